Source: an optimization exercise on an open RTL-to-GDS flow (aim: small area, a short achievable clock period and few clock cycles). Production flows keep margins and buffers that such runs may drop. At most, simulation tests tie the RTL to the original design; equivalence was not proved. Order is by start time. A run may have started before the one above it ended, and the first run may already hold edits. Not every run is shown, and edits may drop behaviour that the tests do not exercise. No functional check of the RTL was part of runs 1, 2 and 4 to 9. Power and IR drop assume default switching activity.

===== design/flow/run.sh =====
#!/bin/bash
# synth_recipe.tcl (not shown) runs the flow's synth.tcl, then flattens the netlist and writes it again
# the make line also repeats each setting of config.mk as NAME=value (left out here)
make -C /OpenROAD-flow-scripts/flow DESIGN_CONFIG=/design/flow/config.mk WORK_HOME=/design/flow/orfs CLKGATE_MAP_FILE= SYNTH_SCRIPT=/design/flow/synth_recipe.tcl finish

===== design/flow/config.mk =====
export PLATFORM = sky130hd
export DESIGN_NAME = csb
export DESIGN_NICKNAME = csb
export VERILOG_FILES = /design/flow/design.v
export SDC_FILE = /design/flow/constraint.sdc
export NUM_CORES = 4
export LEC_CHECK = 0
export CAP_MARGIN = 20
export CORE_MARGIN = 2
export CORE_UTILIZATION = 40
export PLACE_DENSITY = 0.6
export SLEW_MARGIN = 20

===== design/flow/constraint.sdc =====
create_clock -name core_clock -period 7.0 [get_ports {clk}]
set_input_delay 1.4000 -clock core_clock [delete_from_list [all_inputs] [get_ports {clk}]]
set_output_delay 1.4000 -clock core_clock [all_outputs]
set_load 0.01 [all_outputs]

===== design/flow/design.v =====
module csb (
    input  wire        clk,
    input  wire        rst,                
    input  wire        lockstep_strict,    
    input  wire        req_valid,
    output wire        req_ready,
    input  wire [31:0] req_word,
    output reg         rsp_valid,
    output reg  [2:0]  rsp_code,
    output reg  [15:0] rsp_data,
    output reg         mem_valid,
    output reg         mem_we,
    output reg  [1:0]  mem_dev,
    output reg  [15:0] mem_addr,
    output reg  [7:0]  mem_wdata,
    input  wire        mem_ready,
    input  wire [7:0]  mem_rdata,
    output reg         ntf_valid,
    output reg  [1:0]  ntf_ext,
    output reg  [4:0]  ntf_kind,
    output reg         ntf_level,
    output reg         log_valid,
    output reg  [1:0]  log_inst,
    output reg  [4:0]  log_kind,
    output reg         log_level
);
    localparam N_AGENTS = 16;
    localparam N_CTR    = 8;
    localparam N_FF     = 16;
    localparam N_DFF    = 16;
    localparam N_AND    = 4;
    localparam N_WAND   = 8;
    localparam [17:0] TOD_RELOAD = 18'd160000;
    localparam [17:0] TOD_MID    = 18'd80000;
    localparam [7:0]  BUS_PREV_INIT = 8'h00;
    localparam [15:0] CTR_INIT      = 16'h0000;
    localparam [1:0] DEV_RAM = 2'd0;
    localparam [1:0] DEV_ROM = 2'd1;
    localparam [1:0] DEV_COL = 2'd2;
    localparam [4:0] K_IRQ  = 5'd1;
    localparam [4:0] K_NMI  = 5'd2;
    localparam [4:0] K_RDY  = 5'd3;
    localparam [4:0] K_BA   = 5'd5;
    localparam [4:0] K_CNT  = 5'd7;
    localparam [4:0] K_TOD  = 5'd8;
    localparam [4:0] K_FLAG = 5'd9;
    localparam [4:0] K_DMA  = 5'd17;
    localparam [2:0] R_OK       = 3'd0;
    localparam [2:0] R_ILLEGAL  = 3'd1;
    localparam [2:0] R_NOAGENT  = 3'd2;
    localparam [2:0] R_NOINST   = 3'd3;
    localparam [2:0] R_NOENTRY  = 3'd4;
    localparam [2:0] R_BLOCKED  = 3'd5;
    localparam [2:0] R_FAULT    = 3'd6;
    localparam [5:0] OP_ANNOUNCE = 6'h01, OP_WAIT    = 6'h02, OP_RELEASE = 6'h03,
                     OP_ALLFIN   = 6'h04, OP_START   = 6'h08, OP_STOP    = 6'h09,
                     OP_TICK     = 6'h0A, OP_SETRATE = 6'h0B, OP_GETRATE = 6'h0C,
                     OP_TODREG   = 6'h0D, OP_STORE   = 6'h10, OP_LOAD    = 6'h11,
                     OP_ISINIT   = 6'h12, OP_SETCPU  = 6'h13, OP_SETVIC  = 6'h14,
                     OP_SETCOLOR = 6'h15, OP_CTR_WLO = 6'h18, OP_CTR_WHI = 6'h19,
                     OP_CTR_DEC  = 6'h1A, OP_CTR_CLK = 6'h1B, OP_CTR_ZERO= 6'h1C,
                     OP_CTR_READ = 6'h1D, OP_FF_SET  = 6'h20, OP_FF_RST  = 6'h21,
                     OP_FF_INV   = 6'h22, OP_FF_GET  = 6'h23, OP_DFF_SET = 6'h28,
                     OP_DFF_RST  = 6'h29, OP_DFF_INV = 6'h2A, OP_DFF_CLK = 6'h2B,
                     OP_DFF_GET  = 6'h2C, OP_AND_NTF = 6'h30, OP_WAND_SET= 6'h38,
                     OP_WAND_GET = 6'h39;
    function [26:0] op_mask;   
        input [5:0] opc;
        case (opc)
            OP_ANNOUNCE, OP_WAIT:                         op_mask = {1'b1, 26'h003FFFF};
            OP_RELEASE, OP_ALLFIN, OP_START, OP_STOP,
            OP_TICK, OP_GETRATE, OP_ISINIT:               op_mask = {1'b1, 26'h3FFFFFF};
            OP_SETRATE, OP_SETCPU:                        op_mask = {1'b1, 26'h3FF0000};
            OP_TODREG, OP_SETVIC, OP_SETCOLOR:            op_mask = {1'b1, 26'h3FFFF00};
            OP_STORE:                                     op_mask = {1'b1, 26'h0000000};
            OP_LOAD:                                      op_mask = {1'b1, 26'h0FF0000};
            OP_CTR_WLO, OP_CTR_WHI:                       op_mask = {1'b1, 26'h003FF00};
            OP_CTR_DEC:                                   op_mask = {1'b1, 26'h003FFFE};
            OP_CTR_CLK, OP_CTR_ZERO, OP_CTR_READ,
            OP_FF_SET, OP_FF_RST, OP_FF_INV, OP_FF_GET,
            OP_DFF_SET, OP_DFF_RST, OP_DFF_INV, OP_DFF_CLK,
            OP_DFF_GET, OP_WAND_GET:                      op_mask = {1'b1, 26'h003FFFF};
            OP_AND_NTF:                                   op_mask = {1'b1, 26'h003E0FE};
            OP_WAND_SET:                                  op_mask = {1'b1, 26'h003FEFE};
            default:                                      op_mask = {1'b0, 26'h0000000};
        endcase
    endfunction
    function [1:0] tgt_len;
        input [7:0] id;
        case (id)
            8'd0: tgt_len = 2'd0;
            8'd1: tgt_len = 2'd1;
            8'd2: tgt_len = 2'd2;
            8'd3: tgt_len = 2'd2;
            8'd4: tgt_len = 2'd3;
            8'd5: tgt_len = 2'd2;
            default: tgt_len = 2'd0;
        endcase
    endfunction
    function [2:0] tgt_entry;
        input [7:0] id;
        input [1:0] n;
        case ({id, n})
            {8'd1, 2'd0}: tgt_entry = 3'b000;    
            {8'd2, 2'd0}: tgt_entry = 3'b100;    
            {8'd2, 2'd1}: tgt_entry = 3'b001;    
            {8'd3, 2'd0}: tgt_entry = 3'b000;    
            {8'd3, 2'd1}: tgt_entry = 3'b001;    
            {8'd4, 2'd0}: tgt_entry = 3'b111;    
            {8'd4, 2'd1}: tgt_entry = 3'b100;    
            {8'd4, 2'd2}: tgt_entry = 3'b011;    
            {8'd5, 2'd0}: tgt_entry = 3'b101;    
            {8'd5, 2'd1}: tgt_entry = 3'b101;    
            default:      tgt_entry = 3'b000;
        endcase
    endfunction
    function [17:0] and_cfg;
        input [1:0] i;
        case (i)
            2'd0: and_cfg = {K_TOD, K_CNT,  K_FLAG, 3'b000};    
            2'd1: and_cfg = {K_IRQ, K_NMI,  K_CNT,  3'b100};    
            2'd2: and_cfg = {K_RDY, K_BA,   K_IRQ,  3'b010};    
            default: and_cfg = {K_TOD, K_DMA, K_RDY, 3'b110};   
        endcase
    endfunction
    function [1:0] page_dev;
        input [7:0] table_id;
        input [7:0] page;
        if (table_id >= 8'd2 && page[7:4] == 4'hD)
            page_dev = DEV_ROM;
        else
            page_dev = DEV_RAM;
    endfunction
    reg [15:0]          bar_expected;
    reg [15:0]          bar_pending;
    reg [N_AGENTS-1:0]  bar_blocked;
    reg [15:0]          clk_rate;
    reg                 clk_running;
    reg [17:0]          clk_tod;
    reg [7:0]           clk_targets;      
    reg [7:0]           bus_prev;
    reg [7:0]           cpu_rd_id, cpu_wr_id, vic_rd_id, color_id;
    reg                 cpu_set, vic_set, color_set;
    reg [15:0]          ctr_counter [0:N_CTR-1];
    reg [15:0]          ctr_latch   [0:N_CTR-1];
    reg [N_CTR-1:0]     ctr_dec;
    reg [N_FF-1:0]      ff_state;
    reg [N_DFF-1:0]     dff_in;
    reg [N_DFF-1:0]     dff_out;
    reg [N_AND-1:0]     and_in1, and_in2;
    reg [N_WAND-1:0]    wand_l1, wand_l2;
    localparam [2:0] S_IDLE = 3'd0, S_EXEC = 3'd1, S_MEM = 3'd2,
                     S_DLV  = 3'd3, S_RESP = 3'd4;
    reg [2:0]  state;
    reg [31:0] w;                
    reg        mem_phase;        
    reg [7:0]  load_lo;
    reg        dl_active;        
    reg [2:0]  dl_rcv;
    reg [4:0]  dl_kind;
    reg        dl_level;
    reg        dl_list;          
    reg [1:0]  dl_idx;
    reg        dl_round_level;   
    assign req_ready = (state == S_IDLE);
    wire [5:0]  opc    = w[31:26];
    wire [7:0]  agent  = w[25:18];
    wire [7:0]  inst   = w[25:18];
    wire        view   = w[25];
    wire        aec    = w[24];
    wire [7:0]  value  = w[23:16];
    wire [15:0] addr   = w[15:0];
    wire [15:0] imm16  = w[15:0];
    wire [7:0]  id     = w[7:0];
    wire [7:0]  id_rd  = w[15:8];
    wire [7:0]  id_wr  = w[7:0];
    wire [7:0]  byte_v = w[7:0];
    wire        on_bit = w[0];
    wire [4:0]  kind   = w[12:8];
    wire        level  = w[0];
    wire        line   = w[8];
    wire [26:0] mk        = op_mask(opc);
    wire        legal     = mk[26] && ((w[25:0] & mk[25:0]) == 26'd0);
    wire        bus_init  = cpu_set && vic_set && color_set;
    wire [17:0] tod_next  = clk_tod - 18'd1;
    reg  [2:0]  refuse;
    always @(*) begin
        refuse = R_OK;
        if (!legal)
            refuse = R_ILLEGAL;
        else case (opc)
            OP_ANNOUNCE, OP_WAIT:
                if (agent >= N_AGENTS)               refuse = R_NOAGENT;
                else if (bar_blocked[agent[3:0]])    refuse = R_BLOCKED;
            OP_TODREG:
                if (id > 8'd5)                       refuse = R_NOENTRY;
            OP_SETCPU:
                if (!(id_rd == 8'd0 || id_rd == 8'd2) ||
                    !(id_wr == 8'd1 || id_wr == 8'd3)) refuse = R_NOENTRY;
            OP_SETVIC:
                if (!(id == 8'd0 || id == 8'd2))     refuse = R_NOENTRY;
            OP_SETCOLOR:
                if (id != 8'd0)                      refuse = R_NOENTRY;
            OP_CTR_WLO, OP_CTR_WHI, OP_CTR_DEC, OP_CTR_CLK, OP_CTR_ZERO, OP_CTR_READ:
                if (inst >= N_CTR)                   refuse = R_NOINST;
            OP_FF_SET, OP_FF_RST, OP_FF_INV, OP_FF_GET:
                if (inst >= N_FF)                    refuse = R_NOINST;
            OP_DFF_SET, OP_DFF_RST, OP_DFF_INV, OP_DFF_CLK, OP_DFF_GET:
                if (inst >= N_DFF)                   refuse = R_NOINST;
            OP_AND_NTF:
                if (inst >= N_AND)                   refuse = R_NOINST;
            OP_WAND_SET, OP_WAND_GET:
                if (inst >= N_WAND)                  refuse = R_NOINST;
            default: ;
        endcase
    end
    wire do_op = (state == S_EXEC) && (refuse == R_OK);
    wire [17:0] dcfg     = and_cfg(dl_rcv[1:0]);
    wire [4:0]  d_k1     = dcfg[17:13];
    wire [4:0]  d_k2     = dcfg[12:8];
    wire [4:0]  d_kout   = dcfg[7:3];
    wire [2:0]  d_tgt    = dcfg[2:0];
    wire        dl_and   = (state == S_DLV) && dl_active && dl_rcv[2];
    wire        d_hit1   = dl_and && (dl_kind == d_k1);
    wire        d_hit2   = dl_and && (dl_kind != d_k1) && (dl_kind == d_k2);
    genvar g;
    generate
        for (g = 0; g < N_CTR; g = g + 1) begin : g_ctr
            wire sel = do_op && (inst == g);
            always @(posedge clk) begin
                if (rst) begin
                    ctr_counter[g] <= CTR_INIT;
                    ctr_latch[g]   <= 16'hFFFF;
                    ctr_dec[g]     <= 1'b0;
                end else if (sel) begin
                    case (opc)
                        OP_CTR_WLO: ctr_latch[g][7:0] <= byte_v;
                        OP_CTR_WHI: begin
                            ctr_latch[g][15:8] <= byte_v;
                            if (!ctr_dec[g])
                                ctr_counter[g] <= {byte_v, ctr_latch[g][7:0]};
                        end
                        OP_CTR_DEC: ctr_dec[g] <= on_bit;
                        OP_CTR_CLK:
                            if (ctr_dec[g])
                                ctr_counter[g] <= ctr_counter[g] - 16'd1;
                        default: ;
                    endcase
                end
            end
        end
        for (g = 0; g < N_FF; g = g + 1) begin : g_ff
            wire sel = do_op && (inst == g);
            always @(posedge clk) begin
                if (rst)
                    ff_state[g] <= 1'b0;
                else if (sel) begin
                    case (opc)
                        OP_FF_SET: ff_state[g] <= 1'b1;
                        OP_FF_RST: ff_state[g] <= 1'b0;
                        OP_FF_INV: ff_state[g] <= ~ff_state[g];
                        default: ;
                    endcase
                end
            end
        end
        for (g = 0; g < N_DFF; g = g + 1) begin : g_dff
            wire sel = do_op && (inst == g);
            always @(posedge clk) begin
                if (rst) begin
                    dff_in[g]  <= 1'b0;
                    dff_out[g] <= 1'b0;
                end else if (sel) begin
                    case (opc)
                        OP_DFF_SET: dff_in[g]  <= 1'b1;
                        OP_DFF_RST: dff_in[g]  <= 1'b0;
                        OP_DFF_INV: dff_in[g]  <= ~dff_in[g];
                        OP_DFF_CLK: dff_out[g] <= dff_in[g];
                        default: ;
                    endcase
                end
            end
        end
        for (g = 0; g < N_WAND; g = g + 1) begin : g_wand
            wire sel = do_op && (inst == g) && (opc == OP_WAND_SET);
            always @(posedge clk) begin
                if (rst) begin
                    wand_l1[g] <= 1'b1;
                    wand_l2[g] <= 1'b1;
                end else if (sel) begin
                    if (!line) wand_l1[g] <= level;
                    else       wand_l2[g] <= level;
                end
            end
        end
        for (g = 0; g < N_AND; g = g + 1) begin : g_and
            wire sel = (dl_rcv[1:0] == g);
            always @(posedge clk) begin
                if (rst) begin
                    and_in1[g] <= 1'b1;
                    and_in2[g] <= 1'b1;
                end else begin
                    if (d_hit1 && sel) and_in1[g] <= dl_level;
                    if (d_hit2 && sel) and_in2[g] <= dl_level;
                end
            end
        end
    endgenerate
    always @(posedge clk) begin
        if (rst) begin
            state        <= S_IDLE;
            w            <= 32'd0;
            mem_phase    <= 1'b0;
            load_lo      <= 8'd0;
            dl_active    <= 1'b0;
            dl_rcv       <= 3'd0;
            dl_kind      <= 5'd0;
            dl_level     <= 1'b0;
            dl_list      <= 1'b0;
            dl_idx       <= 2'd0;
            dl_round_level <= 1'b0;
            bar_expected <= 16'd0;
            bar_pending  <= 16'd0;
            bar_blocked  <= {N_AGENTS{1'b0}};
            clk_rate     <= 16'h0100;
            clk_running  <= 1'b0;
            clk_tod      <= TOD_RELOAD;
            clk_targets  <= 8'd0;
            bus_prev     <= BUS_PREV_INIT;
            cpu_rd_id    <= 8'd0;
            cpu_wr_id    <= 8'd0;
            vic_rd_id    <= 8'd0;
            color_id     <= 8'd0;
            cpu_set      <= 1'b0;
            vic_set      <= 1'b0;
            color_set    <= 1'b0;
            rsp_valid    <= 1'b0;
            rsp_code     <= 3'd0;
            rsp_data     <= 16'd0;
            mem_valid    <= 1'b0;
            mem_we       <= 1'b0;
            mem_dev      <= 2'd0;
            mem_addr     <= 16'd0;
            mem_wdata    <= 8'd0;
            ntf_valid    <= 1'b0;
            ntf_ext      <= 2'd0;
            ntf_kind     <= 5'd0;
            ntf_level    <= 1'b0;
            log_valid    <= 1'b0;
            log_inst     <= 2'd0;
            log_kind     <= 5'd0;
            log_level    <= 1'b0;
        end else begin
            rsp_valid <= 1'b0;
            ntf_valid <= 1'b0;
            log_valid <= 1'b0;
            case (state)
            S_IDLE: begin
                if (req_valid) begin
                    w     <= req_word;
                    state <= S_EXEC;
                end
            end
            S_EXEC: begin
                rsp_code <= refuse;
                rsp_data <= 16'd0;
                state    <= S_RESP;
                if (refuse == R_OK) begin
                    case (opc)
                    OP_ANNOUNCE: bar_expected <= bar_expected + 16'd1;
                    OP_WAIT: begin
                        if (bar_pending != 16'd0)
                            bar_pending <= bar_pending - 16'd1;
                        bar_blocked[agent[3:0]] <= 1'b1;
                    end
                    OP_RELEASE: begin
                        bar_pending <= bar_expected;
                        bar_blocked <= {N_AGENTS{1'b0}};
                    end
                    OP_ALLFIN:  rsp_data <= {15'd0, bar_pending == 16'd0};
                    OP_START:   clk_running <= 1'b1;
                    OP_STOP:    clk_running <= 1'b0;
                    OP_TICK: begin
                        if (clk_running && (!lockstep_strict || bar_pending == 16'd0)) begin
                            bar_pending <= bar_expected;
                            bar_blocked <= {N_AGENTS{1'b0}};
                            if (tod_next == 18'd0) begin
                                clk_tod <= TOD_RELOAD;
                                if (tgt_len(clk_targets) != 2'd0) begin
                                    dl_list  <= 1'b1;
                                    dl_idx   <= 2'd0;
                                    dl_round_level <= 1'b1;
                                    state    <= S_DLV;
                                end
                            end else begin
                                clk_tod <= tod_next;
                                if (tod_next == TOD_MID && tgt_len(clk_targets) != 2'd0) begin
                                    dl_list  <= 1'b1;
                                    dl_idx   <= 2'd0;
                                    dl_round_level <= 1'b0;
                                    state    <= S_DLV;
                                end
                            end
                        end
                    end
                    OP_SETRATE: clk_rate <= imm16[15] ? 16'h0100 : imm16;
                    OP_GETRATE: rsp_data <= clk_rate;
                    OP_TODREG:  clk_targets <= id;
                    OP_STORE, OP_LOAD: begin
                        if (!bus_init)
                            rsp_code <= R_FAULT;
                        else if (opc == OP_STORE) begin
                            if (view == 1'b0 && aec) begin
                                mem_valid <= 1'b1;
                                mem_we    <= 1'b1;
                                mem_dev   <= page_dev(cpu_wr_id, addr[15:8]);
                                mem_addr  <= addr;
                                mem_wdata <= value;
                                state     <= S_MEM;
                            end
                        end else begin
                            if (view == 1'b0 && !aec)
                                rsp_data <= 16'h00FF;
                            else if (view == 1'b1 && aec)
                                rsp_data <= {4'd0, bus_prev[3:0], 8'hFF};
                            else begin
                                mem_valid <= 1'b1;
                                mem_we    <= 1'b0;
                                mem_dev   <= page_dev(view ? vic_rd_id : cpu_rd_id, addr[15:8]);
                                mem_addr  <= addr;
                                mem_phase <= 1'b0;
                                state     <= S_MEM;
                            end
                        end
                    end
                    OP_ISINIT:  rsp_data <= {15'd0, bus_init};
                    OP_SETCPU: begin
                        cpu_rd_id <= id_rd;
                        cpu_wr_id <= id_wr;
                        cpu_set   <= 1'b1;
                    end
                    OP_SETVIC: begin
                        vic_rd_id <= id;
                        vic_set   <= 1'b1;
                    end
                    OP_SETCOLOR: begin
                        color_id  <= id;
                        color_set <= 1'b1;
                    end
                    OP_CTR_ZERO: rsp_data <= {15'd0, ctr_counter[inst[2:0]] == 16'd0};
                    OP_CTR_READ: rsp_data <= ctr_counter[inst[2:0]];
                    OP_FF_GET:   rsp_data <= {15'd0, ff_state[inst[3:0]]};
                    OP_DFF_GET:  rsp_data <= {15'd0, dff_out[inst[3:0]]};
                    OP_WAND_GET: rsp_data <= {15'd0, wand_l1[inst[2:0]] & wand_l2[inst[2:0]]};
                    OP_AND_NTF: begin
                        dl_list   <= 1'b0;
                        dl_active <= 1'b1;
                        dl_rcv    <= {1'b1, inst[1:0]};
                        dl_kind   <= kind;
                        dl_level  <= level;
                        state     <= S_DLV;
                    end
                    default: ;
                    endcase
                end
            end
            S_MEM: begin
                if (mem_ready) begin
                    mem_valid <= 1'b0;
                    if (mem_we) begin
                        bus_prev <= mem_wdata;
                        state    <= S_RESP;
                    end else if (view == 1'b0) begin
                        bus_prev <= mem_rdata;
                        rsp_data <= {8'd0, mem_rdata};
                        state    <= S_RESP;
                    end else if (!mem_phase) begin
                        bus_prev  <= mem_rdata;
                        load_lo   <= mem_rdata;
                        mem_phase <= 1'b1;
                        mem_valid <= 1'b1;
                        mem_dev   <= DEV_COL;
                    end else begin
                        rsp_data <= {4'd0, mem_rdata[3:0], load_lo};
                        state    <= S_RESP;
                    end
                end
            end
            S_DLV: begin
                if (dl_active) begin
                    if (!dl_rcv[2]) begin
                        ntf_valid <= 1'b1;
                        ntf_ext   <= dl_rcv[1:0];
                        ntf_kind  <= dl_kind;
                        ntf_level <= dl_level;
                        dl_active <= 1'b0;
                    end else if (d_hit1) begin
                        dl_rcv   <= d_tgt;
                        dl_kind  <= d_kout;
                        dl_level <= dl_level & and_in2[dl_rcv[1:0]];
                    end else if (d_hit2) begin
                        dl_rcv   <= d_tgt;
                        dl_kind  <= d_kout;
                        dl_level <= and_in1[dl_rcv[1:0]] & dl_level;
                    end else begin
                        log_valid <= 1'b1;
                        log_inst  <= dl_rcv[1:0];
                        log_kind  <= dl_kind;
                        log_level <= dl_level;
                        dl_active <= 1'b0;
                    end
                end else if (dl_list && dl_idx < tgt_len(clk_targets)) begin
                    dl_active <= 1'b1;
                    dl_rcv    <= tgt_entry(clk_targets, dl_idx);
                    dl_idx    <= dl_idx + 2'd1;
                    dl_kind   <= K_TOD;
                    dl_level  <= dl_round_level;
                end else begin
                    state <= S_RESP;
                end
            end
            S_RESP: begin
                rsp_valid <= 1'b1;
                state     <= S_IDLE;
            end
            default: state <= S_IDLE;
            endcase
        end
    end
endmodule

==> results by group, run 1 <==
Finish
  • Post-Layout Cell Count: 4491
  • Area growth syn-to-layout: 13.6%
  • Fraction of layout cells with a size suffix above 1: 0.0686
  • Commonest non-fill, non-tap cell in the layout: dfxtp_1
  • Nets: 3586
  • Design area: 0.0314 sq mm
  • Most frequent cells in the layout: dfxtp_1, nand2_1, a21oi_1

Clocking
  • CTS tree: done
  • Clock slew at reported path FFs: 70 ps
  • Maximum clock path buffer count: 3
  • CTS Root Cell: clkbuf_16
  • Num CTS Buffers: 60
  • CTS resizes: 0
  • H-tree Lvls: 2
  • Number of hold buffers added after cts: 0
  • Clock Latency Late Sink: 660 ps
  • Clock sinks: between 500 and 600
  • Post-CTS setup buffer count: 0

Logic synthesis
  • Synthesized flop and latch total: 523
  • Mean Syn Cell Area: 7.72 sq um
  • Distinct cells, synth: 85
  • Ys flop type: dfxtp_1
  • Sequential cell area fraction in the yosys report: 0.378
  • Synth Net Count: 3665
  • Mapped Area: 0.0277 sq mm
  • Cells after Synth: 3587
  • Ys async rst share: 0
  • Number of enable flip-flop cells after synthesis: 0
  • Synth warnings: 3

Hold path
  • Hold/Removal Path Class: flop to flop
  • Critical hold path startpoint: dff_in[10]

Routing
  • DRC viols: 0
  • DR top layer: met4
  • Total number of vias: between 20000 and 30000
  • Starting DRT DRC Count: 3371
  • Drt wl/cell: 21.7 um
  • Met1 wire length: 44.2 mm
  • WL final: 97.6 mm
  • Drt first pass iters: 9
  • Post-DRT Antenna Nets: 0
  • Mean number of vias per cell: 6.17
  • Met2 wire len: 43.5 mm
  • Routed wl met3: 7.17 mm

Setup path
  • Worst setup EP type: flop
  • Crit path launch: w[25]
  • Peak per-stage delay on the critical path: 880 ps
  • CP Max Fanout: 22
  • Worst path cell trace: inv_1 -> ha_1 -> or3b_2 -> nor4_1 -> o221ai_1 -> and4_1 -> buf_4 -> nand4_1 -> nor2_1 -> a221oi_1
  • CP arrival: 5530 ps
  • Reg-to-Reg End: ctr_counter[6][0]
  • CP required: approximately 7500 ps
  • Worst reg2reg path depth: 10
  • Startpoint Class: flop
  • Crit path kind: flop to flop
  • CP max stage cell: dfxtp_1
  • Reg2reg start: w[25]
  • FF-to-FF setup slack: 1920 ps
  • Crit path to: ctr_counter[6][0]

Floorplan
  • Core footprint: 0.0686 sq mm
  • IO Count: 112
  • Num rows: 96
  • Total die area: 0.0713 sq mm
  • Die width: 267 um
  • Initial Utilization: 0.404
  • Die Y: between 200 and 300 um

Pwr
  • Reg power frac: 0.406
  • Maximum VDD drop: between 0.00015 and 0.0002 V
  • Switching Power: 2390 uW
  • Sw frac: 0.306
  • Pwr Density: about 250 mW/mm^2
  • Int Pwr: 5440 uW
  • Total leakage power: about 0.011 uW
  • Comb power frac: 0.160
  • Clock power share: 0.434

STA
  • Final hold vios: 0
  • Part of the cycle the worst path needs: 0.726
  • Max Clock Skew: 46.1 ps
  • Final min period: 5080 ps
  • Fin. max-slew vios: 0
  • Relative slew slack: 0.257
  • Worst-Margin Slew: 1120 ps
  • RSZ-0062 raised after global routing: no
  • F_max: around 200 MHz
  • Post-Route Setup TNS: 0 ps
  • Final setup fails: 0

Global routing
  • Total GRT Usage: 0.266
  • First-pass GRT wire length: between 150 and 200 mm
  • Vias in the first global route: between 20000 and 25000
  • Initial antenna violation count: 0
  • Final global-route overflow total: 0
  • Largest net degree at the start of global routing: 206

Flow run
  • Max cap viols: 0

Placed design
  • Final GP Congestion: 0.908
  • Port buffer count: roughly 110
  • Post-DP HPWL: 65.7 mm
  • Cell Area, Placed: 0.0293 sq mm
  • Placed cells: roughly 4400

Status
  • Status: complete, no violations
==> cell families after synthesis <==
logic type      Yosys count  share of synthesized area
fa+ha+maj                34                     0.0153
flops                   523                      0.378
buf+inv                 392                     0.0545
xor+xnor                 18                    0.00570
mux                      83                     0.0361
simple gates           1354                      0.245
compound gates         1183                      0.265
==> flip-flops by register name (all words and copies together), names as in the netlist, 18 cells and up <==
register / count
clk_tod: 18
ctr_counter: 128
ctr_latch: 64
w: 32
==> area by class of cell <==
cell class | count | area [sq um]
Antenna cell | 1 | 2.50
Clock buffer | 86 | 1730
Clock inverter | 27 | 395
Fill cell | 6792 | 37100
Inverter | 87 | 328
Multi-Input combinational cell | 2672 | 15800
Sequential cell | 523 | 10500
Tap cell | 931 | 1160
Timing Repair Buffer | 164 | 1570
==> how the worst min path moves through the flow <==
stage	end	slack (ps)	cells after the start
after CTS	dff_out[10]	450	2
after global placement	vic_rd_id[6]	440	1
after global routing	vic_rd_id[6]	480	1
after detailed placement	vic_rd_id[6]	440	1
after floorplan	vic_rd_id[6]	420	1
final	dff_out[10]	460	2
==> worst max-delay path: cells and delay by family, from the launching register on <==
family / cells / cell delay (ps)
and+or+nand+nor: 5 / 2490
DFF: 1 / 880
buffers and inverters: 2 / 620
AOI/OAI and AO/OA: 2 / 480
adders and majority gates: 1 / 380
==> synth_stat cells, types with 12 or more instances <==
library cell | n | area share
o21ai_0 | 336 | 0.061
buf_1 | 17 | 0.0023
a21oi_1 | 393 | 0.071
nor3b_1 | 22 | 0.0060
a21o_1 | 15 | 0.0041
nand4_1 | 77 | 0.017
a31o_2 | 15 | 0.0047
and3_1 | 32 | 0.0072
nand3b_1 | 13 | 0.0035
a211oi_1 | 34 | 0.0092
o211ai_1 | 39 | 0.011
mux2i_1 | 57 | 0.021
nand3_1 | 85 | 0.015
mux2_2 | 14 | 0.0057
mux4_2 | 12 | 0.0098
o31ai_1 | 50 | 0.014
nand2_1 | 407 | 0.055
and2_1 | 37 | 0.0084
clkbuf_1 | 273 | 0.037
ha_1 | 33 | 0.015
or3_1 | 40 | 0.0090
a221o_1 | 39 | 0.014
o32ai_1 | 17 | 0.0054
inv_1 | 86 | 0.012
and4_1 | 13 | 0.0041
a221oi_1 | 14 | 0.0044
dfxtp_1 | 523 | 0.38
a31oi_1 | 67 | 0.015
a222oi_1 | 31 | 0.011
o22ai_1 | 13 | 0.0029
nor3_1 | 115 | 0.021
nand2b_1 | 26 | 0.0059
nor2b_1 | 21 | 0.0047
xnor2_1 | 12 | 0.0038
buf_2 | 12 | 0.0022
nor4_1 | 65 | 0.015
nor2_1 | 303 | 0.041
or4_1 | 36 | 0.0098
==> stage by stage <==
stage	setup WS [ps]	hold WS, ps	total power (uW)	util
after floorplan	3290	422	3970	-
after global placement	2250	438	4460	0.427
after detailed placement	2050	438	4460	0.427
after CTS	1970	451	7830	0.458
after global routing	1650	476	8080	0.458
final	1920	456	7830	0.458
==> metal layers <==
metal | vias to the layer above | track usage
met5 | - | 0
met1 | 13300 | 0.382
li1 | 13100 | -
met4 | 0 | 0.0824
met3 | 149 | 0.0343
met2 | 1123 | 0.411
==> power by group through the flow <==
stage	clock, uW	sequential, uW	combinational (uW)
6_report	3400	3180	1250
5_1_grt	3550	3190	1330
4_1_cts	3430	3180	1220
3_5_place_dp	0	3240	1210
3_3_place_gp	0	3240	1210
2_1_floorplan	0	3160	808
==> run 2, diff against run 1 <==
==> design/flow/design.v (replaced) <==
module csb (
    input  wire        clk,
    input  wire        rst,                
    input  wire        lockstep_strict,    
    input  wire        req_valid,
    output wire        req_ready,
    input  wire [31:0] req_word,
    output reg         rsp_valid,
    output reg  [2:0]  rsp_code,
    output reg  [15:0] rsp_data,
    output reg         mem_valid,
    output reg         mem_we,
    output wire [1:0]  mem_dev,
    output reg  [15:0] mem_addr,
    output wire [7:0]  mem_wdata,
    input  wire        mem_ready,
    input  wire [7:0]  mem_rdata,
    output wire        ntf_valid,
    output wire [1:0]  ntf_ext,
    output wire [4:0]  ntf_kind,
    output wire        ntf_level,
    output wire        log_valid,
    output wire [1:0]  log_inst,
    output wire [4:0]  log_kind,
    output wire        log_level
);
    localparam [17:0] TOD_RELOAD = 18'd160000;
    localparam [17:0] TOD_MID    = 18'd80000;
    localparam [4:0] K_IRQ  = 5'd1;
    localparam [4:0] K_NMI  = 5'd2;
    localparam [4:0] K_RDY  = 5'd3;
    localparam [4:0] K_BA   = 5'd5;
    localparam [4:0] K_CNT  = 5'd7;
    localparam [4:0] K_TOD  = 5'd8;
    localparam [4:0] K_FLAG = 5'd9;
    localparam [4:0] K_DMA  = 5'd17;
    localparam [5:0] OP_ANNOUNCE = 6'h01, OP_WAIT    = 6'h02, OP_RELEASE = 6'h03,
                     OP_ALLFIN   = 6'h04, OP_START   = 6'h08, OP_STOP    = 6'h09,
                     OP_TICK     = 6'h0A, OP_SETRATE = 6'h0B, OP_GETRATE = 6'h0C,
                     OP_TODREG   = 6'h0D, OP_STORE   = 6'h10, OP_LOAD    = 6'h11,
                     OP_ISINIT   = 6'h12, OP_SETCPU  = 6'h13, OP_SETVIC  = 6'h14,
                     OP_SETCOLOR = 6'h15, OP_CTR_WLO = 6'h18, OP_CTR_WHI = 6'h19,
                     OP_CTR_DEC  = 6'h1A, OP_CTR_CLK = 6'h1B, OP_CTR_ZERO= 6'h1C,
                     OP_CTR_READ = 6'h1D, OP_FF_SET  = 6'h20, OP_FF_RST  = 6'h21,
                     OP_FF_INV   = 6'h22, OP_FF_GET  = 6'h23, OP_DFF_SET = 6'h28,
                     OP_DFF_RST  = 6'h29, OP_DFF_INV = 6'h2A, OP_DFF_CLK = 6'h2B,
                     OP_DFF_GET  = 6'h2C, OP_AND_NTF = 6'h30, OP_WAND_SET= 6'h38,
                     OP_WAND_GET = 6'h39;
    function [2:0] static_code;
        input [31:0] wd;
        reg   [25:0] mask;
        reg          lg;
        reg   [7:0]  ins;
        begin
            lg   = 1'b1;
            mask = 26'h0;
            case (wd[31:26])
                OP_ANNOUNCE, OP_WAIT:                         mask = 26'h003FFFF;
                OP_RELEASE, OP_ALLFIN, OP_START, OP_STOP,
                OP_TICK, OP_GETRATE, OP_ISINIT:               mask = 26'h3FFFFFF;
                OP_SETRATE, OP_SETCPU:                        mask = 26'h3FF0000;
                OP_TODREG, OP_SETVIC, OP_SETCOLOR:            mask = 26'h3FFFF00;
                OP_STORE:                                     mask = 26'h0000000;
                OP_LOAD:                                      mask = 26'h0FF0000;
                OP_CTR_WLO, OP_CTR_WHI:                       mask = 26'h003FF00;
                OP_CTR_DEC:                                   mask = 26'h003FFFE;
                OP_CTR_CLK, OP_CTR_ZERO, OP_CTR_READ,
                OP_FF_SET, OP_FF_RST, OP_FF_INV, OP_FF_GET,
                OP_DFF_SET, OP_DFF_RST, OP_DFF_INV, OP_DFF_CLK,
                OP_DFF_GET, OP_WAND_GET:                      mask = 26'h003FFFF;
                OP_AND_NTF:                                   mask = 26'h003E0FE;
                OP_WAND_SET:                                  mask = 26'h003FEFE;
                default:                                      lg = 1'b0;
            endcase
            ins = wd[25:18];
            static_code = 3'd0;
            if (!lg || (wd[25:0] & mask) != 26'd0)
                static_code = 3'd1;
            else case (wd[31:26])
                OP_ANNOUNCE, OP_WAIT:
                    if (ins >= 8'd16) static_code = 3'd2;
                OP_TODREG:
                    if (wd[7:0] > 8'd5) static_code = 3'd4;
                OP_SETCPU:
                    if (!(wd[15:8] == 8'd0 || wd[15:8] == 8'd2) ||
                        !(wd[7:0] == 8'd1 || wd[7:0] == 8'd3)) static_code = 3'd4;
                OP_SETVIC:
                    if (!(wd[7:0] == 8'd0 || wd[7:0] == 8'd2)) static_code = 3'd4;
                OP_SETCOLOR:
                    if (wd[7:0] != 8'd0) static_code = 3'd4;
                OP_CTR_WLO, OP_CTR_WHI, OP_CTR_DEC, OP_CTR_CLK, OP_CTR_ZERO, OP_CTR_READ,
                OP_WAND_SET, OP_WAND_GET:
                    if (ins >= 8'd8) static_code = 3'd3;
                OP_FF_SET, OP_FF_RST, OP_FF_INV, OP_FF_GET,
                OP_DFF_SET, OP_DFF_RST, OP_DFF_INV, OP_DFF_CLK, OP_DFF_GET:
                    if (ins >= 8'd16) static_code = 3'd3;
                OP_AND_NTF:
                    if (ins >= 8'd4) static_code = 3'd3;
                default: ;
            endcase
        end
    endfunction
    reg [15:0] bar_expected;
    reg [15:0] bar_pending;
    reg [15:0] bar_blocked;
    reg [14:0] clk_rate;          
    reg        clk_running;
    reg [17:0] clk_tod;
    reg [2:0]  clk_targets;       
    reg [7:0]  bus_prev;          
    reg        cpu_rd2, cpu_wr3, vic_rd2;    
    reg        cpu_set, vic_set, color_set;
    reg [15:0] ctr_counter [0:7];
    reg [15:0] ctr_latch   [0:7];
    reg [7:0]  ctr_dec;
    reg [15:0] ff_state;
    reg [15:0] dff_in;
    reg [15:0] dff_out;
    reg [3:0]  and_in1, and_in2;
    reg [7:0]  wand_l1, wand_l2;
    wire bus_init = cpu_set & vic_set & color_set;
    reg        wv;                
    reg [31:0] w;
    reg [2:0]  w_sc;              
    reg        w_acc;             
    reg        m_vic;             
    reg        m_col;             
    reg        round_busy;        
    reg [1:0]  round_n;
    reg        round_lvl;
    reg        ev_ntf, ev_log;
    reg [1:0]  ev_idx;
    reg [4:0]  ev_kind;
    reg        ev_lvl;
    assign ntf_valid = ev_ntf;
    assign ntf_ext   = ev_idx;
    assign ntf_kind  = ev_kind;
    assign ntf_level = ev_lvl;
    assign log_valid = ev_log;
    assign log_inst  = ev_idx;
    assign log_kind  = ev_kind;
    assign log_level = ev_lvl;
    assign mem_wdata = bus_prev;
    assign mem_dev   = m_col ? 2'd2 :
                       {1'b0, mem_addr[15:12] == 4'hD &&
                              (mem_we ? cpu_wr3 : (m_vic ? vic_rd2 : cpu_rd2))};
    wire m_first   = m_vic & ~m_col;                      
    wire m_done    = mem_valid & mem_ready & ~m_first;    
    wire mem_free  = ~mem_valid | m_done;
    assign req_ready = ~wv | (~w_acc & ~mem_valid & ~round_busy);
    wire   acc       = req_valid & req_ready;
    wire exec   = wv & ~w_acc & ~mem_valid & ~round_busy;
    wire iss_w  = wv & w_acc & mem_free & ~round_busy;
    wire [5:0]  opc    = w[31:26];
    wire [3:0]  inst   = w[21:18];
    wire        view   = w[25];
    wire        aec    = w[24];
    wire [7:0]  value  = w[23:16];
    wire [7:0]  byte_v = w[7:0];
    wire [4:0]  kind   = w[12:8];
    wire        level  = w[0];
    wire        line   = w[8];
    wire ok_s   = (w_sc == 3'd0);
    wire is_bar = (opc == OP_ANNOUNCE) | (opc == OP_WAIT);
    wire blk    = is_bar & bar_blocked[inst];
    wire is_mem = (opc == OP_STORE) | (opc == OP_LOAD);
    wire fault  = is_mem & ~bus_init;
    wire do_op  = exec & ok_s & ~blk & ~fault;
    function do_is;
        input [5:0] o;
        do_is = do_op && (opc == o);
    endfunction
    wire set_cpu = do_is(OP_SETCPU);
    wire set_vic = do_is(OP_SETVIC);
    wire set_col = do_is(OP_SETCOLOR);
    wire cpu_rd2_n = set_cpu ? w[9] : cpu_rd2;
    wire cpu_wr3_n = set_cpu ? w[1] : cpu_wr3;
    wire vic_rd2_n = set_vic ? w[1] : vic_rd2;
    wire bus_init_n = (cpu_set | set_cpu) & (vic_set | set_vic) & (color_set | set_col);
    function is_access;
        input [31:0] wd;
        is_access = (wd[31:26] == OP_STORE && !wd[25] && wd[24]) ||
                    (wd[31:26] == OP_LOAD && wd[23:16] == 8'd0 && (wd[25] ^ wd[24]));
    endfunction
    wire in_acc  = is_access(req_word) & bus_init_n;
    wire round_start;
    wire iss_in  = acc & in_acc & mem_free & ~round_busy & ~round_start;
    wire issue   = iss_in | iss_w;
    wire [31:0] iw = iss_w ? w : req_word;        
    wire [15:0] cs     = ctr_counter[inst[2:0]];
    wire [15:0] cs_dec = cs - 16'd1;
    wire pend_zero = (bar_pending == 16'd0);
    wire tick_en   = do_is(OP_TICK) & clk_running & (~lockstep_strict | pend_zero);
    wire tod_zero  = (clk_tod == 18'd1);
    wire tod_mid   = (clk_tod == TOD_MID + 18'd1);
    wire tod_edge  = tick_en & (tod_zero | tod_mid);
    wire edge_lvl  = tod_zero;
    function [1:0] tgt_len;
        input [2:0] id;
        case (id)
            3'd1: tgt_len = 2'd1;
            3'd2, 3'd3, 3'd5: tgt_len = 2'd2;
            3'd4: tgt_len = 2'd3;
            default: tgt_len = 2'd0;
        endcase
    endfunction
    function [9:0] round_ev;
        input [2:0] id;
        input [1:0] n;
        input       l;
        reg   [2:0] r;     
        begin
            case ({id, n})
                {3'd1, 2'd0}: r = 3'b000;
                {3'd2, 2'd0}: r = 3'b100;
                {3'd2, 2'd1}: r = 3'b001;
                {3'd3, 2'd0}: r = 3'b000;
                {3'd3, 2'd1}: r = 3'b001;
                {3'd4, 2'd0}: r = 3'b111;
                {3'd4, 2'd1}: r = 3'b100;
                {3'd4, 2'd2}: r = 3'b011;
                default:      r = 3'b101;    
            endcase
            case (r)
                3'b100:  round_ev = {2'b10, 2'd0, K_FLAG, l & and_in2[0]};
                3'b111:  round_ev = {2'b10, 2'd2, K_IRQ, l & and_in2[3] & and_in2[2]};
                3'b101:  round_ev = {2'b01, 2'd1, K_TOD, l};
                default: round_ev = {2'b10, r[1:0], K_TOD, l};
            endcase
        end
    endfunction
    assign round_start = tod_edge & (tgt_len(clk_targets) > 2'd1);
    reg [3:0] an_in1, an_in2;    
    reg [9:0] an_ev;
    always @(*) begin
        an_in1 = and_in1;
        an_in2 = and_in2;
        an_ev  = {2'b01, inst[1:0], kind, level};
        case (inst[1:0])
            2'd0: begin
                if (kind == K_TOD) an_in1[0] = level;
                else if (kind == K_CNT) an_in2[0] = level;
                if (kind == K_TOD || kind == K_CNT)
                    an_ev = {2'b10, 2'd0, K_FLAG, an_in1[0] & an_in2[0]};
            end
            2'd1: begin
                if (kind == K_IRQ) an_in1[1] = level;
                else if (kind == K_NMI) an_in2[1] = level;
                if (kind == K_IRQ || kind == K_NMI) begin
                    an_in2[0] = an_in1[1] & an_in2[1];
                    an_ev = {2'b10, 2'd0, K_FLAG, an_in1[0] & an_in2[0]};
                end
            end
            2'd2: begin
                if (kind == K_RDY) an_in1[2] = level;
                else if (kind == K_BA) an_in2[2] = level;
                if (kind == K_RDY || kind == K_BA)
                    an_ev = {2'b10, 2'd2, K_IRQ, an_in1[2] & an_in2[2]};
            end
            default: begin
                if (kind == K_TOD) an_in1[3] = level;
                else if (kind == K_DMA) an_in2[3] = level;
                if (kind == K_TOD || kind == K_DMA) begin
                    an_in1[2] = an_in1[3] & an_in2[3];
                    an_ev = {2'b10, 2'd2, K_IRQ, an_in1[2] & an_in2[2]};
                end
            end
        endcase
    end
    reg [15:0] ex_data;
    always @(*) begin
        ex_data = 16'd0;
        case (opc)
            OP_ALLFIN:   ex_data = {15'd0, pend_zero};
            OP_GETRATE:  ex_data = {1'b0, clk_rate};
            OP_LOAD:     ex_data = view ? {4'd0, bus_prev[3:0], 8'hFF} : 16'h00FF;
            OP_ISINIT:   ex_data = {15'd0, bus_init};
            OP_CTR_ZERO: ex_data = {15'd0, cs == 16'd0};
            OP_CTR_READ: ex_data = cs;
            OP_FF_GET:   ex_data = {15'd0, ff_state[inst]};
            OP_DFF_GET:  ex_data = {15'd0, dff_out[inst]};
            OP_WAND_GET: ex_data = {15'd0, wand_l1[inst[2:0]] & wand_l2[inst[2:0]]};
            default: ;
        endcase
    end
    wire [2:0] ex_code = !ok_s ? w_sc : blk ? 3'd5 : fault ? 3'd6 : 3'd0;
    genvar g;
    generate
        for (g = 0; g < 8; g = g + 1) begin : g_ctr
            wire sel = (inst[2:0] == g);
            always @(posedge clk) begin
                if (rst) begin
                    ctr_counter[g] <= 16'h0000;
                    ctr_latch[g]   <= 16'hFFFF;
                    ctr_dec[g]     <= 1'b0;
                end else if (sel) begin
                    if (do_is(OP_CTR_WLO)) ctr_latch[g][7:0] <= byte_v;
                    if (do_is(OP_CTR_WHI)) begin
                        ctr_latch[g][15:8] <= byte_v;
                        if (!ctr_dec[g]) ctr_counter[g] <= {byte_v, ctr_latch[g][7:0]};
                    end
                    if (do_is(OP_CTR_DEC)) ctr_dec[g] <= w[0];
                    if (do_is(OP_CTR_CLK) && ctr_dec[g]) ctr_counter[g] <= cs_dec;
                end
            end
        end
        for (g = 0; g < 16; g = g + 1) begin : g_ff
            wire sel = (inst == g);
            always @(posedge clk) begin
                if (rst) begin
                    ff_state[g] <= 1'b0;
                    dff_in[g]   <= 1'b0;
                    dff_out[g]  <= 1'b0;
                    bar_blocked[g] <= 1'b0;
                end else begin
                    if (sel && do_is(OP_FF_SET)) ff_state[g] <= 1'b1;
                    if (sel && do_is(OP_FF_RST)) ff_state[g] <= 1'b0;
                    if (sel && do_is(OP_FF_INV)) ff_state[g] <= ~ff_state[g];
                    if (sel && do_is(OP_DFF_SET)) dff_in[g] <= 1'b1;
                    if (sel && do_is(OP_DFF_RST)) dff_in[g] <= 1'b0;
                    if (sel && do_is(OP_DFF_INV)) dff_in[g] <= ~dff_in[g];
                    if (sel && do_is(OP_DFF_CLK)) dff_out[g] <= dff_in[g];
                    if (do_is(OP_RELEASE) || tick_en) bar_blocked[g] <= 1'b0;
                    else if (sel && do_is(OP_WAIT)) bar_blocked[g] <= 1'b1;
                end
            end
        end
        for (g = 0; g < 8; g = g + 1) begin : g_wand
            wire sel = (inst[2:0] == g) && do_is(OP_WAND_SET);
            always @(posedge clk) begin
                if (rst) begin
                    wand_l1[g] <= 1'b1;
                    wand_l2[g] <= 1'b1;
                end else if (sel) begin
                    if (!line) wand_l1[g] <= level;
                    else       wand_l2[g] <= level;
                end
            end
        end
    endgenerate
    wire [1:0] tlen = tgt_len(clk_targets);
    always @(posedge clk) begin
        if (acc) begin
            w    <= req_word;
            w_sc <= static_code(req_word);
        end
        if (mem_free) begin
            mem_addr <= iw[15:0];
            mem_we   <= (iw[31:26] == OP_STORE);
            m_vic    <= iw[25];
            m_col    <= 1'b0;
        end else if (mem_ready && m_first)
            m_col    <= 1'b1;
        rsp_code <= mem_valid ? 3'd0 : ex_code;
        rsp_data <= !mem_valid ? (ok_s & ~blk & ~fault ? ex_data : 16'd0) :
                    mem_we     ? 16'd0 :
                    m_col      ? {4'd0, mem_rdata[3:0], bus_prev} :
                                 {8'd0, mem_rdata};
        if (exec && do_is(OP_AND_NTF))
            {ev_idx, ev_kind, ev_lvl} <= an_ev[7:0];
        else if (round_busy)
            {ev_idx, ev_kind, ev_lvl} <= round_ev(clk_targets, round_n, round_lvl);
        else
            {ev_idx, ev_kind, ev_lvl} <= round_ev(clk_targets, 2'd0, edge_lvl);
        if (rst) begin
            wv          <= 1'b0;
            w_acc       <= 1'b0;
            mem_valid   <= 1'b0;
            rsp_valid   <= 1'b0;
            ev_ntf      <= 1'b0;
            ev_log      <= 1'b0;
            round_busy  <= 1'b0;
            round_n     <= 2'd0;
            round_lvl   <= 1'b0;
            bar_expected <= 16'd0;
            bar_pending  <= 16'd0;
            clk_rate     <= 15'h0100;
            clk_running  <= 1'b0;
            clk_tod      <= TOD_RELOAD;
            clk_targets  <= 3'd0;
            bus_prev     <= 8'h00;
            cpu_rd2      <= 1'b0;
            cpu_wr3      <= 1'b0;
            vic_rd2      <= 1'b0;
            cpu_set      <= 1'b0;
            vic_set      <= 1'b0;
            color_set    <= 1'b0;
            and_in1      <= 4'hF;
            and_in2      <= 4'hF;
        end else begin
            if (acc) begin
                wv    <= ~iss_in;
                w_acc <= in_acc;
            end else if (exec | iss_w)
                wv    <= 1'b0;
            if (issue)
                mem_valid <= 1'b1;
            else if (m_done)
                mem_valid <= 1'b0;
            if (issue && iw[31:26] == OP_STORE)
                bus_prev <= iw[23:16];
            else if (mem_valid && mem_ready && !mem_we && !m_col)
                bus_prev <= mem_rdata;
            rsp_valid <= m_done | (exec & ~tod_edge) | (exec & tod_edge & (tlen < 2'd2)) |
                         (round_busy & (round_n + 2'd1 == tlen));
            ev_ntf <= 1'b0;
            ev_log <= 1'b0;
            if (exec && do_is(OP_AND_NTF)) begin
                ev_ntf <= an_ev[9];
                ev_log <= an_ev[8];
                and_in1 <= an_in1;
                and_in2 <= an_in2;
            end else if (round_busy) begin
                {ev_ntf, ev_log} <= round_ev(clk_targets, round_n, round_lvl) >> 8;
                round_n <= round_n + 2'd1;
                if (round_n + 2'd1 == tlen)
                    round_busy <= 1'b0;
            end else if (tod_edge && tlen != 2'd0) begin
                {ev_ntf, ev_log} <= round_ev(clk_targets, 2'd0, edge_lvl) >> 8;
                round_busy <= round_start;
                round_n    <= 2'd1;
                round_lvl  <= edge_lvl;
                if (clk_targets == 3'd2)
                    and_in1[0] <= edge_lvl;
                if (clk_targets == 3'd4) begin
                    and_in1[0] <= edge_lvl;
                    and_in1[3] <= edge_lvl;
                    and_in1[2] <= edge_lvl & and_in2[3];
                end
            end
            if (do_is(OP_ANNOUNCE))
                bar_expected <= bar_expected + 16'd1;
            if (do_is(OP_RELEASE) || tick_en)
                bar_pending <= bar_expected;
            else if (do_is(OP_WAIT) && !pend_zero)
                bar_pending <= bar_pending - 16'd1;
            if (do_is(OP_START)) clk_running <= 1'b1;
            if (do_is(OP_STOP))  clk_running <= 1'b0;
            if (tick_en)
                clk_tod <= tod_zero ? TOD_RELOAD : clk_tod - 18'd1;
            if (do_is(OP_SETRATE))
                clk_rate <= w[15] ? 15'h0100 : w[14:0];
            if (do_is(OP_TODREG))
                clk_targets <= w[2:0];
            if (set_cpu) begin
                cpu_rd2 <= w[9];
                cpu_wr3 <= w[1];
                cpu_set <= 1'b1;
            end
            if (set_vic) begin
                vic_rd2 <= w[1];
                vic_set <= 1'b1;
            end
            if (set_col)
                color_set <= 1'b1;
        end
    end
endmodule
==> run 2 against run 1 <==
Still clean. Sequential cell count fell by 62. Critical path depth rose by 3. Count of clock-buffer cells in the layout fell by 17. Non-clock buffer count fell by 16.
==> results by group, run 2 <==
Setup path
  • Reg-to-Reg End: ctr_counter[1][6]
  • Reg2reg start: w[19]
  • FF-to-FF setup slack: approximately 2100 ps
  • Worst reg2reg path depth: 13
  • Worst setup EP type: flop
  • Startpoint Class: flop
  • CP arrival: between 5000 and 6000 ps
  • CP required: 7450 ps
  • Crit path kind: flop to flop
  • CP Max Fanout: 47

Global routing
  • Initial antenna violation count: 2
  • Final global-route overflow total: 0
  • First-pass GRT wire length: around 120 mm
  • Vias in the first global route: 19800
  • Total GRT Usage: 0.256
  • Largest net degree at the start of global routing: 112

Logic synthesis
  • Share of the synthesized area in the top cell type: 0.359
  • Top post-synthesis cells by area: dfxtp_1, nand2_1, edfxtp_1
  • Synthesized flop and latch total: 461
  • Sequential cell area fraction in the yosys report: 0.428
  • Area leader, netlist: dfxtp_1
  • Number of enable flip-flop cells after synthesis: 52
  • Ys async rst share: 0
  • Ys flop type: dfxtp_1
  • Mean Syn Cell Area: 8.17 sq um
  • Synth warnings: 3
  • Cells after Synth: 2790
  • Distinct cells, synth: 86
  • Mapped Area: 0.0228 sq mm
  • Synth Net Count: approximately 2800
  • List of most frequent post-synthesis cells: nand2_1, dfxtp_1, nor2_1, a21oi_1, o21ai_0
  • Count leader, synth: nand2_1

STA
  • Post-Route Setup TNS: 0 ps
  • Worst-Margin Slew: 1220 ps
  • Fin. max-slew vios: 0
  • F_max: 204 MHz
  • Final min period: 4890 ps
  • Max Clock Skew: slightly below 30 ps
  • RSZ-0062 raised after global routing: no
  • Final setup fails: 0
  • Relative slew slack: 0.186
  • Final hold vios: 0
  • Part of the cycle the worst path needs: 0.699

Finish
  • Commonest non-fill, non-tap cell in the layout: nand2_1
  • Top Registers: ctr_counter (128), ctr_latch (64), w (31)
  • Storage cell area: 0.00975 sq mm
  • Area growth syn-to-layout: 14.4%
  • Fill cell count: 5504
  • Max reg flops: 128
  • Most frequent cells in the layout: nand2_1, dfxtp_1, nor2_1
  • # diodes: 0
  • Largest register by flop count: ctr_counter
  • Fraction of layout cells with a size suffix above 1: 0.0634
  • Multi-input gate area in the final layout: ~0.012 sq mm
  • Nets: between 2000 and 3000

Clocking
  • Maximum clock path buffer count: 3
  • Clock sinks: 461
  • Num CTS Buffers: slightly above 50
  • Clock slew at reported path FFs: around 60 ps
  • CTS resizes: 0
  • Post-CTS setup buffer count: 0
  • CTS Root Cell: clkbuf_16
  • H-tree Lvls: 2
  • CTS tree: done
  • Number of hold buffers added after cts: 0
  • Clock Latency Late Sink: 620 ps

Pwr
  • Pwr Density: around 230 mW/mm^2
  • Maximum VDD drop: 0.000185 V
  • Total power: 5920 uW
  • Total leakage power: roughly 0.0094 uW

Routing
  • Mean number of vias per cell: 5.98
  • Drt wl/cell: 21.8 um
  • WL final: approximately 78 mm
  • Starting DRT DRC Count: 2023
  • Post-DRT Antenna Nets: 0
  • Drt first pass iters: 6
  • DRC viols: 0
  • Total number of vias: 21400

Floorplan
  • IO Count: 112
  • Core footprint: ~0.056 sq mm
  • Initial Utilization: 0.404
  • Die width: 243 um
  • Total die area: roughly 0.059 sq mm
  • Die Y: 243 um
  • Num rows: 87

Status
  • Status: complete, no violations

Hold path
  • Hold Path Depth: 2
  • Critical hold path startpoint: ctr_counter[5][9]
  • WHS Endpoint: ctr_counter[5][9]
  • Hold/Removal Path Class: flop to flop

Placed design
  • Port buffer count: 111
  • Post-DP HPWL: about 53 mm
  • Final GP Congestion: 0.937

Flow run
  • Max cap viols: 0
run 2: power by group:
group          switching (uW)  leakage [uW]  internal [uW]
registers                32.0       0.00382           2690
logic                     270       0.00471            111
clock network            1160      0.000868           1660
total                    1460       0.00940           4460
run 2: cell families (layout without fill, tap and decap cells):
| kind of cell | count (synthesis) | count (layout) | share of synthesized area |
|---|---|---|---|
| xor gates and xnor gates | 56 | 56 | 0.0215 |
| muxes | 158 | 158 | 0.0787 |
| buffers and inverters | 249 | 284 | 0.0440 |
| adders and majority gates | 13 | 13 | 0.00714 |
| and+or+nand+nor | 1143 | 1143 | 0.229 |
| DFF | 461 | 461 | 0.428 |
| AOI/OAI and AO/OA | 710 | 710 | 0.192 |
run 2: layout make-up:
cell class	instances	share of cell area
clock inverter	26	0.0109
clock buffer	69	0.0563
multi-input combinational	2080	0.463
timing repair buffer	148	0.0534
inverter	41	0.00591
sequential	461	0.374
tap	756	0.0363
run 2: worst max path at each step:
stage / startpoint / to / cells past startpoint
floorplan: mem_ready / mem_addr[0] / 6
global placement: w[19] / ctr_counter[7][4] / 12
detailed placement: w[19] / ctr_counter[1][6] / 13
CTS: w[19] / ctr_counter[1][6] / 13
global route: w[19] / ctr_counter[1][6] / 13
finish: w[19] / ctr_counter[1][6] / 13
run 2: worst max-delay path, cell delays in order, from the launching register on:
cell and delay [ps]:
edfxtp_1 320, buf_4 300, buf_4 660, nor2b_1 700, a221oi_1 200, o22a_1 410
inv_1 220, ha_1 230, nand2_1 60, nor4b_1 500, xor2_1 610, o21ai_0 230
mux2i_1 200, nor2_1 60
run 2: through the flow:
stage | hold WS (ps) | util | std cells | setup slack, ps | instance area, sq um
2_1_floorplan | 416 | - | 2790 | 2410 | 22800
3_3_place_gp | 437 | 0.431 | 3485 | 2210 | 24300
3_5_place_dp | 438 | 0.431 | 3485 | 2250 | 24300
4_1_cts | 452 | 0.462 | 3580 | 2210 | 26000
5_1_grt | 461 | 0.462 | 3581 | 1820 | 26100
6_report | 451 | 0.462 | 3581 | 2110 | 26100
run 2: routing by layer:
layer,track usage,share of wire,vias up
li1,-,-,9924
met1,0.353,0.44,10300
met2,0.407,0.45,988
met3,0.0460,0.085,151
met4,0.0803,0.030,0
met5,0,0,-
==> run 3, diff against run 2 <==
--- a/design/flow/design.v
+++ b/design/flow/design.v
@@ -102,6 +102,7 @@
     endfunction
     reg [15:0] bar_expected;
     reg [15:0] bar_pending;
+    reg        bar_pzero;         
     reg [15:0] bar_blocked;
     reg [14:0] clk_rate;          
     reg        clk_running;
@@ -119,12 +120,16 @@
     reg [3:0]  and_in1, and_in2;
     reg [7:0]  wand_l1, wand_l2;
     wire bus_init = cpu_set & vic_set & color_set;
+    reg        rdy;               
     reg        wv;                
     reg [31:0] w;
     reg [2:0]  w_sc;              
     reg        w_acc;             
+    reg [15:0] cs;                
+    reg        cs_stale;          
     reg        m_vic;             
     reg        m_col;             
+    reg  [1:0] m_dev;
     reg        round_busy;        
     reg [1:0]  round_n;
     reg        round_lvl;
@@ -141,21 +146,17 @@
     assign log_kind  = ev_kind;
     assign log_level = ev_lvl;
     assign mem_wdata = bus_prev;
-    assign mem_dev   = m_col ? 2'd2 :
-                       {1'b0, mem_addr[15:12] == 4'hD &&
-                              (mem_we ? cpu_wr3 : (m_vic ? vic_rd2 : cpu_rd2))};
+    assign mem_dev   = m_dev;
+    assign req_ready = rdy;
     wire m_first   = m_vic & ~m_col;                      
     wire m_done    = mem_valid & mem_ready & ~m_first;    
     wire mem_free  = ~mem_valid | m_done;
-    assign req_ready = ~wv | (~w_acc & ~mem_valid & ~round_busy);
-    wire   acc       = req_valid & req_ready;
-    wire exec   = wv & ~w_acc & ~mem_valid & ~round_busy;
+    wire acc       = req_valid & rdy;
+    wire exec   = wv & ~w_acc & ~mem_valid & ~round_busy & ~cs_stale;
     wire iss_w  = wv & w_acc & mem_free & ~round_busy;
     wire [5:0]  opc    = w[31:26];
     wire [3:0]  inst   = w[21:18];
     wire        view   = w[25];
-    wire        aec    = w[24];
-    wire [7:0]  value  = w[23:16];
     wire [7:0]  byte_v = w[7:0];
     wire [4:0]  kind   = w[12:8];
     wire        level  = w[0];
@@ -165,7 +166,8 @@
     wire blk    = is_bar & bar_blocked[inst];
     wire is_mem = (opc == OP_STORE) | (opc == OP_LOAD);
     wire fault  = is_mem & ~bus_init;
-    wire do_op  = exec & ok_s & ~blk & ~fault;
+    wire ex_ok  = ok_s & ~blk & ~fault;
+    wire do_op  = exec & ex_ok;
     function do_is;
         input [5:0] o;
         do_is = do_op && (opc == o);
@@ -187,10 +189,17 @@
     wire iss_in  = acc & in_acc & mem_free & ~round_busy & ~round_start;
     wire issue   = iss_in | iss_w;
     wire [31:0] iw = iss_w ? w : req_word;        
-    wire [15:0] cs     = ctr_counter[inst[2:0]];
+    wire iw_st   = (iw[31:26] == OP_STORE);
+    wire iw_tbl  = iw_st ? cpu_wr3_n : (iw[25] ? vic_rd2_n : cpu_rd2_n);
+    wire [2:0]  cs_sel = rdy ? req_word[20:18] : w[20:18];
+    wire        w_wr_ctr = (opc == OP_CTR_WHI) | (opc == OP_CTR_CLK);
+    wire        in_rd_ctr = (req_word[31:26] == OP_CTR_CLK) | (req_word[31:27] == 5'b01110);
     wire [15:0] cs_dec = cs - 16'd1;
-    wire pend_zero = (bar_pending == 16'd0);
-    wire tick_en   = do_is(OP_TICK) & clk_running & (~lockstep_strict | pend_zero);
+    wire        whi_nr  = (opc == OP_CTR_WHI) & ~rst;
+    wire [15:0] cdec_nr = cs_dec & {16{~rst}};
+    wire [7:0]  lat_in  = rst ? 8'hFF : byte_v;
+    wire [7:0]  cnt_hi  = whi_nr ? byte_v : cdec_nr[15:8];
+    wire tick_en   = do_is(OP_TICK) & clk_running & (~lockstep_strict | bar_pzero);
     wire tod_zero  = (clk_tod == 18'd1);
     wire tod_mid   = (clk_tod == TOD_MID + 18'd1);
     wire tod_edge  = tick_en & (tod_zero | tod_mid);
@@ -229,7 +238,9 @@
             endcase
         end
     endfunction
-    assign round_start = tod_edge & (tgt_len(clk_targets) > 2'd1);
+    wire [1:0] tlen = tgt_len(clk_targets);
+    assign round_start = tod_edge & (tlen > 2'd1);
+    wire round_last = round_busy & (round_n + 2'd1 == tlen);
     reg [3:0] an_in1, an_in2;    
     reg [9:0] an_ev;
     always @(*) begin
@@ -271,7 +282,7 @@
     always @(*) begin
         ex_data = 16'd0;
         case (opc)
-            OP_ALLFIN:   ex_data = {15'd0, pend_zero};
+            OP_ALLFIN:   ex_data = {15'd0, bar_pzero};
             OP_GETRATE:  ex_data = {1'b0, clk_rate};
             OP_LOAD:     ex_data = view ? {4'd0, bus_prev[3:0], 8'hFF} : 16'h00FF;
             OP_ISINIT:   ex_data = {15'd0, bus_init};
@@ -287,21 +298,18 @@
     genvar g;
     generate
         for (g = 0; g < 8; g = g + 1) begin : g_ctr
-            wire sel = (inst[2:0] == g);
+            wire sel    = (inst[2:0] == g);
+            wire ld_llo = rst | (sel & do_is(OP_CTR_WLO));
+            wire ld_lhi = rst | (sel & do_is(OP_CTR_WHI));
+            wire ld_cnt = rst | (sel & ((do_is(OP_CTR_WHI) & ~ctr_dec[g]) |
+                                        (do_is(OP_CTR_CLK) &  ctr_dec[g])));
+            wire ld_dec = rst | (sel & do_is(OP_CTR_DEC));
+            wire [7:0] cnt_lo = whi_nr ? ctr_latch[g][7:0] : cdec_nr[7:0];
             always @(posedge clk) begin
-                if (rst) begin
-                    ctr_counter[g] <= 16'h0000;
-                    ctr_latch[g]   <= 16'hFFFF;
-                    ctr_dec[g]     <= 1'b0;
-                end else if (sel) begin
-                    if (do_is(OP_CTR_WLO)) ctr_latch[g][7:0] <= byte_v;
-                    if (do_is(OP_CTR_WHI)) begin
-                        ctr_latch[g][15:8] <= byte_v;
-                        if (!ctr_dec[g]) ctr_counter[g] <= {byte_v, ctr_latch[g][7:0]};
-                    end
-                    if (do_is(OP_CTR_DEC)) ctr_dec[g] <= w[0];
-                    if (do_is(OP_CTR_CLK) && ctr_dec[g]) ctr_counter[g] <= cs_dec;
-                end
+                if (ld_llo) ctr_latch[g][7:0]  <= lat_in;
+                if (ld_lhi) ctr_latch[g][15:8] <= lat_in;
+                if (ld_cnt) ctr_counter[g]     <= {cnt_hi, cnt_lo};
+                if (ld_dec) ctr_dec[g]         <= w[0] & ~rst;
             end
         end
         for (g = 0; g < 16; g = g + 1) begin : g_ff
@@ -338,21 +346,30 @@
             end
         end
     endgenerate
-    wire [1:0] tlen = tgt_len(clk_targets);
+    wire wv_n         = acc ? ~iss_in : (wv & ~exec & ~iss_w);
+    wire w_acc_n      = acc ? in_acc : w_acc;
+    wire mem_valid_n  = issue | (mem_valid & ~m_done);
+    wire round_busy_n = round_busy ? ~round_last : (round_start & ~rst);
+    wire cs_stale_n   = acc & exec & w_wr_ctr & (w[20:18] == req_word[20:18]) & in_rd_ctr;
     always @(posedge clk) begin
         if (acc) begin
             w    <= req_word;
             w_sc <= static_code(req_word);
         end
+        cs <= ctr_counter[cs_sel];
         if (mem_free) begin
             mem_addr <= iw[15:0];
-            mem_we   <= (iw[31:26] == OP_STORE);
+            mem_we   <= iw_st;
             m_vic    <= iw[25];
             m_col    <= 1'b0;
-        end else if (mem_ready && m_first)
+            m_dev    <= {1'b0, iw[15:12] == 4'hD && iw_tbl};
+        end else if (mem_ready && m_first) begin
             m_col    <= 1'b1;
-        rsp_code <= mem_valid ? 3'd0 : ex_code;
-        rsp_data <= !mem_valid ? (ok_s & ~blk & ~fault ? ex_data : 16'd0) :
+            m_dev    <= 2'd2;
+        end
+        rsp_code <= (mem_valid | round_busy) ? 3'd0 : ex_code;
+        rsp_data <= round_busy ? 16'd0 :
+                    !mem_valid ? (ex_ok ? ex_data : 16'd0) :
                     mem_we     ? 16'd0 :
                     m_col      ? {4'd0, mem_rdata[3:0], bus_prev} :
                                  {8'd0, mem_rdata};
@@ -363,8 +380,10 @@
         else
             {ev_idx, ev_kind, ev_lvl} <= round_ev(clk_targets, 2'd0, edge_lvl);
         if (rst) begin
+            rdy         <= 1'b1;
             wv          <= 1'b0;
             w_acc       <= 1'b0;
+            cs_stale    <= 1'b0;
             mem_valid   <= 1'b0;
             rsp_valid   <= 1'b0;
             ev_ntf      <= 1'b0;
@@ -374,6 +393,7 @@
             round_lvl   <= 1'b0;
             bar_expected <= 16'd0;
             bar_pending  <= 16'd0;
+            bar_pzero    <= 1'b1;
             clk_rate     <= 15'h0100;
             clk_running  <= 1'b0;
             clk_tod      <= TOD_RELOAD;
@@ -388,21 +408,17 @@
             and_in1      <= 4'hF;
             and_in2      <= 4'hF;
         end else begin
-            if (acc) begin
-                wv    <= ~iss_in;
-                w_acc <= in_acc;
-            end else if (exec | iss_w)
-                wv    <= 1'b0;
-            if (issue)
-                mem_valid <= 1'b1;
-            else if (m_done)
-                mem_valid <= 1'b0;
-            if (issue && iw[31:26] == OP_STORE)
+            wv         <= wv_n;
+            w_acc      <= w_acc_n;
+            cs_stale   <= cs_stale_n;
+            mem_valid  <= mem_valid_n;
+            round_busy <= round_busy_n;
+            rdy        <= ~wv_n | (~w_acc_n & ~mem_valid_n & ~round_busy_n & ~cs_stale_n);
+            if (issue && iw_st)
                 bus_prev <= iw[23:16];
             else if (mem_valid && mem_ready && !mem_we && !m_col)
                 bus_prev <= mem_rdata;
-            rsp_valid <= m_done | (exec & ~tod_edge) | (exec & tod_edge & (tlen < 2'd2)) |
-                         (round_busy & (round_n + 2'd1 == tlen));
+            rsp_valid <= m_done | (exec & ~round_start) | round_last;
             ev_ntf <= 1'b0;
             ev_log <= 1'b0;
             if (exec && do_is(OP_AND_NTF)) begin
@@ -413,11 +429,8 @@
             end else if (round_busy) begin
                 {ev_ntf, ev_log} <= round_ev(clk_targets, round_n, round_lvl) >> 8;
                 round_n <= round_n + 2'd1;
-                if (round_n + 2'd1 == tlen)
-                    round_busy <= 1'b0;
             end else if (tod_edge && tlen != 2'd0) begin
                 {ev_ntf, ev_log} <= round_ev(clk_targets, 2'd0, edge_lvl) >> 8;
-                round_busy <= round_start;
                 round_n    <= 2'd1;
                 round_lvl  <= edge_lvl;
                 if (clk_targets == 3'd2)
@@ -430,10 +443,13 @@
             end
             if (do_is(OP_ANNOUNCE))
                 bar_expected <= bar_expected + 16'd1;
-            if (do_is(OP_RELEASE) || tick_en)
+            if (do_is(OP_RELEASE) || tick_en) begin
                 bar_pending <= bar_expected;
-            else if (do_is(OP_WAIT) && !pend_zero)
+                bar_pzero   <= (bar_expected == 16'd0);
+            end else if (do_is(OP_WAIT) && !bar_pzero) begin
                 bar_pending <= bar_pending - 16'd1;
+                bar_pzero   <= (bar_pending == 16'd1);
+            end
             if (do_is(OP_START)) clk_running <= 1'b1;
             if (do_is(OP_STOP))  clk_running <= 1'b0;
             if (tick_en)
--- a/design/flow/config.mk
+++ b/design/flow/config.mk
@@ -9,4 +9,5 @@
 export CORE_MARGIN = 2
 export CORE_UTILIZATION = 40
 export PLACE_DENSITY = 0.6
+export SETUP_SLACK_MARGIN = 4.0
 export SLEW_MARGIN = 20
==> run 3 against run 2 <==
Still clean. Fmax up 61%. Worst hold slack better by 16 ps. Synthesized cell count down 19%. Global-route usage down 2.8 points. Non-clock buffer count up 32. Largest cell class is now registers.
==> results by group, run 3 <==
Clocking
  • CTS Root Cell: clkbuf_16
  • Maximum clock path buffer count: 3
  • Clock slew at reported path FFs: 60 ps
  • Num CTS Buffers: 50
  • H-tree Lvls: 2
  • CTS tree: done
  • Clock sinks: 481
  • Clock Latency Late Sink: just over 600 ps

Routing
  • Mean number of vias per cell: roughly 5.9
  • Starting DRT DRC Count: between 1500 and 2000
  • Drt wl/cell: 22.3 um
  • WL final: 69.4 mm
  • Post-DRT Antenna Nets: 0
  • DRC viols: 0
  • Total number of vias: 18400
  • Drt first pass iters: 5

Hold path
  • Hold/Removal Path Class: flop to flop
  • Critical hold path startpoint: bar_blocked[3]

Setup path
  • Crit path kind: primary input to flop
  • Peak per-stage delay on the critical path: 590 ps
  • Startpoint Class: primary input
  • CP arrival: roughly 3500 ps
  • CP required: approximately 7500 ps
  • CP max stage cell: nor2_1
  • Crit path launch: rst
  • WP buf/inv: 3
  • Worst setup EP type: flop
  • Most frequent CP cell: buf_4
  • CP Max Fanout: a little under 50
  • Worst path cell trace: buf_4 -> inv_1 -> buf_4 -> nand2_1 -> nor2_1 -> a21o_1
  • Cell family with most CP delay: simple AND/OR/NAND/NOR gates
  • Reg2reg start: cs[6]

STA
  • Final setup fails: 0
  • Worst-Margin Slew: about 960 ps
  • RSZ-0062 raised after global routing: yes
  • Max Clock Skew: 40.2 ps
  • Final hold slack: 467 ps
  • Fin. max-slew vios: 0
  • Part of the cycle the worst path needs: 0.435
  • Relative slew slack: 0.358
  • Final hold vios: 0
  • Final min period: 3040 ps
  • Post-Route Setup TNS: 0 ps
  • F_max: between 300 and 400 MHz

Logic synthesis
  • List of most frequent post-synthesis cells: edfxtp_1, nand2_1, dfxtp_1, nor2_1, o21ai_0
  • Synth warnings: 3
  • Cells after Synth: approximately 2300
  • Synthesized flop and latch total: 481
  • Top post-synthesis cells by area: edfxtp_1, dfxtp_1, nand2_1
  • Mean Syn Cell Area: 10.1 sq um
  • Mapped Area: 0.0227 sq mm
  • Distinct cells, synth: 95
  • Sequential cell area fraction in the yosys report: 0.537
  • Ys flop type: edfxtp_1
  • Count leader, synth: edfxtp_1
  • Area leader, netlist: edfxtp_1
  • Synth Net Count: roughly 2300
  • Share of the synthesized area in the top cell type: 0.335
  • Ys async rst share: 0
  • Number of enable flip-flop cells after synthesis: 253

Global routing
  • Initial antenna violation count: 2
  • Total GRT Usage: 0.228
  • Final global-route overflow total: 0
  • First-pass GRT wire length: 105 mm
  • Largest net degree at the start of global routing: 65
  • Vias in the first global route: ~18000

Floorplan
  • Num rows: 87
  • Die width: 242 um
  • Die Y: 242 um
  • Core footprint: 0.0562 sq mm
  • Initial Utilization: 0.404
  • IO Count: 112
  • Total die area: 0.0586 sq mm

Pwr
  • Total power: approximately 6500 uW
  • Maximum VDD drop: ~0.00019 V
  • Total leakage power: just under 0.01 uW
  • Pwr Density: 242 mW/mm^2

Placed design
  • Final GP Congestion: a little over 0.9
  • Cell Area, Placed: between 0.02 and 0.025 sq mm
  • Post-DP HPWL: around 46 mm
  • Port buffer count: 111

Status
  • Status: complete, no violations

Finish
  • # diodes: 0
  • Fill cell count: 5193
  • Top Registers: ctr_counter (128), ctr_latch (64), w (31)
  • Area growth syn-to-layout: 18.7%
  • Max reg flops: 128
  • Nets: 2384
  • Commonest non-fill, non-tap cell in the layout: edfxtp_1
  • Fraction of layout cells with a size suffix above 1: 0.144
  • Most frequent cells in the layout: edfxtp_1, nand2_1, dfxtp_1
  • Largest register by flop count: ctr_counter
  • Design area: 0.0269 sq mm

Flow run
  • Max cap viols: 0
run 3: cell count changes after synthesis, sizes merged, moves of 50 or more:
cell,change
edfxtp,+201
nand2,-186
dfxtp,-181
a21oi,-140
nor2,-126
mux2i,-92
o21ai,-77
a21o,+66
clkbuf,-50
run 3: worst paths after layout:
path	to	cells past startpoint	slack, ps
setup / recovery	ctr_counter[7][0]	6	3960
hold / removal	bar_blocked[3]	2	470
setup reg to reg	ctr_counter[1][13]	5	4040
hold reg to reg	bar_blocked[3]	2	470
run 3: area by class of cell:
cell class / count / area (sq um) / share of cell area
Clock inverter: 27 / 332 / 0.0123
Sequential cell: 481 / 12200 / 0.453
Tap cell: 756 / 946 / 0.0352
Clock buffer: 65 / 1420 / 0.0526
Multi-Input combinational cell: 1579 / 10200 / 0.381
Inverter: 31 / 120 / 0.00447
Timing Repair Buffer: 180 / 1660 / 0.0618
Timing Repair inverter: 1 / 5.00 / 0.000186
run 3: repair_timing:
| item | in CTS | in global routing |
|---|---|---|
| resized for setup | 97 | 63 |
| pin swaps | 4 | 8 |
| endpoints found under the hold margin | 0 | 0 |
| hold buffers | 0 | 0 |
| setup endpoints to repair | 430 | 414 |
| cloned | 2 | 0 |
| setup buffers | 23 | 21 |
run 3: worst min-delay path: cells and delay by family, from the launching register on:
family,cells,cell delay [ps]
AO/OA/AOI/OAI,1,40
flip-flops,1,330
AND/OR/NAND/NOR,1,70
run 3: per-stage QoR:
| stage | instances | worst slack [ps] | utilization |
|---|---|---|---|
| 3_5_place_dp | 2982 | 2610 | 0.432 |
| 5_1_grt | 3120 | 3850 | 0.479 |
| 3_3_place_gp | 2982 | 2700 | 0.432 |
| 6_report | 3120 | 3960 | 0.479 |
| 4_1_cts | 3099 | 3810 | 0.471 |
| 2_1_floorplan | 2252 | 3890 | - |
run 3: cell families after synthesis:
group                      count (synthesis)  synth area share
DFF                                      481             0.537
buffers and inverters                    193            0.0377
xor gates and xnor gates                  53            0.0205
adders and majority gates                 15           0.00828
muxes                                     67            0.0335
AOI/OAI and AO/OA                        574             0.171
and+or+nand+nor                          869             0.193
run 3: where the power goes:
group          total, uW  internal (uW)  switching [uW]  leakage, uW
clock               2830           1660            1170     0.000867
combinational        494            176             319      0.00457
sequential          3190           3110            78.7      0.00434
run 3: layer usage:
layer  track usage  part of all wire  vias up
met2         0.368              0.47      737
met3        0.0296             0.068      106
met1         0.320              0.44     9034
li1              -                 -     8481
met5             0                 0        -
met4        0.0708             0.026        0
Testbench counts for the RTL of run 3, summed over its fixed seeds: cycles 33,084.
==> run 4, diff against run 3 <==
--- a/design/flow/design.v
+++ b/design/flow/design.v
@@ -120,6 +120,7 @@
     reg [3:0]  and_in1, and_in2;
     reg [7:0]  wand_l1, wand_l2;
     wire bus_init = cpu_set & vic_set & color_set;
+    reg        rst_q;             
     reg        rdy;               
     reg        wv;                
     reg [31:0] w;
@@ -188,6 +189,8 @@
     wire round_start;
     wire iss_in  = acc & in_acc & mem_free & ~round_busy & ~round_start;
     wire issue   = iss_in | iss_w;
+    wire st_in   = acc & (req_word[31:26] == OP_STORE) & ~req_word[25] & req_word[24] &
+                   bus_init_n & mem_free & ~round_busy & ~round_start;
     wire [31:0] iw = iss_w ? w : req_word;        
     wire iw_st   = (iw[31:26] == OP_STORE);
     wire iw_tbl  = iw_st ? cpu_wr3_n : (iw[25] ? vic_rd2_n : cpu_rd2_n);
@@ -195,9 +198,9 @@
     wire        w_wr_ctr = (opc == OP_CTR_WHI) | (opc == OP_CTR_CLK);
     wire        in_rd_ctr = (req_word[31:26] == OP_CTR_CLK) | (req_word[31:27] == 5'b01110);
     wire [15:0] cs_dec = cs - 16'd1;
-    wire        whi_nr  = (opc == OP_CTR_WHI) & ~rst;
-    wire [15:0] cdec_nr = cs_dec & {16{~rst}};
-    wire [7:0]  lat_in  = rst ? 8'hFF : byte_v;
+    wire        whi_nr  = (opc == OP_CTR_WHI) & ~rst_q;
+    wire [15:0] cdec_nr = cs_dec & {16{~rst_q}};
+    wire [7:0]  lat_in  = rst_q ? 8'hFF : byte_v;
     wire [7:0]  cnt_hi  = whi_nr ? byte_v : cdec_nr[15:8];
     wire tick_en   = do_is(OP_TICK) & clk_running & (~lockstep_strict | bar_pzero);
     wire tod_zero  = (clk_tod == 18'd1);
@@ -299,23 +302,23 @@
     generate
         for (g = 0; g < 8; g = g + 1) begin : g_ctr
             wire sel    = (inst[2:0] == g);
-            wire ld_llo = rst | (sel & do_is(OP_CTR_WLO));
-            wire ld_lhi = rst | (sel & do_is(OP_CTR_WHI));
-            wire ld_cnt = rst | (sel & ((do_is(OP_CTR_WHI) & ~ctr_dec[g]) |
+            wire ld_llo = rst_q | (sel & do_is(OP_CTR_WLO));
+            wire ld_lhi = rst_q | (sel & do_is(OP_CTR_WHI));
+            wire ld_cnt = rst_q | (sel & ((do_is(OP_CTR_WHI) & ~ctr_dec[g]) |
                                         (do_is(OP_CTR_CLK) &  ctr_dec[g])));
-            wire ld_dec = rst | (sel & do_is(OP_CTR_DEC));
+            wire ld_dec = rst_q | (sel & do_is(OP_CTR_DEC));
             wire [7:0] cnt_lo = whi_nr ? ctr_latch[g][7:0] : cdec_nr[7:0];
             always @(posedge clk) begin
                 if (ld_llo) ctr_latch[g][7:0]  <= lat_in;
                 if (ld_lhi) ctr_latch[g][15:8] <= lat_in;
                 if (ld_cnt) ctr_counter[g]     <= {cnt_hi, cnt_lo};
-                if (ld_dec) ctr_dec[g]         <= w[0] & ~rst;
+                if (ld_dec) ctr_dec[g]         <= w[0] & ~rst_q;
             end
         end
         for (g = 0; g < 16; g = g + 1) begin : g_ff
             wire sel = (inst == g);
             always @(posedge clk) begin
-                if (rst) begin
+                if (rst_q) begin
                     ff_state[g] <= 1'b0;
                     dff_in[g]   <= 1'b0;
                     dff_out[g]  <= 1'b0;
@@ -336,7 +339,7 @@
         for (g = 0; g < 8; g = g + 1) begin : g_wand
             wire sel = (inst[2:0] == g) && do_is(OP_WAND_SET);
             always @(posedge clk) begin
-                if (rst) begin
+                if (rst_q) begin
                     wand_l1[g] <= 1'b1;
                     wand_l2[g] <= 1'b1;
                 end else if (sel) begin
@@ -379,8 +382,9 @@
             {ev_idx, ev_kind, ev_lvl} <= round_ev(clk_targets, round_n, round_lvl);
         else
             {ev_idx, ev_kind, ev_lvl} <= round_ev(clk_targets, 2'd0, edge_lvl);
+        rst_q <= rst;
         if (rst) begin
-            rdy         <= 1'b1;
+            rdy         <= 1'b0;
             wv          <= 1'b0;
             w_acc       <= 1'b0;
             cs_stale    <= 1'b0;
@@ -391,31 +395,17 @@
             round_busy  <= 1'b0;
             round_n     <= 2'd0;
             round_lvl   <= 1'b0;
-            bar_expected <= 16'd0;
-            bar_pending  <= 16'd0;
-            bar_pzero    <= 1'b1;
-            clk_rate     <= 15'h0100;
-            clk_running  <= 1'b0;
-            clk_tod      <= TOD_RELOAD;
-            clk_targets  <= 3'd0;
-            bus_prev     <= 8'h00;
-            cpu_rd2      <= 1'b0;
-            cpu_wr3      <= 1'b0;
-            vic_rd2      <= 1'b0;
-            cpu_set      <= 1'b0;
-            vic_set      <= 1'b0;
-            color_set    <= 1'b0;
-            and_in1      <= 4'hF;
-            and_in2      <= 4'hF;
         end else begin
             wv         <= wv_n;
             w_acc      <= w_acc_n;
             cs_stale   <= cs_stale_n;
             mem_valid  <= mem_valid_n;
             round_busy <= round_busy_n;
-            rdy        <= ~wv_n | (~w_acc_n & ~mem_valid_n & ~round_busy_n & ~cs_stale_n);
-            if (issue && iw_st)
-                bus_prev <= iw[23:16];
+            rdy        <= rst_q | ~wv_n | (~w_acc_n & ~mem_valid_n & ~round_busy_n & ~cs_stale_n);
+            if (st_in)
+                bus_prev <= req_word[23:16];
+            else if (iss_w && opc == OP_STORE)
+                bus_prev <= w[23:16];
             else if (mem_valid && mem_ready && !mem_we && !m_col)
                 bus_prev <= mem_rdata;
             rsp_valid <= m_done | (exec & ~round_start) | round_last;
@@ -441,6 +431,25 @@
                     and_in1[2] <= edge_lvl & and_in2[3];
                 end
             end
+        end
+        if (rst_q) begin
+            bar_expected <= 16'd0;
+            bar_pending  <= 16'd0;
+            bar_pzero    <= 1'b1;
+            clk_rate     <= 15'h0100;
+            clk_running  <= 1'b0;
+            clk_tod      <= TOD_RELOAD;
+            clk_targets  <= 3'd0;
+            bus_prev     <= 8'h00;
+            cpu_rd2      <= 1'b0;
+            cpu_wr3      <= 1'b0;
+            vic_rd2      <= 1'b0;
+            cpu_set      <= 1'b0;
+            vic_set      <= 1'b0;
+            color_set    <= 1'b0;
+            and_in1      <= 4'hF;
+            and_in2      <= 4'hF;
+        end else begin
             if (do_is(OP_ANNOUNCE))
                 bar_expected <= bar_expected + 16'd1;
             if (do_is(OP_RELEASE) || tick_en) begin
==> design/flow/flow/run.sh (new file) <==
#!/bin/bash
# The standard layout (standard.sh), with the port buffers that buffer_ports
# inserts made from buf_2 cells instead of the delay cells it picks by default.
export BUFFER_PORTS_ARGS="-buffer_cell sky130_fd_sc_hd__buf_2"
bash standard.sh > standard.log 2>&1
==> design/flow/standard.sh (new file) <==
#!/bin/bash
# synth_recipe.tcl (not shown) runs the flow's synth.tcl, then flattens the netlist and writes it again
# the make line also repeats each setting of config.mk as NAME=value (left out here)
make -C /OpenROAD-flow-scripts/flow DESIGN_CONFIG=/design/flow/config.mk WORK_HOME=/design/flow/orfs CLKGATE_MAP_FILE= SYNTH_SCRIPT=/design/flow/synth_recipe.tcl "${@:-finish}"
--- a/design/flow/config.mk
+++ b/design/flow/config.mk
@@ -9,5 +9,5 @@
 export CORE_MARGIN = 2
 export CORE_UTILIZATION = 40
 export PLACE_DENSITY = 0.6
-export SETUP_SLACK_MARGIN = 4.0
+export SETUP_SLACK_MARGIN = 4.5
 export SLEW_MARGIN = 20
removed: design/flow/run.sh
==> run 4 against run 3 <==
Global-route usage increased by 2.5 points. First-iteration DRC count is 7.8% higher. Clock power shrank 7.4%. Register-to-register slack got worse by 80 ps. Clock skew fell by 28 ps. Sequential power about the same. Non-clock buffer count increased by 220. Synthesized cell count fell by 3.8%. Sequential share of layout area is 4.7 points lower. Combinational power rose by 34%. Setup slack improved by 0.63 ps. Worst hold slack worse by 16 ps.
==> results by group, run 4 <==
Floorplan
  • Num rows: 86
  • IO Count: approximately 110
  • Initial Utilization: 0.404
  • Die Y: 240 um
  • Core footprint: 0.0550 sq mm
  • Total die area: 0.0574 sq mm
  • Die width: 240 um

Clocking
  • CTS Root Cell: clkbuf_16
  • H-tree Lvls: 2
  • Clock slew at reported path FFs: roughly 60 ps
  • CTS tree: done
  • Clock Latency Late Sink: 610 ps
  • Num CTS Buffers: 50
  • Maximum clock path buffer count: 3
  • Clock sinks: 482

Finish
  • Design area: 0.0302 sq mm
  • Commonest non-fill, non-tap cell in the layout: edfxtp_1
  • Multi-input gate area in the final layout: 0.0113 sq mm
  • Most frequent cells in the layout: edfxtp_1, nand2_1, dfxtp_1
  • Storage cell area: 0.0122 sq mm
  • Top Registers: ctr_counter (128), ctr_latch (64), w (31)
  • Area growth syn-to-layout: 36.0%
  • Fraction of layout cells with a size suffix above 1: 0.345
  • Nets: approximately 2500
  • Largest register by flop count: ctr_counter
  • Max reg flops: 128
  • Post-Layout Cell Count: approximately 3300
  • Fill cell count: roughly 4500
  • # diodes: 0

Logic synthesis
  • List of most frequent post-synthesis cells: nand2_1, edfxtp_1, dfxtp_1, nor2_1, a21oi_1
  • Cells after Synth: 2166
  • Sequential cell area fraction in the yosys report: 0.549
  • Mean Syn Cell Area: 10.3 sq um
  • Synth warnings: 3
  • Top post-synthesis cells by area: edfxtp_1, dfxtp_1, nand2_1
  • Mapped Area: 0.0222 sq mm
  • Area leader, netlist: edfxtp_1
  • Count leader, synth: nand2_1
  • Distinct cells, synth: 103
  • Synthesized flop and latch total: 482
  • Share of the synthesized area in the top cell type: 0.342
  • Synth Net Count: around 2200
  • Number of enable flip-flop cells after synthesis: 253
  • Ys async rst share: 0
  • Ys flop type: edfxtp_1

STA
  • Final hold slack: between 400 and 500 ps
  • Post-Route Setup TNS: 0 ps
  • Worst-Margin Slew: 1000 ps
  • Relative slew slack: 0.334
  • Max Clock Skew: 12.2 ps
  • Final setup fails: 0
  • F_max: about 330 MHz
  • Final min period: 3040 ps
  • Part of the cycle the worst path needs: 0.435
  • Final hold vios: 0
  • Fin. max-slew vios: 0
  • RSZ-0062 raised after global routing: yes

Hold path
  • Hold/Removal Path Class: flop to flop
  • Critical hold path startpoint: bar_blocked[4]

Setup path
  • CP arrival: 3580 ps
  • WP depth: 10
  • Cell family with most CP delay: compound AO/OA/AOI/OAI gates
  • CP max stage cell: nor3b_1
  • Worst path cell trace: buf_6 -> buf_4 -> buf_4 -> nor3b_1 -> o21ai_0 -> a311oi_2 -> o21a_1 -> nand3_1 -> a41o_1 -> nand2_1
  • Crit path to: rsp_data[0]
  • Peak per-stage delay on the critical path: 540 ps
  • Most frequent CP cell: buf_4
  • FF-to-FF setup slack: 3960 ps
  • CP required: 7540 ps
  • Crit path kind: flop to flop
  • Reg-to-Reg End: rsp_data[0]
  • Crit path launch: w[27]
  • Startpoint Class: flop
  • Worst reg2reg path depth: 10
  • Reg2reg start: w[27]
  • CP Max Fanout: 5
  • WP buf/inv: 3
  • Worst setup EP type: flop

Pwr
  • Pwr Density: ~220 mW/mm^2
  • Maximum VDD drop: 0.000195 V
  • Total leakage power: ~0.011 uW

Routing
  • Met2 wire len: 38.4 mm
  • Met1 wire length: 30.3 mm
  • Routed wl met3: between 6 and 7 mm
  • WL final: 78.3 mm
  • Drt first pass iters: 6
  • Drt wl/cell: 23.9 um
  • Total number of vias: 19800
  • DRC viols: 0
  • Post-DRT Antenna Nets: 0
  • Mean number of vias per cell: about 6.0
  • DR top layer: met5
  • Starting DRT DRC Count: around 1900

Global routing
  • Initial antenna violation count: 1
  • Final global-route overflow total: 0
  • Largest net degree at the start of global routing: 74
  • Vias in the first global route: 18900
  • Total GRT Usage: 0.253
  • First-pass GRT wire length: 112 mm

Flow run
  • Max cap viols: 0

Placed design
  • Placed cells: between 2000 and 3000
  • Post-DP HPWL: ~45 mm
  • Final GP Congestion: between 0.8 and 0.9
  • Port buffer count: 111
  • Cell Area, Placed: 0.0239 sq mm

Status
  • Status: complete, no violations
-- run 4: cell families (layout without fill, tap and decap cells) --
group | after synthesis | after routing | synth area share
simple gates | 803 | 806 | 0.178
compound gates | 576 | 577 | 0.179
flops | 482 | 482 | 0.549
buf+inv | 175 | 531 | 0.0330
mux | 70 | 70 | 0.0354
xor+xnor | 44 | 44 | 0.0174
fa+ha+maj | 16 | 16 | 0.00902
-- run 4: area by class of cell --
type	instances	share of cell area
sequential	482	0.405
multi-input combinational	1513	0.373
timing repair buffer	400	0.132
clock buffer	79	0.0488
tap	748	0.0310
inverter	37	0.00622
clock inverter	14	0.00389
timing repair inverter	1	0.000166
-- run 4: power by group --
group / internal (uW) / switching, uW / leakage [uW] / total [uW]
logic: 259 / 401 / 0.00626 / 660
registers: 3130 / 82.7 / 0.00435 / 3220
clock network: 1480 / 1140 / 0.000782 / 2620
total: 4880 / 1620 / 0.0114 / 6500
-- run 4: what timing repair did --
| item | in CTS | in global routing |
|---|---|---|
| endpoints found under the setup margin | 606 | 469 |
| pin swaps | 88 | 117 |
| hold buffers | 0 | 0 |
| resized for setup | 320 | 238 |
| gates cloned | 13 | 10 |
| setup buffers | 181 | 59 |
-- run 4: how the worst min path moves through the flow --
stage                 endpoint  cells past startpoint
2_1_floorplan  bar_blocked[15]                      2
3_3_place_gp    bar_blocked[4]                      2
3_5_place_dp    bar_blocked[9]                      2
4_1_cts         bar_blocked[9]                      2
5_1_grt         bar_blocked[8]                      2
6_report        bar_blocked[4]                      2
-- run 4: worst register-to-register path: stages, from the launching register on --
cell,delay (ps)
edfxtp_1,470
buf_6,170
buf_4,130
buf_4,150
nor3b_1,540
o21ai_0,240
a311oi_2,400
o21a_1,230
nand3_1,270
a41o_1,310
nand2_1,80
-- run 4: routing by layer --
| metal | global-route usage | up-vias |
|---|---|---|
| met4 | 0.0919 | 2 |
| met2 | 0.430 | 924 |
| met1 | 0.325 | 9798 |
| met5 | 0 | - |
| met3 | 0.0419 | 244 |
| li1 | - | 8784 |
-- run 4: metrics by stage --
| stage | setup WS [ps] | util | power (uW) |
|---|---|---|---|
| 2_1_floorplan | 3790 | - | 3570 |
| 3_3_place_gp | 2710 | 0.434 | 3750 |
| 3_5_place_dp | 2470 | 0.434 | 3760 |
| 4_1_cts | 4220 | 0.520 | 6450 |
| 5_1_grt | 3880 | 0.549 | 6680 |
| 6_report | 3960 | 0.549 | 6500 |
==> run 5, diff against run 4 <==
==> design/flow/run.sh (new file) <==
#!/bin/bash
# synth_recipe.tcl (not shown) runs the flow's synth.tcl, then flattens the netlist and writes it again
# the make line also repeats each setting of config.mk as NAME=value (left out here)
make -C /OpenROAD-flow-scripts/flow DESIGN_CONFIG=/design/flow/config.mk WORK_HOME=/design/flow/orfs CLKGATE_MAP_FILE= SYNTH_SCRIPT=/design/flow/synth_recipe.tcl finish
--- a/design/flow/config.mk
+++ b/design/flow/config.mk
@@ -9,5 +9,5 @@
 export CORE_MARGIN = 2
 export CORE_UTILIZATION = 40
 export PLACE_DENSITY = 0.6
-export SETUP_SLACK_MARGIN = 4.5
+export SETUP_SLACK_MARGIN = 4.1
 export SLEW_MARGIN = 20
removed: design/flow/flow/run.sh
removed: design/flow/standard.sh
==> run 5 against run 4 <==
Still clean on timing, DRC and antenna. Cell area fell by 9.8%. Core utilization fell by 5.4 points. Clock power rose by 6%. Die area did not move. Global-route usage fell by 1.4 points. Count of clock-buffer cells in the layout fell by 9. Total power rose by 0.80%. Critical endpoint is now bus_prev[5].
==> results by group, run 5 <==
Status
  • Status: complete, no violations

STA
  • Post-Route Setup TNS: 0 ps
  • Fin. max-slew vios: 0
  • Relative slew slack: 0.340
  • Part of the cycle the worst path needs: 0.417
  • F_max: 342 MHz
  • Final setup fails: 0
  • Final hold vios: 0
  • Worst-Margin Slew: 982 ps
  • Final min period: 2920 ps
  • Max Clock Skew: around 35 ps
  • RSZ-0062 raised after global routing: yes

Routing
  • Drt first pass iters: 6
  • Mean number of vias per cell: just under 6
  • DRC viols: 0
  • DR top layer: met5
  • Met2 wire len: 32.9 mm
  • Starting DRT DRC Count: approximately 1800
  • Routed wl met3: 4.75 mm
  • Total number of vias: 18300
  • Met1 wire length: 30.6 mm
  • Drt wl/cell: 22.5 um
  • Post-DRT Antenna Nets: 0
  • WL final: between 70 and 80 mm

Setup path
  • Cell family with most CP delay: buffers and inverters
  • Peak per-stage delay on the critical path: 530 ps
  • Startpoint Class: primary input
  • Worst setup EP type: flop
  • Worst path cell trace: clkdlybuf4s50_1 -> nand2_2 -> clkinvlp_4 -> o211ai_1 -> nor3_1 -> o2111a_2 -> o41ai_4 -> buf_4 -> a211o_1
  • CP arrival: 3420 ps
  • CP required: roughly 7500 ps
  • CP Max Fanout: 4
  • Crit path kind: primary input to flop
  • CP max stage cell: clkdlybuf4s50_1
  • WP buf/inv: 3

Pwr
  • Pwr Density: 241 mW/mm^2
  • Total leakage power: 0.0103 uW
  • Sw frac: 0.247
  • Maximum VDD drop: approximately 0.00019 V
  • Comb power frac: 0.085
  • Int Pwr: 4930 uW
  • Switching Power: 1620 uW
  • Reg power frac: 0.490
  • Clock power share: 0.425
  • Total power: about 6600 uW

Placed design
  • Port buffer count: 111
  • Final GP Congestion: 0.914
  • Post-DP HPWL: 46.0 mm

Logic synthesis
  • Ys flop type: edfxtp_1
  • Mean Syn Cell Area: 10.3 sq um
  • List of most frequent post-synthesis cells: nand2_1, edfxtp_1, dfxtp_1, nor2_1, a21oi_1
  • Cells after Synth: 2166
  • Synthesized flop and latch total: 482
  • Sequential cell area fraction in the yosys report: 0.549
  • Area leader, netlist: edfxtp_1
  • Distinct cells, synth: slightly above 100
  • Mapped Area: about 0.022 sq mm
  • Number of enable flip-flop cells after synthesis: 253
  • Share of the synthesized area in the top cell type: 0.342
  • Count leader, synth: nand2_1
  • Top post-synthesis cells by area: edfxtp_1, dfxtp_1, nand2_1
  • Synth warnings: 3
  • Synth Net Count: ~2200
  • Ys async rst share: 0

Finish
  • Largest register by flop count: ctr_counter
  • Top Registers: ctr_counter (128), ctr_latch (64), w (31)
  • Max reg flops: between 100 and 150
  • # diodes: 0
  • Most frequent cells in the layout: nand2_1, edfxtp_1, dfxtp_1
  • Commonest non-fill, non-tap cell in the layout: nand2_1
  • Nets: 2384
  • Area growth syn-to-layout: 22.6%
  • Post-layout util: 0.495
  • Fraction of layout cells with a size suffix above 1: 0.171

Clocking
  • H-tree Lvls: 2
  • Maximum clock path buffer count: 3
  • Num CTS Buffers: 52
  • CTS Root Cell: clkbuf_16
  • Clock sinks: 482
  • CTS tree: done
  • Clock Latency Late Sink: ~630 ps
  • Clock slew at reported path FFs: 60 ps

Floorplan
  • Die width: 240 um
  • Core footprint: 0.0550 sq mm
  • Num rows: 86
  • Die Y: ~240 um
  • Initial Utilization: 0.404
  • Total die area: approximately 0.057 sq mm
  • IO Count: ~110

Hold path
  • Hold/Removal Path Class: flop to flop

Global routing
  • Largest net degree at the start of global routing: 65
  • Total GRT Usage: 0.239
  • Vias in the first global route: 17400
  • First-pass GRT wire length: between 100 and 150 mm
  • Final global-route overflow total: 0
  • Initial antenna violation count: 2

Flow run
  • Max cap viols: 0
## run 5: changes by cell type in the layout (fill, tap and decap cells not counted), sizes merged, moves of 2 or more
cell and change:
buf -258, dlygate4sd2 +60, clkdlybuf4s50 +24, dlymetal6s2s +16
clkbuf -13, clkinv +5, inv +4, bufinv +3
bufbuf -2, clkdlybuf4s15 +2
## run 5: power by group through the flow
stage | Combinational (uW) | Clock (uW) | Sequential (uW)
global route | 600 | 2940 | 3220
finish | 556 | 2780 | 3210
global placement | 488 | 0 | 3280
CTS | 532 | 2820 | 3210
floorplan | 319 | 0 | 3240
detailed placement | 495 | 0 | 3280
## run 5: final cells by class
| cell class | instances | area, sq um |
|---|---|---|
| Inverter | 37 | 169 |
| Multi-Input combinational cell | 1511 | 9990 |
| Clock buffer | 70 | 1430 |
| Timing Repair inverter | 1 | 5.00 |
| Timing Repair Buffer | 238 | 2200 |
| Sequential cell | 482 | 12200 |
| Fill cell | 5021 | 27800 |
| Clock inverter | 26 | 293 |
| Tap cell | 748 | 936 |
## run 5: metal layers
layer / track usage / up-vias
li1: - / 8434
met1: 0.336 / 9133
met2: 0.383 / 630
met3: 0.0334 / 105
met4: 0.0703 / 2
met5: 0 / -
## run 5: per-stage QoR
step | instance area [sq um] | cells | hold slack [ps] | setup slack [ps]
floorplan | 22500 | 2166 | 420 | 3790
global placement | 24200 | 2922 | 431 | 2340
detailed placement | 24200 | 2922 | 442 | 2180
CTS | 26700 | 3072 | 451 | 4080
global route | 27200 | 3113 | 476 | 4060
finish | 27200 | 3113 | 448 | 4080
## run 5: worst min-delay path: stages, from the launching register on
cell and delay (ps):
dfxtp_1 310, nand2_1 50, o21ai_1 50
## run 5: cells by family after synthesis
logic type,share of synthesized area
AND/OR/NAND/NOR,0.178
buffers and inverters,0.0330
XOR/XNOR,0.0174
adder cells (fa/ha/maj),0.00902
flip-flops,0.549
multiplexers,0.0354
AO/OA/AOI/OAI,0.179
## run 5: repair_timing
item / in CTS / in global routing
cloned: 3 / 1
endpoints found under the setup margin: 603 / 212
pin swaps: 27 / 21
hold buffers: 0 / 0
gates resized for setup: 206 / 50
setup buffers: 51 / 40
## run 5: worst paths after layout
kind                        from  slack [ps]  cells past startpoint                end
setup / recovery       req_valid        4080                      9        bus_prev[5]
hold / removal    bar_blocked[3]         450                      2     bar_blocked[3]
setup reg to reg         w_sc[2]        4130                      7  ctr_counter[3][4]
hold reg to reg   bar_blocked[3]         450                      2     bar_blocked[3]
==> run 6, diff against run 5 <==
--- a/design/flow/design.v
+++ b/design/flow/design.v
@@ -122,6 +122,11 @@
     wire bus_init = cpu_set & vic_set & color_set;
     reg        rst_q;             
     reg        rdy;               
+    reg        qv;                
+    reg        q_old;             
+    reg [2:0]  q_code;
+    reg [15:0] q_data;
+    reg        tnear;             
     reg        wv;                
     reg [31:0] w;
     reg [2:0]  w_sc;              
@@ -153,7 +158,8 @@
     wire m_done    = mem_valid & mem_ready & ~m_first;    
     wire mem_free  = ~mem_valid | m_done;
     wire acc       = req_valid & rdy;
-    wire exec   = wv & ~w_acc & ~mem_valid & ~round_busy & ~cs_stale;
+    wire safe;
+    wire exec   = wv & ~w_acc & ~round_busy & ~cs_stale & (~mem_valid | (~qv & safe));
     wire iss_w  = wv & w_acc & mem_free & ~round_busy;
     wire [5:0]  opc    = w[31:26];
     wire [3:0]  inst   = w[21:18];
@@ -187,6 +193,7 @@
     endfunction
     wire in_acc  = is_access(req_word) & bus_init_n;
     wire round_start;
+    wire qv_n;
     wire iss_in  = acc & in_acc & mem_free & ~round_busy & ~round_start;
     wire issue   = iss_in | iss_w;
     wire st_in   = acc & (req_word[31:26] == OP_STORE) & ~req_word[25] & req_word[24] &
@@ -244,6 +251,10 @@
     wire [1:0] tlen = tgt_len(clk_targets);
     assign round_start = tod_edge & (tlen > 2'd1);
     wire round_last = round_busy & (round_n + 2'd1 == tlen);
+    assign safe = ~(opc == OP_TICK && tnear) & ~(opc == OP_LOAD && view && !mem_we);
+    wire tlen2_n  = do_is(OP_TODREG) ? (w[2:0] >= 3'd2 && w[2:0] <= 3'd5) : (tlen >= 2'd2);
+    wire tnear_n  = (tick_en ? (clk_tod == 18'd2 || clk_tod == TOD_MID + 18'd2)
+                             : (tod_zero || tod_mid)) & tlen2_n;
     reg [3:0] an_in1, an_in2;    
     reg [9:0] an_ev;
     always @(*) begin
@@ -354,6 +365,16 @@
     wire mem_valid_n  = issue | (mem_valid & ~m_done);
     wire round_busy_n = round_busy ? ~round_last : (round_start & ~rst);
     wire cs_stale_n   = acc & exec & w_wr_ctr & (w[20:18] == req_word[20:18]) & in_rd_ctr;
+    wire ex_q         = exec & ~round_start & (mem_valid | qv);    
+    wire drain        = qv & (q_old | ~mem_valid);                 
+    wire m_to_q       = m_done & drain;                            
+    assign qv_n       = ex_q | m_to_q | (qv & ~drain);
+    wire [31:0] wn    = acc ? req_word : w;                        
+    wire [15:0] m_res = mem_we ? 16'd0 :
+                        m_col  ? {4'd0, mem_rdata[3:0], bus_prev} : {8'd0, mem_rdata};
+    wire mem_we_n     = mem_free ? iw_st : mem_we;
+    wire safe_n       = ~(wn[31:26] == OP_TICK && tnear_n) &
+                        ~(wn[31:26] == OP_LOAD && wn[25] && !mem_we_n);
     always @(posedge clk) begin
         if (acc) begin
             w    <= req_word;
@@ -370,12 +391,14 @@
             m_col    <= 1'b1;
             m_dev    <= 2'd2;
         end
-        rsp_code <= (mem_valid | round_busy) ? 3'd0 : ex_code;
-        rsp_data <= round_busy ? 16'd0 :
-                    !mem_valid ? (ex_ok ? ex_data : 16'd0) :
-                    mem_we     ? 16'd0 :
-                    m_col      ? {4'd0, mem_rdata[3:0], bus_prev} :
-                                 {8'd0, mem_rdata};
+        if (ex_q | m_to_q) begin
+            q_code <= m_to_q ? 3'd0 : ex_code;
+            q_data <= m_to_q ? m_res : ex_ok ? ex_data : 16'd0;
+        end
+        rsp_code <= drain ? q_code : (mem_valid | round_busy) ? 3'd0 : ex_code;
+        rsp_data <= drain ? q_data :
+                    round_busy ? 16'd0 :
+                    !mem_valid ? (ex_ok ? ex_data : 16'd0) : m_res;
         if (exec && do_is(OP_AND_NTF))
             {ev_idx, ev_kind, ev_lvl} <= an_ev[7:0];
         else if (round_busy)
@@ -385,6 +408,9 @@
         rst_q <= rst;
         if (rst) begin
             rdy         <= 1'b0;
+            qv          <= 1'b0;
+            q_old       <= 1'b0;
+            tnear       <= 1'b0;
             wv          <= 1'b0;
             w_acc       <= 1'b0;
             cs_stale    <= 1'b0;
@@ -401,14 +427,18 @@
             cs_stale   <= cs_stale_n;
             mem_valid  <= mem_valid_n;
             round_busy <= round_busy_n;
-            rdy        <= rst_q | ~wv_n | (~w_acc_n & ~mem_valid_n & ~round_busy_n & ~cs_stale_n);
+            rdy        <= rst_q | ~wv_n | (~w_acc_n & ~round_busy_n & ~cs_stale_n &
+                                            (~mem_valid_n | (~qv_n & safe_n)));
+            qv         <= qv_n;
+            q_old      <= issue & qv_n;
+            tnear      <= tnear_n & ~rst_q;
             if (st_in)
                 bus_prev <= req_word[23:16];
             else if (iss_w && opc == OP_STORE)
                 bus_prev <= w[23:16];
             else if (mem_valid && mem_ready && !mem_we && !m_col)
                 bus_prev <= mem_rdata;
-            rsp_valid <= m_done | (exec & ~round_start) | round_last;
+            rsp_valid <= drain | m_done | (exec & ~round_start & ~mem_valid & ~qv) | round_last;
             ev_ntf <= 1'b0;
             ev_log <= 1'b0;
             if (exec && do_is(OP_AND_NTF)) begin
==> design/flow/flow/run.sh (new file) <==
#!/bin/bash
# The standard layout (standard.sh), with the port buffers that buffer_ports
# inserts made from buf_2 cells instead of the delay cells it picks by default.
export BUFFER_PORTS_ARGS="-buffer_cell sky130_fd_sc_hd__buf_2"
bash standard.sh > standard.log 2>&1
==> design/flow/standard.sh (new file) <==
#!/bin/bash
# synth_recipe.tcl (not shown) runs the flow's synth.tcl, then flattens the netlist and writes it again
# the make line also repeats each setting of config.mk as NAME=value (left out here)
make -C /OpenROAD-flow-scripts/flow DESIGN_CONFIG=/design/flow/config.mk WORK_HOME=/design/flow/orfs CLKGATE_MAP_FILE= SYNTH_SCRIPT=/design/flow/synth_recipe.tcl "${@:-finish}"
--- a/design/flow/config.mk
+++ b/design/flow/config.mk
@@ -9,5 +9,5 @@
 export CORE_MARGIN = 2
 export CORE_UTILIZATION = 40
 export PLACE_DENSITY = 0.6
-export SETUP_SLACK_MARGIN = 4.1
+export SETUP_SLACK_MARGIN = 4.2
 export SLEW_MARGIN = 20
removed: design/flow/run.sh
==> run 6 against run 5 <==
Fmax rose by 0.22%. Worst hold slack got worse by 1.8 ps. Synthesized area up 7.2%. Via count is 9.6% higher. Critical path depth is 2 higher. Total power up 10%. Register-to-register slack got worse by 50 ps. Count of clock-buffer cells in the layout rose by 10. Clock power increased by 8.6%. Largest power group unchanged. Cell area up 8.2%.
==> results by group, run 6 <==
STA
  • Relative slew slack: 0.251
  • Part of the cycle the worst path needs: 0.417
  • Worst-Margin Slew: between 1000 and 1500 ps
  • Post-Route Setup TNS: 0 ps
  • Final setup fails: 0
  • Final hold vios: 0
  • Max Clock Skew: 24.9 ps
  • RSZ-0062 raised after global routing: yes
  • Fin. max-slew vios: 0
  • F_max: approximately 340 MHz
  • Final min period: between 2000 and 3000 ps

Logic synthesis
  • Synth Net Count: about 2400
  • Mapped Area: between 0.02 and 0.025 sq mm
  • Ys flop type: edfxtp_1
  • List of most frequent post-synthesis cells: edfxtp_1, dfxtp_1, nand2_1, nor2_1, clkbuf_1
  • Synth warnings: 3
  • Sequential cell area fraction in the yosys report: 0.535
  • Count leader, synth: edfxtp_1
  • Cells after Synth: 2329
  • Area leader, netlist: edfxtp_1
  • Top post-synthesis cells by area: edfxtp_1, dfxtp_1, nand2_1
  • Distinct cells, synth: 89
  • Ys async rst share: 0
  • Synthesized flop and latch total: 504
  • Share of the synthesized area in the top cell type: 0.333
  • Mean Syn Cell Area: 10.2 sq um
  • Number of enable flip-flop cells after synthesis: approximately 260

Floorplan
  • Num rows: around 90
  • IO Count: 112
  • Core footprint: 0.0589 sq mm
  • Total die area: ~0.061 sq mm
  • Initial Utilization: 0.404
  • Die Y: 248 um
  • Die width: 248 um

Setup path
  • Worst reg2reg path depth: 11
  • Startpoint Class: flop
  • Worst setup EP type: flop
  • CP required: 7340 ps
  • Crit path kind: flop to flop
  • CP arrival: approximately 3300 ps
  • CP Max Fanout: 8

Finish
  • Area growth syn-to-layout: 23.7%
  • Largest register by flop count: ctr_counter
  • Top Registers: ctr_counter (128), ctr_latch (64), w (31)
  • Nets: approximately 2600
  • Most frequent cells in the layout: edfxtp_1, nand2_1, dfxtp_1
  • Post-layout util: 0.500
  • Post-Layout Cell Count: 3323
  • Fraction of layout cells with a size suffix above 1: 0.238
  • Max reg flops: 128
  • # diodes: 0
  • Commonest non-fill, non-tap cell in the layout: edfxtp_1

Status
  • Status: complete, no violations

Global routing
  • Initial antenna violation count: 0
  • Total GRT Usage: 0.242
  • Largest net degree at the start of global routing: 80
  • Vias in the first global route: ~19000
  • First-pass GRT wire length: 114 mm
  • Final global-route overflow total: 0

Routing
  • DRC viols: 0
  • Drt first pass iters: 5
  • Starting DRT DRC Count: 2220
  • Total number of vias: 20100
  • WL final: around 77 mm
  • Mean number of vias per cell: 6.03
  • Post-DRT Antenna Nets: 0
  • Drt wl/cell: 23.2 um

Flow run
  • Max cap viols: 0

Placed design
  • Post-DP HPWL: around 49 mm
  • Port buffer count: about 110
  • Placed cells: 3079
  • Final GP Congestion: 0.942

Clocking
  • Clock slew at reported path FFs: 60 ps
  • H-tree Lvls: 2
  • CTS Root Cell: clkbuf_16
  • CTS tree: done
  • Clock Latency Late Sink: approximately 630 ps
  • Maximum clock path buffer count: 3
  • Num CTS Buffers: 54
  • Clock sinks: 504

Hold path
  • Hold Path Depth: 2
  • Hold/Removal Path Class: flop to flop

Pwr
  • Pwr Density: 245 mW/mm^2
  • Maximum VDD drop: 0.000195 V
  • Total leakage power: 0.0111 uW
run 6: layer usage:
| layer | routed length, um | GRT usage | vias to the layer above |
|---|---|---|---|
| li1 | - | - | 9052 |
| met1 | 32200 | 0.331 | 9883 |
| met2 | 35800 | 0.386 | 925 |
| met3 | 6530 | 0.0421 | 193 |
| met4 | 2450 | 0.0867 | 0 |
| met5 | 0 | 0 | - |
run 6: worst paths after layout:
check	start	slack, ps	to
hold reg to reg	q_data[15]	450	rsp_data[15]
setup / recovery	w[21]	4080	ctr_counter[3][6]
hold / removal	q_data[15]	450	rsp_data[15]
setup reg to reg	w[21]	4080	ctr_counter[3][6]
run 6: cells by family (layout without fill, tap and decap cells):
family	Yosys count	count (layout)	synth area share
adders and majority gates	17	17	0.00894
and+or+nand+nor	824	827	0.171
xor gates and xnor gates	55	55	0.0202
AOI/OAI and AO/OA	642	642	0.186
buffers and inverters	201	419	0.0357
muxes	86	86	0.0432
DFF	504	504	0.535
run 6: critical path: stages, from the launching register on:
cell and delay (ps):
edfxtp_1 430, buf_12 160, mux4_2 530, mux2i_4 250, buf_6 130, mux2_4 170, o21ai_4 90, nor2_4 140
and3_4 230, buf_12 130, a31o_4 200, buf_12 150
run 6: what timing repair did:
item	CTS	global route
resized for setup	148	116
setup buffers	67	64
pin swaps	29	67
endpoints found under the setup margin	574	381
gates cloned	8	3
hold buffers	0	0
run 6: layout make-up:
type,count,area (sq um)
Sequential cell,504,12800
Timing Repair Buffer,277,2360
Multi-Input combinational cell,1627,11200
Clock inverter,22,313
Tap cell,773,967
Fill cell,5280,29500
Timing Repair inverter,1,8.76
Inverter,39,186
Clock buffer,80,1590
run 6: stage by stage:
stage / worst slack (ps) / hold WS [ps] / area, sq um / power [uW]
final: 4080 / 447 / 29400 / 7210
after global routing: 4030 / 482 / 29400 / 7430
after CTS: 4100 / 455 / 28500 / 7180
after detailed placement: 2820 / 440 / 25000 / 4090
after global placement: 3000 / 437 / 25000 / 4080
after floorplan: 3890 / 418 / 24000 / 3860
run 6: power breakdown:
group          switching (uW)  internal, uW
Clock                    1250          1770
Combinational             476           300
Sequential                114          3300
Total                    1840          5370
==> run 7, diff against run 6 <==
--- a/design/flow/design.v
+++ b/design/flow/design.v
@@ -159,7 +159,8 @@
     wire mem_free  = ~mem_valid | m_done;
     wire acc       = req_valid & rdy;
     wire safe;
-    wire exec   = wv & ~w_acc & ~round_busy & ~cs_stale & (~mem_valid | (~qv & safe));
+    reg  exec_r;                  
+    wire exec   = exec_r;
     wire iss_w  = wv & w_acc & mem_free & ~round_busy;
     wire [5:0]  opc    = w[31:26];
     wire [3:0]  inst   = w[21:18];
@@ -170,15 +171,19 @@
     wire        line   = w[8];
     wire ok_s   = (w_sc == 3'd0);
     wire is_bar = (opc == OP_ANNOUNCE) | (opc == OP_WAIT);
-    wire blk    = is_bar & bar_blocked[inst];
+    wire blk_r  = bar_blocked[inst];
+    wire blk    = is_bar & blk_r;
     wire is_mem = (opc == OP_STORE) | (opc == OP_LOAD);
     wire fault  = is_mem & ~bus_init;
     wire ex_ok  = ok_s & ~blk & ~fault;
     wire do_op  = exec & ex_ok;
     function do_is;
         input [5:0] o;
-        do_is = do_op && (opc == o);
+        do_is = exec && ok_s && (opc == o) &&
+                !((o == OP_ANNOUNCE || o == OP_WAIT) && blk_r) &&
+                !((o == OP_LOAD || o == OP_STORE) && !bus_init);
     endfunction
+    wire ex_dok = ok_s & ~fault;    
     wire set_cpu = do_is(OP_SETCPU);
     wire set_vic = do_is(OP_SETVIC);
     wire set_col = do_is(OP_SETCOLOR);
@@ -375,6 +380,8 @@
     wire mem_we_n     = mem_free ? iw_st : mem_we;
     wire safe_n       = ~(wn[31:26] == OP_TICK && tnear_n) &
                         ~(wn[31:26] == OP_LOAD && wn[25] && !mem_we_n);
+    wire exec_n       = wv_n & ~w_acc_n & ~round_busy_n & ~cs_stale_n &
+                        (~mem_valid_n | (~qv_n & safe_n));
     always @(posedge clk) begin
         if (acc) begin
             w    <= req_word;
@@ -393,12 +400,12 @@
         end
         if (ex_q | m_to_q) begin
             q_code <= m_to_q ? 3'd0 : ex_code;
-            q_data <= m_to_q ? m_res : ex_ok ? ex_data : 16'd0;
+            q_data <= m_to_q ? m_res : ex_dok ? ex_data : 16'd0;
         end
         rsp_code <= drain ? q_code : (mem_valid | round_busy) ? 3'd0 : ex_code;
         rsp_data <= drain ? q_data :
                     round_busy ? 16'd0 :
-                    !mem_valid ? (ex_ok ? ex_data : 16'd0) : m_res;
+                    !mem_valid ? (ex_dok ? ex_data : 16'd0) : m_res;
         if (exec && do_is(OP_AND_NTF))
             {ev_idx, ev_kind, ev_lvl} <= an_ev[7:0];
         else if (round_busy)
@@ -408,6 +415,7 @@
         rst_q <= rst;
         if (rst) begin
             rdy         <= 1'b0;
+            exec_r      <= 1'b0;
             qv          <= 1'b0;
             q_old       <= 1'b0;
             tnear       <= 1'b0;
@@ -427,8 +435,8 @@
             cs_stale   <= cs_stale_n;
             mem_valid  <= mem_valid_n;
             round_busy <= round_busy_n;
-            rdy        <= rst_q | ~wv_n | (~w_acc_n & ~round_busy_n & ~cs_stale_n &
-                                            (~mem_valid_n | (~qv_n & safe_n)));
+            rdy        <= rst_q | ~wv_n | exec_n;
+            exec_r     <= exec_n;
             qv         <= qv_n;
             q_old      <= issue & qv_n;
             tnear      <= tnear_n & ~rst_q;
==> design/flow/flow/run.sh (replaced) <==
#!/bin/bash
# The standard layout (standard.sh), with the port buffers that buffer_ports
# inserts made from buf_1 cells instead of the delay cells it picks by default.
export BUFFER_PORTS_ARGS="-buffer_cell sky130_fd_sc_hd__buf_1"
bash standard.sh > standard.log 2>&1
--- a/design/flow/config.mk
+++ b/design/flow/config.mk
@@ -8,6 +8,7 @@
 export CAP_MARGIN = 20
 export CORE_MARGIN = 2
 export CORE_UTILIZATION = 40
+export CTS_BUF_LIST = sky130_fd_sc_hd__clkbuf_4
 export PLACE_DENSITY = 0.6
-export SETUP_SLACK_MARGIN = 4.2
+export SETUP_SLACK_MARGIN = 4.1
 export SLEW_MARGIN = 20
==> run 7 against run 6 <==
Still clean. Setup slack worse by 75 ps. Total power is 3.3% lower. Global-route usage is 0.31 points lower. Count of clock-buffer cells in the layout is 121 higher. Via count is 2.1% lower. Register-to-register slack hardly changed. Clock skew is 67 ps higher. Cell count is 2.6% higher. Worst hold slack worse by 12 ps. Core utilization is 2.2 points lower. Combinational power is 5.3% lower. Critical path type is now flop to output pin. Critical endpoint is now mem_valid. Largest power group unchanged.
==> results by group, run 7 <==
Floorplan
  • Die width: 246 um
  • Num rows: between 80 and 90
  • Die Y: around 250 um
  • Total die area: 0.0603 sq mm
  • IO Count: 112
  • Core footprint: 0.0577 sq mm
  • Initial Utilization: 0.404

Finish
  • Post-Layout Cell Count: 3408
  • Largest register by flop count: ctr_counter
  • Fill cell count: around 5500
  • Commonest non-fill, non-tap cell in the layout: nand2_1
  • Area growth syn-to-layout: 18.2%
  • Nets: 2590
  • Top Registers: ctr_counter (128), ctr_latch (64), w (31)
  • Multi-input gate area in the final layout: 0.0103 sq mm
  • Max reg flops: approximately 130
  • Storage cell area: 0.0128 sq mm
  • Post-layout util: 0.478
  • Most frequent cells in the layout: nand2_1, edfxtp_1, nor2_1
  • Fraction of layout cells with a size suffix above 1: 0.209

Setup path
  • Crit path launch: mem_valid
  • Reg2reg start: w_sc[1]
  • Reg-to-Reg End: rdy
  • CP Max Fanout: 2
  • Startpoint Class: flop
  • CP arrival: about 1600 ps
  • CP required: around 5600 ps
  • Worst reg2reg path depth: 9
  • Crit path kind: flop to output pin
  • FF-to-FF setup slack: 4090 ps
  • Worst setup EP type: output pin

Logic synthesis
  • Share of the synthesized area in the top cell type: 0.340
  • Mapped Area: around 0.023 sq mm
  • Distinct cells, synth: 84
  • Ys flop type: edfxtp_1
  • Cells after Synth: 2330
  • Synth Net Count: ~2400
  • Synth warnings: 3
  • Count leader, synth: nand2_1
  • Mean Syn Cell Area: 10.0 sq um
  • Number of enable flip-flop cells after synthesis: ~260
  • Area leader, netlist: edfxtp_1
  • Ys async rst share: 0
  • Top post-synthesis cells by area: edfxtp_1, dfxtp_1, nand2_1
  • Synthesized flop and latch total: 503
  • List of most frequent post-synthesis cells: nand2_1, edfxtp_1, dfxtp_1, nor2_1, a21oi_1
  • Sequential cell area fraction in the yosys report: 0.545

Global routing
  • First-pass GRT wire length: 111 mm
  • Initial antenna violation count: 2
  • Vias in the first global route: 18800
  • Total GRT Usage: 0.239
  • Final global-route overflow total: 0
  • Largest net degree at the start of global routing: 72

STA
  • Post-Route Setup TNS: 0 ps
  • Final hold vios: 0
  • Final min period: 2990 ps
  • Part of the cycle the worst path needs: 0.427
  • Fin. max-slew vios: 0
  • Final hold slack: 435 ps
  • RSZ-0062 raised after global routing: yes
  • Worst-Margin Slew: 914 ps
  • F_max: 334 MHz
  • Max Clock Skew: 91.7 ps
  • Relative slew slack: 0.386
  • Final setup fails: 0

Pwr
  • Total leakage power: about 0.010 uW
  • Pwr Density: 253 mW/mm^2
  • Total power: 6970 uW
  • Maximum VDD drop: approximately 0.00015 V

Clocking
  • CTS Root Cell: clkbuf_4
  • Clock sinks: 503
  • Clock Latency Late Sink: 1030 ps
  • CTS tree: done
  • H-tree Lvls: 4
  • Number of hold buffers added after cts: 0
  • Maximum clock path buffer count: 3
  • Clock slew at reported path FFs: 70 ps
  • Num CTS Buffers: ~140

Placed design
  • Post-DP HPWL: 47.3 mm
  • Placed cells: 3100
  • Final GP Congestion: slightly below 0.9
  • Port buffer count: 111

Status
  • Status: complete, no violations

Hold path
  • Hold/Removal Path Class: flop to flop
  • WHS Endpoint: rsp_data[14]
  • Hold Path Depth: 2
  • Critical hold path startpoint: q_data[14]

Routing
  • DRC viols: 0
  • Post-DRT Antenna Nets: 0
  • WL final: 73.2 mm
  • Drt wl/cell: around 21 um
  • Starting DRT DRC Count: about 1800
  • Drt first pass iters: 8
  • Mean number of vias per cell: 5.76
  • Total number of vias: 19600

Flow run
  • Max cap viols: 0
run 7: cell types whose count changed after synthesis, moves of 12 or more:
cell	before	now
and2_1	28	8
nand2b_1	20	34
o211ai_1	46	9
a21oi_1	113	167
a311oi_1	4	41
nand2_1	239	277
a22o_1	28	14
a21boi_0	21	8
a311o_1	24	6
o21ai_0	119	101
nand3_1	63	93
o31ai_1	37	13
nand4_1	30	18
run 7: worst max-delay path by stage:
| stage | to | cells past startpoint |
|---|---|---|
| after global placement | bus_prev[7] | 9 |
| after detailed placement | bus_prev[5] | 9 |
| after CTS | mem_valid | 2 |
| after floorplan | w_sc[1] | 11 |
| final | mem_valid | 2 |
| after global routing | mem_addr[13] | 1 |
run 7: logic make-up after synthesis:
logic type               after synthesis  share of synthesized area
AO/OA/AOI/OAI                        613                      0.175
AND/OR/NAND/NOR                      867                      0.177
adder cells (fa/ha/maj)               16                    0.00858
buffers and inverters                192                     0.0330
XOR/XNOR                              54                     0.0203
multiplexers                          85                     0.0409
flip-flops                           503                      0.545
run 7: layer usage:
metal | vias up | global-route usage | part of all wire
met3 | 133 | 0.0557 | 0.079
met2 | 798 | 0.383 | 0.47
met5 | - | 0 | 0
met4 | 0 | 0.0882 | 0.025
li1 | 9129 | - | -
met1 | 9575 | 0.315 | 0.43
run 7: cell type report:
| cell class | count | share of cell area |
|---|---|---|
| Sequential cell | 503 | 0.463 |
| Antenna cell | 4 | 0.000363 |
| Inverter | 41 | 0.00699 |
| Timing Repair Buffer | 210 | 0.0554 |
| Multi-Input combinational cell | 1636 | 0.373 |
| Clock buffer | 201 | 0.0547 |
| Clock inverter | 48 | 0.0116 |
| Tap cell | 765 | 0.0347 |
run 7: what timing repair did:
| action | in CTS | in global routing |
|---|---|---|
| setup buffers | 39 | 13 |
| pin swaps | 9 | 4 |
| cloned | 2 | 1 |
| resized for setup | 154 | 48 |
| setup endpoints to repair | 437 | 251 |
run 7: report_power, final:
group	switching (uW)	internal [uW]
clock network	1310	1450
logic	482	254
registers	157	3320
total	1950	5030
run 7: worst max-delay path, cell delays in order (launching register included):
cell,delay (ps)
dfxtp_4,360
buf_12,130
buf_6,110
run 7: through the flow:
| stage | setup WS (ps) | instance area [sq um] |
|---|---|---|
| 6_report | 4010 | 27600 |
| 5_1_grt | 3890 | 27600 |
| 4_1_cts | 3950 | 27300 |
| 3_5_place_dp | 2590 | 24600 |
| 3_3_place_gp | 2760 | 24600 |
| 2_1_floorplan | 3740 | 23500 |
==> run 8, diff against run 7 <==
--- a/design/flow/design.v
+++ b/design/flow/design.v
@@ -160,6 +160,7 @@
     wire acc       = req_valid & rdy;
     wire safe;
     reg  exec_r;                  
+    reg  xo;                      
     wire exec   = exec_r;
     wire iss_w  = wv & w_acc & mem_free & ~round_busy;
     wire [5:0]  opc    = w[31:26];
@@ -179,7 +180,7 @@
     wire do_op  = exec & ex_ok;
     function do_is;
         input [5:0] o;
-        do_is = exec && ok_s && (opc == o) &&
+        do_is = xo && (opc == o) &&
                 !((o == OP_ANNOUNCE || o == OP_WAIT) && blk_r) &&
                 !((o == OP_LOAD || o == OP_STORE) && !bus_init);
     endfunction
@@ -199,10 +200,11 @@
     wire in_acc  = is_access(req_word) & bus_init_n;
     wire round_start;
     wire qv_n;
-    wire iss_in  = acc & in_acc & mem_free & ~round_busy & ~round_start;
+    wire round_may = exec & (opc == OP_TICK) & tnear;
+    wire iss_in  = acc & in_acc & mem_free & ~round_busy & ~round_may;
     wire issue   = iss_in | iss_w;
     wire st_in   = acc & (req_word[31:26] == OP_STORE) & ~req_word[25] & req_word[24] &
-                   bus_init_n & mem_free & ~round_busy & ~round_start;
+                   bus_init_n & mem_free & ~round_busy & ~round_may;
     wire [31:0] iw = iss_w ? w : req_word;        
     wire iw_st   = (iw[31:26] == OP_STORE);
     wire iw_tbl  = iw_st ? cpu_wr3_n : (iw[25] ? vic_rd2_n : cpu_rd2_n);
@@ -257,9 +259,11 @@
     assign round_start = tod_edge & (tlen > 2'd1);
     wire round_last = round_busy & (round_n + 2'd1 == tlen);
     assign safe = ~(opc == OP_TICK && tnear) & ~(opc == OP_LOAD && view && !mem_we);
-    wire tlen2_n  = do_is(OP_TODREG) ? (w[2:0] >= 3'd2 && w[2:0] <= 3'd5) : (tlen >= 2'd2);
-    wire tnear_n  = (tick_en ? (clk_tod == 18'd2 || clk_tod == TOD_MID + 18'd2)
-                             : (tod_zero || tod_mid)) & tlen2_n;
+    wire tlen2_n  = (tlen >= 2'd2) |
+                    (exec && opc == OP_TODREG && w[2:0] >= 3'd2 && w[2:0] <= 3'd5);
+    wire tnear_n  = (tod_zero || tod_mid ||
+                     (exec && opc == OP_TICK && (clk_tod == 18'd2 || clk_tod == TOD_MID + 18'd2))) &
+                    tlen2_n;
     reg [3:0] an_in1, an_in2;    
     reg [9:0] an_ev;
     always @(*) begin
@@ -380,8 +384,11 @@
     wire mem_we_n     = mem_free ? iw_st : mem_we;
     wire safe_n       = ~(wn[31:26] == OP_TICK && tnear_n) &
                         ~(wn[31:26] == OP_LOAD && wn[25] && !mem_we_n);
-    wire exec_n       = wv_n & ~w_acc_n & ~round_busy_n & ~cs_stale_n &
-                        (~mem_valid_n | (~qv_n & safe_n));
+    wire round_busy_c = round_busy ? ~round_last : round_may;
+    wire qv_c         = (exec & (mem_valid | qv)) | m_to_q | (qv & ~drain);
+    wire exec_n       = wv_n & ~w_acc_n & ~round_busy_c & ~cs_stale_n &
+                        (~mem_valid_n | (~qv_c & safe_n));
+    wire ok_n         = acc ? (static_code(req_word) == 3'd0) : ok_s;
     always @(posedge clk) begin
         if (acc) begin
             w    <= req_word;
@@ -416,6 +423,7 @@
         if (rst) begin
             rdy         <= 1'b0;
             exec_r      <= 1'b0;
+            xo          <= 1'b0;
             qv          <= 1'b0;
             q_old       <= 1'b0;
             tnear       <= 1'b0;
@@ -437,6 +445,7 @@
             round_busy <= round_busy_n;
             rdy        <= rst_q | ~wv_n | exec_n;
             exec_r     <= exec_n;
+            xo         <= exec_n & ok_n;
             qv         <= qv_n;
             q_old      <= issue & qv_n;
             tnear      <= tnear_n & ~rst_q;
==> run 8 against run 7 <==
Cell count decreased by 1.8%. Count of clock-buffer cells in the layout increased by 10. Clock skew decreased by 22 ps. Sequential power about the same. Fmax decreased by 0.59%. Non-clock buffer count decreased by 14. Worst hold slack improved by 22 ps. Wire length decreased by 2.0%. Via count decreased by 0.97%. Clock power about the same. Synthesized area decreased by 0.43%. Critical path type is now flop to flop. Largest power group unchanged.
==> results by group, run 8 <==
Status
  • Status: complete, no violations

STA
  • Final setup fails: 0
  • Max Clock Skew: about 70 ps
  • Final min period: about 3000 ps
  • Post-Route Setup TNS: 0 ps
  • Worst-Margin Slew: 1140 ps
  • Final setup margin: 3990 ps
  • Relative slew slack: 0.233
  • F_max: 332 MHz
  • Fin. max-slew vios: 0
  • Final hold vios: 0
  • RSZ-0062 raised after global routing: yes
  • Part of the cycle the worst path needs: 0.430

Logic synthesis
  • XOR/XNOR share of the synthesized area: 0.0241
  • Adder-cell area share of the yosys netlist: 0.00905
  • Synth warnings: 3
  • Top post-synthesis cells by area: edfxtp_1, dfxtp_1, nand2_1
  • Count leader, synth: nand2_1
  • Synthesized flop and latch total: roughly 510
  • Simple-Gate Fraction of Synth Area: 0.172
  • Sequential cell area fraction in the yosys report: 0.549
  • Cells after Synth: 2287
  • Share of the synthesized area in the top cell type: 0.341
  • Largest family of logic cells by synthesized area: simple AND/OR/NAND/NOR gates
  • Ys flop type: edfxtp_1
  • Mapped Area: 0.0232 sq mm
  • Ys async rst share: 0
  • List of most frequent post-synthesis cells: nand2_1, edfxtp_1, dfxtp_1, nor2_1, a21oi_1
  • Post-synthesis compound-gate area fraction: 0.164
  • Mux contribution to synthesized area: 0.0484
  • Area leader, netlist: edfxtp_1
  • Distinct cells, synth: 82
  • Mean Syn Cell Area: 10.2 sq um
  • Synth Net Count: 2348
  • Number of enable flip-flop cells after synthesis: 264

Routing
  • Total number of vias: 19400
  • Drt wl/cell: roughly 21 um
  • WL final: 71.8 mm
  • Post-DRT Antenna Nets: 0
  • Starting DRT DRC Count: 1542
  • Mean number of vias per cell: 5.81
  • DRC viols: 0
  • Drt first pass iters: 7

Floorplan
  • Initial Utilization: 0.403
  • Die width: 245 um
  • Total die area: 0.0600 sq mm
  • Num rows: 88
  • IO Count: 112
  • Die Y: between 200 and 250 um
  • Core footprint: 0.0576 sq mm

Pwr
  • Int Pwr: 5120 uW
  • Comb power frac: 0.107
  • Reg power frac: 0.497
  • Total leakage power: ~0.010 uW
  • Pwr Density: 258 mW/mm^2
  • Switching Power: 1900 uW
  • Maximum VDD drop: 0.000153 V
  • Sw frac: 0.271
  • Clock power share: 0.396

Finish
  • Nets: 2531
  • Most frequent cells in the layout: nand2_1, edfxtp_1, nor2_1
  • Fraction of layout cells with a size suffix above 1: 0.203
  • Largest register by flop count: ctr_counter
  • Commonest non-fill, non-tap cell in the layout: nand2_1
  • Max reg flops: approximately 130
  • Area growth syn-to-layout: 17.3%
  • Post-Layout Cell Count: 3347
  • Top Registers: ctr_counter (128), ctr_latch (64), w (31)

Clocking
  • H-tree Lvls: 4
  • Clock sinks: 505
  • Clock Latency Late Sink: 960 ps
  • Num CTS Buffers: 137
  • CTS Root Cell: clkbuf_4
  • Clock slew at reported path FFs: 60 ps
  • Maximum clock path buffer count: 3
  • CTS tree: done

Setup path
  • Worst reg2reg path depth: 9
  • CP arrival: between 3000 and 4000 ps
  • CP Max Fanout: 6
  • Worst setup EP type: flop
  • CP required: 7830 ps
  • FF-to-FF setup slack: 3990 ps
  • Startpoint Class: flop
  • Crit path kind: flop to flop

Placed design
  • Setup WS pre-CTS: 2590 ps
  • Post-DP HPWL: 46.7 mm
  • Final GP Congestion: 0.887
  • Port buffer count: 111
  • Placed cells: 3050

Global routing
  • Largest net degree at the start of global routing: 93
  • Final global-route overflow total: 0
  • First-pass GRT wire length: 110 mm
  • Initial antenna violation count: 3
  • Vias in the first global route: roughly 19000
  • Total GRT Usage: 0.238

Hold path
  • Hold Path Depth: 2
  • Hold/Removal Path Class: flop to flop

Flow run
  • Max cap viols: 0
[run 8: cell type report]
cell class              count  area [sq um]
fillers                  5415         30300
flip-flops and latches    505         12800
multi-input cells        1591         10200
clock buffers             211          1580
repair buffers            196          1270
well taps                 765           957
clock inverters            36           267
inverters                  39           158
diodes                      4          10.0
[run 8: power groups by stage]
stage	clock network (uW)	registers, uW	logic, uW
5_1_grt	3010	3510	817
4_1_cts	2850	3490	727
3_3_place_gp	0	3550	685
3_5_place_dp	0	3560	692
2_1_floorplan	0	3470	494
6_report	2780	3490	751
[run 8: kinds of logic (layout without fill, tap and decap cells)]
| logic type | count (synthesis) | in the layout |
|---|---|---|
| flops | 505 | 505 |
| compound gates | 569 | 569 |
| buf+inv | 193 | 482 |
| other cells | 0 | 4 |
| xor+xnor | 64 | 64 |
| mux | 95 | 95 |
| fa+ha+maj | 17 | 17 |
| simple gates | 844 | 846 |
[run 8: through the flow]
step | instance area (sq um) | utilization | power, uW | hold slack [ps]
floorplan | 23300 | - | 3960 | 418
global placement | 24400 | 0.424 | 4240 | 439
detailed placement | 24400 | 0.424 | 4250 | 444
CTS | 26900 | 0.467 | 7060 | 454
global route | 27200 | 0.473 | 7330 | 482
finish | 27200 | 0.473 | 7020 | 457
[run 8: repair_timing]
item	in CTS	in global routing
gates cloned	4	0
resized for setup	129	76
pin swaps	9	23
hold buffers	0	0
setup endpoints to repair	434	304
setup buffers	31	10
[run 8: worst paths after layout]
| check | start | endpoint |
|---|---|---|
| worst max-delay path | w[18] | bar_pending[3] |
| worst min-delay path | q_data[15] | rsp_data[15] |
| worst max register to register | w[18] | bar_pending[3] |
| worst min register to register | q_data[15] | rsp_data[15] |
[run 8: metal layers]
metal | wire length (um) | share of wire | vias to the layer above | GRT usage
met1 | 31000 | 0.43 | 9601 | 0.318
met5 | 0 | 0 | - | 0
met2 | 33400 | 0.47 | 819 | 0.376
met4 | 1700 | 0.024 | 0 | 0.0890
met3 | 5700 | 0.079 | 128 | 0.0535
li1 | - | - | 8896 | -
[run 8: worst max-delay path, stage by stage (launching register included)]
cell	delay [ps]
edfxtp_1	440
buf_12	160
mux4_2	500
mux4_2	560
buf_4	180
nor3_4	130
buf_6	160
nand2_2	110
or3_4	410
a311oi_2	230
==> run 9, diff against run 8 <==
--- a/design/flow/config.mk
+++ b/design/flow/config.mk
@@ -8,7 +8,8 @@
 export CAP_MARGIN = 20
 export CORE_MARGIN = 2
 export CORE_UTILIZATION = 40
-export CTS_BUF_LIST = sky130_fd_sc_hd__clkbuf_4
+export CTS_CLUSTER_DIAMETER = 80
+export CTS_CLUSTER_SIZE = 30
 export PLACE_DENSITY = 0.6
 export SETUP_SLACK_MARGIN = 4.1
 export SLEW_MARGIN = 20
==> run 9 against run 8 <==
First-iteration DRC count is 2.2% higher. Clock power fell by 27%. Still clean. Highest routed layer unchanged. Register-to-register slack hardly changed. Die area unchanged. Cell count decreased by 6.2%.
==> results by group, run 9 <==
Clocking
  • Num CTS Buffers: 28
  • Clock slew at reported path FFs: 110 ps
  • Clock Latency Late Sink: between 600 and 700 ps
  • CTS tree: done
  • Maximum clock path buffer count: 3
  • CTS Root Cell: clkbuf_16
  • Clock sinks: 505
  • H-tree Lvls: 1

Finish
  • Most frequent cells in the layout: nand2_1, edfxtp_1, dfxtp_1
  • Max reg flops: 128
  • Area growth syn-to-layout: 14.0%
  • Fill cell count: 5397
  • Top Registers: ctr_counter (128), ctr_latch (64), w (31)
  • Nets: approximately 2400
  • Storage cell area: 0.0128 sq mm
  • Multi-input gate area in the final layout: 0.0104 sq mm
  • Commonest non-fill, non-tap cell in the layout: nand2_1
  • Fraction of layout cells with a size suffix above 1: 0.125
  • Largest register by flop count: ctr_counter

Routing
  • Drt wl/cell: 22.4 um
  • Mean number of vias per cell: 5.92
  • Post-DRT Antenna Nets: 0
  • Starting DRT DRC Count: 1576
  • Drt first pass iters: 7
  • Total number of vias: 18600
  • WL final: 70.3 mm
  • DRC viols: 0

Placed design
  • Port buffer count: 111
  • Final GP Congestion: 0.887
  • Post-DP HPWL: 46.7 mm
  • Setup WS pre-CTS: 2590 ps

Logic synthesis
  • Synthesized flop and latch total: 505
  • Sequential cell area fraction in the yosys report: 0.549
  • List of most frequent post-synthesis cells: nand2_1, edfxtp_1, dfxtp_1, nor2_1, a21oi_1
  • XOR/XNOR share of the synthesized area: 0.0241
  • Ys async rst share: 0
  • Adder-cell area share of the yosys netlist: 0.00905
  • Synth Net Count: 2348
  • Share of the synthesized area in the top cell type: 0.341
  • Cells after Synth: 2287
  • Mux contribution to synthesized area: 0.0484
  • Synth warnings: 3
  • Distinct cells, synth: 82
  • Simple-Gate Fraction of Synth Area: 0.172
  • Mean Syn Cell Area: roughly 10 sq um
  • Number of enable flip-flop cells after synthesis: 264
  • Largest family of logic cells by synthesized area: simple AND/OR/NAND/NOR gates
  • Area leader, netlist: edfxtp_1
  • Post-synthesis compound-gate area fraction: 0.164
  • Ys flop type: edfxtp_1
  • Top post-synthesis cells by area: edfxtp_1, dfxtp_1, nand2_1
  • Mapped Area: 0.0232 sq mm
  • Count leader, synth: nand2_1

STA
  • Final setup margin: about 4000 ps
  • Fin. max-slew vios: 0
  • F_max: approximately 330 MHz
  • RSZ-0062 raised after global routing: yes
  • Relative slew slack: 0.237
  • Final min period: 3010 ps
  • Worst-Margin Slew: approximately 1100 ps
  • Final hold vios: 0
  • Post-Route Setup TNS: 0 ps
  • Final setup fails: 0
  • Part of the cycle the worst path needs: 0.430
  • Max Clock Skew: 58.1 ps

Floorplan
  • Die width: 245 um
  • IO Count: 112
  • Initial Utilization: 0.403
  • Die Y: 245 um
  • Total die area: 0.0600 sq mm
  • Num rows: 88
  • Core footprint: 0.0576 sq mm

Setup path
  • CP required: 7510 ps
  • WP buf/inv: 2
  • Most frequent CP cell: mux4_2
  • Worst path cell trace: buf_12 -> mux4_2 -> mux4_2 -> buf_4 -> nor2_4 -> nand3_1 -> or3_1 -> a311oi_2
  • Crit path launch: w[18]
  • CP Max Fanout: 6
  • Startpoint Class: flop
  • Crit path kind: flop to flop
  • Peak per-stage delay on the critical path: 570 ps
  • Worst setup EP type: flop
  • Cell family with most CP delay: multiplexers
  • Reg2reg start: w[18]
  • CP arrival: 3520 ps
  • CP max stage cell: mux4_2

Global routing
  • Total GRT Usage: 0.227
  • Largest net degree at the start of global routing: 93
  • Initial antenna violation count: 1
  • Vias in the first global route: 17700
  • Final global-route overflow total: 0
  • First-pass GRT wire length: 106 mm

Hold path
  • Hold/Removal Path Class: flop to flop
  • Critical hold path startpoint: q_code[0]

Flow run
  • Max cap viols: 0

Status
  • Status: complete, no violations

Pwr
  • Pwr Density: 237 mW/mm^2
  • Maximum VDD drop: 0.000193 V
  • Total leakage power: 0.00956 uW
## run 9: cell counts after synthesis
Identical to the previous run, type by type.
## run 9: per-layer routing
layer  global-route usage  routed length [um]  share of wire  vias to the layer above
li1                     -                   -              -                     8541
met1                0.316               30900           0.44                     9233
met2                0.365               32600           0.46                      687
met3               0.0319                4870          0.069                      111
met4               0.0685                1890          0.027                        0
met5                    0                   0              0                        -
## run 9: worst register-to-register path, stage by stage (launching register included)
cell and delay (ps):
edfxtp_1 450, buf_12 160, mux4_2 510, mux4_2 580, buf_4 190, nor2_4 130, nand3_1 180, or3_1 410
a311oi_2 280
## run 9: power by group
part / total [uW] / internal [uW] / leakage [uW] / switching, uW
clock network: 2030 / 867 / 0.000507 / 1160
registers: 3490 / 3340 / 0.00449 / 156
logic: 757 / 266 / 0.00456 / 491
total: 6280 / 4470 / 0.00956 / 1810
## run 9: metrics by stage
stage	area [sq um]	power, uW	utilization	cells	hold WS, ps
after CTS	25900	6280	0.449	3125	472
after global placement	24400	4240	0.424	3050	439
final	26500	6280	0.460	3138	467
after global routing	26500	6510	0.460	3137	491
after floorplan	23300	3960	-	2287	418
after detailed placement	24400	4250	0.424	3050	444
## run 9: cells by family after synthesis
family / count (synthesis)
AO/OA/AOI/OAI: 569
XOR/XNOR: 64
adder cells (fa/ha/maj): 17
buffers and inverters: 193
flip-flops: 505
multiplexers: 95
AND/OR/NAND/NOR: 844
## run 9: worst paths after layout
| check | end | slack [ps] | cells after the start |
|---|---|---|---|
| worst min register to register | rsp_code[0] | 470 | 2 |
| worst max-delay path | bar_pending[7] | 3990 | 8 |
| worst min-delay path | rsp_code[0] | 470 | 2 |
| worst max register to register | bar_pending[7] | 3990 | 8 |
## run 9: cell type report
class / instances / area share
Multi-Input combinational cell: 1591 / 0.392
Tap cell: 765 / 0.0361
Sequential cell: 505 / 0.482
Clock buffer: 30 / 0.0267
Clock inverter: 22 / 0.0133
Inverter: 39 / 0.00657
Antenna cell: 1 / 0.0000945
Timing Repair Buffer: 185 / 0.0430
## run 9: what timing repair did
action,4_1_cts,5_1_grt
endpoints found under the hold margin,0,0
setup endpoints to repair,391,322
setup buffers,19,11
hold buffers,0,0
cloned,4,1
gates resized for setup,65,109
pin swaps,5,37
==> run 10, diff against run 9 <==
--- a/design/flow/design.v
+++ b/design/flow/design.v
@@ -24,8 +24,11 @@
     output wire [4:0]  log_kind,
     output wire        log_level
 );
-    localparam [17:0] TOD_RELOAD = 18'd160000;
-    localparam [17:0] TOD_MID    = 18'd80000;
+    localparam [17:0] L_RELOAD = 18'h00001;
+    localparam [17:0] L_T1     = 18'h0C3E5;
+    localparam [17:0] L_T2     = 18'h261F2;
+    localparam [17:0] L_M1     = 18'h3D375;
+    localparam [17:0] L_M2     = 18'h3E9BA;
     localparam [4:0] K_IRQ  = 5'd1;
     localparam [4:0] K_NMI  = 5'd2;
     localparam [4:0] K_RDY  = 5'd3;
@@ -106,7 +109,7 @@
     reg [15:0] bar_blocked;
     reg [14:0] clk_rate;          
     reg        clk_running;
-    reg [17:0] clk_tod;
+    reg [17:0] clk_tod;           
     reg [2:0]  clk_targets;       
     reg [7:0]  bus_prev;          
     reg        cpu_rd2, cpu_wr3, vic_rd2;    
@@ -172,7 +175,8 @@
     wire        line   = w[8];
     wire ok_s   = (w_sc == 3'd0);
     wire is_bar = (opc == OP_ANNOUNCE) | (opc == OP_WAIT);
-    wire blk_r  = bar_blocked[inst];
+    reg  blkp, blk_set, blk_clr;
+    wire blk_r  = blk_set | (blkp & ~blk_clr);
     wire blk    = is_bar & blk_r;
     wire is_mem = (opc == OP_STORE) | (opc == OP_LOAD);
     wire fault  = is_mem & ~bus_init;
@@ -217,8 +221,8 @@
     wire [7:0]  lat_in  = rst_q ? 8'hFF : byte_v;
     wire [7:0]  cnt_hi  = whi_nr ? byte_v : cdec_nr[15:8];
     wire tick_en   = do_is(OP_TICK) & clk_running & (~lockstep_strict | bar_pzero);
-    wire tod_zero  = (clk_tod == 18'd1);
-    wire tod_mid   = (clk_tod == TOD_MID + 18'd1);
+    wire tod_zero  = (clk_tod == L_T1);     
+    wire tod_mid   = (clk_tod == L_M1);     
     wire tod_edge  = tick_en & (tod_zero | tod_mid);
     wire edge_lvl  = tod_zero;
     function [1:0] tgt_len;
@@ -262,7 +266,7 @@
     wire tlen2_n  = (tlen >= 2'd2) |
                     (exec && opc == OP_TODREG && w[2:0] >= 3'd2 && w[2:0] <= 3'd5);
     wire tnear_n  = (tod_zero || tod_mid ||
-                     (exec && opc == OP_TICK && (clk_tod == 18'd2 || clk_tod == TOD_MID + 18'd2))) &
+                     (exec && opc == OP_TICK && (clk_tod == L_T2 || clk_tod == L_M2))) &
                     tlen2_n;
     reg [3:0] an_in1, an_in2;    
     reg [9:0] an_ev;
@@ -370,15 +374,15 @@
         end
     endgenerate
     wire wv_n         = acc ? ~iss_in : (wv & ~exec & ~iss_w);
-    wire w_acc_n      = acc ? in_acc : w_acc;
+    wire w_acc_n      = rdy ? in_acc : w_acc;
     wire mem_valid_n  = issue | (mem_valid & ~m_done);
     wire round_busy_n = round_busy ? ~round_last : (round_start & ~rst);
-    wire cs_stale_n   = acc & exec & w_wr_ctr & (w[20:18] == req_word[20:18]) & in_rd_ctr;
+    wire cs_stale_n   = rdy & exec & w_wr_ctr & (w[20:18] == req_word[20:18]) & in_rd_ctr;
     wire ex_q         = exec & ~round_start & (mem_valid | qv);    
     wire drain        = qv & (q_old | ~mem_valid);                 
     wire m_to_q       = m_done & drain;                            
     assign qv_n       = ex_q | m_to_q | (qv & ~drain);
-    wire [31:0] wn    = acc ? req_word : w;                        
+    wire [31:0] wn    = rdy ? req_word : w;                        
     wire [15:0] m_res = mem_we ? 16'd0 :
                         m_col  ? {4'd0, mem_rdata[3:0], bus_prev} : {8'd0, mem_rdata};
     wire mem_we_n     = mem_free ? iw_st : mem_we;
@@ -388,13 +392,16 @@
     wire qv_c         = (exec & (mem_valid | qv)) | m_to_q | (qv & ~drain);
     wire exec_n       = wv_n & ~w_acc_n & ~round_busy_c & ~cs_stale_n &
                         (~mem_valid_n | (~qv_c & safe_n));
-    wire ok_n         = acc ? (static_code(req_word) == 3'd0) : ok_s;
+    wire ok_n         = rdy ? (static_code(req_word) == 3'd0) : ok_s;
     always @(posedge clk) begin
-        if (acc) begin
+        if (rdy) begin
             w    <= req_word;
             w_sc <= static_code(req_word);
         end
         cs <= ctr_counter[cs_sel];
+        blkp    <= bar_blocked[rdy ? req_word[21:18] : w[21:18]];
+        blk_set <= rdy & do_is(OP_WAIT) & (w[21:18] == req_word[21:18]);
+        blk_clr <= rdy & (do_is(OP_RELEASE) | tick_en);
         if (mem_free) begin
             mem_addr <= iw[15:0];
             mem_we   <= iw_st;
@@ -485,7 +492,7 @@
             bar_pzero    <= 1'b1;
             clk_rate     <= 15'h0100;
             clk_running  <= 1'b0;
-            clk_tod      <= TOD_RELOAD;
+            clk_tod      <= L_RELOAD;
             clk_targets  <= 3'd0;
             bus_prev     <= 8'h00;
             cpu_rd2      <= 1'b0;
@@ -509,7 +516,7 @@
             if (do_is(OP_START)) clk_running <= 1'b1;
             if (do_is(OP_STOP))  clk_running <= 1'b0;
             if (tick_en)
-                clk_tod <= tod_zero ? TOD_RELOAD : clk_tod - 18'd1;
+                clk_tod <= tod_zero ? L_RELOAD : {clk_tod[16:0], clk_tod[17] ^ clk_tod[10]};
             if (do_is(OP_SETRATE))
                 clk_rate <= w[15] ? 15'h0100 : w[14:0];
             if (do_is(OP_TODREG))
==> design/flow/flow/run.sh (replaced) <==
#!/bin/bash
# The standard layout (standard.sh), with the port buffers that buffer_ports
# inserts made from buf_1 cells instead of the delay cells it picks by default,
# and with ORFS's power recovery (downsizing of gates off the critical paths)
# after global routing.
export BUFFER_PORTS_ARGS="-buffer_cell sky130_fd_sc_hd__buf_1"
export RECOVER_POWER=100
bash standard.sh > standard.log 2>&1
--- a/design/flow/config.mk
+++ b/design/flow/config.mk
@@ -9,7 +9,7 @@
 export CORE_MARGIN = 2
 export CORE_UTILIZATION = 40
 export CTS_CLUSTER_DIAMETER = 80
-export CTS_CLUSTER_SIZE = 30
+export CTS_CLUSTER_SIZE = 25
 export PLACE_DENSITY = 0.6
 export SETUP_SLACK_MARGIN = 4.1
 export SLEW_MARGIN = 20
==> run 10 against run 9 <==
The layout now fails its checks (capacitance limit, slew limit). Clock power fell by 4%. Cell area fell by 3.5%. Sequential share of layout area rose by 1.9 points. Sequential cell count rose by 3. Count of clock-buffer cells in the layout rose by 12. Fmax fell by 33%. Cell count barely moved. Synthesized area rose by 0.56%. Setup slack got worse by 1500 ps. Via count rose by 0.58%.
==> results by group, run 10 <==
Status
  • Status: failed layout checks
  • Fail Reasons: capacitance limit, slew limit

Routing
  • DRC viols: 0
  • Total number of vias: between 15000 and 20000
  • Post-DRT Antenna Nets: 0
  • Starting DRT DRC Count: 1730
  • Drt first pass iters: 5
  • Drt wl/cell: 22.2 um
  • Mean number of vias per cell: 5.95
  • WL final: 69.8 mm

Finish
  • Fill cell count: 5574
  • Area growth syn-to-layout: 9.44%
  • Storage cell area: 0.0128 sq mm
  • # diodes: 0
  • Max reg flops: 128
  • Most frequent cells in the layout: nand2_1, edfxtp_1, dfxtp_1
  • Multi-input gate area in the final layout: 0.00989 sq mm
  • Commonest non-fill, non-tap cell in the layout: nand2_1
  • Nets: 2412
  • Post-layout util: 0.443
  • Largest register by flop count: ctr_counter
  • Top Registers: ctr_counter (128), ctr_latch (64), w (31)
  • Fraction of layout cells with a size suffix above 1: 0.0699

Flow run
  • Max cap viols: 8

Clocking
  • Num CTS Buffers: 29
  • Clock slew at reported path FFs: ~100 ps
  • Clock Latency Late Sink: between 600 and 700 ps
  • CTS Root Cell: clkbuf_16
  • H-tree Lvls: 1
  • CTS tree: done
  • Clock sinks: 508
  • Maximum clock path buffer count: 3

Logic synthesis
  • Mapped Area: 0.0234 sq mm
  • Synth warnings: 3
  • Synth Net Count: 2369
  • Sequential cell area fraction in the yosys report: 0.548
  • Post-synthesis compound-gate area fraction: 0.172
  • Distinct cells, synth: 98
  • Adder-cell area share of the yosys netlist: 0.00696
  • Top post-synthesis cells by area: edfxtp_1, dfxtp_1, nand2_1
  • List of most frequent post-synthesis cells: nand2_1, edfxtp_1, dfxtp_1, nor2_1, a21oi_1
  • Simple-Gate Fraction of Synth Area: 0.182
  • Area leader, netlist: edfxtp_1
  • Mux contribution to synthesized area: 0.0385
  • Synthesized flop and latch total: just over 500
  • XOR/XNOR share of the synthesized area: 0.0165
  • Ys flop type: edfxtp_1
  • Count leader, synth: nand2_1
  • Largest family of logic cells by synthesized area: simple AND/OR/NAND/NOR gates
  • Ys async rst share: 0
  • Number of enable flip-flop cells after synthesis: 264
  • Cells after Synth: 2311
  • Share of the synthesized area in the top cell type: 0.339
  • Mean Syn Cell Area: 10.1 sq um

Floorplan
  • Num rows: a little under 90
  • Core footprint: 0.0577 sq mm
  • Initial Utilization: 0.405
  • IO Count: 112
  • Die Y: 246 um
  • Total die area: approximately 0.060 sq mm
  • Die width: 246 um

Setup path
  • Worst reg2reg path depth: 5
  • Startpoint Class: flop
  • Reg-to-Reg End: ctr_counter[5][13]
  • Reg2reg start: w[19]
  • Crit path kind: flop to flop
  • CP required: approximately 7200 ps
  • CP Max Fanout: 25
  • Crit path launch: w[19]
  • Crit path to: ctr_counter[5][13]
  • CP arrival: ~4800 ps
  • FF-to-FF setup slack: 2480 ps
  • Worst setup EP type: flop

Global routing
  • Total GRT Usage: 0.223
  • Final global-route overflow total: 0
  • Vias in the first global route: 17500
  • Largest net degree at the start of global routing: 71
  • First-pass GRT wire length: 105 mm
  • Initial antenna violation count: 2

Hold path
  • Hold/Removal Path Class: flop to flop

Pwr
  • Pwr Density: 245 mW/mm^2
  • Maximum VDD drop: 0.000219 V
  • Total leakage power: 0.00900 uW

STA
  • RSZ-0062 raised after global routing: yes
  • Fin. max-slew vios: around 260
  • Part of the cycle the worst path needs: 0.645
  • Final hold slack: 458 ps
  • Relative slew slack: -1.33
  • F_max: 221 MHz
  • Worst-Margin Slew: ~3500 ps
  • Post-Route Setup TNS: 0 ps
  • Final setup fails: 0
  • Final hold vios: 0
  • Max Clock Skew: 33.9 ps
  • Final min period: 4520 ps

Placed design
  • Final GP Congestion: approximately 0.88
  • Post-DP HPWL: 46.2 mm
  • Port buffer count: 111
run 10: cell types whose count changed in the layout (fill, tap and decap cells not counted), moves of 10 or more:
cell      delta
a21oi_1     +41
buf_4       -28
buf_6       -10
clkbuf_1    +42
mux2_2      -12
mux2i_1     -14
nand2_1     +73
nand3_1     +30
nor2_1      -42
o31ai_1     +12
run 10: timing repair:
item                                    in CTS  in global routing
endpoints found under the setup margin     394                171
gates resized for setup                     68                 30
hold buffers                                 0                  0
setup buffers                                9                  5
pin swaps                                    6                  4
cloned                                       2                  4
run 10: worst min-delay path by stage:
stage	cells past startpoint	slack, ps	end	start
after floorplan	2	420	cs[10]	ctr_counter[0][10]
after global placement	2	430	cs[1]	ctr_counter[0][1]
after detailed placement	2	430	cs[1]	ctr_counter[0][1]
after CTS	2	460	dff_out[15]	dff_out[15]
after global routing	2	480	dff_out[13]	dff_out[13]
final	2	460	dff_out[15]	dff_out[15]
run 10: kinds of logic (layout without fill, tap and decap cells):
group                    count (synthesis)  in the layout
AND/OR/NAND/NOR                        871            874
AO/OA/AOI/OAI                          607            608
flip-flops                             508            508
buffers and inverters                  194            254
multiplexers                            74             75
XOR/XNOR                                44             44
adder cells (fa/ha/maj)                 13             13
run 10: report_power, final:
part / total, uW / switching [uW] / internal, uW
registers: 3540 / 163 / 3380
logic: 771 / 506 / 265
clock network: 1940 / 1080 / 864
run 10: area by class of cell:
class,instances,area share
tap,765,0.0374
clock buffer,42,0.0319
multi-input combinational,1614,0.387
inverter,36,0.00602
timing repair buffer,165,0.0303
sequential,508,0.501
clock inverter,11,0.00631
run 10: stage by stage:
stage          cell area [sq um]  instances  setup WS (ps)  total power, uW
6_report                   25600       3141           2480             6250
5_1_grt                    25600       3141           2300             6490
4_1_cts                    25800       3132           4040             6290
3_5_place_dp               24500       3068           2690             4340
3_3_place_gp               24500       3068           2820             4330
2_1_floorplan              23600       2311           3870             4050
run 10: routing by layer:
layer,vias to the layer above,routed length (um),global-route usage
met4,2,2210,0.0697
met3,125,5110,0.0264
li1,8616,-,-
met5,-,13,0
met2,726,32200,0.358
met1,9210,30200,0.315
run 10: worst max-delay path, cell delays in order (launching register included):
cell and delay (ps):
edfxtp_1 370, clkbuf_1 590, nor2_1 810, nand2_1 370, o21ai_0 1170, clkbuf_1 790
Testbench counts for the RTL of run 10, summed over its fixed seeds: cycles 30,417.
==> run 11, diff against run 10 <==
==> design/flow/flow/run.sh (replaced) <==
#!/bin/bash
# The standard layout (standard.sh), with the port buffers that buffer_ports
# inserts made from buf_1 cells instead of the delay cells it picks by default.
export BUFFER_PORTS_ARGS="-buffer_cell sky130_fd_sc_hd__buf_1"
bash standard.sh > standard.log 2>&1
==> run 11 against run 10 <==
Now clean on timing, DRC and antenna. Core utilization is 0.78 points higher. Fmax is 59% higher. Non-clock buffer count stayed put. Global-route usage stayed put. Total power is 0.51% higher. Largest cell class unchanged. Highest routed layer unchanged.
==> results by group, run 11 <==
Finish
  • Top Registers: ctr_counter (128), ctr_latch (64), w (31)
  • Fraction of layout cells with a size suffix above 1: 0.108
  • # diodes: 0
  • Design area: approximately 0.026 sq mm
  • Commonest non-fill, non-tap cell in the layout: nand2_1
  • Nets: 2412
  • Max reg flops: around 130
  • Largest register by flop count: ctr_counter
  • Area growth syn-to-layout: 11.4%
  • Most frequent cells in the layout: nand2_1, edfxtp_1, dfxtp_1
  • Fill cell count: 5497
  • Post-layout util: 0.451

Logic synthesis
  • List of most frequent post-synthesis cells: nand2_1, edfxtp_1, dfxtp_1, nor2_1, a21oi_1
  • Synth Net Count: 2369
  • Share of the synthesized area in the top cell type: 0.339
  • Mean Syn Cell Area: 10.1 sq um
  • Mapped Area: 0.0234 sq mm
  • Sequential cell area fraction in the yosys report: 0.548
  • Area leader, netlist: edfxtp_1
  • Ys async rst share: 0
  • Number of enable flip-flop cells after synthesis: 264
  • Count leader, synth: nand2_1
  • Ys flop type: edfxtp_1
  • Synthesized flop and latch total: 508
  • Cells after Synth: 2311
  • Synth warnings: 3
  • Distinct cells, synth: between 90 and 100
  • Top post-synthesis cells by area: edfxtp_1, dfxtp_1, nand2_1

Setup path
  • Worst setup EP type: output pin
  • CP required: about 5600 ps
  • Crit path kind: flop to output pin
  • Peak per-stage delay on the critical path: 600 ps
  • WP buf/inv: 1
  • Startpoint Class: flop
  • FF-to-FF setup slack: 4200 ps
  • CP max stage cell: dfxtp_4
  • Worst path cell trace: buf_1
  • Cell family with most CP delay: flip-flops
  • CP arrival: 1440 ps
  • CP Max Fanout: 33

STA
  • Fin. max-slew vios: 0
  • Final min period: between 2000 and 3000 ps
  • Part of the cycle the worst path needs: 0.406
  • RSZ-0062 raised after global routing: yes
  • Post-Route Setup TNS: 0 ps
  • Max Clock Skew: 34.5 ps
  • Relative slew slack: 0.301
  • Final hold vios: 0
  • Worst-Margin Slew: 1040 ps
  • Final hold slack: 460 ps
  • F_max: 352 MHz
  • Final setup fails: 0

Clocking
  • Clock slew at reported path FFs: roughly 100 ps
  • Maximum clock path buffer count: 3
  • H-tree Lvls: 1
  • Clock sinks: 508
  • Number of hold buffers added after cts: 0
  • Num CTS Buffers: 29
  • Clock Latency Late Sink: 610 ps
  • CTS tree: done
  • CTS Root Cell: clkbuf_16

Global routing
  • Largest net degree at the start of global routing: a little over 70
  • Total GRT Usage: 0.223
  • Initial antenna violation count: 2
  • Final global-route overflow total: 0
  • First-pass GRT wire length: 105 mm
  • Vias in the first global route: 17500

Pwr
  • Maximum VDD drop: 0.000219 V
  • Total leakage power: 0.00923 uW
  • Pwr Density: around 240 mW/mm^2

Floorplan
  • Num rows: a little under 90
  • IO Count: 112
  • Total die area: 0.0604 sq mm
  • Die Y: 246 um
  • Initial Utilization: 0.405
  • Die width: 246 um
  • Core footprint: 0.0577 sq mm

Routing
  • WL final: 69.7 mm
  • Starting DRT DRC Count: 1746
  • Drt wl/cell: 22.2 um
  • Mean number of vias per cell: approximately 5.9
  • Drt first pass iters: 5
  • Post-DRT Antenna Nets: 0
  • DRC viols: 0
  • Total number of vias: 18600

Placed design
  • Cell Area, Placed: about 0.025 sq mm
  • Post-DP HPWL: 46.2 mm
  • Final GP Congestion: 0.880
  • Port buffer count: 111

Status
  • Status: complete, no violations

Flow run
  • Max cap viols: 0

Hold path
  • Hold/Removal Path Class: flop to flop
[run 11: kinds of logic (layout without fill, tap and decap cells)]
kind of cell	count (synthesis)	after routing	share of synthesized area
AOI/OAI and AO/OA	607	608	0.172
xor gates and xnor gates	44	44	0.0165
adders and majority gates	13	13	0.00696
buffers and inverters	194	254	0.0353
DFF	508	508	0.548
muxes	74	75	0.0385
and+or+nand+nor	871	874	0.182
[run 11: worst paths after layout]
check / from / end / cells past startpoint
max: mem_valid / mem_valid / 1
min: dff_out[15] / dff_out[15] / 2
max reg2reg: w[31] / q_data[1] / 7
min reg2reg: dff_out[15] / dff_out[15] / 2
[run 11: power by group]
group	leakage (uW)	switching (uW)	internal, uW
clock	0.000472	1080	864
combinational	0.00418	518	285
sequential	0.00458	165	3380
[run 11: final cells by class]
type	count	area [sq um]	area share
well taps	765	957	0.0368
repair buffers	165	905	0.0348
inverters	36	154	0.00592
clock inverters	11	161	0.00620
clock buffers	42	816	0.0314
flip-flops and latches	508	12800	0.493
multi-input cells	1614	10200	0.392
[run 11: layer usage]
| metal | GRT usage | up-vias | part of all wire |
|---|---|---|---|
| met2 | 0.358 | 680 | 0.46 |
| li1 | - | 8619 | - |
| met5 | 0 | - | 0.00019 |
| met1 | 0.315 | 9175 | 0.44 |
| met3 | 0.0264 | 121 | 0.068 |
| met4 | 0.0697 | 2 | 0.030 |
[run 11: what timing repair did]
item,CTS,global route
pin swaps,6,4
setup buffers,9,5
cloned,2,4
setup endpoints to repair,394,171
gates resized for setup,68,30
[run 11: metrics by stage]
| stage | setup slack [ps] | power [uW] | instances |
|---|---|---|---|
| final | 4160 | 6290 | 3141 |
| after global routing | 4020 | 6530 | 3141 |
| after CTS | 4040 | 6290 | 3132 |
| after detailed placement | 2690 | 4340 | 3068 |
| after global placement | 2820 | 4330 | 3068 |
| after floorplan | 3870 | 4050 | 2311 |
[run 11: worst register-to-register path: stages, from the launching register on]
cell and delay (ps):
dfxtp_2 450, nor2_2 260, nand2_2 280, or3_4 600, or3_4 490, a21oi_4 180
clkinvlp_4 120, buf_12 170
==> run 12, diff against run 11 <==
--- a/design/flow/design.v
+++ b/design/flow/design.v
@@ -51,55 +51,56 @@
                      OP_WAND_GET = 6'h39;
     function [2:0] static_code;
         input [31:0] wd;
-        reg   [25:0] mask;
-        reg          lg;
-        reg   [7:0]  ins;
+        reg nz_a, nz_b, nz_c, nz_d, nz_e, nz_f, nz_g, nz_l;
+        reg i16, i8, i4, bad_id;
         begin
-            lg   = 1'b1;
-            mask = 26'h0;
+            nz_a = |wd[25:18];     
+            nz_b = |wd[17:16];
+            nz_c = |wd[15:13];
+            nz_d = |wd[12:9];
+            nz_e = wd[8];
+            nz_f = |wd[7:1];
+            nz_g = wd[0];
+            nz_l = |wd[23:18];
+            i16  = |wd[25:22];     
+            i8   = |wd[25:21];
+            i4   = |wd[25:20];
             case (wd[31:26])
-                OP_ANNOUNCE, OP_WAIT:                         mask = 26'h003FFFF;
-                OP_RELEASE, OP_ALLFIN, OP_START, OP_STOP,
-                OP_TICK, OP_GETRATE, OP_ISINIT:               mask = 26'h3FFFFFF;
-                OP_SETRATE, OP_SETCPU:                        mask = 26'h3FF0000;
-                OP_TODREG, OP_SETVIC, OP_SETCOLOR:            mask = 26'h3FFFF00;
-                OP_STORE:                                     mask = 26'h0000000;
-                OP_LOAD:                                      mask = 26'h0FF0000;
-                OP_CTR_WLO, OP_CTR_WHI:                       mask = 26'h003FF00;
-                OP_CTR_DEC:                                   mask = 26'h003FFFE;
-                OP_CTR_CLK, OP_CTR_ZERO, OP_CTR_READ,
-                OP_FF_SET, OP_FF_RST, OP_FF_INV, OP_FF_GET,
-                OP_DFF_SET, OP_DFF_RST, OP_DFF_INV, OP_DFF_CLK,
-                OP_DFF_GET, OP_WAND_GET:                      mask = 26'h003FFFF;
-                OP_AND_NTF:                                   mask = 26'h003E0FE;
-                OP_WAND_SET:                                  mask = 26'h003FEFE;
-                default:                                      lg = 1'b0;
-            endcase
-            ins = wd[25:18];
-            static_code = 3'd0;
-            if (!lg || (wd[25:0] & mask) != 26'd0)
-                static_code = 3'd1;
-            else case (wd[31:26])
                 OP_ANNOUNCE, OP_WAIT:
-                    if (ins >= 8'd16) static_code = 3'd2;
-                OP_TODREG:
-                    if (wd[7:0] > 8'd5) static_code = 3'd4;
-                OP_SETCPU:
-                    if (!(wd[15:8] == 8'd0 || wd[15:8] == 8'd2) ||
-                        !(wd[7:0] == 8'd1 || wd[7:0] == 8'd3)) static_code = 3'd4;
-                OP_SETVIC:
-                    if (!(wd[7:0] == 8'd0 || wd[7:0] == 8'd2)) static_code = 3'd4;
-                OP_SETCOLOR:
-                    if (wd[7:0] != 8'd0) static_code = 3'd4;
-                OP_CTR_WLO, OP_CTR_WHI, OP_CTR_DEC, OP_CTR_CLK, OP_CTR_ZERO, OP_CTR_READ,
-                OP_WAND_SET, OP_WAND_GET:
-                    if (ins >= 8'd8) static_code = 3'd3;
+                    static_code = (nz_b | nz_c | nz_d | nz_e | nz_f | nz_g) ? 3'd1 : i16 ? 3'd2 : 3'd0;
+                OP_RELEASE, OP_ALLFIN, OP_START, OP_STOP, OP_TICK, OP_GETRATE, OP_ISINIT:
+                    static_code = (nz_a | nz_b | nz_c | nz_d | nz_e | nz_f | nz_g) ? 3'd1 : 3'd0;
+                OP_SETRATE:
+                    static_code = (nz_a | nz_b) ? 3'd1 : 3'd0;
+                OP_SETCPU: begin
+                    bad_id = wd[15:10] != 6'd0 || wd[8] || wd[7:2] != 6'd0 || !wd[0];
+                    static_code = (nz_a | nz_b) ? 3'd1 : bad_id ? 3'd4 : 3'd0;
+                end
+                OP_TODREG, OP_SETVIC, OP_SETCOLOR: begin
+                    bad_id = (wd[31:26] == OP_TODREG)  ? (wd[7:3] != 5'd0 || wd[2:1] == 2'b11) :
+                             (wd[31:26] == OP_SETVIC)  ? (wd[7:2] != 6'd0 || wd[0]) :
+                                                         (wd[7:0] != 8'd0);
+                    static_code = (nz_a | nz_b | nz_c | nz_d | nz_e) ? 3'd1 : bad_id ? 3'd4 : 3'd0;
+                end
+                OP_STORE:
+                    static_code = 3'd0;
+                OP_LOAD:
+                    static_code = (nz_l | nz_b) ? 3'd1 : 3'd0;
+                OP_CTR_WLO, OP_CTR_WHI:
+                    static_code = (nz_b | nz_c | nz_d | nz_e) ? 3'd1 : i8 ? 3'd3 : 3'd0;
+                OP_CTR_DEC:
+                    static_code = (nz_b | nz_c | nz_d | nz_e | nz_f) ? 3'd1 : i8 ? 3'd3 : 3'd0;
+                OP_CTR_CLK, OP_CTR_ZERO, OP_CTR_READ, OP_WAND_GET:
+                    static_code = (nz_b | nz_c | nz_d | nz_e | nz_f | nz_g) ? 3'd1 : i8 ? 3'd3 : 3'd0;
                 OP_FF_SET, OP_FF_RST, OP_FF_INV, OP_FF_GET,
                 OP_DFF_SET, OP_DFF_RST, OP_DFF_INV, OP_DFF_CLK, OP_DFF_GET:
-                    if (ins >= 8'd16) static_code = 3'd3;
+                    static_code = (nz_b | nz_c | nz_d | nz_e | nz_f | nz_g) ? 3'd1 : i16 ? 3'd3 : 3'd0;
                 OP_AND_NTF:
-                    if (ins >= 8'd4) static_code = 3'd3;
-                default: ;
+                    static_code = (nz_b | nz_c | nz_f) ? 3'd1 : i4 ? 3'd3 : 3'd0;
+                OP_WAND_SET:
+                    static_code = (nz_b | nz_c | nz_d | nz_f) ? 3'd1 : i8 ? 3'd3 : 3'd0;
+                default:
+                    static_code = 3'd1;
             endcase
         end
     endfunction
--- a/design/flow/config.mk
+++ b/design/flow/config.mk
@@ -7,9 +7,9 @@
 export LEC_CHECK = 0
 export CAP_MARGIN = 20
 export CORE_MARGIN = 2
-export CORE_UTILIZATION = 40
+export CORE_UTILIZATION = 55
 export CTS_CLUSTER_DIAMETER = 80
 export CTS_CLUSTER_SIZE = 25
-export PLACE_DENSITY = 0.6
+export PLACE_DENSITY = 0.7
 export SETUP_SLACK_MARGIN = 4.1
 export SLEW_MARGIN = 20
==> run 12 against run 11 <==
Count of clock-buffer cells in the layout is 4 lower. Sequential cell count did not move. Sequential share of layout area up 0.90 points. Still clean. Via count rose by 2.2%. Global-route usage grew 7.4 points. Non-clock buffer count increased by 9. Cell area decreased by 1.8%. Critical endpoint is now xo. Fmax down 7.5%. Synthesized area fell by 0.49%. Core utilization grew 16 points.
==> results by group, run 12 <==
Status
  • Status: complete, no violations

Logic synthesis
  • Synthesized flop and latch total: just over 500
  • Share of the synthesized area in the top cell type: 0.341
  • Simple-Gate Fraction of Synth Area: 0.186
  • Distinct cells, synth: 85
  • Top post-synthesis cells by area: edfxtp_1, dfxtp_1, nand2_1
  • Sequential cell area fraction in the yosys report: 0.551
  • Mapped Area: 0.0232 sq mm
  • Post-synthesis compound-gate area fraction: 0.170
  • Number of enable flip-flop cells after synthesis: around 260
  • XOR/XNOR share of the synthesized area: 0.0151
  • Ys async rst share: 0
  • Mean Syn Cell Area: 9.92 sq um
  • Area leader, netlist: edfxtp_1
  • Count leader, synth: nand2_1
  • List of most frequent post-synthesis cells: nand2_1, edfxtp_1, dfxtp_1, nor2_1, a21oi_1
  • Largest family of logic cells by synthesized area: simple AND/OR/NAND/NOR gates
  • Synth warnings: 3
  • Synth Net Count: 2398
  • Adder-cell area share of the yosys netlist: 0.00538
  • Mux contribution to synthesized area: 0.0406
  • Ys flop type: edfxtp_1
  • Cells after Synth: 2343

Finish
  • Nets: 2448
  • Area growth syn-to-layout: 9.87%
  • Multi-input gate area in the final layout: 0.0101 sq mm
  • Commonest non-fill, non-tap cell in the layout: nand2_1
  • Fraction of layout cells with a size suffix above 1: 0.103
  • Storage cell area: 0.0128 sq mm
  • Most frequent cells in the layout: nand2_1, edfxtp_1, dfxtp_1
  • Max reg flops: about 130
  • Fill cell count: 3506
  • Top Registers: ctr_counter (128), ctr_latch (64), w (31)
  • # diodes: 0
  • Largest register by flop count: ctr_counter

Routing
  • Total number of vias: 19000
  • Post-DRT Antenna Nets: 0
  • Drt wl/cell: 22.5 um
  • Starting DRT DRC Count: 2364
  • Mean number of vias per cell: between 6 and 7
  • WL final: between 60 and 70 mm
  • DRC viols: 0
  • Drt first pass iters: 6

STA
  • Final setup margin: around 3900 ps
  • F_max: 326 MHz
  • Part of the cycle the worst path needs: 0.438
  • Fin. max-slew vios: 0
  • Final setup fails: 0
  • RSZ-0062 raised after global routing: yes
  • Post-Route Setup TNS: 0 ps
  • Final min period: 3070 ps
  • Max Clock Skew: 29.1 ps
  • Worst-Margin Slew: around 1000 ps
  • Relative slew slack: 0.302
  • Final hold vios: 0

Clocking
  • H-tree Lvls: 1
  • CTS tree: done
  • Clock Latency Late Sink: 600 ps
  • Num CTS Buffers: 27
  • Clock slew at reported path FFs: 90 ps
  • CTS Root Cell: clkbuf_16
  • Maximum clock path buffer count: 3
  • Clock sinks: ~500

Placed design
  • Post-DP HPWL: 44.4 mm
  • Port buffer count: 111
  • Setup WS pre-CTS: 3060 ps
  • Final GP Congestion: 0.944

Pwr
  • Sw frac: 0.275
  • Reg power frac: 0.579
  • Clock power share: 0.294
  • Comb power frac: 0.127
  • Int Pwr: 4430 uW
  • Switching Power: roughly 1700 uW
  • Total leakage power: 0.00922 uW
  • Maximum VDD drop: ~0.00032 V
  • Pwr Density: 240 mW/mm^2

Global routing
  • First-pass GRT wire length: 102 mm
  • Final global-route overflow total: 0
  • Total GRT Usage: 0.297
  • Vias in the first global route: 17600
  • Largest net degree at the start of global routing: 90
  • Initial antenna violation count: 0

Setup path
  • Worst reg2reg path depth: 8
  • Crit path launch: req_word[3]
  • CP Max Fanout: 3
  • Crit path kind: primary input to flop
  • Worst setup EP type: flop
  • Reg2reg start: xo
  • CP required: 7480 ps
  • CP arrival: ~3600 ps
  • Startpoint Class: primary input

Floorplan
  • Core footprint: 0.0419 sq mm
  • Total die area: 0.0439 sq mm
  • Num rows: 75
  • Initial Utilization: 0.555
  • IO Count: about 110
  • Die Y: roughly 210 um
  • Die width: ~210 um

Hold path
  • Hold/Removal Path Class: flop to flop
  • Critical hold path startpoint: clk_rate[8]
  • Hold Path Depth: 2

Flow run
  • Max cap viols: 0
==> run 12: changes by cell type after synthesis, moves of 11 or more <==
cell / before / now
o21ai_0: 106 / 123
nand3_1: 94 / 118
nor2_1: 186 / 198
nor3_1: 42 / 59
clkbuf_1: 102 / 124
mux2_2: 16 / 27
buf_2: 39 / 5
o21ai_1: 14 / 2
a211oi_1: 21 / 35
nand2_1: 342 / 312
==> run 12: timing repair <==
| action | CTS | global route |
|---|---|---|
| hold buffers | 0 | 0 |
| setup buffers | 12 | 9 |
| resized for setup | 64 | 30 |
| pin swaps | 3 | 7 |
| endpoints found under the setup margin | 353 | 131 |
==> run 12: worst max-delay path, cell delays in order <==
cell and delay, ps:
buf_6 90, or4_4 580, or4_4 480, nand2b_4 170, or2_4 230, a221oi_2 160, a221o_1 200, o41ai_2 80
nor2b_1 150
==> run 12: power by group through the flow <==
stage | clock network, uW | registers (uW) | logic (uW)
finish | 1800 | 3540 | 777
global route | 1910 | 3560 | 844
CTS | 1820 | 3530 | 754
detailed placement | 0 | 3600 | 724
global placement | 0 | 3590 | 712
floorplan | 0 | 3520 | 515
==> run 12: cells by family (layout without fill, tap and decap cells) <==
logic type / Yosys count / count (layout)
AO/OA/AOI/OAI: 605 / 605
XOR/XNOR: 40 / 40
adder cells (fa/ha/maj): 10 / 10
buffers and inverters: 188 / 259
flip-flops: 508 / 508
multiplexers: 87 / 87
AND/OR/NAND/NOR: 905 / 905
==> run 12: cell type report <==
cell class | instances | area share
Clock inverter | 12 | 0.00607
Tap cell | 539 | 0.0264
Clock buffer | 38 | 0.0281
Inverter | 35 | 0.00529
Multi-Input combinational cell | 1647 | 0.395
Timing Repair Buffer | 174 | 0.0372
Sequential cell | 508 | 0.502
==> run 12: metrics by stage <==
stage                     hold slack, ps  std cells  area (sq um)  utilization  total power [uW]
final                                454       2953         25500        0.610              6120
after detailed placement             431       2882         24200        0.578              4320
after floorplan                      418       2343         23400            -              4030
after global routing                 468       2953         25500        0.610              6320
after global placement               425       2881         24200        0.577              4310
after CTS                            454       2944         25400        0.606              6110
==> run 12: worst paths after layout <==
path / end / slack [ps]
worst min register to register: clk_rate[8] / 450
worst max register to register: bar_pending[11] / 3970
worst min-delay path: clk_rate[8] / 450
worst max-delay path: xo / 3930
==> run 12: metal layers <==
metal,GRT usage,vias up,part of all wire
met1,0.425,9192,0.43
met3,0.0337,150,0.079
li1,-,8728,-
met2,0.470,934,0.45
met5,0,-,0
met4,0.109,0,0.038
Testbench counts for the RTL of run 12, summed over its fixed seeds: cycles 30,417.
==> run 13, diff against run 12 <==
==> design/flow/config.mk (replaced) <==
export PLATFORM = sky130hd
export DESIGN_NAME = csb
export DESIGN_NICKNAME = csb
export VERILOG_FILES = /design/flow/design.v
export SDC_FILE = /design/flow/constraint.sdc
export NUM_CORES = 4
export LEC_CHECK = 0
export ABC_AREA = 1
export CAP_MARGIN = 20
export CORE_MARGIN = 2
export CORE_UTILIZATION = 40
export CTS_CLUSTER_DIAMETER = 80
export CTS_CLUSTER_SIZE = 25
export PLACE_DENSITY = 0.6
export SETUP_SLACK_MARGIN = 4.1
export SLEW_MARGIN = 20
==> run 13 against run 12 <==
Critical path depth up 4. Clock power up 7%. Total power up 3.3%. First-iteration DRC count decreased by 16%. Clock skew is 21 ps higher. Wire length rose by 12%. Synthesized area up 1.5%. Synthesized cell count is 18% higher. Register-to-register slack gained 220 ps. Sequential share of layout area down 1.4 points. Cell count is 24% higher. Critical endpoint is now q_data[0].
==> results by group, run 13 <==
Setup path
  • Peak per-stage delay on the critical path: 460 ps
  • CP required: around 7500 ps
  • Cell family with most CP delay: simple AND/OR/NAND/NOR gates
  • CP Max Fanout: 12
  • Crit path kind: flop to flop
  • Worst setup EP type: flop
  • Most frequent CP cell: nand2_1
  • Crit path launch: w[28]
  • Reg2reg start: w[28]
  • CP max stage cell: dfxtp_1
  • CP arrival: 3280 ps
  • Worst path cell trace: nand2_1 -> inv_1 -> nand2_1 -> nor2_4 -> buf_12 -> a21oi_1 -> o21ai_0 -> nand2_1 -> o21ai_0 -> nand3_1 -> nand2_1 -> nand2_1 -> o21ai_1
  • WP buf/inv: 2
  • Startpoint Class: flop

Finish
  • Storage cell area: approximately 0.013 sq mm
  • Nets: 2916
  • Commonest non-fill, non-tap cell in the layout: nand2_1
  • Top Registers: ctr_counter (128), ctr_latch (64), w (31)
  • Most frequent cells in the layout: nand2_1, inv_1, nor2_1
  • Post-layout util: 0.447
  • Post-Layout Cell Count: 3658
  • Max reg flops: 128
  • Multi-input gate area in the final layout: roughly 0.0093 sq mm
  • Area growth syn-to-layout: 11.2%
  • Largest register by flop count: ctr_counter
  • Fraction of layout cells with a size suffix above 1: 0.0773
  • Fill cell count: 5780

Hold path
  • Hold/Removal Path Class: flop to flop
  • Critical hold path startpoint: q_data[10]

Pwr
  • Total leakage power: 0.00999 uW
  • Switching Power: 1830 uW
  • Int Pwr: 4490 uW
  • Total power: between 6000 and 7000 uW
  • Clock power share: 0.304
  • Sw frac: 0.290
  • Maximum VDD drop: 0.000207 V
  • Pwr Density: 241 mW/mm^2
  • Reg power frac: 0.565
  • Comb power frac: 0.130

Logic synthesis
  • Share of the synthesized area in the top cell type: 0.336
  • Ys flop type: edfxtp_1
  • Synthesized flop and latch total: around 510
  • List of most frequent post-synthesis cells: nand2_1, inv_1, nor2_1, edfxtp_1, nand3_1
  • Synth warnings: 3
  • Mapped Area: around 0.024 sq mm
  • Top post-synthesis cells by area: edfxtp_1, dfxtp_1, nand2_1
  • Distinct cells, synth: 66
  • Synth Net Count: 2831
  • Number of enable flip-flop cells after synthesis: 264
  • Mean Syn Cell Area: roughly 8.5 sq um
  • Ys async rst share: 0
  • Sequential cell area fraction in the yosys report: 0.543
  • Count leader, synth: nand2_1
  • Cells after Synth: 2776
  • Area leader, netlist: edfxtp_1

STA
  • Worst-Margin Slew: 988 ps
  • RSZ-0062 raised after global routing: no
  • Final hold vios: 0
  • Post-Route Setup TNS: 0 ps
  • F_max: between 300 and 400 MHz
  • Max Clock Skew: approximately 50 ps
  • Relative slew slack: 0.337
  • Fin. max-slew vios: 0
  • Part of the cycle the worst path needs: 0.401
  • Final setup margin: 4190 ps
  • Final setup fails: 0
  • Final min period: 2810 ps

Routing
  • Starting DRT DRC Count: 1980
  • Post-DRT Antenna Nets: 0
  • Total number of vias: about 20000
  • Drt first pass iters: 6
  • DRC viols: 0
  • Drt wl/cell: 20.4 um
  • Mean number of vias per cell: 5.57
  • WL final: 74.7 mm

Flow run
  • Max cap viols: 0

Clocking
  • CTS Root Cell: clkbuf_16
  • Clock Latency Late Sink: 620 ps
  • Num CTS Buffers: 29
  • Maximum clock path buffer count: 3
  • Clock sinks: 508
  • H-tree Lvls: 1
  • Clock slew at reported path FFs: 110 ps
  • CTS tree: done

Floorplan
  • Die Y: 247 um
  • Total die area: 0.0610 sq mm
  • Core footprint: 0.0587 sq mm
  • Num rows: 89
  • Initial Utilization: 0.402
  • Die width: 247 um
  • IO Count: about 110

Global routing
  • First-pass GRT wire length: 113 mm
  • Largest net degree at the start of global routing: 86
  • Final global-route overflow total: 0
  • Vias in the first global route: 19300
  • Total GRT Usage: 0.238
  • Initial antenna violation count: 1

Placed design
  • Final GP Congestion: 0.920
  • Port buffer count: 111
  • Placed cells: 3578
  • Setup WS pre-CTS: 2810 ps
  • Post-DP HPWL: between 50 and 60 mm

Status
  • Status: complete, no violations
run 13: worst register-to-register path: stages, from the launching register on:
cell,delay (ps)
dfxtp_1,460
nand2_1,90
inv_1,220
nand2_1,290
nor2_4,210
buf_12,150
a21oi_1,60
o21ai_0,100
nand2_1,70
o21ai_0,280
nand3_1,240
nand2_1,200
nand2_1,150
o21ai_1,150
run 13: stage by stage:
step,instance area [sq um],hold slack (ps)
3_3_place_gp,24700,429
4_1_cts,25900,455
2_1_floorplan,23600,419
6_report,26200,454
5_1_grt,26200,483
3_5_place_dp,24700,432
run 13: per-layer routing:
layer / vias to the layer above / share of wire / GRT usage
met5: - / 0 / 0
met4: 0 / 0.025 / 0.0588
met3: 107 / 0.068 / 0.0242
met2: 762 / 0.47 / 0.400
met1: 9793 / 0.44 / 0.330
li1: 9730 / - / -
run 13: worst paths after layout:
kind                                endpoint  depth (start not counted)  slack, ps
worst max-delay path               q_data[0]                         13       4190
worst min-delay path            rsp_data[10]                          2        450
worst max register to register     q_data[0]                         13       4190
worst min register to register  rsp_data[10]                          2        450
run 13: area by class of cell:
type / count / area share
multi-input cells: 1833 / 0.356
flip-flops and latches: 508 / 0.489
inverters: 330 / 0.0479
clock inverters: 13 / 0.00620
well taps: 773 / 0.0369
repair buffers: 159 / 0.0334
clock buffers: 40 / 0.0304
diodes: 2 / 0.000191
run 13: logic make-up after synthesis:
| kind of cell | synth area share |
|---|---|
| AND/OR/NAND/NOR | 0.230 |
| AO/OA/AOI/OAI | 0.142 |
| flip-flops | 0.543 |
| buffers and inverters | 0.0734 |
| XOR/XNOR | 0.00482 |
| adder cells (fa/ha/maj) | 0.00530 |
| multiplexers | 0.00191 |
run 13: timing repair:
item | 4_1_cts | 5_1_grt
pin swaps | 3 | 8
setup buffers | 7 | 14
setup endpoints to repair | 242 | 172
gates resized for setup | 47 | 26
hold buffers | 0 | 0
gates cloned | 1 | 3
run 13: power by group through the flow:
stage                     combinational, uW  clock [uW]  sequential [uW]
after floorplan                         482           0             3580
after global placement                  752           0             3640
after detailed placement                763           0             3650
after CTS                               792        1960             3570
after global routing                    898        2070             3590
final                                   824        1920             3570
==> run 14, diff against run 13 <==
--- a/design/flow/config.mk
+++ b/design/flow/config.mk
@@ -5,7 +5,6 @@
 export SDC_FILE = /design/flow/constraint.sdc
 export NUM_CORES = 4
 export LEC_CHECK = 0
-export ABC_AREA = 1
 export CAP_MARGIN = 20
 export CORE_MARGIN = 2
 export CORE_UTILIZATION = 40
==> run 14 against run 13 <==
Critical path type is now primary input to flop. Count of clock-buffer cells in the layout down 2. Sequential share of layout area is 0.093 points higher. Largest power group unchanged. Via count decreased by 7.5%. Still clean on timing, DRC and antenna. Synthesized cell count shrank 16%. Core utilization rose by 0.83 points.
==> results by group, run 14 <==
Logic synthesis
  • Mapped Area: 0.0232 sq mm
  • Count leader, synth: nand2_1
  • List of most frequent post-synthesis cells: nand2_1, edfxtp_1, dfxtp_1, nor2_1, a21oi_1
  • Number of enable flip-flop cells after synthesis: 264
  • Ys flop type: edfxtp_1
  • Mean Syn Cell Area: 9.92 sq um
  • Top post-synthesis cells by area: edfxtp_1, dfxtp_1, nand2_1
  • Share of the synthesized area in the top cell type: 0.341
  • Cells after Synth: 2343
  • Ys async rst share: 0
  • Synth warnings: 3
  • Distinct cells, synth: 85
  • Sequential cell area fraction in the yosys report: 0.551
  • Synth Net Count: ~2400
  • Area leader, netlist: edfxtp_1
  • Synthesized flop and latch total: between 500 and 600

Setup path
  • Peak per-stage delay on the critical path: 590 ps
  • Crit path to: xo
  • Most frequent CP cell: or4_4
  • CP required: 7570 ps
  • Crit path launch: req_word[3]
  • Worst reg2reg path depth: 8
  • Worst setup EP type: flop
  • FF-to-FF setup slack: between 4000 and 5000 ps
  • CP max stage cell: or4_4
  • CP arrival: 3640 ps
  • Worst path cell trace: buf_6 -> or4_4 -> or4_4 -> nor2_4 -> nor3_2 -> a2111oi_2 -> o2111ai_2 -> o41ai_2 -> nor2b_1
  • Reg-to-Reg End: q_data[0]
  • CP Max Fanout: 3
  • Reg2reg start: w[31]
  • Crit path kind: primary input to flop
  • Startpoint Class: primary input

STA
  • Final hold vios: 0
  • Worst-Margin Slew: 958 ps
  • Fin. max-slew vios: 0
  • Final setup fails: 0
  • Part of the cycle the worst path needs: 0.439
  • Relative slew slack: 0.359
  • RSZ-0062 raised after global routing: yes
  • F_max: 326 MHz
  • Final min period: 3070 ps
  • Max Clock Skew: 45.8 ps
  • Final hold slack: 457 ps
  • Post-Route Setup TNS: 0 ps

Finish
  • # diodes: 0
  • Post-Layout Cell Count: approximately 3200
  • Storage cell area: between 0.01 and 0.015 sq mm
  • Top Registers: ctr_counter (128), ctr_latch (64), w (31)
  • Largest register by flop count: ctr_counter
  • Max reg flops: 128
  • Most frequent cells in the layout: nand2_1, edfxtp_1, dfxtp_1
  • Nets: about 2500
  • Post-layout util: 0.455
  • Fill cell count: 5445
  • Commonest non-fill, non-tap cell in the layout: nand2_1
  • Design area: 0.0262 sq mm
  • Multi-input gate area in the final layout: ~0.010 sq mm
  • Fraction of layout cells with a size suffix above 1: 0.111
  • Area growth syn-to-layout: 12.8%

Clocking
  • Clock sinks: between 500 and 600
  • CTS tree: done
  • Clock Latency Late Sink: 640 ps
  • Maximum clock path buffer count: 3
  • CTS Root Cell: clkbuf_16
  • Num CTS Buffers: 31
  • H-tree Lvls: 1
  • Clock slew at reported path FFs: around 90 ps

Placed design
  • Post-DP HPWL: 48.5 mm
  • Final GP Congestion: 0.891
  • Port buffer count: 111
  • Placed cells: ~3100
  • Cell Area, Placed: around 0.024 sq mm

Floorplan
  • Die Y: ~250 um
  • Num rows: slightly below 90
  • IO Count: 112
  • Core footprint: 0.0576 sq mm
  • Initial Utilization: 0.404
  • Total die area: about 0.060 sq mm
  • Die width: 245 um

Pwr
  • Comb power frac: 0.122
  • Clock power share: 0.331
  • Pwr Density: 247 mW/mm^2
  • Maximum VDD drop: 0.000195 V
  • Sw frac: 0.279
  • Switching Power: ~1800 uW
  • Total leakage power: 0.00937 uW
  • Int Pwr: 4680 uW
  • Reg power frac: 0.547

Global routing
  • Initial antenna violation count: 2
  • Vias in the first global route: 17900
  • Largest net degree at the start of global routing: 85
  • Final global-route overflow total: 0
  • First-pass GRT wire length: 109 mm
  • Total GRT Usage: 0.233

Routing
  • Drt wl/cell: 22.5 um
  • Post-DRT Antenna Nets: 0
  • Starting DRT DRC Count: 1863
  • DRC viols: 0
  • Total number of vias: 18900
  • WL final: 71.7 mm
  • Drt first pass iters: 7
  • Mean number of vias per cell: 5.91

Hold path
  • Hold/Removal Path Class: flop to flop

Flow run
  • Max cap viols: 0

Status
  • Status: complete, no violations
run 14: cell count changes after synthesis, sizes merged, moves of 27 or more:
cell and delta:
clkbuf +62, mux2i +56, nand4 -30, and3 +27
a221oi -31, a21o +66, o21ai -123, nand3 -145
nor2 -99, nand2 -189, inv -291
run 14: worst min path at each step:
stage | cells after the start | startpoint | end | slack [ps]
2_1_floorplan | 2 | ctr_counter[0][12] | cs[12] | 420
3_3_place_gp | 2 | q_data[15] | rsp_data[15] | 430
3_5_place_dp | 2 | ctr_counter[0][4] | cs[4] | 440
4_1_cts | 2 | dff_out[13] | dff_out[13] | 460
5_1_grt | 2 | dff_out[9] | dff_out[9] | 480
6_report | 2 | dff_out[13] | dff_out[13] | 460
run 14: power groups by stage:
stage | clock, uW | sequential, uW | combinational (uW)
after floorplan | 0 | 3520 | 515
after global placement | 0 | 3610 | 723
after detailed placement | 0 | 3610 | 731
after CTS | 2200 | 3540 | 770
after global routing | 2290 | 3560 | 862
final | 2150 | 3550 | 791
run 14: area by class of cell:
| type | count | share of cell area |
|---|---|---|
| Clock buffer | 38 | 0.0306 |
| Multi-Input combinational cell | 1647 | 0.388 |
| Clock inverter | 20 | 0.0128 |
| Timing Repair Buffer | 180 | 0.0373 |
| Tap cell | 765 | 0.0365 |
| Inverter | 35 | 0.00515 |
| Sequential cell | 508 | 0.490 |
run 14: per-layer routing:
| metal | up-vias | GRT usage | share of wire |
|---|---|---|---|
| met1 | 9268 | 0.320 | 0.43 |
| li1 | 8746 | - | - |
| met3 | 109 | 0.0285 | 0.064 |
| met4 | 2 | 0.0730 | 0.031 |
| met2 | 737 | 0.383 | 0.47 |
| met5 | - | 0 | 0.00018 |
run 14: logic make-up after synthesis:
family          synth area share
buf+inv                   0.0322
xor+xnor                  0.0151
fa+ha+maj                0.00538
flops                      0.551
mux                       0.0406
compound gates             0.170
simple gates               0.186
run 14: stage by stage:
step	total power (uW)	worst slack, ps
after floorplan	4030	3600
after global placement	4330	3080
after detailed placement	4340	3050
after CTS	6510	3950
after global routing	6720	3840
final	6490	3930
run 14: what timing repair did:
action                     4_1_cts  5_1_grt
gates resized for setup         72       32
setup buffers                   14       10
pin swaps                        3        7
gates cloned                     0        1
hold buffers                     0        0
setup endpoints to repair      364      226
run 14: critical path, delay by kind of cell:
| family | cells | cell delay, ps |
|---|---|---|
| buf+inv | 1 | 90 |
| compound gates | 3 | 700 |
| simple gates | 5 | 1440 |
==> run 15, diff against run 14 <==
==> design/flow/design.v: back to that of run 10 <==
--- a/design/flow/config.mk
+++ b/design/flow/config.mk
@@ -5,6 +5,7 @@
 export SDC_FILE = /design/flow/constraint.sdc
 export NUM_CORES = 4
 export LEC_CHECK = 0
+export ABC_AREA = 1
 export CAP_MARGIN = 20
 export CORE_MARGIN = 2
 export CORE_UTILIZATION = 40
==> run 15 against run 14 <==
Sequential share of layout area about the same. Setup slack better by 200 ps. Largest power group unchanged. Die area up 1.4%. Via count up 7.6%. Critical endpoint is now mem_valid. Cell count up 14%. Cell area down 0.18%. Non-clock buffer count down 35. Register-to-register slack better by 150 ps.
==> results by group, run 15 <==
Logic synthesis
  • Number of enable flip-flop cells after synthesis: 264
  • Post-synthesis compound-gate area fraction: 0.152
  • Simple-Gate Fraction of Synth Area: 0.208
  • Mux contribution to synthesized area: 0.00239
  • XOR/XNOR share of the synthesized area: 0.00891
  • Top post-synthesis cells by area: edfxtp_1, dfxtp_1, nand2_1
  • Ys async rst share: 0
  • Area leader, netlist: edfxtp_1
  • Synth Net Count: 2843
  • Adder-cell area share of the yosys netlist: 0.00690
  • Mean Syn Cell Area: roughly 8.5 sq um
  • Mapped Area: 0.0236 sq mm
  • Ys flop type: edfxtp_1
  • Synth warnings: 3
  • Synthesized flop and latch total: 508
  • List of most frequent post-synthesis cells: nand2_1, inv_1, o21ai_0, nor2_1, edfxtp_1
  • Cells after Synth: about 2800
  • Largest family of logic cells by synthesized area: simple AND/OR/NAND/NOR gates
  • Share of the synthesized area in the top cell type: 0.336
  • Sequential cell area fraction in the yosys report: 0.543
  • Count leader, synth: nand2_1
  • Distinct cells, synth: 61

Flow run
  • Max cap viols: 0

Routing
  • Total number of vias: 20300
  • Drt first pass iters: 6
  • WL final: between 70 and 80 mm
  • Post-DRT Antenna Nets: 0
  • Drt wl/cell: between 20 and 25 um
  • DRC viols: 0
  • Mean number of vias per cell: 5.56
  • Starting DRT DRC Count: 1866

Finish
  • Nets: 2910
  • Largest register by flop count: ctr_counter
  • Fill cell count: 5692
  • Top Registers: ctr_counter (128), ctr_latch (64), w (31)
  • Area growth syn-to-layout: 11.0%
  • Commonest non-fill, non-tap cell in the layout: nand2_1
  • Most frequent cells in the layout: nand2_1, inv_1, o21ai_0
  • Max reg flops: about 130
  • Fraction of layout cells with a size suffix above 1: 0.0713

STA
  • Final min period: 2870 ps
  • Final hold vios: 0
  • Part of the cycle the worst path needs: 0.410
  • Worst-Margin Slew: 838 ps
  • Final setup fails: 0
  • RSZ-0062 raised after global routing: yes
  • F_max: 349 MHz
  • Fin. max-slew vios: 0
  • Max Clock Skew: approximately 56 ps
  • Relative slew slack: 0.441
  • Final hold slack: 459 ps
  • Post-Route Setup TNS: 0 ps

Placed design
  • Port buffer count: ~110
  • Final GP Congestion: approximately 0.93
  • Post-DP HPWL: 52.3 mm

Pwr
  • Pwr Density: about 250 mW/mm^2
  • Maximum VDD drop: about 0.0002 V
  • Total leakage power: 0.0102 uW

Setup path
  • Reg2reg start: w[31]
  • Cell family with most CP delay: flip-flops
  • CP arrival: 1470 ps
  • WP buf/inv: 1
  • FF-to-FF setup slack: 4190 ps
  • CP max stage cell: dfxtp_2
  • CP Max Fanout: 19
  • Startpoint Class: flop
  • Worst setup EP type: output pin
  • Peak per-stage delay on the critical path: 620 ps
  • Crit path kind: flop to output pin
  • CP required: roughly 5600 ps
  • Reg-to-Reg End: q_data[6]
  • Worst reg2reg path depth: 8
  • Worst path cell trace: buf_1

Hold path
  • Hold/Removal Path Class: flop to flop
  • Critical hold path startpoint: q_data[0]
  • Hold Path Depth: 2
  • WHS Endpoint: rsp_data[0]

Clocking
  • Clock sinks: 508
  • CTS Root Cell: clkbuf_16
  • Clock slew at reported path FFs: around 90 ps
  • CTS tree: done
  • Maximum clock path buffer count: 3
  • Num CTS Buffers: 31
  • H-tree Lvls: 1
  • Clock Latency Late Sink: 650 ps

Floorplan
  • Die Y: 247 um
  • Num rows: 89
  • IO Count: 112
  • Die width: 247 um
  • Total die area: just over 0.06 sq mm
  • Core footprint: between 0.05 and 0.06 sq mm
  • Initial Utilization: 0.402

Global routing
  • Final global-route overflow total: 0
  • Largest net degree at the start of global routing: 84
  • Total GRT Usage: 0.239
  • First-pass GRT wire length: 112 mm
  • Initial antenna violation count: 5
  • Vias in the first global route: 19000

Status
  • Status: complete, no violations
==> run 15: cell types whose count changed in the layout (fill, tap and decap cells not counted), sizes merged, moves of 31 or more <==
cell   change
mux2i     -56
buf       -38
and3      -31
nand3    +104
o21ai    +210
nor2     +103
a21o      -66
inv      +331
nand2    +137
==> run 15: how the worst max path moves through the flow <==
stage                       startpoint           endpoint  slack [ps]  cells after the start
after floorplan           req_word[29]        bus_prev[4]        4110                     12
after global placement    req_word[20]              cs[1]        2670                      9
after detailed placement  req_word[20]              cs[5]        2560                      9
after CTS                        w[31]     bar_blocked[9]        3960                      8
after global routing             rst_q  ctr_counter[7][5]        4060                      6
final                        mem_valid          mem_valid        4130                      1
==> run 15: power by group <==
group	switching (uW)	internal, uW	total (uW)
combinational	631	222	853
sequential	161	3450	3610
clock	1140	945	2090
==> run 15: area by class of cell <==
class	count	area [sq um]	share of cell area
Multi-Input combinational cell	1798	9170	0.350
Timing Repair inverter	2	12.5	0.000478
Clock inverter	19	255	0.00975
Inverter	366	1390	0.0531
Sequential cell	508	12800	0.490
Timing Repair Buffer	145	727	0.0278
Antenna cell	1	2.50	0.0000956
Clock buffer	39	828	0.0316
Tap cell	773	967	0.0369
==> run 15: per-stage QoR <==
step	total power (uW)	std cells	utilization	setup WS, ps	instance area [sq um]
finish	6550	3651	0.446	4130	26200
detailed placement	4480	3580	0.422	2560	24700
global placement	4460	3580	0.421	2670	24700
CTS	6560	3646	0.443	3960	26000
global route	6790	3651	0.446	4060	26200
floorplan	4120	2785	-	4110	23600
==> run 15: repair_timing <==
| item | in CTS | in global routing |
|---|---|---|
| pin swaps | 2 | 3 |
| setup endpoints to repair | 235 | 300 |
| setup buffers | 5 | 4 |
| cloned | 3 | 0 |
| hold buffers | 0 | 0 |
| gates resized for setup | 28 | 39 |
==> run 15: kinds of logic after synthesis <==
kind of cell,Yosys count
AO/OA/AOI/OAI,637
XOR/XNOR,24
adder cells (fa/ha/maj),13
buffers and inverters,479
flip-flops,508
multiplexers,5
AND/OR/NAND/NOR,1119
==> run 15: metal layers <==
| layer | vias up | part of all wire | track usage |
|---|---|---|---|
| li1 | 9664 | - | - |
| met1 | 9647 | 0.44 | 0.332 |
| met2 | 817 | 0.45 | 0.379 |
| met3 | 159 | 0.074 | 0.0346 |
| met4 | 8 | 0.035 | 0.0845 |
| met5 | - | 0.00072 | 0 |
Testbench counts for the RTL of run 15, summed over its fixed seeds: cycles 30,417.
==> run 16, diff against run 15 <==
==> design/flow/design.v: back to that of run 12 <==
--- a/design/flow/config.mk
+++ b/design/flow/config.mk
@@ -8,9 +8,9 @@
 export ABC_AREA = 1
 export CAP_MARGIN = 20
 export CORE_MARGIN = 2
-export CORE_UTILIZATION = 40
+export CORE_UTILIZATION = 55
 export CTS_CLUSTER_DIAMETER = 80
 export CTS_CLUSTER_SIZE = 25
-export PLACE_DENSITY = 0.6
-export SETUP_SLACK_MARGIN = 4.1
+export PLACE_DENSITY = 0.7
+export SETUP_SLACK_MARGIN = 4.5
 export SLEW_MARGIN = 20
==> run 16 against run 15 <==
Still clean on timing, DRC and antenna. Via count grew 4.7%. First-iteration DRC count grew 31%. Core utilization grew 20 points. Total power shrank 4.8%. Sequential cell count is the same. Largest power group unchanged. Highest routed layer is now met4.
==> results by group, run 16 <==
Finish
  • Largest register by flop count: ctr_counter
  • Top Registers: ctr_counter (128), ctr_latch (64), w (31)
  • Nets: roughly 3000
  • Post-layout util: 0.648
  • # diodes: 0
  • Commonest non-fill, non-tap cell in the layout: nand2_1
  • Area growth syn-to-layout: 15.8%
  • Design area: 0.0273 sq mm
  • Fraction of layout cells with a size suffix above 1: 0.156
  • Most frequent cells in the layout: nand2_1, inv_1, edfxtp_1
  • Max reg flops: approximately 130

Pwr
  • Total power: between 6000 and 7000 uW
  • Pwr Density: 228 mW/mm^2
  • Total leakage power: around 0.011 uW
  • Maximum VDD drop: roughly 0.00018 V

Routing
  • Starting DRT DRC Count: 2453
  • WL final: roughly 74 mm
  • Post-DRT Antenna Nets: 0
  • Total number of vias: 21200
  • Mean number of vias per cell: 6.08
  • Drt wl/cell: 21.1 um
  • DRC viols: 0
  • Drt first pass iters: 6

Logic synthesis
  • Area leader, netlist: edfxtp_1
  • Sequential cell area fraction in the yosys report: 0.543
  • Count leader, synth: nand2_1
  • Ys async rst share: 0
  • List of most frequent post-synthesis cells: nand2_1, inv_1, nor2_1, edfxtp_1, nand3_1
  • Synth Net Count: roughly 2800
  • Top post-synthesis cells by area: edfxtp_1, dfxtp_1, nand2_1
  • Number of enable flip-flop cells after synthesis: between 200 and 300
  • Synth warnings: 3
  • Synthesized flop and latch total: 508
  • Ys flop type: edfxtp_1
  • Mapped Area: approximately 0.024 sq mm
  • Distinct cells, synth: 66
  • Mean Syn Cell Area: about 8.5 sq um
  • Cells after Synth: 2776
  • Share of the synthesized area in the top cell type: 0.336

Floorplan
  • Core footprint: roughly 0.042 sq mm
  • Initial Utilization: 0.560
  • Num rows: 75
  • Die width: 211 um
  • Total die area: 0.0446 sq mm
  • IO Count: 112
  • Die Y: 211 um

Clocking
  • Clock sinks: between 500 and 600
  • Maximum clock path buffer count: 3
  • Clock Latency Late Sink: 600 ps
  • Clock slew at reported path FFs: 110 ps
  • Num CTS Buffers: 27
  • CTS Root Cell: clkbuf_16
  • CTS tree: done
  • Number of hold buffers added after cts: 0
  • H-tree Lvls: 1

Setup path
  • Crit path launch: rdy
  • CP Max Fanout: 3
  • Startpoint Class: flop
  • CP arrival: around 1200 ps
  • Crit path kind: flop to output pin
  • Reg2reg start: w[28]
  • CP required: 5600 ps
  • FF-to-FF setup slack: 4530 ps
  • Worst setup EP type: output pin

STA
  • Part of the cycle the worst path needs: 0.374
  • Final min period: 2620 ps
  • Relative slew slack: 0.547
  • Post-Route Setup TNS: 0 ps
  • Final hold vios: 0
  • Fin. max-slew vios: 0
  • Final hold slack: 454 ps
  • Final setup fails: 0
  • Max Clock Skew: 18.9 ps
  • F_max: ~380 MHz
  • Worst-Margin Slew: 671 ps
  • RSZ-0062 raised after global routing: yes

Placed design
  • Cell Area, Placed: 0.0246 sq mm
  • Post-DP HPWL: 49.3 mm
  • Port buffer count: ~110
  • Final GP Congestion: 0.966

Global routing
  • Total GRT Usage: 0.320
  • Vias in the first global route: 19500
  • Largest net degree at the start of global routing: between 60 and 70
  • First-pass GRT wire length: 111 mm
  • Final global-route overflow total: 0
  • Initial antenna violation count: 0

Status
  • Status: complete, no violations

Hold path
  • Hold/Removal Path Class: flop to flop
  • Critical hold path startpoint: q_data[9]

Flow run
  • Max cap viols: 0
## run 16: layout make-up
| cell class | count | area (sq um) |
|---|---|---|
| clock inverters | 12 | 115 |
| multi-input cells | 1839 | 9890 |
| clock buffers | 36 | 709 |
| fillers | 3482 | 14800 |
| well taps | 539 | 674 |
| inverters | 330 | 1310 |
| repair buffers | 229 | 1770 |
| flip-flops and latches | 508 | 12900 |
## run 16: timing repair
| item | 4_1_cts | 5_1_grt |
|---|---|---|
| resized for setup | 103 | 175 |
| pin swaps | 13 | 40 |
| setup buffers | 34 | 56 |
| endpoints found under the setup margin | 461 | 481 |
| cloned | 5 | 9 |
## run 16: power breakdown
part	switching (uW)	internal, uW
clock network	1000	748
logic	648	265
registers	148	3430
total	1800	4440
## run 16: logic make-up (layout without fill, tap and decap cells)
group                      Yosys count  in the layout  share of synthesized area
DFF                                508            508                      0.543
adders and majority gates           10             10                    0.00530
buffers and inverters              437            607                     0.0734
muxes                                4              4                    0.00191
and+or+nand+nor                   1228           1236                      0.230
AOI/OAI and AO/OA                  576            576                      0.142
xor gates and xnor gates            13             13                    0.00482
## run 16: metal layers
metal  wire length, um  global-route usage  vias up
met3              7350              0.0546      166
li1                  -                   -     9883
met5                 0                   0        -
met2             33800               0.517     1112
met1             30400               0.446    10100
met4              2280              0.0864        0
## run 16: worst paths after layout
path	end	cells after the start
worst max-delay path	req_ready	2
worst min-delay path	rsp_data[9]	2
worst max register to register	bus_prev[3]	11
worst min register to register	rsp_data[9]	2
## run 16: worst max-delay path: stages, from the launching register on
cell	delay (ps)
dfxtp_4	380
buf_12	130
buf_6	110
## run 16: metrics by stage
step	worst slack (ps)	std cells
floorplan	4330	2776
global placement	3300	3340
detailed placement	3210	3341
CTS	4300	3428
global route	4370	3493
finish	4380	3493
Testbench counts for the RTL of run 16, summed over its fixed seeds: cycles 30,417.
==> run 17, diff against run 16 <==
--- a/design/flow/config.mk
+++ b/design/flow/config.mk
@@ -8,9 +8,9 @@
 export ABC_AREA = 1
 export CAP_MARGIN = 20
 export CORE_MARGIN = 2
-export CORE_UTILIZATION = 55
+export CORE_UTILIZATION = 40
 export CTS_CLUSTER_DIAMETER = 80
 export CTS_CLUSTER_SIZE = 25
-export PLACE_DENSITY = 0.7
-export SETUP_SLACK_MARGIN = 4.5
+export PLACE_DENSITY = 0.6
+export SETUP_SLACK_MARGIN = 4.3
 export SLEW_MARGIN = 20
==> run 17 against run 16 <==
Combinational power down 4.8%. First-iteration DRC count down 3.4%. Synthesized cell count is the same. Register-to-register slack got worse by 140 ps. Clock skew up 12 ps. Core utilization down 19 points.
==> results by group, run 17 <==
Status
  • Status: complete, no violations

Setup path
  • CP arrival: 1290 ps
  • WP buf/inv: 1
  • Crit path kind: flop to output pin
  • CP max stage cell: dfxtp_4
  • CP Max Fanout: 12
  • Peak per-stage delay on the critical path: 500 ps
  • Crit path launch: mem_valid
  • Startpoint Class: flop
  • Worst path cell trace: buf_1
  • Cell family with most CP delay: flip-flops
  • Worst setup EP type: output pin
  • Reg2reg start: w[19]
  • CP required: 5600 ps

Routing
  • Total number of vias: 20600
  • WL final: 75.7 mm
  • DRC viols: 0
  • Drt first pass iters: 7
  • Mean number of vias per cell: 5.60
  • Drt wl/cell: 20.6 um
  • Post-DRT Antenna Nets: 0
  • Starting DRT DRC Count: around 2400

Floorplan
  • Initial Utilization: 0.402
  • Num rows: between 80 and 90
  • Die Y: 247 um
  • Die width: 247 um
  • Total die area: approximately 0.061 sq mm
  • IO Count: around 110
  • Core footprint: 0.0587 sq mm

Pwr
  • Maximum VDD drop: approximately 0.00023 V
  • Total leakage power: 0.0102 uW
  • Total power: around 6400 uW
  • Pwr Density: 239 mW/mm^2

STA
  • Fin. max-slew vios: 0
  • Final setup fails: 0
  • Final min period: 2690 ps
  • Post-Route Setup TNS: 0 ps
  • Worst-Margin Slew: slightly above 1000 ps
  • F_max: between 300 and 400 MHz
  • Relative slew slack: 0.318
  • Max Clock Skew: 31.1 ps
  • RSZ-0062 raised after global routing: yes
  • Final hold vios: 0
  • Part of the cycle the worst path needs: 0.384

Global routing
  • Total GRT Usage: 0.241
  • Initial antenna violation count: 0
  • First-pass GRT wire length: 114 mm
  • Final global-route overflow total: 0
  • Largest net degree at the start of global routing: 85
  • Vias in the first global route: slightly below 20000

Clocking
  • Maximum clock path buffer count: 3
  • CTS Root Cell: clkbuf_16
  • Clock slew at reported path FFs: 90 ps
  • CTS tree: done
  • H-tree Lvls: 1
  • Num CTS Buffers: 29
  • Clock Latency Late Sink: 610 ps
  • Clock sinks: 508

Logic synthesis
  • Count leader, synth: nand2_1
  • Cells after Synth: between 2000 and 3000
  • Distinct cells, synth: 66
  • Mapped Area: 0.0236 sq mm
  • Synthesized flop and latch total: 508
  • Share of the synthesized area in the top cell type: 0.336
  • Number of enable flip-flop cells after synthesis: 264
  • Synth warnings: 3
  • Ys flop type: edfxtp_1
  • Area leader, netlist: edfxtp_1
  • Synth Net Count: about 2800
  • Sequential cell area fraction in the yosys report: 0.543
  • List of most frequent post-synthesis cells: nand2_1, inv_1, nor2_1, edfxtp_1, nand3_1
  • Ys async rst share: 0
  • Top post-synthesis cells by area: edfxtp_1, dfxtp_1, nand2_1
  • Mean Syn Cell Area: 8.50 sq um

Finish
  • Commonest non-fill, non-tap cell in the layout: nand2_1
  • Design area: around 0.027 sq mm
  • Most frequent cells in the layout: nand2_1, inv_1, edfxtp_1
  • Max reg flops: between 100 and 150
  • # diodes: 0
  • Largest register by flop count: ctr_counter
  • Fraction of layout cells with a size suffix above 1: 0.0936
  • Top Registers: ctr_counter (128), ctr_latch (64), w (31)
  • Area growth syn-to-layout: 12.9%
  • Nets: roughly 3000

Placed design
  • Cell Area, Placed: about 0.025 sq mm
  • Post-DP HPWL: 52.6 mm
  • Port buffer count: roughly 110
  • Final GP Congestion: 0.955

Flow run
  • Max cap viols: 0

Hold path
  • Critical hold path startpoint: q_data[0]
  • Hold/Removal Path Class: flop to flop
[run 17: changes by cell type in the layout (fill, tap and decap cells not counted), moves of 11 or more]
cell / before / now
buf_6: 15 / 0
buf_4: 95 / 59
nor2_1: 245 / 256
buf_1: 44 / 106
nand2_2: 25 / 14
dfxtp_1: 225 / 238
clkbuf_2: 50 / 4
nand2_1: 470 / 482
[run 17: cells by family after synthesis]
kind of cell / count (synthesis) / share of synthesized area
adder cells (fa/ha/maj): 10 / 0.00530
buffers and inverters: 437 / 0.0734
flip-flops: 508 / 0.543
AO/OA/AOI/OAI: 576 / 0.142
AND/OR/NAND/NOR: 1228 / 0.230
multiplexers: 4 / 0.00191
XOR/XNOR: 13 / 0.00482
[run 17: power breakdown]
group | internal, uW | switching [uW] | leakage [uW]
combinational | 240 | 630 | 0.00518
clock | 848 | 1080 | 0.000457
sequential | 3430 | 144 | 0.00454
[run 17: path summary, 6_finish.rpt]
kind,cells after the start,slack [ps],to
max reg2reg,12,4390,q_data[0]
min reg2reg,2,460,rsp_data[0]
max,1,4310,mem_valid
min,2,460,rsp_data[0]
[run 17: routing by layer]
layer | global-route usage | up-vias | wire, um
met5 | 0 | - | 0
met2 | 0.396 | 857 | 35300
met1 | 0.340 | 9899 | 33200
met3 | 0.0247 | 102 | 5510
met4 | 0.0609 | 0 | 1690
li1 | - | 9749 | -
[run 17: area by class of cell]
type                       count  area, sq um
inverter                     330         1260
clock inverter                14          193
clock buffer                  38          759
tap                          773          967
multi-input combinational   1833         9490
sequential                   508        12800
fill                        5655        32000
timing repair buffer         183         1160
[run 17: timing repair]
| action | 4_1_cts | 5_1_grt |
|---|---|---|
| hold buffers | 0 | 0 |
| setup endpoints to repair | 307 | 202 |
| pin swaps | 7 | 10 |
| setup buffers | 22 | 17 |
| gates resized for setup | 50 | 49 |
| hold endpoints to repair | 0 | 0 |
| cloned | 3 | 3 |
[run 17: stage by stage]
step,worst slack (ps),cells,util,hold WS (ps)
after floorplan,4300,2776,-,419
after global placement,3190,3582,0.423,431
after detailed placement,3120,3582,0.423,440
after CTS,4210,3659,0.447,463
after global routing,4230,3679,0.454,483
final,4310,3679,0.454,460
==> run 18, diff against run 17 <==
--- a/design/flow/config.mk
+++ b/design/flow/config.mk
@@ -8,9 +8,9 @@
 export ABC_AREA = 1
 export CAP_MARGIN = 20
 export CORE_MARGIN = 2
-export CORE_UTILIZATION = 40
+export CORE_UTILIZATION = 55
 export CTS_CLUSTER_DIAMETER = 80
 export CTS_CLUSTER_SIZE = 25
-export PLACE_DENSITY = 0.6
-export SETUP_SLACK_MARGIN = 4.3
+export PLACE_DENSITY = 0.7
+export SETUP_SLACK_MARGIN = 4.4
 export SLEW_MARGIN = 20
==> run 18 against run 17 <==
Total power shrank 0.82%. Register-to-register slack lost 30 ps. Fmax grew 2.0%. Cell count shrank 6.0%. Count of clock-buffer cells in the layout is the same. Setup slack gained 52 ps. Global-route usage grew 8.2 points. Critical endpoint is now ctr_latch[4][4].
==> results by group, run 18 <==
Floorplan
  • Total die area: ~0.045 sq mm
  • Die width: roughly 210 um
  • Num rows: 75
  • Core footprint: 0.0421 sq mm
  • Die Y: 211 um
  • IO Count: 112
  • Initial Utilization: 0.560

Clocking
  • Num CTS Buffers: 28
  • Clock Latency Late Sink: 630 ps
  • H-tree Lvls: 1
  • Number of hold buffers added after cts: 0
  • CTS Root Cell: clkbuf_16
  • Clock slew at reported path FFs: 100 ps
  • Maximum clock path buffer count: 3
  • Clock sinks: 508
  • CTS tree: done

Global routing
  • Met3 global-route usage: 0.0534
  • GR Layer Usage met1: 0.456
  • Total GRT Usage: 0.323
  • Largest net degree at the start of global routing: 71
  • Vias in the first global route: 19300
  • Initial antenna violation count: 1
  • GR Util met2: 0.514
  • GRT busiest layer: met2
  • Final global-route overflow total: 0
  • First-pass GRT wire length: 111 mm

Setup path
  • Worst setup EP type: flop
  • WP buf/inv: 2
  • Crit path kind: flop to flop
  • Peak per-stage delay on the critical path: 720 ps
  • CP max stage cell: o21ai_2
  • Startpoint Class: flop
  • CP arrival: 2870 ps
  • Worst path cell trace: inv_2 -> nor2_4 -> nand2_2 -> inv_1 -> nand2_1 -> o21ai_2
  • CP required: 7230 ps
  • Cell family with most CP delay: compound AO/OA/AOI/OAI gates
  • CP Max Fanout: 11

Finish
  • Multi-input gate area in the final layout: just under 0.01 sq mm
  • Post-Layout Cell Count: 3458
  • Storage cell area: 0.0128 sq mm
  • Top Registers: ctr_counter (128), ctr_latch (64), w (31)
  • Nets: 2952
  • Largest register by flop count: ctr_counter
  • Fraction of layout cells with a size suffix above 1: 0.112
  • Max reg flops: between 100 and 150
  • Fill cell count: roughly 3600
  • Commonest non-fill, non-tap cell in the layout: nand2_1
  • # diodes: 0
  • Most frequent cells in the layout: nand2_1, inv_1, edfxtp_1
  • Area growth syn-to-layout: 12.3%

STA
  • Worst-Margin Slew: just over 900 ps
  • Final hold vios: 0
  • Fin. max-slew vios: 0
  • RSZ-0062 raised after global routing: yes
  • Post-Route Setup TNS: 0 ps
  • Max Clock Skew: ~45 ps
  • F_max: roughly 380 MHz
  • Final setup fails: 0
  • Part of the cycle the worst path needs: 0.377
  • Final min period: 2640 ps
  • Relative slew slack: 0.394

Logic synthesis
  • Synth Net Count: about 2800
  • Area leader, netlist: edfxtp_1
  • Ys async rst share: 0
  • Ys flop type: edfxtp_1
  • Number of enable flip-flop cells after synthesis: between 200 and 300
  • Count leader, synth: nand2_1
  • Sequential cell area fraction in the yosys report: 0.543
  • Synth warnings: 3
  • Mapped Area: 0.0236 sq mm
  • Distinct cells, synth: 66
  • Cells after Synth: 2776
  • Mean Syn Cell Area: 8.50 sq um
  • Top post-synthesis cells by area: edfxtp_1, dfxtp_1, nand2_1
  • List of most frequent post-synthesis cells: nand2_1, inv_1, nor2_1, edfxtp_1, nand3_1
  • Share of the synthesized area in the top cell type: 0.336
  • Synthesized flop and latch total: 508

Pwr
  • Maximum VDD drop: 0.000190 V
  • Total leakage power: 0.0103 uW
  • Pwr Density: 238 mW/mm^2

Hold path
  • Hold/Removal Path Class: flop to flop

Routing
  • Total number of vias: 21100
  • Drt wl/cell: 21.3 um
  • Post-DRT Antenna Nets: 0
  • DRC viols: 0
  • Starting DRT DRC Count: roughly 2800
  • Drt first pass iters: 6
  • WL final: 73.6 mm
  • Mean number of vias per cell: around 6

Placed design
  • Final GP Congestion: 0.963
  • Port buffer count: 111
  • Placed cells: 3345
  • Post-DP HPWL: 50.0 mm

Flow run
  • Max cap viols: 0

Status
  • Status: complete, no violations
## run 18: changes by cell type in the layout (fill, tap and decap cells not counted), moves of 5 or more
cell	before	now
buf_4	59	74
buf_1	106	92
nor2_1	256	248
dfxtp_1	238	231
dfxtp_2	3	10
clkbuf_2	4	10
buf_2	1	6
inv_6	2	7
nor2_2	20	25
## run 18: metal layers
| metal | wire [um] | vias to the layer above |
|---|---|---|
| li1 | - | 9803 |
| met1 | 31100 | 10100 |
| met4 | 2250 | 2 |
| met2 | 33600 | 1038 |
| met5 | 13 | - |
| met3 | 6610 | 152 |
## run 18: path summary, 6_finish.rpt
path,end,slack [ps],start,cells past startpoint
worst min register to register,rsp_data[0],450,q_data[0],2
worst min-delay path,rsp_data[0],450,q_data[0],2
worst max-delay path,ctr_latch[4][4],4360,w[30],6
worst max register to register,ctr_latch[4][4],4360,w[30],6
## run 18: cells by family after synthesis
| kind of cell | Yosys count | synth area share |
|---|---|---|
| AND/OR/NAND/NOR | 1228 | 0.230 |
| AO/OA/AOI/OAI | 576 | 0.142 |
| flip-flops | 508 | 0.543 |
| buffers and inverters | 437 | 0.0734 |
| XOR/XNOR | 13 | 0.00482 |
| adder cells (fa/ha/maj) | 10 | 0.00530 |
| multiplexers | 4 | 0.00191 |
## run 18: timing repair
item,CTS,global route
pin swaps,9,20
setup endpoints to repair,368,341
setup buffers,19,36
gates resized for setup,67,82
gates cloned,3,3
## run 18: layout make-up
cell class | count | share of cell area
clock buffer | 38 | 0.0282
clock inverter | 14 | 0.00680
inverter | 330 | 0.0485
multi-input combinational | 1835 | 0.363
sequential | 508 | 0.484
tap | 539 | 0.0254
timing repair buffer | 193 | 0.0440
timing repair inverter | 1 | 0.000283
## run 18: power by group
group	internal (uW)	switching [uW]	total (uW)
logic	231	631	863
clock network	834	1050	1880
registers	3430	144	3570
## run 18: tightest hold or removal path, stage by stage (launching register included)
cell	delay (ps)
edfxtp_1	330
nand2_1	50
nand2_1	50
## run 18: metrics by stage
step	utilization	setup slack [ps]	total power [uW]	hold WS (ps)	instance area, sq um
floorplan	-	4330	4070	419	23700
global placement	0.583	3140	4370	428	24600
detailed placement	0.583	3020	4390	437	24600
CTS	0.615	4240	6280	450	25900
global route	0.629	4290	6540	470	26500
finish	0.629	4360	6320	448	26500
==> run 19, diff against run 18 <==
--- a/design/flow/config.mk
+++ b/design/flow/config.mk
@@ -8,9 +8,9 @@
 export ABC_AREA = 1
 export CAP_MARGIN = 20
 export CORE_MARGIN = 2
-export CORE_UTILIZATION = 55
+export CORE_UTILIZATION = 65
 export CTS_CLUSTER_DIAMETER = 80
 export CTS_CLUSTER_SIZE = 25
-export PLACE_DENSITY = 0.7
-export SETUP_SLACK_MARGIN = 4.4
+export PLACE_DENSITY = 0.8
+export SETUP_SLACK_MARGIN = 4.5
 export SLEW_MARGIN = 20
==> run 19 against run 18 <==
Synthesized area unchanged. Sequential cell count unchanged. Wire length is 1.3% higher. Critical path type is now flop to output pin. Largest power group unchanged. Still clean on timing, DRC and antenna. Count of clock-buffer cells in the layout grew 2. Combinational power grew 9.2%. First-iteration DRC count shrank 0.72%. Non-clock buffer count is 36 higher.
==> results by group, run 19 <==
Global routing
  • Total GRT Usage: 0.377
  • GR Layer Usage met1: 0.509
  • GRT busiest layer: met2
  • Met3 global-route usage: 0.0689
  • Largest net degree at the start of global routing: 73
  • First-pass GRT wire length: 112 mm
  • GR Util met2: 0.599
  • Vias in the first global route: 20200
  • Final global-route overflow total: 0
  • Initial antenna violation count: 3

STA
  • Worst-Margin Slew: 818 ps
  • Final setup fails: 0
  • Final setup margin: roughly 4400 ps
  • Final min period: 2590 ps
  • RSZ-0062 raised after global routing: yes
  • Final hold vios: 0
  • F_max: 386 MHz
  • Post-Route Setup TNS: 0 ps
  • Max Clock Skew: slightly below 40 ps
  • Part of the cycle the worst path needs: 0.370
  • Final hold slack: 448 ps
  • Relative slew slack: 0.454
  • Fin. max-slew vios: 0

Logic synthesis
  • Ys async rst share: 0
  • Largest family of logic cells by synthesized area: simple AND/OR/NAND/NOR gates
  • Top post-synthesis cells by area: edfxtp_1, dfxtp_1, nand2_1
  • Mux contribution to synthesized area: 0.00191
  • Synth Net Count: 2831
  • Sequential cell area fraction in the yosys report: 0.543
  • Adder-cell area share of the yosys netlist: 0.00530
  • Share of the synthesized area in the top cell type: 0.336
  • XOR/XNOR share of the synthesized area: 0.00482
  • Post-synthesis compound-gate area fraction: 0.142
  • Cells after Synth: 2776
  • Synth warnings: 3
  • Mapped Area: 0.0236 sq mm
  • Area leader, netlist: edfxtp_1
  • Mean Syn Cell Area: between 8 and 9 sq um
  • Count leader, synth: nand2_1
  • Number of enable flip-flop cells after synthesis: 264
  • Ys flop type: edfxtp_1
  • List of most frequent post-synthesis cells: nand2_1, inv_1, nor2_1, edfxtp_1, nand3_1
  • Synthesized flop and latch total: 508
  • Simple-Gate Fraction of Synth Area: 0.230
  • Distinct cells, synth: 66

Setup path
  • Crit path kind: flop to output pin
  • Worst setup EP type: output pin
  • FF-to-FF setup slack: 4460 ps
  • CP arrival: 1190 ps
  • Worst path cell trace: buf_12 -> buf_6
  • Worst reg2reg path depth: 17
  • CP Max Fanout: 3
  • Reg-to-Reg End: rsp_data[0]
  • Reg2reg start: w[29]
  • Startpoint Class: flop
  • CP required: 5600 ps
  • CP max stage cell: dfxtp_4
  • Peak per-stage delay on the critical path: between 300 and 400 ps

Floorplan
  • IO Count: roughly 110
  • Total die area: 0.0379 sq mm
  • Die Y: 195 um
  • Die width: 195 um
  • Initial Utilization: 0.662
  • Num rows: approximately 70
  • Core footprint: ~0.036 sq mm

Placed design
  • Setup WS pre-CTS: 3170 ps
  • Port buffer count: 111
  • Post-DP HPWL: 48.8 mm
  • Final GP Congestion: 0.952
  • Placed cells: 3263

Clocking
  • Num CTS Buffers: 26
  • Clock sinks: just over 500
  • H-tree Lvls: 1
  • CTS Root Cell: clkbuf_16
  • CTS tree: done
  • Clock slew at reported path FFs: around 90 ps
  • Number of hold buffers added after cts: 0
  • Clock Latency Late Sink: 590 ps
  • Maximum clock path buffer count: 3

Finish
  • Most frequent cells in the layout: nand2_1, inv_1, edfxtp_1
  • Area growth syn-to-layout: 14.6%
  • Commonest non-fill, non-tap cell in the layout: nand2_1
  • Largest register by flop count: ctr_counter
  • Top Registers: ctr_counter (128), ctr_latch (64), w (31)
  • Fraction of layout cells with a size suffix above 1: 0.142
  • Post-Layout Cell Count: between 3000 and 4000
  • Fill cell count: 2610
  • Nets: 2984
  • Max reg flops: between 100 and 150

Routing
  • Post-DRT Antenna Nets: 0
  • Total number of vias: between 20000 and 25000
  • Starting DRT DRC Count: approximately 2800
  • WL final: roughly 75 mm
  • DRC viols: 0
  • Drt wl/cell: 21.8 um
  • Drt first pass iters: 8
  • Mean number of vias per cell: 6.36

Flow run
  • Max cap viols: 0

Status
  • Status: complete, no violations

Hold path
  • Hold/Removal Path Class: flop to flop
  • WHS Endpoint: rsp_data[0]
  • Hold Path Depth: 2
  • Critical hold path startpoint: q_data[0]

Pwr
  • Pwr Density: between 200 and 250 mW/mm^2
  • Reg power frac: 0.572
  • Sw frac: 0.288
  • Total leakage power: 0.0106 uW
  • Maximum VDD drop: 0.000193 V
  • Clock power share: 0.277
  • Switching Power: 1800 uW
  • Int Pwr: 4450 uW
  • Comb power frac: 0.151
  • Total power: 6250 uW
-- run 19: kinds of logic after synthesis --
group / count (synthesis)
buffers and inverters: 437
AND/OR/NAND/NOR: 1228
AO/OA/AOI/OAI: 576
XOR/XNOR: 13
flip-flops: 508
multiplexers: 4
adder cells (fa/ha/maj): 10
-- run 19: power groups by stage --
stage                     Combinational, uW  Sequential [uW]  Clock (uW)
after floorplan                         503             3590           0
after global placement                  739             3630           0
after detailed placement                762             3640           0
after CTS                               846             3570        1740
after global routing                   1010             3600        1830
final                                   942             3580        1730
-- run 19: how the worst max path moves through the flow --
| stage | from | end | depth (start not counted) |
|---|---|---|---|
| 5_1_grt | rdy | req_ready | 2 |
| 4_1_cts | w[30] | ctr_latch[3][7] | 6 |
| 3_5_place_dp | w[26] | ctr_counter[2][9] | 9 |
| 2_1_floorplan | req_word[25] | w_sc[0] | 11 |
| 3_3_place_gp | req_word[20] | cs[14] | 8 |
| 6_report | rdy | req_ready | 2 |
-- run 19: per-stage QoR --
step	instance area, sq um	util
2_1_floorplan	23900	-
3_3_place_gp	24500	0.688
3_5_place_dp	24500	0.688
4_1_cts	26300	0.737
5_1_grt	27100	0.759
6_report	27100	0.759
-- run 19: critical path: cells and delay by family (launching register included) --
family | cells | cell delay [ps]
buf+inv | 2 | 240
flops | 1 | 360
-- run 19: repair_timing --
item                                   CTS  global route
resized for setup                      118           114
pin swaps                               15            35
gates cloned                             6             2
setup endpoints to repair              407           430
endpoints found under the hold margin    0             0
setup buffers                           41            50
-- run 19: layout make-up --
class                   count  area, sq um  area share
inverters                 330         1300      0.0481
repair buffers            229         1670      0.0615
flip-flops and latches    508        12900       0.475
diodes                      3         7.51    0.000277
clock buffers              40          734      0.0271
well taps                 461          577      0.0213
clock inverters             6         81.3     0.00301
multi-input cells        1834         9840       0.364
-- run 19: metal layers --
| metal | vias to the layer above | routed length, um | part of all wire |
|---|---|---|---|
| li1 | 9859 | - | - |
| met1 | 10100 | 27800 | 0.37 |
| met2 | 1481 | 33900 | 0.45 |
| met3 | 267 | 9170 | 0.12 |
| met4 | 0 | 3620 | 0.049 |
| met5 | - | 0 | 0 |

## static timing again, ports no longer ideal
No port has a modelled driver above. Below, the same layouts with a new extraction and two added sets of constraints. Step 1, drivers: a clkbuf_16 drives clk and a buf_2 each remaining input, both assumed. Step 2 adds t to the input delays and takes it off the output delays; t is the mean of the earliest and latest rising clock arrival at the registers after step 1. Input paths then give back, and output paths get back, about the clock's delay inside the block. Slacks: ideal / step 1 / step 2; pairs: ideal / step 1.
run	t (ns)	setup WS [ns]	worst setup path after step 2	worst register clock-pin slew, ns
run 1	0.705	1.918 / 1.918 / 1.918	register to register	0.07 / 0.07
run 2	0.663	2.106 / 2.106 / 2.106	register to register	0.07 / 0.07
run 3	0.662	3.957 / 3.971 / 3.332	input to register	0.07 / 0.07
run 4	0.667	3.958 / 3.958 / 3.613	input to register	0.07 / 0.07
run 5	0.671	4.078 / 4.101 / 3.441	input to register	0.07 / 0.07
run 6	0.686	4.084 / 4.084 / 3.549	input to register	0.07 / 0.07
run 7	1.045	4.010 / 3.950 / 3.095	input to register	0.08 / 0.08
run 8	0.986	3.992 / 3.992 / 3.156	input to register	0.09 / 0.09
run 9	0.674	3.987 / 3.987 / 3.394	input to register	0.12 / 0.12
run 10	0.656	2.482 / 2.482 / 2.297	input to register	0.10 / 0.10
run 11	0.655	4.161 / 4.098 / 3.546	input to register	0.10 / 0.10
run 12	0.646	3.932 / 3.950 / 3.304	input to register	0.10 / 0.10
run 13	0.651	4.190 / 4.137 / 3.594	input to register	0.11 / 0.11
run 14	0.679	3.928 / 3.958 / 3.279	input to register	0.10 / 0.10
run 15	0.683	4.132 / 4.070 / 3.571	input to register	0.11 / 0.11
run 16	0.645	4.384 / 4.327 / 3.929	input to register	0.11 / 0.11
run 17	0.658	4.310 / 4.250 / 3.679	input to register	0.10 / 0.10
run 18	0.661	4.363 / 4.333 / 3.816	input to register	0.10 / 0.10
run 19	0.623	4.412 / 4.358 / 3.925	input to register	0.10 / 0.10
The setup slack of run 7, which loses most, moves by -0.060 ns with the drivers and by -0.915 ns with both steps.
